From an optimization exercise on the open Yosys and OpenROAD flow, aimed at small area; shortcuts taken in it are not production practice.
Where RTL was checked, it was by simulation tests only, not by an equivalence proof against the original.
Runs are listed by start time; runs that overlapped did not see each other's results, and the first one shown may already differ from the original design.
Some runs may be left out. An edit can pass the tests and still lose a function that they never use.
The RTL of runs 3 to 6 and 13 was laid out without a check of its function.
The flow treats the clock pin as an ideal source. Dropping or thinning the clock tree relies on that and would not hold on a real chip.
Power figures rest on the tool's default switching activity, not on a simulated workload.

## flow/run.sh

```bash
#!/bin/bash
# synth_recipe.tcl (not shown) runs the flow's synth.tcl, then flattens the netlist and writes it again
# the make line also repeats each setting of config.mk as NAME=value (left out here)
make -C /OpenROAD-flow-scripts/flow DESIGN_CONFIG=/design/flow/config.mk WORK_HOME=/design/flow/orfs CLKGATE_MAP_FILE= SYNTH_SCRIPT=/design/flow/synth_recipe.tcl finish
```

## flow/design.v

```verilog
module fs32_nib4l (
    input  wire [31:0] x,
    output wire [31:0] y
);
    wire [7:0] s0 = {x[3:0],   x[7:4]};
    wire [7:0] s1 = {x[11:8],  x[15:12]};
    wire [7:0] s2 = {x[19:16], x[23:20]};
    wire [7:0] s3 = {x[27:24], x[31:28]};
    wire [7:0] o0 = s0 & 8'hF0;
    wire [7:0] o1 = ((s1 & 8'hF0) ^ s0) ^ (s0 & 8'hF0);
    wire [7:0] o2 = ((s2 & 8'hF0) ^ s1) ^ (s1 & 8'hF0);
    wire [7:0] o3 = ((s3 & 8'hF0) ^ s2) ^ (s2 & 8'hF0);
    assign y = {o3, o2, o1, o0};
endmodule
module fs32_nib4r (
    input  wire [31:0] x,
    output wire [31:0] y
);
    wire [7:0] s0 = {x[3:0],   x[7:4]};
    wire [7:0] s1 = {x[11:8],  x[15:12]};
    wire [7:0] s2 = {x[19:16], x[23:20]};
    wire [7:0] s3 = {x[27:24], x[31:28]};
    wire [7:0] o3 = s3 & 8'h0F;
    wire [7:0] o2 = ((s2 & 8'h0F) ^ s3) ^ (s3 & 8'h0F);
    wire [7:0] o1 = ((s1 & 8'h0F) ^ s2) ^ (s2 & 8'h0F);
    wire [7:0] o0 = ((s0 & 8'h0F) ^ s1) ^ (s1 & 8'h0F);
    assign y = {o3, o2, o1, o0};
endmodule
module fs32_apply (
    input  wire        dir,    
    input  wire [7:0]  r,
    input  wire [31:0] x,
    output reg  [31:0] y
);
    wire [31:0] nibl_4;                  
    wire [31:0] nibl_12;                 
    fs32_nib4l u_nibl4  (.x(x),                 .y(nibl_4));
    fs32_nib4l u_nibl12 (.x({x[23:0], 8'h00}),  .y(nibl_12));
    wire [31:0] l5  = {nibl_4[30:0], 1'b0};
    wire [31:0] l13 = {nibl_12[30:0], 1'b0};
    wire [39:0] yl6_in  = {x, 8'h00};
    wire [39:0] yl6_p1  = {1'b0, yl6_in[39:1]};
    wire [39:0] yl6_p2  = {1'b0, yl6_p1[39:1]};
    wire [39:0] yl14_in = {x[23:0], 16'h0000};
    wire [39:0] yl14_p1 = {1'b0, yl14_in[39:1]};
    wire [39:0] yl14_p2 = {1'b0, yl14_p1[39:1]};
    wire [23:0] tl_1 = {x[22:0],    1'b0};
    wire [23:0] tl_2 = {tl_1[22:0], 1'b0};
    wire [23:0] tl_3 = {tl_2[22:0], 1'b0};
    wire [31:0] nibr_4;                  
    wire [31:0] nibr_12;                 
    fs32_nib4r u_nibr4  (.x(x),                 .y(nibr_4));
    fs32_nib4r u_nibr12 (.x({8'h00, x[31:8]}),  .y(nibr_12));
    wire [31:0] r5  = {1'b0, nibr_4[31:1]};
    wire [31:0] r13 = {1'b0, nibr_12[31:1]};
    wire [39:0] yr6_in  = {8'h00, x};
    wire [39:0] yr6_p1  = {yr6_in[38:0], 1'b0};
    wire [39:0] yr6_p2  = {yr6_p1[38:0], 1'b0};
    wire [39:0] yr14_in = {16'h0000, x[31:8]};
    wire [39:0] yr14_p1 = {yr14_in[38:0], 1'b0};
    wire [39:0] yr14_p2 = {yr14_p1[38:0], 1'b0};
    wire [23:0] tr_1 = {1'b0, x[31:9]};
    wire [23:0] tr_2 = {1'b0, tr_1[23:1]};
    wire [23:0] tr_3 = {1'b0, tr_2[23:1]};
    always @(*) begin
        if (!dir) begin
            case (r)
                8'd0:    y = x;
                8'd1:    y = x << 1;
                8'd2:    y = x << 2;
                8'd3:    y = x << 3;
                8'd4:    y = nibl_4;
                8'd5:    y = l5;
                8'd6:    y = yl6_p2[31:0];
                8'd7:    y = yl6_p1[31:0];
                8'd8:    y = x << 8;
                8'd9:    y = {tl_1, 8'h00};
                8'd10:   y = {tl_2, 8'h00};
                8'd11:   y = {tl_3, 8'h00};
                8'd12:   y = nibl_12;
                8'd13:   y = l13;
                8'd14:   y = yl14_p2[31:0];
                8'd15:   y = yl14_p1[31:0];
                8'd16:   y = {x[15:0], 16'h0000};
                8'd24:   y = x << 24;
                default: y = x;
            endcase
        end else begin
            case (r)
                8'd0:    y = x;
                8'd1:    y = x >> 1;
                8'd2:    y = x >> 2;
                8'd3:    y = x >> 3;
                8'd4:    y = nibr_4;
                8'd5:    y = r5;
                8'd6:    y = yr6_p2[39:8];
                8'd7:    y = yr6_p1[39:8];
                8'd8:    y = x >> 8;
                8'd9:    y = {8'h00, tr_1};
                8'd10:   y = {8'h00, tr_2};
                8'd11:   y = {8'h00, tr_3};
                8'd12:   y = nibr_12;
                8'd13:   y = r13;
                8'd14:   y = yr14_p2[39:8];
                8'd15:   y = yr14_p1[39:8];
                8'd16:   y = {16'h0000, x[31:16]};
                8'd24:   y = x >> 24;
                default: y = x;
            endcase
        end
    end
endmodule
module fs32 (
    input  wire        clk,
    input  wire        rst,
    input  wire        req_valid,
    output wire        req_ready,
    input  wire [15:0] req_cmd,
    input  wire [31:0] req_value,
    input  wire [7:0]  req_dist,
    output wire        rsp_valid,
    input  wire        rsp_ready,
    output wire [31:0] rsp_value,
    output wire [1:0]  rsp_err
);
    localparam [1:0] IDLE = 2'd0,
                     RUN  = 2'd1,
                     RESP = 2'd2;
    localparam [1:0] ERR_OK      = 2'd0,
                     ERR_ILLEGAL = 2'd1;
    reg [1:0]  ctl;
    reg [31:0] w;
    reg [7:0]  r;
    reg        dirl;
    reg        kf;
    reg [1:0]  errl;
    wire [5:0] cmd_rsv  = req_cmd[15:10];
    wire       cmd_src  = req_cmd[9];
    wire       cmd_dir  = req_cmd[8];
    wire [7:0] cmd_dist = req_cmd[7:0];
    wire [1:0] dec_err = (cmd_rsv != 6'd0)                   ? ERR_ILLEGAL :
                         (cmd_src && (cmd_dist != 8'd0))     ? ERR_ILLEGAL :
                                                               ERR_OK;
    wire sel_decomp = (r > 8'd16) && (r != 8'd24);
    wire decompose  = kf ? sel_decomp : (r >= 8'd16);
    wire [31:0] perm16 = dirl ? {16'h0000, w[31:16]} : {w[15:0], 16'h0000};
    wire [31:0] applied;
    fs32_apply u_apply (
        .dir (dirl),
        .r   (r),
        .x   (w),
        .y   (applied)
    );
    always @(posedge clk) begin
        if (rst) begin
            ctl <= IDLE;
        end else begin
            case (ctl)
                IDLE: begin
                    if (req_valid) begin
                        dirl <= cmd_dir;
                        kf   <= ~cmd_src;
                        errl <= dec_err;
                        if (dec_err != ERR_OK) begin
                            w   <= 32'd0;
                            r   <= 8'd0;
                            ctl <= RESP;
                        end else begin
                            w   <= req_value;
                            r   <= cmd_src ? req_dist : cmd_dist;
                            ctl <= RUN;
                        end
                    end
                end
                RUN: begin
                    if (decompose) begin
                        w <= perm16;
                        r <= r - 8'd16;
                    end else begin
                        w   <= applied;
                        r   <= 8'd0;
                        ctl <= RESP;
                    end
                end
                RESP: begin
                    if (rsp_ready)
                        ctl <= IDLE;
                end
                default: ctl <= IDLE;
            endcase
        end
    end
    assign req_ready = (ctl == IDLE);
    assign rsp_valid = (ctl == RESP);
    assign rsp_value = w;
    assign rsp_err   = errl;
endmodule
```

## flow/constraint.sdc

```tcl
create_clock -name core_clock -period 4.0 [get_ports {clk}]
set_input_delay 0.8000 -clock core_clock [delete_from_list [all_inputs] [get_ports {clk}]]
set_output_delay 0.8000 -clock core_clock [all_outputs]
set_load 0.01 [all_outputs]
```

## flow/config.mk

```make
export PLATFORM = sky130hd
export DESIGN_NAME = fs32
export DESIGN_NICKNAME = fs32
export VERILOG_FILES = /design/flow/design.v
export SDC_FILE = /design/flow/constraint.sdc
export NUM_CORES = 4
export LEC_CHECK = 0
export CAP_MARGIN = 20
export CORE_MARGIN = 2
export CORE_UTILIZATION = 40
export SLEW_MARGIN = 20
```

==> results of run 1 <==
[final timing paths]
path                            endpoint  slack (ns)  startpoint
worst min-delay path              ctl[1]        0.66      ctl[0]
worst max register to register     w[21]        0.55        r[4]
worst max-delay path               w[21]        0.55        r[4]
worst min register to register    ctl[1]        0.66      ctl[0]
[cell families (layout without fill, tap and decap cells)]
family / count (synthesis) / after routing / synth area share (%)
multiplexers: 59 / 59 / 7.45
AND/OR/NAND/NOR: 364 / 364 / 23.1
XOR/XNOR: 2 / 2 / 0.207
adder cells (fa/ha/maj): 3 / 3 / 0.444
flip-flops: 45 / 45 / 15.8
AO/OA/AOI/OAI: 488 / 488 / 42.3
buffers and inverters: 195 / 200 / 10.7
other: 1 / 1 / 0.0444
[worst min-delay path, cell delays in order, from the launching register on]
cell     delay, ns
dfxtp_1       0.37
nor3_1        0.19
nor4_1        0.06
[routing by layer]
layer	wire length, um	part of all wire [%]
met5	0	0
met4	4740	9.4
met3	9280	18
met2	18800	37
met1	17600	35
[sequential cells by signal, summed over array words and instances, names as in the netlist]
signal	count
ctl	2
w	32
kf	1
r	8
dirl	1
errl	1
[Yosys cell counts (all sizes together), types with 19 or more instances]
library cell,count
a31oi,30
a221oi,25
a22oi,111
nor3,19
a21oi,60
clkbuf,102
a211oi,23
and3,22
nand3,58
nand2,105
buf,83
mux2i,46
nor2,52
edfxtp,43
o21ai,67
[report_power, final]
part           total, mW  internal, mW  switching, mW
combinational      0.566         0.227          0.339
sequential         0.612         0.531         0.0806
clock              0.530         0.297          0.233
total               1.71          1.06          0.652
[layout make-up]
class	count	area [sq um]	share of cell area, %
flip-flops and latches	45	1330	13.5
inverters	10	37.5	0.381
well taps	275	344	3.50
clock buffers	5	125	1.27
repair buffers	182	1650	16.8
clock inverters	3	46.3	0.470
multi-input cells	917	6310	64.1
==> summary.md, run 1 <==
| Metric | Value |
|---|---|
| Outcome | `finished clean` |
| Core Util, Final | `47.1%` |
| Clock sinks | `45` |
| Core Box Area | `~0.021 sq mm` |
| Synthesized flop and latch total | `45` |
| Largest net degree at the start of global routing | `89` |
| PwrDens | `173 mW/mm^2` |
| Worst-skew pair later-pin latency | `between 0.3 and 0.4 ns` |
| Fraction of registers with async set/reset | `0%` |
| Final Slew Violations | `0` |
| Cells after Synth | `1,157` |
| Fin crit share | `86.2%` |
| Root buffer cell | `clkbuf_16` |
| Fin Setup TNS | `0 ns` |
| Nets | `about 1,200` |
| Die Span X | `149 um` |
| Most common cell after layout, fill and taps aside | `a22oi_1` |
| FILL cells | `2,126` |
| CTS HTree Levels | `2` |
| Total stage count of the critical path | `7` |
| Synth area leader | `edfxtp_1` |
| Final worst slack | `0.550 ns` |
| Most frequent cells in the layout | `111 x a22oi_1, 105 x nand2_1, 94 x clkdlybuf4s50_1, 84 x buf_4, 61 x o21ai_0` |
| WP buf/inv | `1` |
| TritonCTS Buffers | `5` |
| Vias per inst | `8.15` |
| # resized after CTS | `0` |
| Final Cell Area | `around 0.01 sq mm` |
| Mapped cell area | `0.00845 sq mm` |
| Crit path DAT | `between 3 and 4 ns` |
| Post-place setup slack | `around 0.68 ns` |
| Antenna fix cells | `0` |
| Initial DRC count | `2,766` |
| Setup Skew | `0.0132 ns` |
| Syn avg cell area | `around 7.3 sq um` |
| Worst path cell trace | `inv_1 > ha_1 > and4bb_2 > nand2_1 > o311ai_0 > nor4_1 > o21ai_0` |
| Cells on worst reg2reg path | `7` |
| Chip height | `149 um` |
| Initial Util | `40.4%` |
| Rel. slew slack | `14.8%` |
| GRT busiest layer | `met2` |
| Top cell type's share of synthesized area | `between 10% and 20%` |
| CTS Buffer Depth | `2` |
| Maximum clock rate | `290 MHz` |
| WHS | `around 0.66 ns` |
| Required @ worst endpoint | `~4.2 ns` |
| CTS tree | `done` |
| FP Rows | `53` |
| Hold depth | `2` |
| Final cell count without fillers | `1,437` |
| Top post-synthesis cells by area | `edfxtp_1 15%, a22oi_1 9.9%, mux2i_1 5.5%` |
| Layout area overhead | `16.5%` |
| Routability Congestion | `about 1.1` |
| Critical path type | `reg2reg` |
| Routing usage on met2 | `approximately three fifths` |
| Total gr overflow | `0` |
| Seq/Total Area, Yosys | `15.8%` |
| I/O pins | `96` |
| Placed cell count | `roughly 1,400` |
| Reg clk slew, reported paths | `0.08 ns` |
| Dpl cell area | `0.00967 sq mm` |
| Final wirelength | `50,300 um` |
| DR WL/cell | `35.0 um` |
| Worst setup EP type | `flip-flop` |
| ANT nets after route | `0` |
| Hold Crit Class | `reg2reg` |
| Max_cap viols | `0` |
| DIE AREA | `0.0223 sq mm` |
| Post-synth EDFFs | `43` |
| Synth unique cells | `between 80 and 90` |
| Total Power | `1.71 mW` |
| M3 GR Usage | `23.9%` |
| Synth Net Count | `1,220` |
| Tmin final | `between 3 and 4 ns` |
| Hold Buf Count CTS | `0` |
| Critical path's top delay family | `compound AO/OA/AOI/OAI gates` |
| Vias in the first global route | `around 11,000` |
| Largest stage delay on the critical path | `1.08 ns` |
| Setup violators final | `0` |
| Initial DRT Pass Iterations | `12` |
| Initial antenna violation count | `2` |
| Detailed placer's ending HPWL | `approximately 32,000 um` |
| Yosys warnings | `2` |
| CP max FO | `14` |
| Synth Flop Type | `edfxtp_1` |
| Post-CTS setup repair buffer count | `0` |
| First-pass GRT wire length | `73,600 um` |
| Worst slew pin tran | `1.28 ns` |
| Port-buffer cells | `94` |
| RSZ-0062 raised after global routing | `no` |
| Total track usage | `44.4%` |
| Vias post-DR | `11,700` |
| Peak VDD IR | `roughly 0.14 mV` |
| Leakage | `3.30 nW` |
| DRC violations left | `0` |
| CP startpoint kind | `flip-flop` |
| Met1 Usage GRT | `55.1%` |
| Hold Vio Cnt, Final | `0` |
| Slowest cell on crit path | `o311ai_0` |
| Share of layout cells above drive strength 1 | `12.1%` |
==> run 2, diff against run 1 <==
==> flow/design.v (replaced) <==
module fs32 (
    input  wire        clk,
    input  wire        rst,
    input  wire        req_valid,
    output wire        req_ready,
    input  wire [15:0] req_cmd,
    input  wire [31:0] req_value,
    input  wire [7:0]  req_dist,
    output wire        rsp_valid,
    input  wire        rsp_ready,
    output wire [31:0] rsp_value,
    output wire [1:0]  rsp_err
);
    reg        resp;    
    reg [4:0]  c;       
    reg [31:0] w;       
    reg        errl;    
    wire [5:0] cmd_rsv  = req_cmd[15:10];
    wire       cmd_src  = req_cmd[9];
    wire       cmd_dir  = req_cmd[8];
    wire [7:0] cmd_dist = req_cmd[7:0];
    wire illegal = (cmd_rsv != 6'd0) || (cmd_src && (cmd_dist != 8'd0));
    wire [7:0] d = cmd_dist | (req_dist & {8{cmd_src}});
    wire [5:0] idx = cmd_dir ? ({1'b0, c} + {1'b0, d[4:0]})
                             : ({1'b0, c} - {1'b0, d[4:0]});
    wire bit_in = req_value[idx[4:0]] & ~idx[5] & (d[7:5] == 3'd0) & ~illegal;
    wire run = req_valid & ~resp;
    always @(posedge clk) begin
        if (run) begin
            w    <= {bit_in, w[31:1]};
            errl <= illegal;
        end
    end
    always @(posedge clk) begin
        if (rst || !run)
            c <= 5'd0;
        else
            c <= c + 5'd1;
    end
    always @(posedge clk) begin
        if (rst)
            resp <= 1'b0;
        else if (resp)
            resp <= ~rsp_ready;
        else
            resp <= req_valid & (c == 5'd31);
    end
    assign req_ready = ~resp & (c == 5'd31);
    assign rsp_valid = resp;
    assign rsp_value = w;
    assign rsp_err   = {1'b0, errl};
endmodule
==> run 2 against run 1 <==
Effect of this change:
- highest routed layer unchanged
- utilization rose by 20 points
- routed wire length fell by 92%
- still clean
- cell count fell by 81%
- critical path type is now in2reg
- clock skew fell by 0.0056 ns
==> summary.md, run 2 <==
| Metric | Value |
|---|---|
| # resized after CTS | `0 (unchanged)` |
| CP startpoint kind | `primary input (was flip-flop)` |
| Syn avg cell area | `14.6 sq um (was 7.30 sq um)` |
| Total track usage | `15.3% (was 44.4%)` |
| Final worst slack | `0.383 ns (was 0.550 ns)` |
| Register with the highest flop count | `w (unchanged)` |
| Final Slew Violations | `0 (unchanged)` |
| Nets | `295 (was 1,224)` |
| Maximum clock rate | `276 MHz (was 290 MHz)` |
| Vias per inst | `4.96 (was 8.15)` |
| Synth unique cells | `33 (was 88)` |
| CTS HTree Levels | `2 (unchanged)` |
| Hold Vio Cnt, Final | `0 (unchanged)` |
| Vias post-DR | `1,385 (was 11,700)` |
| Synth Net Count | `198 (was 1,220)` |
| Most frequent cells in the layout | `94 x clkdlybuf4s50_1, 33 x edfxtp_1, 12 x nor2_1, 9 x a21oi_1, 8 x ha_1 (was 111 x a22oi_1, 105 x nand2_1, 94 x clkdlybuf4s50_1, 84 x buf_4, 61 x o21ai_0)` |
| Port-buffer cells | `94 (unchanged)` |
| Post-synth top cells | `33 x edfxtp_1, 12 x nor2_1, 9 x a21oi_1 (was 111 x a22oi_1, 105 x nand2_1, 102 x clkbuf_1)` |
| Largest net degree at the start of global routing | `37 (was 89)` |
| Yosys warnings | `1 (was 2)` |
| Cells after Synth | `129 (was 1,157)` |
| Core Box Area | `0.00444 sq mm (was 0.0209 sq mm)` |
| Post-CTS setup repair buffer count | `0 (unchanged)` |
| I/O pins | `96 (unchanged)` |
| FP Rows | `24 (was 53)` |
| Register area | `0.00111 sq mm (was 0.00133 sq mm)` |
| Initial antenna violation count | `0 (was 2)` |
| Die Span X | `72.6 um (was 149 um)` |
| Clock sinks | `39 (was 45)` |
| Max_cap viols | `0 (unchanged)` |
| Root buffer cell | `clkbuf_8 (was clkbuf_16)` |
| Vias in the first global route | `1,354 (was 11,000)` |
| First-pass GRT wire length | `6150 um (was 73,600 um)` |
| Leakage | `1.13 nW (was 3.30 nW)` |
| Biggest regs | `w (32), c (5) (was w (32), r (8), ctl (2))` |
| RSZ-0062 raised after global routing | `no (unchanged)` |
| Synth area leader | `edfxtp_1 (unchanged)` |
| Setup violators final | `0 (unchanged)` |
| Required @ worst endpoint | `4.04 ns (was 4.16 ns)` |
| Hold Crit Class | `reg2reg (unchanged)` |
| DRC violations left | `0 (unchanged)` |
| Seq/Total Area, Yosys | `59.0% (was 15.8%)` |
| Most common cell after layout, fill and taps aside | `clkdlybuf4s50_1 (was a22oi_1)` |
| FILL cells | `324 (was 2,126)` |
| Outcome | `finished clean (unchanged)` |
| Detailed placer's ending HPWL | `3350 um (was 32,100 um)` |
| Post-place setup slack | `0.105 ns (was 0.676 ns)` |
| CTS Buffer Depth | `2 (unchanged)` |
| Max FFs per register | `32 (unchanged)` |
| DIE AREA | `0.00527 sq mm (was 0.0223 sq mm)` |
| Final cell count without fillers | `279 (was 1,437)` |
| Clock power frac | `30.8% (was 31.0%)` |
| Synth Flop Type | `edfxtp_1 (unchanged)` |
| Crit path DAT | `3.66 ns (was 3.61 ns)` |
| Worst-skew pair later-pin latency | `0.28 ns (was 0.32 ns)` |
| Chip height | `72.6 um (was 149 um)` |
| Worst setup EP type | `flip-flop (unchanged)` |
| Final wirelength | `4020 um (was 50,300 um)` |
| Antenna fix cells | `0 (unchanged)` |
| Core Util, Final | `66.9% (was 47.1%)` |
| Fin Setup TNS | `0 ns (unchanged)` |
| ANT nets after route | `0 (unchanged)` |
| CTS tree | `done (unchanged)` |
| Synthesized flop and latch total | `39 (was 45)` |
| Reg clk slew, reported paths | `0.07 ns (was 0.08 ns)` |
| Placed cell count | `271 (was 1,429)` |
| Share of layout cells above drive strength 1 | `8.37% (was 12.1%)` |
| DR WL/cell | `14.4 um (was 35.0 um)` |
| Total Power | `0.997 mW (was 1.71 mW)` |
| WHS | `0.447 ns (was 0.663 ns)` |
| Top post-synthesis cells by area | `edfxtp_1 53%, mux4_2 7.2%, dfxtp_1 6.4% (was edfxtp_1 15%, a22oi_1 9.9%, mux2i_1 5.5%)` |
| Flop pwr share | `47.4% (was 35.8%)` |
| Total gr overflow | `0 (unchanged)` |
| Setup Skew | `0.00763 ns (was 0.0132 ns)` |
| Routability Congestion | `0.818 (was 1.08)` |
| Layout area overhead | `58.0% (was 16.5%)` |
| Top cell type's share of synthesized area | `52.6% (was 15.3%)` |
| Sw Share | `21.5% (was 38.2%)` |
| Final Cell Area | `0.00298 sq mm (was 0.00984 sq mm)` |
| Most frequent cell after synthesis | `edfxtp_1 (was a22oi_1)` |
| Fraction of registers with async set/reset | `0% (unchanged)` |
| Worst slew pin tran | `0.936 ns (was 1.28 ns)` |
| Critical path type | `in2reg (was reg2reg)` |
| Initial DRC count | `86 (was 2,766)` |
| Pint | `0.783 mW (was 1.06 mW)` |
| Post-synth EDFFs | `33 (was 43)` |
| Combinational power share | `21.8% (was 33.1%)` |
| Peak VDD IR | `0.140 mV (was 0.141 mV)` |
| Initial Util | `42.4% (was 40.4%)` |
| TritonCTS Buffers | `5 (unchanged)` |
| Rel. slew slack | `37.5% (was 14.8%)` |
| Mapped cell area | `0.00188 sq mm (was 0.00845 sq mm)` |
| PwrDens | `335 mW/mm^2 (was 173 mW/mm^2)` |
| R2r setup slk | `1.54 ns (was 0.55 ns)` |
| Tmin final | `3.62 ns (was 3.45 ns)` |
| Fin crit share | `90.4% (was 86.2%)` |
| CP max FO | `8 (was 14)` |
| Area of the multi-input gates | `739 sq um (was 0.00631 sq mm)` |
| Initial DRT Pass Iterations | `4 (was 12)` |
| Hold Buf Count CTS | `0 (unchanged)` |
| Dpl cell area | `0.00287 sq mm (was 0.00967 sq mm)` |
| Net Sw Power | `0.214 mW (was 0.652 mW)` |
-- run 2: cell types whose count changed after synthesis, sizes merged, moves of 40 or more --
cell | before | now
a21oi | 60 | 10
a22oi | 111 | 0
buf | 83 | 4
clkbuf | 102 | 1
mux2i | 46 | 4
nand2 | 105 | 3
nand3 | 58 | 4
nor2 | 52 | 12
o21ai | 67 | 2
-- run 2: cell families (layout without fill, tap and decap cells) --
| logic type | after synthesis | after routing | synth area share, % |
|---|---|---|---|
| fa+ha+maj | 9 | 9 | 6.38 |
| other cells | 1 | 1 | 0.199 |
| mux | 14 | 14 | 13.3 |
| simple gates | 32 | 32 | 8.24 |
| flops | 39 | 39 | 59.0 |
| buf+inv | 6 | 104 | 2.13 |
| compound gates | 18 | 18 | 5.71 |
| xor+xnor | 10 | 10 | 5.05 |
-- run 2: final cells by class --
| class | instances | area share (%) |
|---|---|---|
| flip-flops and latches | 39 | 37.3 |
| clock inverters | 3 | 1.30 |
| well taps | 52 | 2.19 |
| multi-input cells | 84 | 24.9 |
| inverters | 1 | 0.126 |
| repair buffers | 95 | 31.9 |
| clock buffers | 5 | 2.31 |
-- run 2: worst max-delay path: stages --
cell	delay (ns)
clkdlybuf4s50_1	0.47
a21oi_1	0.28
ha_1	0.27
nor2_1	0.08
a21oi_1	0.08
fa_1	0.74
mux4_2	0.36
mux2i_1	0.16
mux2_2	0.17
mux2i_1	0.05
and3_1	0.18
-- run 2: power groups by stage --
| stage | Sequential [mW] | Combinational (mW) | Clock [mW] |
|---|---|---|---|
| final | 0.473 | 0.218 | 0.307 |
| after global routing | 0.476 | 0.234 | 0.333 |
| after CTS | 0.474 | 0.220 | 0.317 |
| after detailed placement | 0.482 | 0.218 | 0 |
| after global placement | 0.482 | 0.216 | 0 |
| after floorplan | 0.489 | 0.102 | 0 |
-- run 2: final timing paths --
| check | from | end | cells past startpoint |
|---|---|---|---|
| setup / recovery | req_cmd[9] | w[31] | 11 |
| hold reg to reg | w[21] | w[20] | 0 |
| setup reg to reg | c[0] | w[31] | 7 |
| hold / removal | w[21] | w[20] | 0 |
-- run 2: routing by layer --
layer | up-vias | wire (um) | global-route usage [%]
li1 | 681 | - | -
met1 | 632 | 1760 | 20.0
met2 | 68 | 1970 | 25.5
met3 | 4 | 237 | 2.35
met4 | 0 | 53 | 6.17
met5 | - | 0 | 0
==> run 3, diff against run 2 <==
==> flow/design.v (replaced) <==
module fs32 (
    input  wire        clk,
    input  wire        rst,
    input  wire        req_valid,
    output wire        req_ready,
    input  wire [15:0] req_cmd,
    input  wire [31:0] req_value,
    input  wire [7:0]  req_dist,
    output wire        rsp_valid,
    input  wire        rsp_ready,
    output wire [31:0] rsp_value,
    output wire [1:0]  rsp_err
);
    reg        resp;    
    reg [4:0]  c;       
    reg [31:0] w;       
    wire [5:0] cmd_rsv  = req_cmd[15:10];
    wire       cmd_src  = req_cmd[9];
    wire       cmd_dir  = req_cmd[8];
    wire [7:0] cmd_dist = req_cmd[7:0];
    wire illegal = (cmd_rsv != 6'd0) || (cmd_src && (cmd_dist != 8'd0));
    wire [7:0] d = cmd_dist | (req_dist & {8{cmd_src}});
    wire [5:0] idx = cmd_dir ? ({1'b0, c} + {1'b0, d[4:0]})
                             : ({1'b0, c} - {1'b0, d[4:0]});
    wire bit_in = req_value[idx[4:0]] & ~idx[5] & (d[7:5] == 3'd0) & ~illegal;
    wire last = (c == 5'd31);
    always @(posedge clk) begin
        if (!resp)
            w <= {bit_in, w[31:1]};
    end
    always @(posedge clk) begin
        if (rst) begin
            resp <= 1'b0;
            c    <= 5'd0;
        end else if (resp) begin
            if (rsp_ready) begin
                resp <= 1'b0;
                c    <= 5'd0;
            end
        end else if (req_valid) begin
            if (last) begin
                resp <= 1'b1;
                c    <= {4'd0, illegal};
            end else begin
                c    <= c + 5'd1;
            end
        end else begin
            c <= 5'd0;
        end
    end
    assign req_ready = ~resp & last;
    assign rsp_valid = resp;
    assign rsp_value = w;
    assign rsp_err   = {1'b0, c[0]};
endmodule
==> flow/flow/run.sh (new file) <==
#!/bin/bash
set -e
export BUFFER_PORTS_ARGS="-buffer_cell sky130_fd_sc_hd__buf_1"
bash standard.sh > standard_run.log 2>&1
==> flow/standard.sh (new file) <==
#!/bin/bash
# synth_recipe.tcl (not shown) runs the flow's synth.tcl, then flattens the netlist and writes it again
# the make line also repeats each setting of config.mk as NAME=value (left out here)
make -C /OpenROAD-flow-scripts/flow DESIGN_CONFIG=/design/flow/config.mk WORK_HOME=/design/flow/orfs CLKGATE_MAP_FILE= SYNTH_SCRIPT=/design/flow/synth_recipe.tcl "${@:-finish}"
--- a/flow/config.mk
+++ b/flow/config.mk
@@ -5,6 +5,7 @@
 export SDC_FILE = /design/flow/constraint.sdc
 export NUM_CORES = 4
 export LEC_CHECK = 0
+export ABC_AREA = 1
 export CAP_MARGIN = 20
 export CORE_MARGIN = 2
 export CORE_UTILIZATION = 40
removed: flow/run.sh
==> run 3 against run 2 <==
Effect of this change:
- global-route usage decreased by 0.47 points
- via count increased by 33%
- sequential power is 9.7% lower
==> summary.md, run 3 <==
| Metric | Value |
|---|---|
| Outcome | `finished clean (unchanged)` |
| Cells after Synth | `236 (was 129)` |
| Reg clk slew, reported paths | `0.07 ns (about the same)` |
| Most frequent cells in the layout | `94 x buf_1, 79 x nand2_1, 32 x edfxtp_1, 29 x nand3_1, 21 x inv_1 (was 94 x clkdlybuf4s50_1, 33 x edfxtp_1, 12 x nor2_1, 9 x a21oi_1, 8 x ha_1)` |
| Post-place setup slack | `0.597 ns (was 0.105 ns)` |
| I/O pins | `96 (unchanged)` |
| Synth Flop Type | `edfxtp_1 (unchanged)` |
| Setup violators final | `0 (unchanged)` |
| Initial antenna violation count | `0 (unchanged)` |
| Biggest regs | `w (32), c (5), resp (1) (was w (32), c (5))` |
| Hold Buf Count CTS | `0 (unchanged)` |
| DRC violations left | `0 (unchanged)` |
| PwrDens | `350 mW/mm^2 (was 335 mW/mm^2)` |
| Yosys warnings | `1 (unchanged)` |
| Top post-synthesis cells by area | `edfxtp_1 45%, nand2_1 14%, nand3_1 6.8% (was edfxtp_1 53%, mux4_2 7.2%, dfxtp_1 6.4%)` |
| Crit path from | `req_cmd[9] (unchanged)` |
| Initial Util | `41.5% (was 42.4%)` |
| Root buffer cell | `clkbuf_8 (unchanged)` |
| Initial DRC count | `53 (was 86)` |
| Tmin final | `3.06 ns (was 3.62 ns)` |
| Total track usage | `14.8% (was 15.3%)` |
| Chip height | `76.8 um (was 72.6 um)` |
| Syn avg cell area | `8.98 sq um (was 14.6 sq um)` |
| Nets | `400 (was 295)` |
| Synth Net Count | `305 (was 198)` |
| FILL cells | `520 (was 324)` |
| Hold Crit Class | `reg2reg (unchanged)` |
| Rel. slew slack | `62.5% (was 37.5%)` |
| CP max FO | `9 (was 8)` |
| Mapped cell area | `0.00212 sq mm (was 0.00188 sq mm)` |
| Final worst slack | `0.940 ns (was 0.383 ns)` |
| Most frequent cell after synthesis | `nand2_1 (was edfxtp_1)` |
| Worst-skew pair later-pin latency | `0.28 ns (about the same)` |
| Largest stage delay on the critical path | `0.77 ns (was 0.74 ns)` |
| Post-synth top cells | `79 x nand2_1, 32 x edfxtp_1, 29 x nand3_1 (was 33 x edfxtp_1, 12 x nor2_1, 9 x a21oi_1)` |
| Detailed placer's ending HPWL | `3250 um (was 3350 um)` |
| Maximum clock rate | `327 MHz (was 276 MHz)` |
| Worst setup EP type | `flip-flop (unchanged)` |
| Area of the multi-input gates | `871 sq um (was 739 sq um)` |
| Initial DRT Pass Iterations | `4 (unchanged)` |
| Antenna fix cells | `0 (unchanged)` |
| Synth unique cells | `27 (was 33)` |
| Clock sinks | `38 (was 39)` |
| Fin Setup TNS | `0 ns (unchanged)` |
| Vias in the first global route | `1,724 (was 1,354)` |
| Routability Congestion | `0.745 (was 0.818)` |
| Core Box Area | `0.00511 sq mm (was 0.00444 sq mm)` |
| Vias per inst | `4.57 (was 4.96)` |
| Total Power | `0.909 mW (was 0.997 mW)` |
| ANT nets after route | `0 (unchanged)` |
| R2r startpoint | `c[0] (unchanged)` |
| Setup Skew | `0.00582 ns (was 0.00763 ns)` |
| Max FFs per register | `32 (unchanged)` |
| Dpl cell area | `0.00249 sq mm (was 0.00287 sq mm)` |
| Register with the highest flop count | `w (unchanged)` |
| First-pass GRT wire length | `7180 um (was 6150 um)` |
| CP startpoint kind | `primary input (unchanged)` |
| Leakage | `1.15 nW (was 1.13 nW)` |
| RSZ-0062 raised after global routing | `no (unchanged)` |
| R2r setup slk | `1.78 ns (was 1.54 ns)` |
| Max_cap viols | `0 (unchanged)` |
| Top cell type's share of synthesized area | `45.3% (was 52.6%)` |
| Worst path cell trace | `buf_1 > nand2_1 > nand2_1 > inv_1 > ha_1 > nand2_1 > o21ai_0 > fa_1 > inv_2 > nand3_1 > nand2_1 > nand2_1 > nand2_1 > nand2_1 > nand2_1 > nand2_1 > nand2_1 > nor2_1 (was clkdlybuf4s50_1 > a21oi_1 > ha_1 > nor2_1 > a21oi_1 > fa_1 > mux4_2 > mux2i_1 > mux2_2 > mux2i_1 > and3_1)` |
| # resized after CTS | `0 (unchanged)` |
| DIE AREA | `0.00590 sq mm (was 0.00527 sq mm)` |
| Crit path DAT | `3.21 ns (was 3.66 ns)` |
| Core Util, Final | `50.9% (was 66.9%)` |
| Post-CTS setup repair buffer count | `0 (unchanged)` |
| Port-buffer cells | `94 (unchanged)` |
| Worst slew pin tran | `0.563 ns (was 0.936 ns)` |
| Peak VDD IR | `0.200 mV (was 0.140 mV)` |
| Post-synth EDFFs | `32 (was 33)` |
| Hold_sp | `w[31] (was w[21])` |
| Die Span X | `76.8 um (was 72.6 um)` |
| Final wirelength | `4090 um (was 4020 um)` |
| CTS tree | `done (unchanged)` |
| Critical path's top delay family | `adder cells (unchanged)` |
| Synth area leader | `edfxtp_1 (unchanged)` |
| Slowest cell on crit path | `fa_1 (unchanged)` |
| Hold Vio Cnt, Final | `0 (unchanged)` |
| CTS HTree Levels | `2 (unchanged)` |
| Vias post-DR | `1,836 (was 1,385)` |
| Largest net degree at the start of global routing | `35 (was 37)` |
| WP buf/inv | `3 (was 1)` |
| Critical path type | `in2reg (unchanged)` |
| Most common cell after layout, fill and taps aside | `buf_1 (was clkdlybuf4s50_1)` |
| DR WL/cell | `10.2 um (was 14.4 um)` |
| Synthesized flop and latch total | `38 (was 39)` |
| Seq/Total Area, Yosys | `51.0% (was 59.0%)` |
| CP dominant cell by count | `nand2_1` |
| CTS Buffer Depth | `2 (unchanged)` |
| Fin crit share | `76.5% (was 90.4%)` |
| Final Cell Area | `0.00260 sq mm (was 0.00298 sq mm)` |
| Register area | `0.00108 sq mm (was 0.00111 sq mm)` |
| Layout area overhead | `22.6% (was 58.0%)` |
| TritonCTS Buffers | `5 (unchanged)` |
| FP Rows | `26 (was 24)` |
| Required @ worst endpoint | `4.15 ns (was 4.04 ns)` |
| Share of layout cells above drive strength 1 | `5.72% (was 8.37%)` |
| Final Slew Violations | `0 (unchanged)` |
| Total gr overflow | `0 (unchanged)` |
| Fraction of registers with async set/reset | `0% (unchanged)` |
## run 3: changes by cell type after synthesis, moves of 4 or more
| cell | delta |
|---|---|
| nor2_1 | +4 |
| nand3_1 | +25 |
| nor2b_1 | -4 |
| mux2i_1 | -4 |
| inv_1 | +20 |
| xnor2_1 | -5 |
| nand2_1 | +76 |
| mux4_2 | -6 |
## run 3: worst paths after layout
| path | endpoint | cells after the start |
|---|---|---|
| min | w[30] | 0 |
| max | w[31] | 18 |
| max reg2reg | w[31] | 12 |
| min reg2reg | w[30] | 0 |
## run 3: per-stage QoR
stage	instances	hold slack, ns
after global placement	394	0.430
after floorplan	236	0.455
after detailed placement	394	0.435
after CTS	402	0.453
after global routing	402	0.461
final	402	0.447
## run 3: cell type report
cell class                 count  share of cell area [%]
inverter                      23                    3.52
timing repair buffer          95                    13.9
multi-input combinational    168                    33.5
sequential                    38                    41.6
tap                           70                    3.37
clock buffer                   7                    2.94
clock inverter                 1                    1.16
## run 3: metal layers
metal	vias up	wire length, um	track usage (%)
met3	6	224	3.76
met1	817	1820	17.6
met5	-	0	0
met4	0	48	4.36
li1	966	-	-
met2	47	2010	26.2
## run 3: report_power, final
| part | switching (mW) | total (mW) | leakage [nW] | internal (mW) |
|---|---|---|---|---|
| clock network | 0.123 | 0.310 | 0.0524 | 0.186 |
| logic | 0.102 | 0.172 | 0.650 | 0.0701 |
| registers | 0.00260 | 0.427 | 0.444 | 0.424 |
## run 3: cell families (layout without fill, tap and decap cells)
logic type | Yosys count | after routing | share of synthesized area (%)
xor+xnor | 6 | 6 | 3.19
compound gates | 17 | 17 | 4.72
flops | 38 | 38 | 51.0
buf+inv | 30 | 126 | 7.91
simple gates | 135 | 135 | 27.3
other cells | 1 | 1 | 0.177
fa+ha+maj | 9 | 9 | 5.67
==> run 4, diff against run 3 <==
==> flow/flow/run.sh (replaced) <==
#!/bin/bash
set -e
export BUFFER_PORTS_ARGS="-buffer_cell sky130_fd_sc_hd__buf_1"
export CTS_ARGS="-sink_clustering_enable -repair_clock_nets -dont_use_dummy_load"
bash standard.sh > standard_run.log 2>&1
==> run 4 against run 3 <==
Effect of this change:
- largest cell class unchanged
- final area fell by 1.4%
- fmax fell by 0.32%
- largest power group unchanged
- utilization fell by 0.73 points
- critical path depth did not move
==> summary.md, run 4 <==
| Metric | Value |
|---|---|
| CP startpoint kind | `primary input (unchanged)` |
| CTS HTree Levels | `2 (unchanged)` |
| DIE AREA | `0.00590 sq mm (unchanged)` |
| Total track usage | `14.8% (unchanged)` |
| Cells after Synth | `236 (unchanged)` |
| Post-synth EDFFs | `32 (unchanged)` |
| Mapped cell area | `0.00212 sq mm (unchanged)` |
| Layout area overhead | `20.8% (was 22.6%)` |
| FILL cells | `522 (was 520)` |
| Seq/Total Area, Yosys | `51.0% (unchanged)` |
| DRC violations left | `0 (unchanged)` |
| Vias post-DR | `1,830 (was 1,836)` |
| Setup Skew | `0.0107 ns (was 0.00582 ns)` |
| Routed wl met3 | `217 um (was 224 um)` |
| TritonCTS Buffers | `5 (unchanged)` |
| Synthesized flop and latch total | `38 (unchanged)` |
| Top sig layer | `met4 (unchanged)` |
| Register with the highest flop count | `w (unchanged)` |
| Peak VDD IR | `0.186 mV (was 0.200 mV)` |
| Post-synth top cells | `79 x nand2_1, 32 x edfxtp_1, 29 x nand3_1 (unchanged)` |
| Cells on worst reg2reg path | `12 (unchanged)` |
| Fin Setup TNS | `0 ns (unchanged)` |
| Yosys warnings | `1 (unchanged)` |
| Clock sinks | `38 (unchanged)` |
| Share of layout cells above drive strength 1 | `5.47% (was 5.72%)` |
| Die Span X | `76.8 um (unchanged)` |
| Routability Congestion | `0.745 (unchanged)` |
| Met1 Wirelength | `1810 um (was 1820 um)` |
| Final cell count without fillers | `399 (was 402)` |
| Most common cell after layout, fill and taps aside | `buf_1 (unchanged)` |
| Synth Net Count | `305 (unchanged)` |
| Synth unique cells | `27 (unchanged)` |
| Port-buffer cells | `94 (unchanged)` |
| DR WL/cell | `10.3 um (was 10.2 um)` |
| Synth Flop Type | `edfxtp_1 (unchanged)` |
| Reg clk slew, reported paths | `0.07 ns (about the same)` |
| Detailed placer's ending HPWL | `3250 um (unchanged)` |
| Most frequent cells in the layout | `94 x buf_1, 79 x nand2_1, 32 x edfxtp_1, 29 x nand3_1, 21 x inv_1 (unchanged)` |
| Max_cap viols | `0 (unchanged)` |
| Rel. slew slack | `62.5% (unchanged)` |
| Nets | `400 (unchanged)` |
| Top post-synthesis cells by area | `edfxtp_1 45%, nand2_1 14%, nand3_1 6.8% (unchanged)` |
| Initial DRT Pass Iterations | `4 (unchanged)` |
| CTS tree | `done (unchanged)` |
| Biggest regs | `w (32), c (5), resp (1) (unchanged)` |
| Fin crit share | `76.8% (was 76.5%)` |
| Final Slew Violations | `0 (unchanged)` |
| Vias in the first global route | `1,719 (was 1,724)` |
| Worst-skew pair later-pin latency | `0.28 ns (about the same)` |
| Synth area leader | `edfxtp_1 (unchanged)` |
| Worst setup EP type | `flip-flop (unchanged)` |
| # resized after CTS | `0 (unchanged)` |
| Hold Buf Count CTS | `0 (unchanged)` |
| CP max FO | `9 (unchanged)` |
| Largest net degree at the start of global routing | `35 (unchanged)` |
| Hold Vio Cnt, Final | `0 (unchanged)` |
| ANT nets after route | `0 (unchanged)` |
| Vias per inst | `4.59 (was 4.57)` |
| Final wirelength | `4090 um (about the same)` |
| I/O pins | `96 (unchanged)` |
| Syn avg cell area | `8.98 sq um (unchanged)` |
| Crit path DAT | `3.21 ns (about the same)` |
| Hold depth | `0 (unchanged)` |
| CTS Buffer Depth | `2 (unchanged)` |
| Initial DRC count | `68 (was 53)` |
| Post-CTS setup repair buffer count | `0 (unchanged)` |
| Placed cell count | `394 (unchanged)` |
| Most frequent cell after synthesis | `nand2_1 (unchanged)` |
| RSZ-0062 raised after global routing | `no (unchanged)` |
| Setup violators final | `0 (unchanged)` |
| Chip height | `76.8 um (unchanged)` |
| First-pass GRT wire length | `7170 um (was 7180 um)` |
| Initial Util | `41.5% (unchanged)` |
| Tmin final | `3.07 ns (was 3.06 ns)` |
| Total gr overflow | `0 (unchanged)` |
| Leakage | `1.13 nW (was 1.15 nW)` |
| Top cell type's share of synthesized area | `45.3% (unchanged)` |
| Max FFs per register | `32 (unchanged)` |
| Outcome | `finished clean (unchanged)` |
| Antenna fix cells | `0 (unchanged)` |
| Required @ worst endpoint | `4.14 ns (was 4.15 ns)` |
| Core Box Area | `0.00511 sq mm (unchanged)` |
| Maximum clock rate | `326 MHz (was 327 MHz)` |
| Worst slew pin tran | `0.563 ns (about the same)` |
| FP Rows | `26 (unchanged)` |
| PwrDens | `322 mW/mm^2 (was 350 mW/mm^2)` |
| Fraction of registers with async set/reset | `0% (unchanged)` |
| Total Power | `0.824 mW (was 0.909 mW)` |
| Initial antenna violation count | `0 (unchanged)` |
| Met2 wire len | `2010 um (about the same)` |
| Hold Crit Class | `reg2reg (unchanged)` |
| Root buffer cell | `clkbuf_8 (unchanged)` |
| Critical path type | `in2reg (unchanged)` |
-- run 4: cell count changes in the layout (fill, tap and decap cells not counted) --
cell,before,now
clkbuf_1,2,0
bufinv_16,1,0
-- run 4: logic make-up after synthesis --
| group | Yosys count | synth area share [%] |
|---|---|---|
| fa+ha+maj | 9 | 5.67 |
| flops | 38 | 51.0 |
| compound gates | 17 | 4.72 |
| other cells | 1 | 0.177 |
| simple gates | 135 | 27.3 |
| xor+xnor | 6 | 3.19 |
| buf+inv | 30 | 7.91 |
-- run 4: cell type report --
type	instances	area (sq um)	area share (%)
repair buffers	95	360	14.1
clock buffers	5	68.8	2.69
well taps	70	87.6	3.42
inverters	23	91.3	3.57
flip-flops and latches	38	1080	42.2
multi-input cells	168	871	34.0
-- run 4: where the power goes --
| part | switching (mW) | internal (mW) | leakage [nW] |
|---|---|---|---|
| sequential | 0.00260 | 0.424 | 0.444 |
| combinational | 0.102 | 0.0701 | 0.650 |
| clock | 0.112 | 0.112 | 0.0359 |
-- run 4: through the flow --
step	worst slack [ns]	cell area [sq um]	utilization, %	hold WS [ns]
3_5_place_dp	0.597	2490	48.8	0.435
5_1_grt	0.628	2560	50.1	0.455
3_3_place_gp	0.727	2490	48.8	0.430
2_1_floorplan	1.18	2120	-	0.455
6_report	0.930	2560	50.1	0.439
4_1_cts	0.878	2560	50.1	0.442
-- run 4: final timing paths --
| path | startpoint | to | slack, ns |
|---|---|---|---|
| setup / recovery | req_cmd[9] | w[31] | 0.93 |
| setup reg to reg | c[0] | w[31] | 1.77 |
| hold reg to reg | w[31] | w[30] | 0.44 |
| hold / removal | w[31] | w[30] | 0.44 |
-- run 4: routing by layer --
metal	GRT usage [%]	vias to the layer above
li1	-	964
met5	0	-
met2	26.3	47
met3	3.76	6
met4	4.36	0
met1	17.5	813
-- run 4: worst max-delay path, cell delays in order --
cell and delay [ns]:
buf_1 0.24, nand2_1 0.09, nand2_1 0.08, inv_1 0.05, ha_1 0.26, nand2_1 0.06
o21ai_0 0.15, fa_1 0.77, inv_2 0.15, nand3_1 0.11, nand2_1 0.06, nand2_1 0.06
nand2_1 0.05, nand2_1 0.05, nand2_1 0.05, nand2_1 0.05, nand2_1 0.04, nor2_1 0.09
==> run 5, diff against run 4 <==
--- a/flow/config.mk
+++ b/flow/config.mk
@@ -5,7 +5,7 @@
 export SDC_FILE = /design/flow/constraint.sdc
 export NUM_CORES = 4
 export LEC_CHECK = 0
-export ABC_AREA = 1
+export ABC_CLOCK_PERIOD_IN_PS = 20000
 export CAP_MARGIN = 20
 export CORE_MARGIN = 2
 export CORE_UTILIZATION = 40
==> run 5 against run 4 <==
Effect of this change:
- total power decreased by 5.1%
- highest routed layer unchanged
- area after synthesis down 10%
- clock power about the same
- setup slack got worse by 0.24 ns
- final area is 7.7% lower
- largest power group unchanged
- worst hold slack improved by 0.0065 ns
- still clean on timing, DRC and antenna
- largest cell class unchanged
- critical path depth down 7
- utilization rose by 0.56 points
- register-to-register slack lost 0.29 ns
- routed wire length is 7.9% lower
- flip-flop and latch count did not move
- sequential power about the same
==> summary.md, run 5 <==
| Metric | Value |
|---|---|
| R2r startpoint | `c[0] (unchanged)` |
| Seq/Total Area, Yosys | `57.0% (was 51.0%)` |
| Antenna fix cells | `0 (unchanged)` |
| I/O pins | `96 (unchanged)` |
| CTS tree | `done (unchanged)` |
| Most frequent cell after synthesis | `edfxtp_1 (was nand2_1)` |
| Vias post-DR | `1,453 (was 1,830)` |
| Leakage | `0.914 nW (was 1.13 nW)` |
| Total Power | `0.782 mW (was 0.824 mW)` |
| Maximum clock rate | `302 MHz (was 326 MHz)` |
| DRC violations left | `0 (unchanged)` |
| Final cell count without fillers | `284 (was 399)` |
| Hold Crit Class | `reg2reg (unchanged)` |
| Synth area leader | `edfxtp_1 (unchanged)` |
| Mapped cell area | `0.00190 sq mm (was 0.00212 sq mm)` |
| FILL cells | `429 (was 522)` |
| DR WL/cell | `13.3 um (was 10.3 um)` |
| Top post-synthesis cells by area | `edfxtp_1 51%, mux4_2 9.5%, dfxtp_1 6.3% (was edfxtp_1 45%, nand2_1 14%, nand3_1 6.8%)` |
| Clock sinks | `38 (unchanged)` |
| Fraction of registers with async set/reset | `0% (unchanged)` |
| Largest net degree at the start of global routing | `35 (unchanged)` |
| Post-synth EDFFs | `32 (unchanged)` |
| Synth Flop Type | `edfxtp_1 (unchanged)` |
| Initial Util | `40.7% (was 41.5%)` |
| Layout area overhead | `24.5% (was 20.8%)` |
| CP max FO | `9 (unchanged)` |
| Vias in the first global route | `1,275 (was 1,719)` |
| Tmin final | `3.31 ns (was 3.07 ns)` |
| Critical path type | `in2reg (unchanged)` |
| CTS HTree Levels | `2 (unchanged)` |
| Synthesized flop and latch total | `38 (unchanged)` |
| Nets | `301 (was 400)` |
| Detailed placer's ending HPWL | `3070 um (was 3250 um)` |
| PwrDens | `331 mW/mm^2 (was 322 mW/mm^2)` |
| CTS Buffer Depth | `2 (unchanged)` |
| Crit Reg-Reg Endpoint | `w[31] (unchanged)` |
| Pint | `0.609 mW (was 0.606 mW)` |
| Post-synth top cells | `32 x edfxtp_1, 13 x nor2_1, 11 x a21oi_1 (was 79 x nand2_1, 32 x edfxtp_1, 29 x nand3_1)` |
| Chip height | `72.9 um (was 76.8 um)` |
| # resized after CTS | `0 (unchanged)` |
| Max FFs per register | `32 (unchanged)` |
| TritonCTS Buffers | `5 (unchanged)` |
| Setup violators final | `0 (unchanged)` |
| Initial DRC count | `79 (was 68)` |
| Total gr overflow | `0 (unchanged)` |
| Setup Skew | `0.0142 ns (was 0.0107 ns)` |
| Final wirelength | `3770 um (was 4090 um)` |
| Synth unique cells | `35 (was 27)` |
| Die Span X | `72.9 um (was 76.8 um)` |
| Final Slew Violations | `0 (unchanged)` |
| Hold Buf Count CTS | `0 (unchanged)` |
| R2r setup slk | `1.48 ns (was 1.77 ns)` |
| Most common cell after layout, fill and taps aside | `buf_1 (unchanged)` |
| Synth Net Count | `204 (was 305)` |
| Cells after Synth | `135 (was 236)` |
| Total track usage | `14.4% (was 14.8%)` |
| Initial antenna violation count | `0 (unchanged)` |
| Initial DRT Pass Iterations | `4 (unchanged)` |
| Fin crit share | `82.9% (was 76.8%)` |
| Max_cap viols | `0 (unchanged)` |
| Core Box Area | `0.00466 sq mm (was 0.00511 sq mm)` |
| Worst-skew pair later-pin latency | `0.28 ns (about the same)` |
| Final Cell Area | `0.00236 sq mm (was 0.00256 sq mm)` |
| Crit path from | `req_cmd[9] (unchanged)` |
| Hold Vio Cnt, Final | `0 (unchanged)` |
| Net Sw Power | `0.173 mW (was 0.217 mW)` |
| FP Rows | `25 (was 26)` |
| RSZ-0062 raised after global routing | `no (unchanged)` |
| Post-CTS setup repair buffer count | `0 (unchanged)` |
| Register with the highest flop count | `w (unchanged)` |
| Most frequent cells in the layout | `94 x buf_1, 32 x edfxtp_1, 13 x nor2_1, 11 x a21oi_1 (was 94 x buf_1, 79 x nand2_1, 32 x edfxtp_1, 29 x nand3_1, 21 x inv_1)` |
| Peak VDD IR | `0.134 mV (was 0.186 mV)` |
| Port-buffer cells | `94 (unchanged)` |
| Hold_sp | `w[19] (was w[31])` |
| WHS | `0.446 ns (was 0.439 ns)` |
| Combinational power share | `16.8% (was 20.9%)` |
| Placed cell count | `279 (was 394)` |
| Sw Share | `22.1% (was 26.4%)` |
| DIE AREA | `0.00531 sq mm (was 0.00590 sq mm)` |
| Routability Congestion | `0.730 (was 0.745)` |
| Biggest regs | `w (32), c (5), resp (1) (unchanged)` |
| Dpl cell area | `0.00229 sq mm (was 0.00249 sq mm)` |
| Reg clk slew, reported paths | `0.06 ns (was 0.07 ns)` |
| Top cell type's share of synthesized area | `50.6% (was 45.3%)` |
| Flop pwr share | `54.5% (was 51.8%)` |
| Cells on worst reg2reg path | `7 (was 12)` |
| Syn avg cell area | `14.1 sq um (was 8.98 sq um)` |
| Outcome | `finished clean (unchanged)` |
| Worst setup EP type | `flip-flop (unchanged)` |
| First-pass GRT wire length | `5750 um (was 7170 um)` |
| Crit path DAT | `3.32 ns (was 3.21 ns)` |
| Clock power frac | `28.7% (was 27.2%)` |
| CP startpoint kind | `primary input (unchanged)` |
| Share of layout cells above drive strength 1 | `8.26% (was 5.47%)` |
| Required @ worst endpoint | `4.01 ns (was 4.14 ns)` |
| Root buffer cell | `clkbuf_8 (unchanged)` |
| Vias per inst | `5.12 (was 4.59)` |
| ANT nets after route | `0 (unchanged)` |
| Yosys warnings | `1 (unchanged)` |
| Hold Path End | `w[18] (was w[30])` |
| Fin Setup TNS | `0 ns (unchanged)` |
| Hold depth | `0 (unchanged)` |
[run 5: worst max-delay path by stage]
| stage | to | cells after the start |
|---|---|---|
| after global placement | w[31] | 11 |
| after global routing | w[31] | 11 |
| after CTS | w[31] | 11 |
| final | w[31] | 11 |
| after detailed placement | w[31] | 11 |
| after floorplan | w[31] | 12 |
[run 5: worst max-delay path, stage by stage]
cell and delay (ns):
buf_1 0.25, a21oi_1 0.17, ha_1 0.31, nor2_1 0.08, a21oi_1 0.08, fa_1 0.74, mux4_2 0.36, mux2i_1 0.13
mux2i_1 0.09, o2111ai_1 0.25, a211oi_2 0.05
[run 5: area by class of cell]
class	count	area, sq um	area share [%]
inverter	3	11.3	0.477
clock buffer	5	68.8	2.91
timing repair buffer	95	360	15.3
multi-input combinational	89	773	32.7
tap	54	67.6	2.86
sequential	38	1080	45.8
[run 5: metal layers]
metal	wire length [um]	vias to the layer above	GRT usage (%)	share of wire (%)
li1	-	716	-	-
met3	159	4	3.31	4.2
met1	1680	681	19.2	45
met2	1880	52	22.8	50
met5	0	-	0	0
met4	48	0	5.56	1.3
[run 5: logic make-up (layout without fill, tap and decap cells)]
logic type | count (synthesis) | in the layout | share of synthesized area (%)
buffers and inverters | 8 | 103 | 2.31
XOR/XNOR | 7 | 7 | 4.22
AND/OR/NAND/NOR | 30 | 30 | 7.71
adder cells (fa/ha/maj) | 9 | 9 | 6.33
other | 1 | 1 | 0.198
flip-flops | 38 | 38 | 57.0
AO/OA/AOI/OAI | 28 | 28 | 9.56
multiplexers | 14 | 14 | 12.7
[run 5: power groups by stage]
stage / clock, mW / combinational (mW) / sequential, mW
final: 0.225 / 0.131 / 0.426
after detailed placement: 0 / 0.133 / 0.435
after global routing: 0.251 / 0.146 / 0.426
after floorplan: 0 / 0.0989 / 0.434
after CTS: 0.234 / 0.133 / 0.426
after global placement: 0 / 0.132 / 0.435
[run 5: per-stage QoR]
step,util (%),worst slack (ns)
after floorplan,-,0.769
after global placement,49.2,0.483
after detailed placement,49.2,0.423
after CTS,50.7,0.699
after global routing,50.7,0.453
final,50.7,0.686
==> run 6, diff against run 5 <==
==> flow/flow/run.sh (replaced) <==
#!/bin/bash
set -e
export BUFFER_PORTS_ARGS="-buffer_cell sky130_fd_sc_hd__buf_1"
export CTS_ARGS="-sink_clustering_enable -repair_clock_nets -dont_use_dummy_load -sink_clustering_size 50 -sink_clustering_max_diameter 300"
bash standard.sh > standard_run.log 2>&1
==> run 6 against run 5 <==
Effect of this change:
- cell count is the same
- final area is the same
- register-to-register slack is essentially flat
- worst hold slack is the same
- clock power is essentially flat
- highest routed layer unchanged
==> summary.md, run 6 <==
| Metric | Value |
|---|---|
| Maximum clock rate | `302 MHz (unchanged)` |
| FP Rows | `25 (unchanged)` |
| Cells after Synth | `135 (unchanged)` |
| Pint | `0.609 mW (unchanged)` |
| Peak VDD IR | `0.134 mV (unchanged)` |
| Leakage | `0.914 nW (unchanged)` |
| Crit path DAT | `3.32 ns (about the same)` |
| Top post-synthesis cells by area | `edfxtp_1 51%, mux4_2 9.5%, dfxtp_1 6.3% (unchanged)` |
| Placed cell count | `279 (unchanged)` |
| Synthesized flop and latch total | `38 (unchanged)` |
| Final Cell Area | `0.00236 sq mm (unchanged)` |
| Synth area leader | `edfxtp_1 (unchanged)` |
| Detailed placer's ending HPWL | `3070 um (unchanged)` |
| Final wirelength | `3770 um (unchanged)` |
| Die Span X | `72.9 um (unchanged)` |
| Combinational power share | `16.8% (about the same)` |
| Routability Congestion | `0.730 (unchanged)` |
| CTS tree | `done (unchanged)` |
| Dpl cell area | `0.00229 sq mm (unchanged)` |
| Chip height | `72.9 um (unchanged)` |
| FILL cells | `429 (unchanged)` |
| Total track usage | `14.4% (unchanged)` |
| Most common cell after layout, fill and taps aside | `buf_1 (unchanged)` |
| First-pass GRT wire length | `5750 um (unchanged)` |
| Clock sinks | `38 (unchanged)` |
| Share of layout cells above drive strength 1 | `8.26% (unchanged)` |
| Most frequent cell after synthesis | `edfxtp_1 (unchanged)` |
| Final cell count without fillers | `284 (unchanged)` |
| RSZ-0062 raised after global routing | `no (unchanged)` |
| Top cell type's share of synthesized area | `50.6% (unchanged)` |
| Hold Vio Cnt, Final | `0 (unchanged)` |
| Largest net degree at the start of global routing | `35 (unchanged)` |
| Hold Crit Class | `reg2reg (unchanged)` |
| Synth Flop Type | `edfxtp_1 (unchanged)` |
| Initial Util | `40.7% (unchanged)` |
| Synth unique cells | `35 (unchanged)` |
| Biggest regs | `w (32), c (5), resp (1) (unchanged)` |
| CP startpoint kind | `primary input (unchanged)` |
| Fin Setup TNS | `0 ns (unchanged)` |
| Nets | `301 (unchanged)` |
| WHS | `0.446 ns (unchanged)` |
| CP max FO | `9 (unchanged)` |
| Post-synth top cells | `32 x edfxtp_1, 13 x nor2_1, 11 x a21oi_1 (unchanged)` |
| Setup Skew | `0.0142 ns (unchanged)` |
| Syn avg cell area | `14.1 sq um (unchanged)` |
| PwrDens | `331 mW/mm^2 (unchanged)` |
| Post-synth EDFFs | `32 (unchanged)` |
| Mapped cell area | `0.00190 sq mm (unchanged)` |
| Antenna fix cells | `0 (unchanged)` |
| Synth Net Count | `204 (unchanged)` |
| Flop pwr share | `54.5% (about the same)` |
| Net Sw Power | `0.173 mW (unchanged)` |
| Layout area overhead | `24.5% (unchanged)` |
| ANT nets after route | `0 (unchanged)` |
| I/O pins | `96 (unchanged)` |
| Tmin final | `3.31 ns (unchanged)` |
| Vias per inst | `5.12 (unchanged)` |
| Critical path type | `in2reg (unchanged)` |
| DR WL/cell | `13.3 um (unchanged)` |
| Largest stage delay on the critical path | `0.74 ns (about the same)` |
| Initial DRT Pass Iterations | `4 (unchanged)` |
| Clock power frac | `28.7% (about the same)` |
| Fraction of registers with async set/reset | `0% (unchanged)` |
| TritonCTS Buffers | `5 (unchanged)` |
| Worst setup EP type | `flip-flop (unchanged)` |
| Sw Share | `22.1% (unchanged)` |
| CTS Buffer Depth | `2 (unchanged)` |
| Core Box Area | `0.00466 sq mm (unchanged)` |
| Seq/Total Area, Yosys | `57.0% (unchanged)` |
| Yosys warnings | `1 (unchanged)` |
| Vias post-DR | `1,453 (unchanged)` |
| Total gr overflow | `0 (unchanged)` |
| Final Slew Violations | `0 (unchanged)` |
| Setup violators final | `0 (unchanged)` |
| Outcome | `finished clean (unchanged)` |
| DIE AREA | `0.00531 sq mm (unchanged)` |
| Reg clk slew, reported paths | `0.06 ns (about the same)` |
| Required @ worst endpoint | `4.01 ns (about the same)` |
| CTS HTree Levels | `2 (unchanged)` |
| Initial DRC count | `79 (unchanged)` |
| Most frequent cells in the layout | `94 x buf_1, 32 x edfxtp_1, 13 x nor2_1, 11 x a21oi_1 (unchanged)` |
| Root buffer cell | `clkbuf_8 (unchanged)` |
| Fin crit share | `82.9% (unchanged)` |
| Worst path cell trace | `buf_1 > a21oi_1 > ha_1 > nor2_1 > a21oi_1 > fa_1 > mux4_2 > mux2i_1 > mux2i_1 > o2111ai_1 > a211oi_2 (unchanged)` |
| Post-CTS setup repair buffer count | `0 (unchanged)` |
| # resized after CTS | `0 (unchanged)` |
| Max_cap viols | `0 (unchanged)` |
| Initial antenna violation count | `0 (unchanged)` |
| Slowest cell on crit path | `fa_1 (unchanged)` |
| Worst-skew pair later-pin latency | `0.28 ns (about the same)` |
| Port-buffer cells | `94 (unchanged)` |
| DRC violations left | `0 (unchanged)` |
| Max FFs per register | `32 (unchanged)` |
| Vias in the first global route | `1,275 (unchanged)` |
| Hold Buf Count CTS | `0 (unchanged)` |
| Register with the highest flop count | `w (unchanged)` |
-- run 6: cell type report --
class | instances | area [sq um] | area share [%]
inverter | 3 | 11.3 | 0.477
timing repair buffer | 95 | 360 | 15.3
multi-input combinational | 89 | 773 | 32.7
clock buffer | 5 | 68.8 | 2.91
sequential | 38 | 1080 | 45.8
tap | 54 | 67.6 | 2.86
-- run 6: cell families after synthesis --
| family | count (synthesis) | synth area share, % |
|---|---|---|
| adder cells (fa/ha/maj) | 9 | 6.33 |
| flip-flops | 38 | 57.0 |
| AO/OA/AOI/OAI | 28 | 9.56 |
| AND/OR/NAND/NOR | 30 | 7.71 |
| multiplexers | 14 | 12.7 |
| buffers and inverters | 8 | 2.31 |
| other | 1 | 0.198 |
| XOR/XNOR | 7 | 4.22 |
-- run 6: power groups by stage --
stage          logic [mW]  registers, mW  clock network [mW]
3_3_place_gp        0.132          0.435                   0
5_1_grt             0.146          0.426               0.251
4_1_cts             0.133          0.426               0.234
2_1_floorplan      0.0989          0.434                   0
3_5_place_dp        0.133          0.435                   0
6_report            0.131          0.426               0.225
-- run 6: final timing paths --
path / from / depth (start not counted) / slack [ns] / end
setup / recovery: req_cmd[9] / 11 / 0.69 / w[31]
hold / removal: w[19] / 0 / 0.45 / w[18]
setup reg to reg: c[0] / 7 / 1.48 / w[31]
hold reg to reg: w[19] / 0 / 0.45 / w[18]
-- run 6: metrics by stage --
stage / power (mW) / setup WS, ns / utilization [%]
2_1_floorplan: 0.533 / 0.769 / -
3_5_place_dp: 0.568 / 0.423 / 49.2
4_1_cts: 0.794 / 0.699 / 50.7
6_report: 0.782 / 0.686 / 50.7
5_1_grt: 0.824 / 0.453 / 50.7
3_3_place_gp: 0.567 / 0.483 / 49.2
-- run 6: critical path: cells and delay by family --
| family | cells | cell delay, ns |
|---|---|---|
| buf+inv | 1 | 0.25 |
| simple gates | 1 | 0.08 |
| compound gates | 4 | 0.55 |
| mux | 3 | 0.58 |
| fa+ha+maj | 2 | 1.05 |
-- run 6: routing by layer --
| layer | up-vias | wire [um] | track usage [%] |
|---|---|---|---|
| met1 | 681 | 1680 | 19.2 |
| met4 | 0 | 48 | 5.56 |
| met5 | - | 0 | 0 |
| met2 | 52 | 1880 | 22.8 |
| li1 | 716 | - | - |
| met3 | 4 | 159 | 3.31 |
==> run 7, diff against run 6 <==
--- a/flow/design.v
+++ b/flow/design.v
@@ -20,9 +20,10 @@
     wire [7:0] cmd_dist = req_cmd[7:0];
     wire illegal = (cmd_rsv != 6'd0) || (cmd_src && (cmd_dist != 8'd0));
     wire [7:0] d = cmd_dist | (req_dist & {8{cmd_src}});
-    wire [5:0] idx = cmd_dir ? ({1'b0, c} + {1'b0, d[4:0]})
-                             : ({1'b0, c} - {1'b0, d[4:0]});
-    wire bit_in = req_value[idx[4:0]] & ~idx[5] & (d[7:5] == 3'd0) & ~illegal;
+    wire [4:0] ld = {5{~cmd_dir}};
+    wire [5:0] sum = {1'b0, c} + {1'b0, d[4:0] ^ ld} + {5'd0, ~cmd_dir};
+    wire       inr = sum[5] ^ cmd_dir;
+    wire bit_in = req_value[sum[4:0]] & inr & (d[7:5] == 3'd0) & ~illegal;
     wire last = (c == 5'd31);
     always @(posedge clk) begin
         if (!resp)
==> flow/flow/run.sh (replaced) <==
#!/bin/bash
# The standard layout (standard.sh) with these changes:
#  - synthesis maps the logic with an area-oriented ABC script
#    (flow/abc_area.script) and leaves adders to ABC instead of mapping them
#    to adder cells first; registers are mapped exactly as in the standard
#    synthesis (that happens before ABC);
#  - the port buffers are buf_1, the smallest buffer;
#  - CTS inserts no dummy loads, and flow/clock_tree.tcl then drives the
#    leaf clock buffers from the clock port and sizes them down.
# Each tool's output is in the ORFS logs under orfs/logs; make's output is
# in standard_run.log.
set -e
W=$PWD
rm -rf "$W/scripts_local"
cp -r "$FLOW_HOME/scripts" "$W/scripts_local"
cp "$W/flow/abc_area.script" "$W/scripts_local/abc_speed.script"
export SCRIPTS_DIR=$W/scripts_local
export ADDER_MAP_FILE=
export BUFFER_PORTS_ARGS="-buffer_cell sky130_fd_sc_hd__buf_1"
export CTS_ARGS="-sink_clustering_enable -repair_clock_nets -dont_use_dummy_load"
export POST_CTS_TCL=$W/flow/clock_tree.tcl
bash standard.sh > standard_run.log 2>&1
==> flow/flow/abc_area.script (new file) <==
strash
&get -n
&fraig -x
&put
scorr
dc2
strash
&get -n
&dch -f
&nf -R 1000 -p
&put
==> flow/flow/clock_tree.tcl (new file) <==
proc fs32_shrink_clock_tree {} {
  set root [get_cells -quiet clkbuf_0_clk]
  set root_net [get_nets -quiet clknet_0_clk]
  if { [llength $root] != 1 || [llength $root_net] != 1 } {
    puts "fs32_shrink_clock_tree: no root buffer, tree kept"
    return
  }
  set leaves {}
  foreach pin [get_pins -of_objects $root_net] {
    if { [get_property $pin direction] == "input" } {
      lappend leaves [get_cells -of_objects $pin]
    }
  }
  set clk_net [get_nets -of_objects [get_pins clkbuf_0_clk/A]]
  set clk_fanout [expr { [llength [get_pins -of_objects $clk_net]] - 1 }]
  if { [llength $leaves] + $clk_fanout - 1 > 4 } {
    puts "fs32_shrink_clock_tree: [llength $leaves] leaves, tree kept"
    return
  }
  foreach leaf $leaves {
    if { ![string match "sky130_fd_sc_hd__clkbuf_*" [get_property [get_lib_cells -of_objects $leaf] name]] } {
      puts "fs32_shrink_clock_tree: unexpected leaf, tree kept"
      return
    }
  }
  foreach leaf $leaves {
    set lname [get_property $leaf name]
    disconnect_pin $root_net $lname/A
    connect_pin $clk_net $lname/A
  }
  disconnect_pin $clk_net clkbuf_0_clk/A
  disconnect_pin $root_net clkbuf_0_clk/X
  delete_instance $root
  delete_net $root_net
  foreach leaf $leaves {
    set old [get_property [get_lib_cells -of_objects $leaf] name]
    replace_cell $leaf sky130_fd_sc_hd__clkbuf_4
    estimate_parasitics -placement
    set lname [get_property $leaf name]
    set slew [get_property [get_pins $lname/X] slew_max]
    if { $slew > 0.095 } {
      replace_cell $leaf $old
      puts "fs32_shrink_clock_tree: $lname kept as $old (slew $slew)"
    } else {
      puts "fs32_shrink_clock_tree: $lname now clkbuf_4 (slew $slew)"
    }
  }
  estimate_parasitics -placement
  detailed_placement
  check_placement -verbose
}
fs32_shrink_clock_tree
--- a/flow/config.mk
+++ b/flow/config.mk
@@ -5,7 +5,6 @@
 export SDC_FILE = /design/flow/constraint.sdc
 export NUM_CORES = 4
 export LEC_CHECK = 0
-export ABC_CLOCK_PERIOD_IN_PS = 20000
 export CAP_MARGIN = 20
 export CORE_MARGIN = 2
 export CORE_UTILIZATION = 40
==> run 7 against run 6 <==
Effect of this change:
- count of clock-buffer cells in the layout decreased by 1
- register-to-register slack got worse by 0.21 ns
- sequential power about the same
- sequential share of layout area increased by 3.4 points
- synthesized cell count decreased by 13%
- highest routed layer unchanged
- area after synthesis decreased by 8.7%
- first-iteration DRC count increased by 62%
- still clean on timing, DRC and antenna
- routed wire length decreased by 4.4%
==> summary.md, run 7 <==
| Metric | Value |
|---|---|
| PwrDens | `327 mW/mm^2 (was 331 mW/mm^2)` |
| Cells after Synth | `117 (was 135)` |
| Worst-skew pair later-pin latency | `0.14 ns (was 0.28 ns)` |
| Initial DRC count | `128 (was 79)` |
| Mapped cell area | `0.00173 sq mm (was 0.00190 sq mm)` |
| Final wirelength | `3600 um (was 3770 um)` |
| Synth Flop Type | `edfxtp_1 (unchanged)` |
| DRC violations left | `0 (unchanged)` |
| Antenna fix cells | `0 (unchanged)` |
| Post-synth top cells | `32 x edfxtp_1, 13 x a21oi_1, 10 x mux4_2 (was 32 x edfxtp_1, 13 x nor2_1, 11 x a21oi_1)` |
| Max_cap viols | `0 (unchanged)` |
| Share of layout cells above drive strength 1 | `7.48% (was 8.26%)` |
| Peak VDD IR | `0.131 mV (was 0.134 mV)` |
| Top post-synthesis cells by area | `edfxtp_1 55%, mux4_2 13%, dfxtp_1 6.9% (was edfxtp_1 51%, mux4_2 9.5%, dfxtp_1 6.3%)` |
| Pint | `0.577 mW (was 0.609 mW)` |
| Routability Congestion | `0.730 (about the same)` |
| Synth Net Count | `177 (was 204)` |
| Clock sinks | `38 (unchanged)` |
| Net Sw Power | `0.141 mW (was 0.173 mW)` |
| Fin Setup TNS | `0 ns (unchanged)` |
| Setup Skew | `0.0121 ns (was 0.0142 ns)` |
| Post-synth EDFFs | `32 (unchanged)` |
| Crit path DAT | `3.33 ns (was 3.32 ns)` |
| Worst path cell trace | `buf_1 > a21oi_1 > xnor2_1 > xor2_1 > xnor2_1 > mux4_2 > mux4_2 > nand2b_1 > nor3b_1 (was buf_1 > a21oi_1 > ha_1 > nor2_1 > a21oi_1 > fa_1 > mux4_2 > mux2i_1 > mux2i_1 > o2111ai_1 > a211oi_2)` |
| Seq/Total Area, Yosys | `62.4% (was 57.0%)` |
| Critical path type | `in2reg (unchanged)` |
| Most frequent cells in the layout | `94 x buf_1, 32 x edfxtp_1, 13 x a21oi_1, 10 x mux4_2 (was 94 x buf_1, 32 x edfxtp_1, 13 x nor2_1, 11 x a21oi_1)` |
| Outcome | `finished clean (unchanged)` |
| Critical path's top delay family | `XOR/XNOR gates (was adder cells)` |
| Combinational power share | `17.4% (was 16.8%)` |
| Initial Util | `42.4% (was 40.7%)` |
| DR WL/cell | `13.6 um (was 13.3 um)` |
| Synthesized flop and latch total | `38 (unchanged)` |
| WP buf/inv | `1 (unchanged)` |
| RSZ-0062 raised after global routing | `no (unchanged)` |
| Syn avg cell area | `14.8 sq um (was 14.1 sq um)` |
| Layout area overhead | `26.8% (was 24.5%)` |
| Flop pwr share | `59.3% (was 54.5%)` |
| Chip height | `69.8 um (was 72.9 um)` |
| Vias per inst | `4.97 (was 5.12)` |
| Maximum clock rate | `290 MHz (was 302 MHz)` |
| Fin crit share | `86.3% (was 82.9%)` |
| Top cell type's share of synthesized area | `55.5% (was 50.6%)` |
| Tmin final | `3.45 ns (was 3.31 ns)` |
| Biggest regs | `w (32), c (5), resp (1) (unchanged)` |
| Rel. slew slack | `45.3%` |
| Initial DRT Pass Iterations | `4 (unchanged)` |
| Most common cell after layout, fill and taps aside | `buf_1 (unchanged)` |
| Most frequent cell after synthesis | `edfxtp_1 (unchanged)` |
| Clock power frac | `23.3% (was 28.7%)` |
| Initial antenna violation count | `0 (unchanged)` |
| Synth unique cells | `25 (was 35)` |
| Max FFs per register | `32 (unchanged)` |
| ANT nets after route | `0 (unchanged)` |
| Reg clk slew, reported paths | `0.07 ns (was 0.06 ns)` |
| FP Rows | `23 (was 25)` |
| Worst setup EP type | `flip-flop (unchanged)` |
| Total gr overflow | `0 (unchanged)` |
| Slowest cell on crit path | `xnor2_1 (was fa_1)` |
| Yosys warnings | `1 (unchanged)` |
| Detailed placer's ending HPWL | `3010 um (was 3070 um)` |
| Fraction of registers with async set/reset | `0% (unchanged)` |
| Sw Share | `19.6% (was 22.1%)` |
| Total Power | `0.718 mW (was 0.782 mW)` |
| Leakage | `0.777 nW (was 0.914 nW)` |
| Setup violators final | `0 (unchanged)` |
| Die Span X | `69.8 um (was 72.9 um)` |
| Register with the highest flop count | `w (unchanged)` |
| Total track usage | `14.9% (was 14.4%)` |
| DIE AREA | `0.00487 sq mm (was 0.00531 sq mm)` |
| Final Slew Violations | `0 (unchanged)` |
| Hold Vio Cnt, Final | `0 (unchanged)` |
| CP max FO | `8 (was 9)` |
| Final Cell Area | `0.00220 sq mm (was 0.00236 sq mm)` |
| Largest net degree at the start of global routing | `33 (was 35)` |
| Synth area leader | `edfxtp_1 (unchanged)` |
| CP startpoint kind | `primary input (unchanged)` |
| I/O pins | `96 (unchanged)` |
| Port-buffer cells | `94 (unchanged)` |
| Core Util, Final | `53.8% (was 50.7%)` |
| Largest stage delay on the critical path | `0.67 ns (was 0.74 ns)` |
| Vias post-DR | `1,312 (was 1,453)` |
| Worst slew pin tran | `0.800 ns` |
| Core Box Area | `0.00409 sq mm (was 0.00466 sq mm)` |
| Nets | `276 (was 301)` |
| Vias in the first global route | `1,286 (was 1,275)` |
| First-pass GRT wire length | `5730 um (was 5750 um)` |
| Required @ worst endpoint | `3.88 ns (was 4.01 ns)` |
| Dpl cell area | `0.00214 sq mm (was 0.00229 sq mm)` |
| Hold Crit Class | `reg2reg (unchanged)` |
==> run 7: cell types whose count changed after synthesis, moves of 3 or more <==
cell      previous run  this run
ha_1                 8         0
mux2i_1              5         0
nor2_1              13         8
xnor2_1              5         9
xor2_1               1         5
and3_1               3         0
clkinv_1             0         3
inv_1                3         0
nor2b_1              2         5
o21ai_0              4         1
==> run 7: layer usage <==
| layer | track usage [%] | part of all wire, % | wire length, um |
|---|---|---|---|
| met5 | 0 | 0 | 0 |
| met4 | 4.06 | 0.17 | 6 |
| met3 | 4.22 | 7.3 | 262 |
| met2 | 24.9 | 51 | 1850 |
| met1 | 19.0 | 41 | 1490 |
==> run 7: kinds of logic (layout without fill, tap and decap cells) <==
family	Yosys count	in the layout	share of synthesized area, %
flip-flops	38	38	62.4
AND/OR/NAND/NOR	27	27	7.94
AO/OA/AOI/OAI	20	20	6.71
XOR/XNOR	14	14	7.08
multiplexers	10	10	13.0
buffers and inverters	5	102	1.52
adder cells (fa/ha/maj)	2	2	1.16
other	1	1	0.216
==> run 7: per-stage QoR <==
step                      hold WS, ns  setup WS [ns]  cells
after floorplan                 0.499          0.774    117
after global placement          0.432          0.392    260
after detailed placement        0.435          0.232    260
after global routing            0.463          0.334    264
final                           0.449          0.547    264
==> run 7: area by class of cell <==
cell class | count | area [sq um]
Fill cell | 378 | 1890
Sequential cell | 38 | 1080
Tap cell | 50 | 62.6
Inverter | 3 | 11.3
Timing Repair Buffer | 95 | 360
Clock buffer | 4 | 48.8
Multi-Input combinational cell | 74 | 633
==> run 7: power by group through the flow <==
stage	registers (mW)	logic [mW]	clock network [mW]
final	0.426	0.125	0.168
after global routing	0.425	0.139	0.190
after detailed placement	0.434	0.125	0
after global placement	0.434	0.120	0
after floorplan	0.434	0.0913	0
==> run 7: path summary, 6_finish.rpt <==
kind,from,to,slack (ns),cells after the start
worst max-delay path,req_cmd[9],w[31],0.55,9
worst min-delay path,w[9],w[8],0.45,0
worst max register to register,c[0],w[31],1.27,7
worst min register to register,w[9],w[8],0.45,0
==> run 8, diff against run 7 <==
--- a/flow/flow/clock_tree.tcl
+++ b/flow/flow/clock_tree.tcl
@@ -38,7 +38,7 @@
     estimate_parasitics -placement
     set lname [get_property $leaf name]
     set slew [get_property [get_pins $lname/X] slew_max]
-    if { $slew > 0.095 } {
+    if { $slew > 0.12 } {
       replace_cell $leaf $old
       puts "fs32_shrink_clock_tree: $lname kept as $old (slew $slew)"
     } else {
==> run 8 against run 7 <==
Effect of this change:
- final area shrank 0.85%
- cell count unchanged
- count of clock-buffer cells in the layout unchanged
- sequential power barely moved
- first-iteration DRC count decreased by 23%
- register-to-register slack barely moved
- setup slack better by 0.036 ns
- total power fell by 4.7%
- area after synthesis unchanged
- non-clock buffer count stayed put
- synthesized cell count unchanged
- flip-flop and latch count unchanged
- critical endpoint unchanged
- largest cell class unchanged
==> summary.md, run 8 <==
| Metric | Value |
|---|---|
| Yosys warnings | `1 (unchanged)` |
| FILL cells | `381 (was 378)` |
| Max_cap viols | `0 (unchanged)` |
| Peak VDD IR | `0.127 mV (was 0.131 mV)` |
| Biggest regs | `w (32), c (5), resp (1) (unchanged)` |
| Synth Net Count | `177 (unchanged)` |
| Post-synth top cells | `32 x edfxtp_1, 13 x a21oi_1, 10 x mux4_2 (unchanged)` |
| Vias post-DR | `1,319 (was 1,312)` |
| Seq/Total Area, Yosys | `62.4% (unchanged)` |
| Fin Setup TNS | `0 ns (unchanged)` |
| Max FFs per register | `32 (unchanged)` |
| ANT nets after route | `0 (unchanged)` |
| Slowest cell on crit path | `xnor2_1 (unchanged)` |
| Synth area leader | `edfxtp_1 (unchanged)` |
| Worst slew pin tran | `0.803 ns (was 0.800 ns)` |
| Outcome | `finished clean (unchanged)` |
| CP max FO | `8 (unchanged)` |
| Most frequent cell after synthesis | `edfxtp_1 (unchanged)` |
| Routed wl met3 | `276 um (was 262 um)` |
| Most common cell after layout, fill and taps aside | `buf_1 (unchanged)` |
| Register with the highest flop count | `w (unchanged)` |
| Top cell type's share of synthesized area | `55.5% (unchanged)` |
| FP Rows | `23 (unchanged)` |
| Cells after Synth | `117 (unchanged)` |
| DR WL/cell | `13.6 um (about the same)` |
| I/O pins | `96 (unchanged)` |
| Largest stage delay on the critical path | `0.67 ns (about the same)` |
| Core Box Area | `0.00409 sq mm (unchanged)` |
| Initial antenna violation count | `0 (unchanged)` |
| Synthesized flop and latch total | `38 (unchanged)` |
| Hold Crit Class | `reg2reg (unchanged)` |
| Syn avg cell area | `14.8 sq um (unchanged)` |
| Reg clk slew, reported paths | `0.09 ns (was 0.07 ns)` |
| Tmin final | `3.42 ns (was 3.45 ns)` |
| Vias in the first global route | `1,286 (unchanged)` |
| Share of layout cells above drive strength 1 | `7.48% (unchanged)` |
| Total gr overflow | `0 (unchanged)` |
| Met2 wire len | `1800 um (was 1850 um)` |
| DRC violations left | `0 (unchanged)` |
| Hold Vio Cnt, Final | `0 (unchanged)` |
| First-pass GRT wire length | `5730 um (unchanged)` |
| Most frequent cells in the layout | `94 x buf_1, 32 x edfxtp_1, 13 x a21oi_1, 10 x mux4_2 (unchanged)` |
| Setup violators final | `0 (unchanged)` |
| Top sig layer | `met4 (unchanged)` |
| Largest net degree at the start of global routing | `33 (unchanged)` |
| Port-buffer cells | `94 (unchanged)` |
| Worst-skew pair later-pin latency | `0.16 ns (was 0.14 ns)` |
| Crit path DAT | `3.33 ns (about the same)` |
| Synth unique cells | `25 (unchanged)` |
| Total track usage | `14.9% (unchanged)` |
| Layout area overhead | `25.7% (was 26.8%)` |
| Synth Flop Type | `edfxtp_1 (unchanged)` |
| Setup Skew | `0.0239 ns (was 0.0121 ns)` |
| Worst setup EP type | `flip-flop (unchanged)` |
| Detailed placer's ending HPWL | `3010 um (unchanged)` |
| Critical path type | `in2reg (unchanged)` |
| CP startpoint kind | `primary input (unchanged)` |
| Nets | `276 (unchanged)` |
| Routability Congestion | `0.730 (unchanged)` |
| Post-synth EDFFs | `32 (unchanged)` |
| Antenna fix cells | `0 (unchanged)` |
| Initial Util | `42.4% (unchanged)` |
| Required @ worst endpoint | `3.92 ns (was 3.88 ns)` |
| Mapped cell area | `0.00173 sq mm (unchanged)` |
| Fraction of registers with async set/reset | `0% (unchanged)` |
| DIE AREA | `0.00487 sq mm (unchanged)` |
| Die Span X | `69.8 um (unchanged)` |
| Worst path cell trace | `buf_1 > a21oi_1 > xnor2_1 > xor2_1 > xnor2_1 > mux4_2 > mux4_2 > nand2b_1 > nor3b_1 (unchanged)` |
| Initial DRC count | `99 (was 128)` |
| Final Slew Violations | `0 (unchanged)` |
| Met1 Wirelength | `1470 um (was 1490 um)` |
| Top post-synthesis cells by area | `edfxtp_1 55%, mux4_2 13%, dfxtp_1 6.9% (unchanged)` |
| RSZ-0062 raised after global routing | `no (unchanged)` |
| Clock sinks | `38 (unchanged)` |
| Vias per inst | `5.00 (was 4.97)` |
| Fin crit share | `85.4% (was 86.3%)` |
| Final wirelength | `3590 um (was 3600 um)` |
| Leakage | `0.770 nW (was 0.777 nW)` |
| Chip height | `69.8 um (unchanged)` |
| Maximum clock rate | `293 MHz (was 290 MHz)` |
| Initial DRT Pass Iterations | `4 (unchanged)` |
| PwrDens | `314 mW/mm^2 (was 327 mW/mm^2)` |
| Rel. slew slack | `45.1% (was 45.3%)` |
| WHS | `0.444 ns (was 0.449 ns)` |
## run 8: cell counts after synthesis
No cell type changed its count.
## run 8: path summary, 6_finish.rpt
path | startpoint | endpoint | slack [ns] | cells past startpoint
max | req_cmd[9] | w[31] | 0.58 | 9
min | w[7] | w[6] | 0.44 | 0
max reg2reg | c[0] | w[31] | 1.27 | 7
min reg2reg | w[7] | w[6] | 0.44 | 0
## run 8: layout make-up
| type | count | area [sq um] | area share, % |
|---|---|---|---|
| Sequential cell | 38 | 1080 | 49.6 |
| Multi-Input combinational cell | 74 | 633 | 29.1 |
| Timing Repair Buffer | 95 | 360 | 16.5 |
| Tap cell | 50 | 62.6 | 2.87 |
| Clock buffer | 4 | 30.0 | 1.38 |
| Inverter | 3 | 11.3 | 0.517 |
## run 8: where the power goes
| part | switching, mW | internal, mW | leakage, nW | total, mW |
|---|---|---|---|---|
| combinational | 0.0511 | 0.0737 | 0.308 | 0.125 |
| sequential | 0.00197 | 0.423 | 0.443 | 0.425 |
| clock | 0.0865 | 0.0479 | 0.0184 | 0.134 |
| total | 0.140 | 0.545 | 0.770 | 0.684 |
## run 8: kinds of logic (layout without fill, tap and decap cells)
| group | count (synthesis) | count (layout) | share of synthesized area, % |
|---|---|---|---|
| compound gates | 20 | 20 | 6.71 |
| xor+xnor | 14 | 14 | 7.08 |
| fa+ha+maj | 2 | 2 | 1.16 |
| buf+inv | 5 | 102 | 1.52 |
| flops | 38 | 38 | 62.4 |
| mux | 10 | 10 | 13.0 |
| other cells | 1 | 1 | 0.216 |
| simple gates | 27 | 27 | 7.94 |
## run 8: worst max-delay path, delay by kind of cell
| kind | cells | cell delay, ns |
|---|---|---|
| AO/OA/AOI/OAI | 1 | 0.13 |
| multiplexers | 2 | 0.88 |
| AND/OR/NAND/NOR | 2 | 0.30 |
| XOR/XNOR | 3 | 1.02 |
| buffers and inverters | 1 | 0.21 |
## run 8: metal layers
layer	GRT usage, %	vias up
met1	19.0	606
met2	24.9	61
li1	-	646
met5	0	-
met4	4.06	0
met3	4.22	6
## run 8: metrics by stage
step | util [%] | power [mW] | instances | worst slack [ns] | cell area (sq um)
2_1_floorplan | - | 0.525 | 117 | 0.774 | 1730
3_3_place_gp | 52.4 | 0.554 | 260 | 0.392 | 2140
3_5_place_dp | 52.4 | 0.560 | 260 | 0.232 | 2140
5_1_grt | 53.3 | 0.722 | 264 | 0.380 | 2180
6_report | 53.3 | 0.684 | 264 | 0.583 | 2180
==> run 9, diff against run 8 <==
--- a/flow/design.v
+++ b/flow/design.v
@@ -24,30 +24,18 @@
     wire [5:0] sum = {1'b0, c} + {1'b0, d[4:0] ^ ld} + {5'd0, ~cmd_dir};
     wire       inr = sum[5] ^ cmd_dir;
     wire bit_in = req_value[sum[4:0]] & inr & (d[7:5] == 3'd0) & ~illegal;
-    wire last = (c == 5'd31);
+    wire last = &c;
+    wire run  = req_valid & ~resp & ~rst;
+    wire [4:0] inc = c + 5'd1;
     always @(posedge clk) begin
         if (!resp)
             w <= {bit_in, w[31:1]};
     end
     always @(posedge clk) begin
-        if (rst) begin
-            resp <= 1'b0;
-            c    <= 5'd0;
-        end else if (resp) begin
-            if (rsp_ready) begin
-                resp <= 1'b0;
-                c    <= 5'd0;
-            end
-        end else if (req_valid) begin
-            if (last) begin
-                resp <= 1'b1;
-                c    <= {4'd0, illegal};
-            end else begin
-                c    <= c + 5'd1;
-            end
-        end else begin
-            c <= 5'd0;
-        end
+        resp    <= ~rst & (resp ? ~rsp_ready : (req_valid & last));
+        c[4:1]  <= run ? inc[4:1] : 4'd0;
+        c[0]    <= run ? (last ? illegal : ~c[0])
+                       : (resp & ~rsp_ready & ~rst & c[0]);
     end
     assign req_ready = ~resp & last;
     assign rsp_valid = resp;
==> run 9 against run 8 <==
Effect of this change:
- non-clock buffer count grew 1
- flip-flop and latch count is the same
- still clean on timing, DRC and antenna
- die area shrank 1.6%
- global-route usage grew 2.1 points
- final area shrank 1.3%
- routed wire length grew 10%
==> summary.md, run 9 <==
| Metric | Value |
|---|---|
| RSZ-0062 raised after global routing | `no (unchanged)` |
| Largest stage delay on the critical path | `0.51 ns (was 0.67 ns)` |
| Compound-Gate Fraction of Synth Area | `5.07% (was 6.71%)` |
| PwrDens | `325 mW/mm^2 (was 314 mW/mm^2)` |
| Vias in the first global route | `1,396 (was 1,286)` |
| DR WL/cell | `15.4 um (was 13.6 um)` |
| Required @ worst endpoint | `3.92 ns (about the same)` |
| Setup violators final | `0 (unchanged)` |
| Crit path DAT | `3.22 ns (was 3.33 ns)` |
| DRC violations left | `0 (unchanged)` |
| WP buf/inv | `2 (was 1)` |
| Detailed placer's ending HPWL | `3340 um (was 3010 um)` |
| Final wirelength | `3960 um (was 3590 um)` |
| Rel. slew slack | `43.1% (was 45.1%)` |
| Clock sinks | `38 (unchanged)` |
| Port-buffer cells | `94 (unchanged)` |
| Max FFs per register | `32 (unchanged)` |
| Post-synth top cells | `32 x edfxtp_1, 10 x mux4_2, 9 x xnor2_1 (was 32 x edfxtp_1, 13 x a21oi_1, 10 x mux4_2)` |
| Initial DRC count | `52 (was 99)` |
| Maximum clock rate | `303 MHz (was 293 MHz)` |
| First-pass GRT wire length | `6460 um (was 5730 um)` |
| Nets | `269 (was 276)` |
| Chip height | `69.3 um (was 69.8 um)` |
| Slowest cell on crit path | `mux4_2 (was xnor2_1)` |
| Final Slew Violations | `0 (unchanged)` |
| Layout area overhead | `26.1% (was 25.7%)` |
| I/O pins | `96 (unchanged)` |
| Seq/Total Area, Yosys | `63.4% (was 62.4%)` |
| Xor and xnor fraction of the mapped netlist area | `7.71% (was 7.08%)` |
| Top post-synthesis cells by area | `edfxtp_1 56%, mux4_2 13%, dfxtp_1 7.0% (was edfxtp_1 55%, mux4_2 13%, dfxtp_1 6.9%)` |
| Final cell count without fillers | `257 (was 264)` |
| Syn avg cell area | `15.6 sq um (was 14.8 sq um)` |
| Adder-cell share of the synthesized area | `1.76% (was 1.16%)` |
| Worst slew pin tran | `0.833 ns (was 0.803 ns)` |
| Top cell type's share of synthesized area | `56.4% (was 55.5%)` |
| Setup Skew | `0.00963 ns (was 0.0239 ns)` |
| Register with the highest flop count | `w (unchanged)` |
| CP max FO | `8 (unchanged)` |
| Core Box Area | `0.00406 sq mm (was 0.00409 sq mm)` |
| Initial antenna violation count | `0 (unchanged)` |
| Synth area leader | `edfxtp_1 (unchanged)` |
| Critical path type | `in2reg (unchanged)` |
| Die Span X | `69.3 um (was 69.8 um)` |
| Total gr overflow | `0 (unchanged)` |
| Worst setup EP type | `flip-flop (unchanged)` |
| Leakage | `0.764 nW (was 0.770 nW)` |
| Vias per inst | `5.21 (was 5.00)` |
| Biggest regs | `w (32), c (5), resp (1) (unchanged)` |
| Multiplexer share of the synthesized area | `13.2% (was 13.0%)` |
| Mapped cell area | `0.00170 sq mm (was 0.00173 sq mm)` |
| CP startpoint kind | `primary input (unchanged)` |
| Synth Net Count | `169 (was 177)` |
| Hold Crit Class | `reg2reg (unchanged)` |
| Synth Flop Type | `edfxtp_1 (unchanged)` |
| Critical path's top delay family | `multiplexers (was XOR/XNOR gates)` |
| Most frequent cell after synthesis | `edfxtp_1 (unchanged)` |
| Cells after Synth | `109 (was 117)` |
| Most common cell after layout, fill and taps aside | `buf_1 (unchanged)` |
| Yosys warnings | `1 (unchanged)` |
| Outcome | `finished clean (unchanged)` |
| Routability Congestion | `0.949 (was 0.730)` |
| Max_cap viols | `0 (unchanged)` |
| Post-synth EDFFs | `32 (unchanged)` |
| Total track usage | `17.0% (was 14.9%)` |
| Worst path cell trace | `buf_1 > a21oi_1 > xnor2_1 > xnor2_1 > xor2_1 > buf_4 > mux4_2 > mux4_2 > nand2b_1 > nor3b_1 (was buf_1 > a21oi_1 > xnor2_1 > xor2_1 > xnor2_1 > mux4_2 > mux4_2 > nand2b_1 > nor3b_1)` |
| Peak VDD IR | `0.112 mV (was 0.127 mV)` |
| ANT nets after route | `0 (unchanged)` |
| Placed cell count | `253 (was 260)` |
| FP Rows | `23 (unchanged)` |
| Largest net degree at the start of global routing | `34 (was 33)` |
| FILL cells | `369 (was 381)` |
| Most frequent cells in the layout | `94 x buf_1, 32 x edfxtp_1, 10 x mux4_2, 9 x xnor2_1 (was 94 x buf_1, 32 x edfxtp_1, 13 x a21oi_1, 10 x mux4_2)` |
| Simple-gate share of the synthesized area | `6.83% (was 7.94%)` |
| DIE AREA | `0.00480 sq mm (was 0.00487 sq mm)` |
| Fin crit share | `82.4% (was 85.4%)` |
| Initial DRT Pass Iterations | `4 (unchanged)` |
| Antenna fix cells | `0 (unchanged)` |
| Tmin final | `3.30 ns (was 3.42 ns)` |
| Hold Vio Cnt, Final | `0 (unchanged)` |
| Fraction of registers with async set/reset | `0% (unchanged)` |
| Reg clk slew, reported paths | `0.10 ns (was 0.09 ns)` |
| Synthesized flop and latch total | `38 (unchanged)` |
| Synth unique cells | `26 (was 25)` |
| Largest family of logic cells by synthesized area | `multiplexers (unchanged)` |
| Fin Setup TNS | `0 ns (unchanged)` |
| Share of layout cells above drive strength 1 | `7.73% (was 7.48%)` |
| Vias post-DR | `1,340 (was 1,319)` |
| Worst-skew pair later-pin latency | `0.16 ns (about the same)` |
| Initial Util | `42.0% (was 42.4%)` |
==> run 9: final timing paths <==
kind            to  cells after the start  startpoint  slack (ns)
min          w[18]                      0       w[19]        0.45
max          w[31]                     10  req_cmd[9]        0.70
max reg2reg  w[31]                      7        c[0]        1.38
min reg2reg  w[18]                      0       w[19]        0.45
==> run 9: cells by family (layout without fill, tap and decap cells) <==
kind of cell             after synthesis  count (layout)
other                                  1               1
flip-flops                            38              38
multiplexers                          10              10
adder cells (fa/ha/maj)                3               3
buffers and inverters                  6             104
AO/OA/AOI/OAI                         14              14
AND/OR/NAND/NOR                       22              22
XOR/XNOR                              15              15
==> run 9: per-layer routing <==
metal	routed length, um	vias up	global-route usage, %	share of wire [%]
met3	325	10	5.09	8.2
met2	2030	83	29.1	51
met5	0	-	0	0
met4	120	0	7.41	3.0
met1	1480	625	19.8	37
li1	-	622	-	-
==> run 9: power by group <==
group          internal [mW]  switching [mW]  total, mW  leakage, nW
Sequential             0.423         0.00199      0.425        0.444
Clock                 0.0479          0.0880      0.136       0.0184
Combinational         0.0813          0.0549      0.136        0.302
==> run 9: area by class of cell <==
type / instances / area, sq um / share of cell area, %
well taps: 50 / 62.6 / 2.91
flip-flops and latches: 38 / 1080 / 50.3
multi-input cells: 65 / 593 / 27.6
repair buffers: 96 / 368 / 17.1
clock buffers: 4 / 30.0 / 1.40
inverters: 4 / 15.0 / 0.698
==> run 9: stage by stage <==
step                setup WS (ns)  hold slack, ns  util [%]  power (mW)  cell area (sq um)
finish                      0.705           0.455      53.0       0.698               2150
detailed placement          0.500           0.432      52.2       0.573               2120
floorplan                   0.439           0.499         -       0.532               1700
global route                0.470           0.466      53.0       0.733               2150
global placement            0.607           0.432      52.2       0.568               2120
==> run 10, diff against run 9 <==
--- a/flow/config.mk
+++ b/flow/config.mk
@@ -5,7 +5,7 @@
 export SDC_FILE = /design/flow/constraint.sdc
 export NUM_CORES = 4
 export LEC_CHECK = 0
-export CAP_MARGIN = 20
+export CAP_MARGIN = 0
 export CORE_MARGIN = 2
 export CORE_UTILIZATION = 40
-export SLEW_MARGIN = 20
+export SLEW_MARGIN = 0
==> run 10 against run 9 <==
Effect of this change:
- setup slack did not move
- sequential share of layout area stayed put
- highest routed layer unchanged
- final area did not move
- total power is the same
- still clean
- die area is the same
- clock skew did not move
- largest cell class unchanged
- first-iteration DRC count stayed put
==> summary.md, run 10 <==
| Metric | Value |
|---|---|
| Slowest cell on crit path | `mux4_2 (unchanged)` |
| Synth area leader | `edfxtp_1 (unchanged)` |
| Synth unique cells | `26 (unchanged)` |
| Leakage | `0.764 nW (unchanged)` |
| Most frequent cell after synthesis | `edfxtp_1 (unchanged)` |
| Fin crit share | `82.4% (unchanged)` |
| Seq/Total Area, Yosys | `63.4% (unchanged)` |
| Tmin final | `3.30 ns (unchanged)` |
| Fraction of registers with async set/reset | `0% (unchanged)` |
| Max FFs per register | `32 (unchanged)` |
| Cells after Synth | `109 (unchanged)` |
| Critical path type | `in2reg (unchanged)` |
| Setup violators final | `0 (unchanged)` |
| First-pass GRT wire length | `6460 um (unchanged)` |
| Required @ worst endpoint | `3.92 ns (about the same)` |
| Largest stage delay on the critical path | `0.51 ns (about the same)` |
| Chip height | `69.3 um (unchanged)` |
| Final Slew Violations | `0 (unchanged)` |
| Rel. slew slack | `43.1% (unchanged)` |
| Port-buffer cells | `94 (unchanged)` |
| Initial Util | `42.0% (unchanged)` |
| Syn avg cell area | `15.6 sq um (unchanged)` |
| CP startpoint kind | `primary input (unchanged)` |
| Nets | `269 (unchanged)` |
| Largest net degree at the start of global routing | `34 (unchanged)` |
| Worst setup EP type | `flip-flop (unchanged)` |
| Mapped cell area | `0.00170 sq mm (unchanged)` |
| Synthesized flop and latch total | `38 (unchanged)` |
| Yosys warnings | `1 (unchanged)` |
| Worst-skew pair later-pin latency | `0.16 ns (about the same)` |
| I/O pins | `96 (unchanged)` |
| Maximum clock rate | `303 MHz (unchanged)` |
| Crit path DAT | `3.22 ns (about the same)` |
| Post-synth EDFFs | `32 (unchanged)` |
| Clock sinks | `38 (unchanged)` |
| Worst slew pin tran | `0.833 ns (unchanged)` |
| Detailed placer's ending HPWL | `3340 um (unchanged)` |
| Register with the highest flop count | `w (unchanged)` |
| RSZ-0062 raised after global routing | `no (unchanged)` |
| Synth Net Count | `169 (unchanged)` |
| FP Rows | `23 (unchanged)` |
| Post-place setup slack | `0.500 ns (unchanged)` |
| Worst path cell trace | `buf_1 > a21oi_1 > xnor2_1 > xnor2_1 > xor2_1 > buf_4 > mux4_2 > mux4_2 > nand2b_1 > nor3b_1 (unchanged)` |
| Most frequent cells in the layout | `94 x buf_1, 32 x edfxtp_1, 10 x mux4_2, 9 x xnor2_1 (unchanged)` |
| Outcome | `finished clean (unchanged)` |
| Hold Vio Cnt, Final | `0 (unchanged)` |
| Max_cap viols | `0 (unchanged)` |
| Critical path's top delay family | `multiplexers (unchanged)` |
| Routability Congestion | `0.949 (unchanged)` |
| Final worst slack | `0.705 ns (unchanged)` |
| Top cell type's share of synthesized area | `56.4% (unchanged)` |
| Setup Skew | `0.00963 ns (unchanged)` |
| Final wirelength | `3960 um (unchanged)` |
| WP buf/inv | `2 (unchanged)` |
| Core Util, Final | `53.0% (unchanged)` |
| Peak VDD IR | `0.112 mV (unchanged)` |
| Most common cell after layout, fill and taps aside | `buf_1 (unchanged)` |
| Vias in the first global route | `1,396 (unchanged)` |
| Total track usage | `17.0% (unchanged)` |
| Layout area overhead | `26.1% (unchanged)` |
| Fin Setup TNS | `0 ns (unchanged)` |
| Initial DRT Pass Iterations | `4 (unchanged)` |
| Vias post-DR | `1,340 (unchanged)` |
| Top post-synthesis cells by area | `edfxtp_1 56%, mux4_2 13%, dfxtp_1 7.0% (unchanged)` |
| Core Box Area | `0.00406 sq mm (unchanged)` |
| Reg clk slew, reported paths | `0.10 ns (about the same)` |
| Total Power | `0.698 mW (unchanged)` |
| Synth Flop Type | `edfxtp_1 (unchanged)` |
| Initial antenna violation count | `0 (unchanged)` |
| CP max FO | `8 (unchanged)` |
| DIE AREA | `0.00480 sq mm (unchanged)` |
| Antenna fix cells | `0 (unchanged)` |
| ANT nets after route | `0 (unchanged)` |
| Hold Crit Class | `reg2reg (unchanged)` |
| DRC violations left | `0 (unchanged)` |
| Biggest regs | `w (32), c (5), resp (1) (unchanged)` |
| PwrDens | `325 mW/mm^2 (unchanged)` |
| Vias per inst | `5.21 (unchanged)` |
| Post-synth top cells | `32 x edfxtp_1, 10 x mux4_2, 9 x xnor2_1 (unchanged)` |
| Total gr overflow | `0 (unchanged)` |
| Initial DRC count | `52 (unchanged)` |
| Die Span X | `69.3 um (unchanged)` |
| Share of layout cells above drive strength 1 | `7.73% (unchanged)` |
| DR WL/cell | `15.4 um (unchanged)` |
-- run 10: worst register-to-register path, cell delays in order (launching register included) --
cell,delay (ns)
dfxtp_1,0.40
o21ai_0,0.33
xor2_1,0.18
buf_4,0.22
mux4_2,0.52
mux4_2,0.47
nand2b_1,0.14
nor3b_1,0.13
-- run 10: cell families after synthesis --
kind of cell | share of synthesized area, %
AO/OA/AOI/OAI | 5.07
adder cells (fa/ha/maj) | 1.76
flip-flops | 63.4
buffers and inverters | 1.76
XOR/XNOR | 7.71
multiplexers | 13.2
other | 0.220
AND/OR/NAND/NOR | 6.83
-- run 10: per-layer routing --
metal / global-route usage, % / wire, um / up-vias
li1: - / - / 622
met1: 19.8 / 1480 / 625
met2: 29.1 / 2030 / 83
met3: 5.09 / 325 / 10
met4: 7.41 / 120 / 0
met5: 0 / 0 / -
-- run 10: power by group --
group	total, mW	internal [mW]	switching (mW)
sequential	0.425	0.423	0.00199
combinational	0.136	0.0813	0.0549
clock	0.136	0.0479	0.0880
-- run 10: final timing paths --
path                    from  slack [ns]  cells after the start    end
hold reg to reg        w[19]        0.45                      0  w[18]
setup reg to reg        c[0]        1.38                      7  w[31]
setup / recovery  req_cmd[9]        0.70                     10  w[31]
hold / removal         w[19]        0.45                      0  w[18]
-- run 10: through the flow --
stage	hold WS [ns]	area (sq um)	cells
floorplan	0.499	1700	109
global placement	0.432	2120	253
detailed placement	0.432	2120	253
global route	0.466	2150	257
finish	0.455	2150	257
-- run 10: final cells by class --
| cell class | instances | area (sq um) |
|---|---|---|
| sequential | 38 | 1080 |
| inverter | 4 | 15.0 |
| multi-input combinational | 65 | 593 |
| tap | 50 | 62.6 |
| fill | 369 | 1910 |
| clock buffer | 4 | 30.0 |
| timing repair buffer | 96 | 368 |
==> run 11, diff against run 10 <==
--- a/flow/config.mk
+++ b/flow/config.mk
@@ -5,7 +5,8 @@
 export SDC_FILE = /design/flow/constraint.sdc
 export NUM_CORES = 4
 export LEC_CHECK = 0
-export CAP_MARGIN = 0
+export CAP_MARGIN = 20
 export CORE_MARGIN = 2
 export CORE_UTILIZATION = 40
-export SLEW_MARGIN = 0
+export GPL_TIMING_DRIVEN = 0
+export SLEW_MARGIN = 20
==> run 11 against run 10 <==
Effect of this change:
- still clean
- setup slack lost 0.32 ns
- non-clock buffer count unchanged
- fmax is 8.9% lower
- critical endpoint unchanged
- largest cell class unchanged
- largest power group unchanged
- highest routed layer unchanged
==> summary.md, run 11 <==
| Metric | Value |
|---|---|
| Maximum clock rate | `276 MHz (was 303 MHz)` |
| Chip height | `69.3 um (unchanged)` |
| DIE AREA | `0.00480 sq mm (unchanged)` |
| Fraction of registers with async set/reset | `0% (unchanged)` |
| Seq/Total Area, Yosys | `63.4% (unchanged)` |
| Total track usage | `16.1% (was 17.0%)` |
| R2r setup slk | `1.02 ns (was 1.38 ns)` |
| Synth unique cells | `26 (unchanged)` |
| FILL cells | `369 (unchanged)` |
| Simple-gate share of the synthesized area | `6.83% (unchanged)` |
| DRC violations left | `0 (unchanged)` |
| Outcome | `finished clean (unchanged)` |
| Slowest cell on crit path | `mux4_2 (unchanged)` |
| Final wirelength | `3710 um (was 3960 um)` |
| Antenna fix cells | `0 (unchanged)` |
| Port-buffer cells | `94 (unchanged)` |
| Synth area leader | `edfxtp_1 (unchanged)` |
| Yosys warnings | `1 (unchanged)` |
| Reg clk slew, reported paths | `0.10 ns (about the same)` |
| Initial DRT Pass Iterations | `3 (was 4)` |
| Register with the highest flop count | `w (unchanged)` |
| Crit Reg-Reg Endpoint | `w[31] (unchanged)` |
| Final Slew Violations | `0 (unchanged)` |
| Critical path type | `in2reg (unchanged)` |
| Register area | `0.00108 sq mm (unchanged)` |
| RSZ-0062 raised after global routing | `no (unchanged)` |
| Xor and xnor fraction of the mapped netlist area | `7.71% (unchanged)` |
| Initial Util | `42.0% (unchanged)` |
| Worst setup EP type | `flip-flop (unchanged)` |
| Fin crit share | `90.4% (was 82.4%)` |
| Vias per inst | `4.90 (was 5.21)` |
| Max FFs per register | `32 (unchanged)` |
| Post-synth top cells | `32 x edfxtp_1, 10 x mux4_2, 9 x xnor2_1 (unchanged)` |
| Nets | `269 (unchanged)` |
| Vias post-DR | `1,259 (was 1,340)` |
| Dpl cell area | `0.00212 sq mm (unchanged)` |
| WHS | `0.452 ns (was 0.455 ns)` |
| CP startpoint kind | `primary input (unchanged)` |
| Detailed placer's ending HPWL | `3080 um (was 3340 um)` |
| Vias in the first global route | `1,246 (was 1,396)` |
| Core Util, Final | `53.2% (was 53.0%)` |
| Syn avg cell area | `15.6 sq um (unchanged)` |
| FP Rows | `23 (unchanged)` |
| Worst slew pin tran | `0.881 ns (was 0.833 ns)` |
| Most frequent cells in the layout | `94 x buf_1, 32 x edfxtp_1, 10 x mux4_2, 9 x xnor2_1 (unchanged)` |
| Worst path cell trace | `buf_1 > a21oi_1 > o21ai_0 > xor2_2 > mux4_2 > mux4_2 > o2111ai_1 > nor3b_1 (was buf_1 > a21oi_1 > xnor2_1 > xnor2_1 > xor2_1 > buf_4 > mux4_2 > mux4_2 > nand2b_1 > nor3b_1)` |
| DR WL/cell | `14.4 um (was 15.4 um)` |
| Peak VDD IR | `0.123 mV (was 0.112 mV)` |
| Worst-skew pair later-pin latency | `0.16 ns (about the same)` |
| Placed cell count | `253 (unchanged)` |
| CP dominant cell by count | `mux4_2` |
| Most common cell after layout, fill and taps aside | `buf_1 (unchanged)` |
| Rel. slew slack | `39.8% (was 43.1%)` |
| Cells on worst reg2reg path | `6 (was 7)` |
| Required @ worst endpoint | `3.91 ns (was 3.92 ns)` |
| Adder-cell share of the synthesized area | `1.76% (unchanged)` |
| Setup Skew | `0.00946 ns (was 0.00963 ns)` |
| Crit path DAT | `3.53 ns (was 3.22 ns)` |
| Synthesized flop and latch total | `38 (unchanged)` |
| Cells after Synth | `109 (unchanged)` |
| Total gr overflow | `0 (unchanged)` |
| Leakage | `0.767 nW (was 0.764 nW)` |
| Synth Flop Type | `edfxtp_1 (unchanged)` |
| Most frequent cell after synthesis | `edfxtp_1 (unchanged)` |
| Crit path from | `req_cmd[9] (unchanged)` |
| Initial antenna violation count | `0 (unchanged)` |
| Hold depth | `0 (unchanged)` |
| Final cell count without fillers | `257 (unchanged)` |
| R2r startpoint | `c[0] (unchanged)` |
| Hold Crit Class | `reg2reg (unchanged)` |
| Biggest regs | `w (32), c (5), resp (1) (unchanged)` |
| Total Power | `0.695 mW (was 0.698 mW)` |
| I/O pins | `96 (unchanged)` |
| Largest net degree at the start of global routing | `35 (was 34)` |
| Mapped cell area | `0.00170 sq mm (unchanged)` |
| Worst setup path endpoint | `w[31] (unchanged)` |
| Layout area overhead | `26.6% (was 26.1%)` |
| Largest stage delay on the critical path | `0.57 ns (was 0.51 ns)` |
| Initial DRC count | `77 (was 52)` |
| Top post-synthesis cells by area | `edfxtp_1 56%, mux4_2 13%, dfxtp_1 7.0% (unchanged)` |
| Multiplexer share of the synthesized area | `13.2% (unchanged)` |
| Post-synth EDFFs | `32 (unchanged)` |
| Routability Congestion | `0.865 (was 0.949)` |
| Compound-Gate Fraction of Synth Area | `5.07% (unchanged)` |
| Top cell type's share of synthesized area | `56.4% (unchanged)` |
| Largest family of logic cells by synthesized area | `multiplexers (unchanged)` |
| Setup violators final | `0 (unchanged)` |
| Synth Net Count | `169 (unchanged)` |
| CP max FO | `8 (unchanged)` |
| Clock sinks | `38 (unchanged)` |
| First-pass GRT wire length | `6020 um (was 6460 um)` |
| Hold Vio Cnt, Final | `0 (unchanged)` |
| ANT nets after route | `0 (unchanged)` |
| Share of layout cells above drive strength 1 | `8.70% (was 7.73%)` |
| Final Cell Area | `0.00216 sq mm (was 0.00215 sq mm)` |
| PwrDens | `322 mW/mm^2 (was 325 mW/mm^2)` |
| Die Span X | `69.3 um (unchanged)` |
| Area of the multi-input gates | `601 sq um (was 593 sq um)` |
| Tmin final | `3.62 ns (was 3.30 ns)` |
| Max_cap viols | `0 (unchanged)` |
| Core Box Area | `0.00406 sq mm (unchanged)` |
-- run 11: cell type report --
class / count / area share (%)
clock buffers: 4 / 1.39
plain buffers: 2 / 0.696
flip-flops and latches: 38 / 50.1
repair buffers: 94 / 16.4
well taps: 50 / 2.90
inverters: 4 / 0.696
multi-input cells: 65 / 27.8
-- run 11: worst max-delay path, delay by kind of cell --
kind | cells | cell delay [ns]
AO/OA/AOI/OAI | 3 | 0.79
XOR/XNOR | 1 | 0.56
buffers and inverters | 1 | 0.25
multiplexers | 2 | 1.04
AND/OR/NAND/NOR | 1 | 0.07
-- run 11: metal layers --
layer | up-vias | part of all wire (%) | track usage (%)
met3 | 3 | 8.5 | 4.65
li1 | 613 | - | -
met2 | 75 | 49 | 26.8
met1 | 568 | 41 | 20.4
met4 | 0 | 1.2 | 4.58
met5 | - | 0 | 0
-- run 11: how the worst min path moves through the flow --
stage / start / end / slack, ns
finish: w[22] / w[21] / 0.45
global route: w[31] / w[30] / 0.46
detailed placement: w[19] / w[18] / 0.43
global placement: w[20] / w[19] / 0.43
floorplan: w[1] / w[0] / 0.50
-- run 11: cell families after synthesis --
logic type	Yosys count
xor gates and xnor gates	15
muxes	10
DFF	38
adders and majority gates	3
other	1
and+or+nand+nor	22
buffers and inverters	6
AOI/OAI and AO/OA	14
-- run 11: per-stage QoR --
stage	TNS [ns]	worst slack [ns]
finish	0	0.382
floorplan	0	0.439
global route	0	0.175
global placement	-0.0232	-0.0232
detailed placement	-0.0617	-0.0617
-- run 11: report_power, final --
group / internal [mW] / switching (mW) / leakage (nW) / total, mW
Sequential: 0.423 / 0.00191 / 0.444 / 0.425
Combinational: 0.0798 / 0.0530 / 0.305 / 0.133
Clock: 0.0479 / 0.0893 / 0.0184 / 0.137
==> run 12, diff against run 11 <==
--- a/flow/flow/run.sh
+++ b/flow/flow/run.sh
@@ -4,7 +4,9 @@
 #    (flow/abc_area.script) and leaves adders to ABC instead of mapping them
 #    to adder cells first; registers are mapped exactly as in the standard
 #    synthesis (that happens before ABC);
-#  - the port buffers are buf_1, the smallest buffer;
+#  - the port buffers are buf_1, the smallest buffer; placement is not
+#    timing-driven (the design has ample slack), and synthesis's buffers
+#    are removed before it (flow/pre_place.tcl);
 #  - CTS inserts no dummy loads, and flow/clock_tree.tcl then drives the
 #    leaf clock buffers from the clock port and sizes them down.
 # Each tool's output is in the ORFS logs under orfs/logs; make's output is
@@ -19,4 +21,5 @@
 export BUFFER_PORTS_ARGS="-buffer_cell sky130_fd_sc_hd__buf_1"
 export CTS_ARGS="-sink_clustering_enable -repair_clock_nets -dont_use_dummy_load"
 export POST_CTS_TCL=$W/flow/clock_tree.tcl
+export PRE_GLOBAL_PLACE_TCL=$W/flow/pre_place.tcl
 bash standard.sh > standard_run.log 2>&1
==> flow/flow/pre_place.tcl (new file) <==
# Run before global placement (PRE_GLOBAL_PLACE_TCL): remove the buffers
# synthesis left, as the timing-driven placement would; the port buffers
# are added after this.
remove_buffers
--- a/flow/config.mk
+++ b/flow/config.mk
@@ -5,8 +5,8 @@
 export SDC_FILE = /design/flow/constraint.sdc
 export NUM_CORES = 4
 export LEC_CHECK = 0
-export CAP_MARGIN = 20
+export CAP_MARGIN = 0
 export CORE_MARGIN = 2
 export CORE_UTILIZATION = 40
 export GPL_TIMING_DRIVEN = 0
-export SLEW_MARGIN = 20
+export SLEW_MARGIN = 0
==> run 12 against run 11 <==
Effect of this change:
- non-clock buffer count is 2 lower
- combinational power hardly changed
- routed wire length is 0.24% higher
- clock skew is 0.011 ns higher
- utilization is 0.37 points lower
- clock power hardly changed
- cell count is 0.78% lower
- worst hold slack worse by 0.0030 ns
- setup slack better by 0.0053 ns
- die area stayed put
==> summary.md, run 12 <==
| Metric | Value |
|---|---|
| Outcome | `finished clean (unchanged)` |
| Vias per inst | `4.99 (was 4.90)` |
| Antenna fix cells | `0 (unchanged)` |
| First-pass GRT wire length | `5800 um (was 6020 um)` |
| Most common cell after layout, fill and taps aside | `buf_1 (unchanged)` |
| Cells after Synth | `109 (unchanged)` |
| ANT nets after route | `0 (unchanged)` |
| Port-buffer cells | `94 (unchanged)` |
| Share of layout cells above drive strength 1 | `7.32% (was 8.70%)` |
| Synth Net Count | `169 (unchanged)` |
| Layout area overhead | `25.7% (was 26.6%)` |
| CP startpoint kind | `primary input (unchanged)` |
| Nets | `267 (was 269)` |
| Maximum clock rate | `277 MHz (was 276 MHz)` |
| Leakage | `0.756 nW (was 0.767 nW)` |
| Setup violators final | `0 (unchanged)` |
| Worst-skew pair later-pin latency | `0.17 ns (was 0.16 ns)` |
| Post-synth EDFFs | `32 (unchanged)` |
| Routability Congestion | `0.852 (was 0.865)` |
| Chip height | `69.3 um (unchanged)` |
| Final wirelength | `3720 um (was 3710 um)` |
| Final cell count without fillers | `255 (was 257)` |
| Critical path type | `in2reg (unchanged)` |
| Fin crit share | `90.3% (was 90.4%)` |
| Yosys warnings | `1 (unchanged)` |
| Fraction of registers with async set/reset | `0% (unchanged)` |
| Synth area leader | `edfxtp_1 (unchanged)` |
| Initial DRT Pass Iterations | `4 (was 3)` |
| Detailed placer's ending HPWL | `3030 um (was 3080 um)` |
| Vias post-DR | `1,273 (was 1,259)` |
| CP max FO | `8 (unchanged)` |
| Worst setup EP type | `flip-flop (unchanged)` |
| Total track usage | `15.4% (was 16.1%)` |
| Register with the highest flop count | `w (unchanged)` |
| Seq/Total Area, Yosys | `63.4% (unchanged)` |
| Cells on worst reg2reg path | `6 (unchanged)` |
| Top cell type's share of synthesized area | `56.4% (unchanged)` |
| Hold Crit Class | `reg2reg (unchanged)` |
| Crit path DAT | `3.52 ns (was 3.53 ns)` |
| FP Rows | `23 (unchanged)` |
| Final Slew Violations | `0 (unchanged)` |
| I/O pins | `96 (unchanged)` |
| Required @ worst endpoint | `3.90 ns (was 3.91 ns)` |
| Initial DRC count | `81 (was 77)` |
| Met2 wire len | `1800 um (was 1830 um)` |
| PwrDens | `325 mW/mm^2 (was 322 mW/mm^2)` |
| DR WL/cell | `14.6 um (was 14.4 um)` |
| Total gr overflow | `0 (unchanged)` |
| Routed wl met3 | `346 um (was 314 um)` |
| Crit path from | `req_cmd[9] (unchanged)` |
| WHS | `0.449 ns (was 0.452 ns)` |
| Clock sinks | `38 (unchanged)` |
| Post-synth top cells | `32 x edfxtp_1, 10 x mux4_2, 9 x xnor2_1 (unchanged)` |
| RSZ-0062 raised after global routing | `no (unchanged)` |
| Max FFs per register | `32 (unchanged)` |
| Setup Skew | `0.0200 ns (was 0.00946 ns)` |
| Core Box Area | `0.00406 sq mm (unchanged)` |
| Hold depth | `0 (unchanged)` |
| R2r setup slk | `1.03 ns (was 1.02 ns)` |
| Top post-synthesis cells by area | `edfxtp_1 56%, mux4_2 13%, dfxtp_1 7.0% (unchanged)` |
| Biggest regs | `w (32), c (5), resp (1) (unchanged)` |
| Reg clk slew, reported paths | `0.11 ns (was 0.10 ns)` |
| Most frequent cells in the layout | `94 x buf_1, 32 x edfxtp_1, 10 x mux4_2, 9 x xnor2_1 (unchanged)` |
| Placed cell count | `251 (was 253)` |
| Mapped cell area | `0.00170 sq mm (unchanged)` |
| Hold Vio Cnt, Final | `0 (unchanged)` |
| Syn avg cell area | `15.6 sq um (unchanged)` |
| Initial antenna violation count | `0 (unchanged)` |
| Peak VDD IR | `0.131 mV (was 0.123 mV)` |
| Rel. slew slack | `25.1% (was 39.8%)` |
| Vias in the first global route | `1,206 (was 1,246)` |
| Top sig layer | `met4 (unchanged)` |
| Hold_sp | `w[29] (was w[22])` |
| Synth unique cells | `26 (unchanged)` |
| Max_cap viols | `0 (unchanged)` |
| Worst slew pin tran | `1.12 ns (was 0.881 ns)` |
| Initial Util | `42.0% (unchanged)` |
| Tmin final | `3.61 ns (was 3.62 ns)` |
| DIE AREA | `0.00480 sq mm (unchanged)` |
| Synthesized flop and latch total | `38 (unchanged)` |
| Most frequent cell after synthesis | `edfxtp_1 (unchanged)` |
| R2r startpoint | `c[0] (unchanged)` |
| Largest net degree at the start of global routing | `35 (unchanged)` |
| DRC violations left | `0 (unchanged)` |
| Synth Flop Type | `edfxtp_1 (unchanged)` |
| Die Span X | `69.3 um (unchanged)` |
| Met1 Wirelength | `1520 um (about the same)` |
[run 12: path summary, 6_finish.rpt]
| path | endpoint |
|---|---|
| min | w[28] |
| max | w[31] |
| max reg2reg | w[31] |
| min reg2reg | w[28] |
[run 12: power by group]
group          internal [mW]  switching, mW
logic                 0.0785         0.0532
registers              0.423        0.00199
clock network         0.0479         0.0911
[run 12: metal layers]
| metal | global-route usage, % | vias to the layer above |
|---|---|---|
| li1 | - | 612 |
| met1 | 18.4 | 579 |
| met2 | 26.1 | 79 |
| met3 | 5.52 | 3 |
| met4 | 4.58 | 0 |
| met5 | 0 | - |
[run 12: logic make-up (layout without fill, tap and decap cells)]
group	after synthesis	count (layout)	synth area share [%]
flip-flops	38	38	63.4
AND/OR/NAND/NOR	22	22	6.83
XOR/XNOR	15	15	7.71
AO/OA/AOI/OAI	14	14	5.07
multiplexers	10	10	13.2
buffers and inverters	6	102	1.76
adder cells (fa/ha/maj)	3	3	1.76
other	1	1	0.220
[run 12: stage by stage]
stage,TNS [ns],power (mW),cell area (sq um),setup WS [ns],util [%]
after floorplan,0,0.532,1700,0.439,-
after global placement,-0.0213,0.565,2100,-0.0213,51.9
after detailed placement,-0.0650,0.567,2100,-0.0650,51.9
after global routing,0,0.731,2140,0.122,52.8
final,0,0.696,2140,0.388,52.8
[run 12: cell type report]
type	instances	area (sq um)
flip-flops and latches	38	1080
repair buffers	94	353
well taps	50	62.6
inverters	4	15.0
multi-input cells	65	601
fillers	377	1920
clock buffers	4	30.0
[run 12: worst max-delay path, stage by stage]
cell and delay [ns]:
buf_1 0.25, a21oi_1 0.17, o21ai_0 0.40, xor2_2 0.57, mux4_2 0.58, mux4_2 0.45
nand2b_1 0.14, nor3b_1 0.14
==> run 13, diff against run 12 <==
--- a/flow/design.v
+++ b/flow/design.v
@@ -37,8 +37,8 @@
         c[0]    <= run ? (last ? illegal : ~c[0])
                        : (resp & ~rsp_ready & ~rst & c[0]);
     end
-    assign req_ready = ~resp & last;
+    assign req_ready = last;
     assign rsp_valid = resp;
     assign rsp_value = w;
-    assign rsp_err   = {1'b0, c[0]};
+    assign rsp_err   = c[1:0];
 endmodule
==> run 13 against run 12 <==
Effect of this change:
- sequential share of layout area is 0.059 points higher
- first-iteration DRC count is 59% higher
- flip-flop and latch count stayed put
- routed wire length is 4.1% lower
- die area is 0.35% lower
- register-to-register slack better by 0.02 ns
- via count hardly changed
- setup slack better by 0.078 ns
- fmax is 2.2% higher
- clock power hardly changed
- largest cell class unchanged
==> summary.md, run 13 <==
| Metric | Value |
|---|---|
| Hold Vio Cnt, Final | `0 (unchanged)` |
| Reg clk slew, reported paths | `0.10 ns (was 0.11 ns)` |
| Synth area leader | `edfxtp_1 (unchanged)` |
| Top cell type's share of synthesized area | `56.6% (was 56.4%)` |
| First-pass GRT wire length | `5800 um (unchanged)` |
| Combinational power share | `18.9% (about the same)` |
| Yosys warnings | `1 (unchanged)` |
| Synth Flop Type | `edfxtp_1 (unchanged)` |
| Detailed placer's ending HPWL | `2940 um (was 3030 um)` |
| Core Box Area | `0.00403 sq mm (was 0.00406 sq mm)` |
| Layout area overhead | `26.0% (was 25.7%)` |
| Total track usage | `15.3% (was 15.4%)` |
| Net Sw Power | `0.147 mW (was 0.146 mW)` |
| Fin crit share | `88.4% (was 90.3%)` |
| Most frequent cell after synthesis | `edfxtp_1 (unchanged)` |
| Peak VDD IR | `0.120 mV (was 0.131 mV)` |
| Final cell count without fillers | `255 (unchanged)` |
| Total gr overflow | `0 (unchanged)` |
| Critical path type | `in2reg (unchanged)` |
| Die Span X | `69.2 um (was 69.3 um)` |
| Syn avg cell area | `15.7 sq um (was 15.6 sq um)` |
| Clock power frac | `20.0% (about the same)` |
| Post-place setup slack | `-0.0454 ns (was -0.0650 ns)` |
| Initial Util | `42.1% (was 42.0%)` |
| Vias in the first global route | `1,246 (was 1,206)` |
| Largest net degree at the start of global routing | `35 (unchanged)` |
| Initial DRC count | `129 (was 81)` |
| Crit Reg-Reg Endpoint | `w[31] (unchanged)` |
| ANT nets after route | `0 (unchanged)` |
| Maximum clock rate | `283 MHz (was 277 MHz)` |
| Final wirelength | `3560 um (was 3720 um)` |
| Fin Setup TNS | `0 ns (unchanged)` |
| Post-synth top cells | `32 x edfxtp_1, 10 x mux4_2, 9 x xnor2_1 (unchanged)` |
| Clock sinks | `38 (unchanged)` |
| Seq/Total Area, Yosys | `63.7% (was 63.4%)` |
| R2r startpoint | `c[0] (unchanged)` |
| Post-synth EDFFs | `32 (unchanged)` |
| Initial antenna violation count | `0 (unchanged)` |
| Cells after Synth | `108 (was 109)` |
| CP max FO | `8 (unchanged)` |
| Routability Congestion | `0.803 (was 0.852)` |
| Initial DRT Pass Iterations | `4 (unchanged)` |
| Max_cap viols | `0 (unchanged)` |
| Crit path from | `req_cmd[9] (unchanged)` |
| DR WL/cell | `14.0 um (was 14.6 um)` |
| DRC violations left | `0 (unchanged)` |
| Most frequent cells in the layout | `95 x buf_1, 32 x edfxtp_1, 10 x mux4_2, 9 x xnor2_1 (was 94 x buf_1, 32 x edfxtp_1, 10 x mux4_2, 9 x xnor2_1)` |
| R2r setup slk | `1.05 ns (was 1.03 ns)` |
| FP Rows | `23 (unchanged)` |
| Vias per inst | `5.00 (was 4.99)` |
| Worst setup EP type | `flip-flop (unchanged)` |
| Worst setup path endpoint | `w[31] (unchanged)` |
| PwrDens | `326 mW/mm^2 (was 325 mW/mm^2)` |
| Hold depth | `0 (unchanged)` |
| Fraction of registers with async set/reset | `0% (unchanged)` |
| Antenna fix cells | `0 (unchanged)` |
| Setup Skew | `0.00940 ns (was 0.0200 ns)` |
| Biggest regs | `w (32), c (5), resp (1) (unchanged)` |
| Top post-synthesis cells by area | `edfxtp_1 57%, mux4_2 13%, dfxtp_1 7.1% (was edfxtp_1 56%, mux4_2 13%, dfxtp_1 7.0%)` |
| Chip height | `69.2 um (was 69.3 um)` |
| Worst slew pin tran | `1.09 ns (was 1.12 ns)` |
| Synthesized flop and latch total | `38 (unchanged)` |
| CP startpoint kind | `primary input (unchanged)` |
| Cells on worst reg2reg path | `6 (unchanged)` |
| Vias post-DR | `1,274 (was 1,273)` |
| Hold Crit Class | `reg2reg (unchanged)` |
| Placed cell count | `251 (unchanged)` |
| Tmin final | `3.53 ns (was 3.61 ns)` |
| Sw Share | `21.1% (was 21.0%)` |
| Synth unique cells | `25 (was 26)` |
| Mapped cell area | `0.00170 sq mm (about the same)` |
| Port-buffer cells | `95 (was 94)` |
| Final worst slack | `0.465 ns (was 0.388 ns)` |
| Max FFs per register | `32 (unchanged)` |
| RSZ-0062 raised after global routing | `no (unchanged)` |
| Share of layout cells above drive strength 1 | `7.32% (unchanged)` |
| FILL cells | `372 (was 377)` |
| DIE AREA | `0.00478 sq mm (was 0.00480 sq mm)` |
| Rel. slew slack | `27.1% (was 25.1%)` |
| Leakage | `0.753 nW (was 0.756 nW)` |
| Required @ worst endpoint | `3.92 ns (was 3.90 ns)` |
| Flop pwr share | `61.1% (about the same)` |
| Nets | `267 (unchanged)` |
| Worst-skew pair later-pin latency | `0.16 ns (was 0.17 ns)` |
| Setup violators final | `0 (unchanged)` |
| Most common cell after layout, fill and taps aside | `buf_1 (unchanged)` |
| Pint | `0.550 mW (about the same)` |
| Register with the highest flop count | `w (unchanged)` |
| Crit path DAT | `3.45 ns (was 3.52 ns)` |
| I/O pins | `96 (unchanged)` |
| Outcome | `finished clean (unchanged)` |
| Final Slew Violations | `0 (unchanged)` |
| Synth Net Count | `168 (was 169)` |
-- run 13: worst min path at each step --
| stage | from | end | slack, ns |
|---|---|---|---|
| finish | w[30] | w[29] | 0.46 |
| global route | w[5] | w[4] | 0.46 |
| detailed placement | w[30] | w[29] | 0.44 |
| global placement | w[17] | w[16] | 0.43 |
| floorplan | w[1] | w[0] | 0.50 |
-- run 13: layout make-up --
class                           count  area, sq um  area share, %
Clock buffer                        4         30.0           1.40
Inverter                            5         18.8          0.877
Multi-Input combinational cell     63          591           27.6
Sequential cell                    38         1080           50.5
Tap cell                           50         62.6           2.92
Timing Repair Buffer               95          357           16.7
-- run 13: worst max-delay path, stage by stage --
cell      delay, ns
buf_1          0.22
a21oi_1        0.13
xnor2_1        0.23
xnor2_1        0.19
xor2_2         0.54
mux4_2         0.57
mux4_2         0.47
nand2b_1       0.15
nor3b_1        0.14
-- run 13: per-layer routing --
layer  up-vias  share of wire [%]  GRT usage [%]
met5         -                  0              0
met4         0                1.5           5.23
met3         6                9.3           4.39
met2        78                 49           26.2
met1       576                 41           18.3
li1        614                  -              -
-- run 13: cells by family after synthesis --
logic type	count (synthesis)	share of synthesized area (%)
flops	38	63.7
simple gates	21	6.49
xor+xnor	15	7.74
compound gates	14	5.09
mux	10	13.3
buf+inv	7	1.99
fa+ha+maj	3	1.77
-- run 13: power groups by stage --
stage               combinational [mW]  sequential (mW)  clock [mW]
floorplan                       0.0975            0.434           0
global placement                 0.129            0.434           0
detailed placement               0.133            0.435           0
global route                     0.146            0.426       0.164
finish                           0.132            0.425       0.139
-- run 13: metrics by stage --
stage	hold WS [ns]	total power [mW]	instance area (sq um)	utilization [%]
6_report	0.456	0.697	2140	53.1
5_1_grt	0.463	0.735	2140	53.1
3_5_place_dp	0.436	0.567	2100	52.2
3_3_place_gp	0.432	0.564	2100	52.2
2_1_floorplan	0.499	0.531	1700	-
==> run 14, diff against run 13 <==
--- a/flow/design.v
+++ b/flow/design.v
@@ -20,10 +20,19 @@
     wire [7:0] cmd_dist = req_cmd[7:0];
     wire illegal = (cmd_rsv != 6'd0) || (cmd_src && (cmd_dist != 8'd0));
     wire [7:0] d = cmd_dist | (req_dist & {8{cmd_src}});
-    wire [4:0] ld = {5{~cmd_dir}};
-    wire [5:0] sum = {1'b0, c} + {1'b0, d[4:0] ^ ld} + {5'd0, ~cmd_dir};
-    wire       inr = sum[5] ^ cmd_dir;
-    wire bit_in = req_value[sum[4:0]] & inr & (d[7:5] == 3'd0) & ~illegal;
+    wire [4:0] e = d[4:0] ^ {5{~cmd_dir}};
+    wire [5:0] k;
+    wire [4:0] sum;
+    assign k[0] = ~cmd_dir;
+    genvar i;
+    generate
+        for (i = 0; i < 5; i = i + 1) begin : g_add
+            assign sum[i]   = c[i] ^ e[i] ^ k[i];
+            assign k[i + 1] = (c[i] & e[i]) | (c[i] & k[i]) | (e[i] & k[i]);
+        end
+    endgenerate
+    wire inr = k[5] ^ cmd_dir;
+    wire bit_in = req_value[sum] & inr & (d[7:5] == 3'd0) & ~illegal;
     wire last = &c;
     wire run  = req_valid & ~resp & ~rst;
     wire [4:0] inc = c + 5'd1;
--- a/flow/flow/run.sh
+++ b/flow/flow/run.sh
@@ -1,9 +1,8 @@
 #!/bin/bash
 # The standard layout (standard.sh) with these changes:
 #  - synthesis maps the logic with an area-oriented ABC script
-#    (flow/abc_area.script) and leaves adders to ABC instead of mapping them
-#    to adder cells first; registers are mapped exactly as in the standard
-#    synthesis (that happens before ABC);
+#    (flow/abc_area.script); registers are mapped exactly as in the
+#    standard synthesis (that happens before ABC);
 #  - the port buffers are buf_1, the smallest buffer; placement is not
 #    timing-driven (the design has ample slack), and synthesis's buffers
 #    are removed before it (flow/pre_place.tcl);
@@ -17,7 +16,6 @@
 cp -r "$FLOW_HOME/scripts" "$W/scripts_local"
 cp "$W/flow/abc_area.script" "$W/scripts_local/abc_speed.script"
 export SCRIPTS_DIR=$W/scripts_local
-export ADDER_MAP_FILE=
 export BUFFER_PORTS_ARGS="-buffer_cell sky130_fd_sc_hd__buf_1"
 export CTS_ARGS="-sink_clustering_enable -repair_clock_nets -dont_use_dummy_load"
 export POST_CTS_TCL=$W/flow/clock_tree.tcl
==> run 14 against run 13 <==
Effect of this change:
- flip-flop and latch count unchanged
- register-to-register slack got worse by 0.23 ns
- synthesized cell count decreased by 12%
- setup slack got worse by 0.27 ns
- sequential power about the same
- critical path type unchanged
==> summary.md, run 14 <==
| Metric | Value |
|---|---|
| Crit path DAT | `3.71 ns (was 3.45 ns)` |
| Clock sinks | `38 (unchanged)` |
| Die Span X | `68.5 um (was 69.2 um)` |
| Rel. slew slack | `30.4% (was 27.1%)` |
| Setup Skew | `0.0324 ns (was 0.00940 ns)` |
| Layout area overhead | `26.2% (was 26.0%)` |
| First-pass GRT wire length | `5400 um (was 5800 um)` |
| Core Box Area | `0.00400 sq mm (was 0.00403 sq mm)` |
| Tmin final | `3.80 ns (was 3.53 ns)` |
| R2r startpoint | `c[0] (unchanged)` |
| Maximum clock rate | `263 MHz (was 283 MHz)` |
| Synthesized flop and latch total | `38 (unchanged)` |
| Detailed placer's ending HPWL | `2900 um (was 2940 um)` |
| FP Rows | `23 (unchanged)` |
| Top cell type's share of synthesized area | `57.7% (was 56.6%)` |
| CP startpoint kind | `primary input (unchanged)` |
| Seq/Total Area, Yosys | `64.9% (was 63.7%)` |
| Routability Congestion | `0.847 (was 0.803)` |
| Cells after Synth | `95 (was 108)` |
| Largest stage delay on the critical path | `0.71 ns (was 0.57 ns)` |
| Port-buffer cells | `95 (unchanged)` |
| Initial DRC count | `69 (was 129)` |
| Mapped cell area | `0.00167 sq mm (was 0.00170 sq mm)` |
| ANT nets after route | `0 (unchanged)` |
| Critical path's top delay family | `adder cells (was multiplexers)` |
| Total track usage | `15.5% (was 15.3%)` |
| Final Slew Violations | `0 (unchanged)` |
| Reg clk slew, reported paths | `0.11 ns (was 0.10 ns)` |
| Synth Flop Type | `edfxtp_1 (unchanged)` |
| Synth area leader | `edfxtp_1 (unchanged)` |
| Syn avg cell area | `17.5 sq um (was 15.7 sq um)` |
| Most common cell after layout, fill and taps aside | `buf_1 (unchanged)` |
| Max FFs per register | `32 (unchanged)` |
| PwrDens | `327 mW/mm^2 (was 326 mW/mm^2)` |
| Hold_sp | `w[17] (was w[30])` |
| Post-synth EDFFs | `32 (unchanged)` |
| Crit path from | `req_cmd[9] (unchanged)` |
| Placed cell count | `238 (was 251)` |
| Synth unique cells | `24 (was 25)` |
| Vias post-DR | `1,213 (was 1,274)` |
| Vias in the first global route | `1,207 (was 1,246)` |
| Worst slew pin tran | `1.04 ns (was 1.09 ns)` |
| Worst-skew pair later-pin latency | `0.17 ns (was 0.16 ns)` |
| Chip height | `68.5 um (was 69.2 um)` |
| Total Power | `0.687 mW (was 0.697 mW)` |
| Worst path cell trace | `buf_1 > a21oi_1 > nor2_1 > a21oi_1 > fa_1 > fa_2 > mux4_2 > mux4_2 > nor2_1 > a2111oi_0 (was buf_1 > a21oi_1 > xnor2_1 > xnor2_1 > xor2_2 > mux4_2 > mux4_2 > nand2b_1 > nor3b_1)` |
| Max_cap viols | `0 (unchanged)` |
| WP buf/inv | `1 (unchanged)` |
| Synth Net Count | `161 (was 168)` |
| RSZ-0062 raised after global routing | `no (unchanged)` |
| Slowest cell on crit path | `fa_2 (was mux4_2)` |
| Register with the highest flop count | `w (unchanged)` |
| Fin Setup TNS | `0 ns (unchanged)` |
| DR WL/cell | `14.4 um (was 14.0 um)` |
| I/O pins | `96 (unchanged)` |
| Antenna fix cells | `0 (unchanged)` |
| Worst setup EP type | `flip-flop (unchanged)` |
| Hold Crit Class | `reg2reg (unchanged)` |
| Critical path type | `in2reg (unchanged)` |
| Initial DRT Pass Iterations | `4 (unchanged)` |
| Leakage | `0.785 nW (was 0.753 nW)` |
| Most frequent cell after synthesis | `edfxtp_1 (unchanged)` |
| Nets | `260 (was 267)` |
| Biggest regs | `w (32), c (5), resp (1) (unchanged)` |
| Fin crit share | `95.0% (was 88.4%)` |
| FILL cells | `388 (was 372)` |
| Post-synth top cells | `32 x edfxtp_1, 10 x mux4_2, 8 x a21oi_1 (was 32 x edfxtp_1, 10 x mux4_2, 9 x xnor2_1)` |
| Fraction of registers with async set/reset | `0% (unchanged)` |
| Yosys warnings | `1 (unchanged)` |
| DIE AREA | `0.00470 sq mm (was 0.00478 sq mm)` |
| Largest net degree at the start of global routing | `34 (was 35)` |
| Hold Vio Cnt, Final | `0 (unchanged)` |
| Core Util, Final | `52.5% (was 53.1%)` |
| Setup violators final | `0 (unchanged)` |
| Outcome | `finished clean (unchanged)` |
| Share of layout cells above drive strength 1 | `7.81% (was 7.32%)` |
| DRC violations left | `0 (unchanged)` |
| Vias per inst | `5.01 (was 5.00)` |
| Most frequent cells in the layout | `95 x buf_1, 32 x edfxtp_1, 10 x mux4_2, 8 x a21oi_1, 6 x dfxtp_1 (was 95 x buf_1, 32 x edfxtp_1, 10 x mux4_2, 9 x xnor2_1)` |
| Final wirelength | `3480 um (was 3560 um)` |
| Total gr overflow | `0 (unchanged)` |
| CP max FO | `8 (unchanged)` |
| Top post-synthesis cells by area | `edfxtp_1 58%, mux4_2 14%, dfxtp_1 7.2% (was edfxtp_1 57%, mux4_2 13%, dfxtp_1 7.1%)` |
| Final cell count without fillers | `242 (was 255)` |
| Initial antenna violation count | `0 (unchanged)` |
| Peak VDD IR | `0.172 mV (was 0.120 mV)` |
| Initial Util | `41.6% (was 42.1%)` |
| Required @ worst endpoint | `3.91 ns (was 3.92 ns)` |
## run 14: cell count changes after synthesis, moves of 3 or more
cell / delta
fa_1: +4
clkinv_1: -3
xnor2_1: -8
maj3_1: -3
## run 14: kinds of logic after synthesis
group / Yosys count / synth area share [%]
buffers and inverters: 4 / 1.35
muxes: 10 / 13.5
and+or+nand+nor: 15 / 4.81
DFF: 38 / 64.9
AOI/OAI and AO/OA: 16 / 5.94
adders and majority gates: 6 / 6.31
xor gates and xnor gates: 6 / 3.16
## run 14: routing by layer
metal | up-vias | wire, um | share of wire, % | track usage, %
li1 | 575 | - | - | -
met1 | 600 | 1360 | 39 | 18.8
met2 | 32 | 1910 | 55 | 27.0
met3 | 6 | 172 | 4.9 | 4.38
met4 | 0 | 44 | 1.3 | 4.00
met5 | - | 0 | 0 | 0
## run 14: through the flow
| step | worst slack (ns) | instance area, sq um | hold WS, ns |
|---|---|---|---|
| floorplan | 0.324 | 1670 | 0.462 |
| global placement | -0.0633 | 2070 | 0.433 |
| detailed placement | -0.155 | 2070 | 0.435 |
| global route | 0.0192 | 2100 | 0.441 |
| finish | 0.200 | 2100 | 0.419 |
## run 14: cell type report
type / instances / area [sq um] / area share (%)
multi-input cells: 53 / 564 / 26.8
repair buffers: 95 / 357 / 17.0
clock buffers: 4 / 30.0 / 1.43
inverters: 2 / 7.51 / 0.357
well taps: 50 / 62.6 / 2.98
flip-flops and latches: 38 / 1080 / 51.4
## run 14: worst paths after layout
path | endpoint | slack [ns] | cells after the start
max | w[31] | 0.20 | 10
min | w[16] | 0.42 | 0
max reg2reg | w[31] | 0.82 | 8
min reg2reg | w[16] | 0.42 | 0
## run 14: report_power, final
part / switching, mW / internal (mW) / leakage [nW]
clock: 0.0895 / 0.0479 / 0.0184
sequential: 0.00189 / 0.423 / 0.444
combinational: 0.0502 / 0.0739 / 0.323
==> run 15, diff against run 14 <==
--- a/flow/config.mk
+++ b/flow/config.mk
@@ -7,6 +7,7 @@
 export LEC_CHECK = 0
 export CAP_MARGIN = 0
 export CORE_MARGIN = 2
-export CORE_UTILIZATION = 40
+export CORE_UTILIZATION = 75
 export GPL_TIMING_DRIVEN = 0
+export PLACE_DENSITY = 0.85
 export SLEW_MARGIN = 0
==> run 15 against run 14 <==
Effect of this change:
- the run now fails in global routing
- area after synthesis did not move
- synthesized cell count did not move
==> summary.md, run 15 <==
| Metric | Value |
|---|---|
| Outcome | `aborted with a tool error (was finished clean)` |
| Last flow stage reached | `global routing` |
| Run Error | `[ERROR DPL-0033] detailed placement checks failed during check placement.` |
| Placed cell count | `216 (was 238)` |
| Mapped cell area | `0.00167 sq mm (unchanged)` |
| Synth Flop Type | `edfxtp_1 (unchanged)` |
| Detailed placer's ending HPWL | `4230 um (was 2900 um)` |
| Top cell type's share of synthesized area | `57.7% (unchanged)` |
| Synth area leader | `edfxtp_1 (unchanged)` |
| Chip height | `51.1 um (was 68.5 um)` |
| Initial Util | `77.5% (was 41.6%)` |
| Clock sinks | `38 (unchanged)` |
| Synthesized flop and latch total | `38 (unchanged)` |
| Worst-path endpoint after global-route repair_timing | `w[31]$_DFFE_PN_/D` |
| FP Rows | `17 (was 23)` |
| Dpl cell area | `0.00204 sq mm (was 0.00207 sq mm)` |
| Post-synth top cells | `32 x edfxtp_1, 10 x mux4_2, 8 x a21oi_1 (unchanged)` |
| Most frequent cell after synthesis | `edfxtp_1 (unchanged)` |
| Largest net degree at the start of global routing | `34` |
| I/O pins | `96 (unchanged)` |
| Fraction of registers with async set/reset | `0% (unchanged)` |
| Yosys warnings | `1 (unchanged)` |
| Port-buffer cells | `95 (unchanged)` |
| Initial antenna violation count | `0` |
| Top post-synthesis cells by area | `edfxtp_1 58%, mux4_2 14%, dfxtp_1 7.2% (unchanged)` |
| Syn avg cell area | `17.5 sq um (unchanged)` |
| Synth Net Count | `161 (unchanged)` |
| Worst-path end type | `sequential cell input` |
| Synth unique cells | `24 (unchanged)` |
| Seq/Total Area, Yosys | `64.9% (unchanged)` |
| Post-synth EDFFs | `32 (unchanged)` |
| Post-place setup slack | `-0.179 ns (was -0.155 ns)` |
| Cells after Synth | `95 (unchanged)` |
| Die Span X | `51.1 um (was 68.5 um)` |
| Routability Congestion | `0.777 (was 0.847)` |
[run 15: cell counts after synthesis]
Identical to the previous run, type by type.
[run 15: metrics by stage]
step	hold WS (ns)	util (%)	setup TNS, ns
global placement	0.431	95.0	0
floorplan	0.462	-	0
detailed placement	0.434	95.0	-0.179
[run 15: worst min-delay path by stage]
stage,to,slack [ns],start
3_3_place_gp,w[5],0.43,w[6]
3_5_place_dp,w[26],0.43,w[27]
2_1_floorplan,c[3],0.46,c[3]
[run 15: cell families after synthesis]
family                     count (synthesis)  synth area share (%)
AOI/OAI and AO/OA                         16                  5.94
xor gates and xnor gates                   6                  3.16
adders and majority gates                  6                  6.31
buffers and inverters                      4                  1.35
DFF                                       38                  64.9
muxes                                     10                  13.5
and+or+nand+nor                           15                  4.81
[run 15: power groups by stage]
stage | clock [mW] | combinational [mW] | sequential, mW
detailed placement | 0 | 0.131 | 0.435
global placement | 0 | 0.116 | 0.434
floorplan | 0 | 0.0879 | 0.434
==> run 16, diff against run 15 <==
--- a/flow/config.mk
+++ b/flow/config.mk
@@ -7,7 +7,6 @@
 export LEC_CHECK = 0
 export CAP_MARGIN = 0
 export CORE_MARGIN = 2
-export CORE_UTILIZATION = 75
+export CORE_UTILIZATION = 50
 export GPL_TIMING_DRIVEN = 0
-export PLACE_DENSITY = 0.85
 export SLEW_MARGIN = 0
==> run 16 against run 15 <==
Effect of this change:
- now clean on timing, DRC and antenna
- area after synthesis stayed put
- synthesized cell count unchanged
==> summary.md, run 16 <==
| Metric | Value |
|---|---|
| Outcome | `finished clean (was aborted with a tool error)` |
| Tmin final | `approximately 3.8 ns` |
| Final Slew Violations | `0` |
| Routability Congestion | `0.775 (was 0.777)` |
| Worst-skew pair later-pin latency | `0.17 ns` |
| Initial antenna violation count | `0` |
| Hold depth | `0` |
| Vias per inst | `5.09` |
| Most frequent cells in the layout | `95 x buf_1, 32 x edfxtp_1, 10 x mux4_2, 8 x a21oi_1, 6 x dfxtp_1` |
| Biggest regs | `w (32), c (5), resp (1)` |
| Synth Net Count | `161 (unchanged)` |
| Vias post-DR | `1,202` |
| Clock sinks | `38 (unchanged)` |
| Hold Crit Class | `reg2reg` |
| Core Util, Final | `67.5%` |
| Required @ worst endpoint | `3.89 ns` |
| Fin crit share | `95.8%` |
| Area of the multi-input gates | `564 sq um` |
| Top cell type's share of synthesized area | `57.7% (unchanged)` |
| Reg clk slew, reported paths | `0.11 ns` |
| Largest stage delay on the critical path | `a little over 0.7 ns` |
| Vias in the first global route | `1,153` |
| Fin Setup TNS | `0 ns` |
| Layout area overhead | `25.8%` |
| Post-synth top cells | `32 x edfxtp_1, 10 x mux4_2, 8 x a21oi_1 (unchanged)` |
| Initial DRT Pass Iterations | `4` |
| DR WL/cell | `roughly 14 um` |
| ANT nets after route | `0` |
| Final worst slack | `~0.17 ns` |
| Syn avg cell area | `17.5 sq um (unchanged)` |
| Peak VDD IR | `0.215 mV` |
| Crit path DAT | `3.72 ns` |
| Antenna fix cells | `0` |
| RSZ-0062 raised after global routing | `no` |
| Top post-synthesis cells by area | `edfxtp_1 58%, mux4_2 14%, dfxtp_1 7.2% (unchanged)` |
| Port-buffer cells | `95 (unchanged)` |
| Chip height | `61.7 um (was 51.1 um)` |
| Synth Flop Type | `edfxtp_1 (unchanged)` |
| CP max FO | `8` |
| Worst setup EP type | `flip-flop` |
| Final wirelength | `3210 um` |
| Placed cell count | `232 (was 216)` |
| Core Box Area | `0.00310 sq mm` |
| Total stage count of the critical path | `10` |
| Rel. slew slack | `between 20% and 30%` |
| FILL cells | `260` |
| Total gr overflow | `0` |
| WP buf/inv | `1` |
| Worst path cell trace | `buf_1 > a21oi_1 > nor2_1 > a21oi_1 > fa_1 > fa_2 > mux4_2 > mux4_2 > nor2_1 > a2111oi_0` |
| WHS | `0.429 ns` |
| Synthesized flop and latch total | `38 (unchanged)` |
| Register with the highest flop count | `w` |
| I/O pins | `96 (unchanged)` |
| Register area | `about 0.0011 sq mm` |
| Worst slew pin tran | `1.05 ns` |
| Setup Skew | `0.0218 ns` |
| Die Span X | `61.7 um (was 51.1 um)` |
| Max_cap viols | `0` |
| Slowest cell on crit path | `fa_2` |
| Cells after Synth | `95 (unchanged)` |
| DRC violations left | `0` |
| Initial DRC count | `44` |
| CP startpoint kind | `primary input` |
| Leakage | `0.785 nW` |
| Largest net degree at the start of global routing | `34` |
| Final cell count without fillers | `236` |
| Fraction of registers with async set/reset | `0% (unchanged)` |
| Most frequent cell after synthesis | `edfxtp_1 (unchanged)` |
| Critical path type | `in2reg` |
| Initial Util | `53.7% (was 77.5%)` |
| Post-place setup slack | `-0.149 ns (was -0.179 ns)` |
| Critical path's top delay family | `adder cells` |
| Most common cell after layout, fill and taps aside | `buf_1` |
| Hold Vio Cnt, Final | `0` |
| Seq/Total Area, Yosys | `64.9% (unchanged)` |
| Mapped cell area | `0.00167 sq mm (unchanged)` |
| Synth unique cells | `24 (unchanged)` |
| Total Power | `0.686 mW` |
| Synth area leader | `edfxtp_1 (unchanged)` |
| Yosys warnings | `1 (unchanged)` |
| Nets | `260` |
| Share of layout cells above drive strength 1 | `7.81%` |
| Maximum clock rate | `261 MHz` |
| First-pass GRT wire length | `4800 um` |
| Total track usage | `between 10% and 20%` |
| Final Cell Area | `0.00209 sq mm` |
| Dpl cell area | `0.00206 sq mm (was 0.00204 sq mm)` |
| Setup violators final | `0` |
| DIE AREA | `0.00381 sq mm` |
| FP Rows | `20 (was 17)` |
| Cells on worst reg2reg path | `8` |
| Max FFs per register | `32` |
| Detailed placer's ending HPWL | `2570 um (was 4230 um)` |
| PwrDens | `328 mW/mm^2` |
| Post-synth EDFFs | `32 (unchanged)` |
[run 16: worst reg2reg max path, stage by stage (launching register included)]
cell and delay [ns]:
dfxtp_1 0.39, nor2_1 0.13, a21oi_1 0.06, fa_1 0.40, fa_2 0.71, mux4_2 0.55, mux4_2 0.51, nor2_1 0.10
a2111oi_0 0.07
[run 16: final cells by class]
class	instances	area share [%]
multi-input cells	53	26.9
clock buffers	4	1.43
well taps	44	2.63
flip-flops and latches	38	51.6
inverters	2	0.358
repair buffers	95	17.0
[run 16: report_power, final]
part | total (mW) | switching (mW) | internal [mW] | leakage [nW]
Combinational | 0.125 | 0.0512 | 0.0741 | 0.323
Clock | 0.136 | 0.0878 | 0.0479 | 0.0184
Sequential | 0.425 | 0.00187 | 0.423 | 0.444
[run 16: kinds of logic after synthesis]
family | share of synthesized area (%)
adder cells (fa/ha/maj) | 6.31
flip-flops | 64.9
buffers and inverters | 1.35
AND/OR/NAND/NOR | 4.81
multiplexers | 13.5
AO/OA/AOI/OAI | 5.94
XOR/XNOR | 3.16
[run 16: layer usage]
layer / GRT usage (%) / wire length (um)
met5: 0 / 0
met4: 4.86 / 39
met1: 22.5 / 1410
met2: 29.2 / 1580
met3: 4.14 / 183
[run 16: final timing paths]
kind	startpoint	endpoint	slack, ns
max	req_cmd[9]	w[31]	0.17
min	w[17]	w[16]	0.43
max reg2reg	c[0]	w[31]	0.82
min reg2reg	w[17]	w[16]	0.43
==> run 17, diff against run 16 <==
--- a/flow/config.mk
+++ b/flow/config.mk
@@ -7,6 +7,6 @@
 export LEC_CHECK = 0
 export CAP_MARGIN = 0
 export CORE_MARGIN = 2
-export CORE_UTILIZATION = 50
+export CORE_UTILIZATION = 45
 export GPL_TIMING_DRIVEN = 0
 export SLEW_MARGIN = 0
==> run 17 against run 16 <==
Effect of this change:
- first-iteration DRC count grew 84%
- non-clock buffer count is the same
- combinational power is essentially flat
- setup slack gained 0.058 ns
- sequential share of layout area shrank 0.12 points
- largest cell class unchanged
- count of clock-buffer cells in the layout is the same
==> summary.md, run 17 <==
| Metric | Value |
|---|---|
| Outcome | `finished clean (unchanged)` |
| Post-place setup slack | `-0.0882 ns (was -0.149 ns)` |
| Total track usage | `16.4% (was 17.3%)` |
| Largest family of logic cells by synthesized area | `multiplexers (unchanged)` |
| Worst path cell trace | `buf_1 > a21oi_1 > xor2_1 > fa_1 > fa_2 > mux4_2 > mux4_2 > clkinv_1 > a2111oi_0 (was buf_1 > a21oi_1 > nor2_1 > a21oi_1 > fa_1 > fa_2 > mux4_2 > mux4_2 > nor2_1 > a2111oi_0)` |
| Setup Skew | `0.0167 ns (was 0.0218 ns)` |
| Slowest cell on crit path | `fa_2 (unchanged)` |
| PwrDens | `324 mW/mm^2 (was 328 mW/mm^2)` |
| Pint | `0.545 mW (about the same)` |
| Initial Util | `46.2% (was 53.7%)` |
| Fraction of registers with async set/reset | `0% (unchanged)` |
| Hold depth | `0 (unchanged)` |
| Largest stage delay on the critical path | `0.73 ns (was 0.71 ns)` |
| Crit Reg-Reg Endpoint | `w[31] (unchanged)` |
| I/O pins | `96 (unchanged)` |
| Core Box Area | `0.00361 sq mm (was 0.00310 sq mm)` |
| Worst slew pin tran | `1.05 ns (about the same)` |
| Most common cell after layout, fill and taps aside | `buf_1 (unchanged)` |
| Hold Vio Cnt, Final | `0 (unchanged)` |
| Antenna fix cells | `0 (unchanged)` |
| Detailed placer's ending HPWL | `2700 um (was 2570 um)` |
| Flop pwr share | `62.5% (was 62.0%)` |
| Synth unique cells | `24 (unchanged)` |
| Initial DRT Pass Iterations | `3 (was 4)` |
| Synth Flop Type | `edfxtp_1 (unchanged)` |
| R2r setup slk | `0.86 ns (was 0.82 ns)` |
| Max_cap viols | `0 (unchanged)` |
| Reg clk slew, reported paths | `0.10 ns (was 0.11 ns)` |
| Vias post-DR | `1,189 (was 1,202)` |
| Nets | `260 (unchanged)` |
| Crit path from | `req_cmd[9] (unchanged)` |
| Xor and xnor fraction of the mapped netlist area | `3.16% (unchanged)` |
| RSZ-0062 raised after global routing | `no (unchanged)` |
| Critical path type | `in2reg (unchanged)` |
| Crit path DAT | `3.66 ns (was 3.72 ns)` |
| Final Slew Violations | `0 (unchanged)` |
| Hold Path End | `w[29] (was w[16])` |
| Compound-Gate Fraction of Synth Area | `5.94% (unchanged)` |
| CP dominant cell by count | `mux4_2` |
| Biggest regs | `w (32), c (5), resp (1) (unchanged)` |
| Final wirelength | `3270 um (was 3210 um)` |
| Cells on worst reg2reg path | `8 (unchanged)` |
| Mapped cell area | `0.00167 sq mm (unchanged)` |
| Vias per inst | `4.95 (was 5.09)` |
| R2r startpoint | `c[0] (unchanged)` |
| CP startpoint kind | `primary input (unchanged)` |
| Fin Setup TNS | `0 ns (unchanged)` |
| Post-synth EDFFs | `32 (unchanged)` |
| Worst setup EP type | `flip-flop (unchanged)` |
| Required @ worst endpoint | `3.89 ns (about the same)` |
| Vias in the first global route | `1,105 (was 1,153)` |
| Share of layout cells above drive strength 1 | `7.81% (unchanged)` |
| Top post-synthesis cells by area | `edfxtp_1 58%, mux4_2 14%, dfxtp_1 7.2% (unchanged)` |
| Max FFs per register | `32 (unchanged)` |
| Post-synth top cells | `32 x edfxtp_1, 10 x mux4_2, 8 x a21oi_1 (unchanged)` |
| DR WL/cell | `13.6 um (about the same)` |
| Sw Share | `19.9% (was 20.5%)` |
| Multiplexer share of the synthesized area | `13.5% (unchanged)` |
| Most frequent cell after synthesis | `edfxtp_1 (unchanged)` |
| Port-buffer cells | `95 (unchanged)` |
| Critical path's top delay family | `adder cells (unchanged)` |
| Yosys warnings | `1 (unchanged)` |
| Placed cell count | `236 (was 232)` |
| Simple-gate share of the synthesized area | `4.81% (unchanged)` |
| ANT nets after route | `0 (unchanged)` |
| Clock power frac | `19.5% (was 19.8%)` |
| Rel. slew slack | `29.3% (was 29.6%)` |
| Peak VDD IR | `0.141 mV (was 0.215 mV)` |
| Worst-skew pair later-pin latency | `0.16 ns (was 0.17 ns)` |
| Fin crit share | `94.3% (was 95.8%)` |
| Total gr overflow | `0 (unchanged)` |
| Initial antenna violation count | `0 (unchanged)` |
| Setup violators final | `0 (unchanged)` |
| Cells after Synth | `95 (unchanged)` |
| Routability Congestion | `0.805 (was 0.775)` |
| Most frequent cells in the layout | `95 x buf_1, 32 x edfxtp_1, 10 x mux4_2, 8 x a21oi_1, 6 x dfxtp_1 (unchanged)` |
| Die Span X | `64.8 um (was 61.7 um)` |
| DIE AREA | `0.00420 sq mm (was 0.00381 sq mm)` |
| Chip height | `64.8 um (was 61.7 um)` |
| Combinational power share | `18.0% (was 18.2%)` |
| Hold_sp | `w[30] (was w[17])` |
| Total Power | `0.681 mW (was 0.686 mW)` |
| Hold Crit Class | `reg2reg (unchanged)` |
| Synth Net Count | `161 (unchanged)` |
| Top cell type's share of synthesized area | `57.7% (unchanged)` |
| Clock sinks | `38 (unchanged)` |
| Register with the highest flop count | `w (unchanged)` |
| WP buf/inv | `2 (was 1)` |
| Net Sw Power | `0.135 mW (was 0.141 mW)` |
| Leakage | `0.785 nW (unchanged)` |
| FP Rows | `22 (was 20)` |
| Tmin final | `3.77 ns (was 3.83 ns)` |
| Maximum clock rate | `265 MHz (was 261 MHz)` |
| Final cell count without fillers | `240 (was 236)` |
| WHS | `0.442 ns (was 0.429 ns)` |
| First-pass GRT wire length | `5110 um (was 4800 um)` |
| DRC violations left | `0 (unchanged)` |
| Largest net degree at the start of global routing | `34 (unchanged)` |
| Synth area leader | `edfxtp_1 (unchanged)` |
| Final worst slack | `0.228 ns (was 0.169 ns)` |
| Layout area overhead | `26.1% (was 25.8%)` |
| Adder-cell share of the synthesized area | `6.31% (unchanged)` |
| Syn avg cell area | `17.5 sq um (unchanged)` |
| CP max FO | `8 (unchanged)` |
| Synthesized flop and latch total | `38 (unchanged)` |
| Initial DRC count | `81 (was 44)` |
| Seq/Total Area, Yosys | `64.9% (unchanged)` |
==> run 17: cell type report <==
type / instances / area (sq um)
tap: 48 / 60.1
clock buffer: 4 / 30.0
multi-input combinational: 53 / 564
inverter: 2 / 7.51
timing repair buffer: 95 / 357
sequential: 38 / 1080
fill: 317 / 1510
==> run 17: per-stage QoR <==
| stage | utilization [%] | instance area (sq um) |
|---|---|---|
| after global routing | 58.2 | 2100 |
| after floorplan | - | 1670 |
| after global placement | 57.3 | 2070 |
| final | 58.2 | 2100 |
| after detailed placement | 57.3 | 2070 |
==> run 17: cell families after synthesis <==
group | after synthesis
XOR/XNOR | 6
AO/OA/AOI/OAI | 16
AND/OR/NAND/NOR | 15
flip-flops | 38
buffers and inverters | 4
multiplexers | 10
adder cells (fa/ha/maj) | 6
==> run 17: worst reg2reg max path, cell delays in order, from the launching register on <==
cell,delay [ns]
dfxtp_1,0.40
nor2_1,0.13
a21oi_1,0.06
fa_1,0.40
fa_2,0.73
mux4_2,0.54
mux4_2,0.48
clkinv_1,0.06
a2111oi_0,0.08
==> run 17: metal layers <==
layer  GRT usage [%]  wire [um]  vias to the layer above
met2            25.4       1590                       55
li1                -          -                      574
met5               0          0                        -
met4            3.19         23                        0
met1            23.0       1400                      556
met3            5.56        259                        4
==> run 17: power groups by stage <==
stage          clock (mW)  combinational, mW  sequential (mW)
3_3_place_gp            0              0.120            0.434
3_5_place_dp            0              0.123            0.434
6_report            0.133              0.122            0.425
5_1_grt             0.156              0.136            0.426
2_1_floorplan           0             0.0879            0.434
==> run 17: worst max-delay path by stage <==
stage,to,slack [ns],depth (start not counted)
2_1_floorplan,w[31],0.32,8
3_3_place_gp,w[31],-0.05,9
3_5_place_dp,w[31],-0.09,9
5_1_grt,w[31],0.01,10
6_report,w[31],0.23,9

## what the ideal ports hide
The flow's constraints put no driver on any port. The routed layouts listed below were extracted and timed again, unchanged, in two steps.
Step 1: set_driving_cell puts a clkbuf_16 on clk and a buf_2 on each other input, an assumption about the parent block.
Step 2 also shifts input and output timing later by t, the mid clock arrival at the registers, as if the neighbouring blocks saw the same clock.
Slacks: ideal / step 1 / step 2; pairs: ideal / step 1.
run | t (ns) | setup WS [ns] | worst register clock-pin slew, ns
run 1 | 0.362 | 0.550 / 0.550 / 0.550 | 0.08 / 0.08
run 2 | 0.302 | 0.383 / 0.385 / 0.082 | 0.07 / 0.07
run 3 | 0.304 | 0.940 / 0.940 / 0.636 | 0.07 / 0.07
run 4 | 0.298 | 0.930 / 0.930 / 0.631 | 0.07 / 0.07
run 5 | 0.299 | 0.686 / 0.690 / 0.391 | 0.07 / 0.07
run 6 | 0.299 | 0.686 / 0.690 / 0.391 | 0.07 / 0.07
run 7 | 0.175 | 0.547 / 0.566 / 0.390 | 0.07 / 0.07
run 8 | 0.190 | 0.583 / 0.599 / 0.410 | 0.10 / 0.10
run 9 | 0.196 | 0.705 / 0.725 / 0.529 | 0.10 / 0.10
run 10 | 0.196 | 0.705 / 0.725 / 0.529 | 0.10 / 0.10
run 11 | 0.198 | 0.382 / 0.402 / 0.205 | 0.10 / 0.10
run 12 | 0.198 | 0.388 / 0.405 / 0.207 | 0.11 / 0.11
run 13 | 0.200 | 0.465 / 0.483 / 0.284 | 0.10 / 0.10
run 14 | 0.186 | 0.200 / 0.209 / 0.023 | 0.11 / 0.11
run 16 | 0.193 | 0.169 / 0.180 / -0.013 | 0.11 / 0.11
run 17 | 0.196 | 0.228 / 0.249 / 0.054 | 0.10 / 0.10
Met with ideal ports but missed after step 2: setup timing in run 16. For run 3, which loses most, drivers alone change the setup slack by 0.000 ns; drivers and shift together by -0.304 ns.
